Source: an optimization exercise on an open RTL-to-GDS flow (aim: small area and a short achievable clock period). Production flows keep margins and buffers that such runs may drop. RTL that was checked went through simulation tests only; none was proved equivalent to the original. Runs are listed by start time; runs that overlapped did not see each other's results, and the first one shown may already differ from the original design. The series may have gaps, and a smaller design here may also do less where the tests do not look. Only the layout flow was run in runs 11, 12, 17 and 18; the RTL was not checked for function there. No activity file was given, so power comes from the tool's default toggle rates.

--- design/flow/run.sh ---
#!/bin/bash
# synth_recipe.tcl (not shown) runs the flow's synth.tcl, then flattens the netlist and writes it again
# the make line also repeats each setting of config.mk as NAME=value (left out here)
make -C /OpenROAD-flow-scripts/flow DESIGN_CONFIG=/design/flow/config.mk WORK_HOME=/design/flow/orfs CLKGATE_MAP_FILE= SYNTH_SCRIPT=/design/flow/synth_recipe.tcl finish
--- design/flow/config.mk ---
export PLATFORM = sky130hd
export DESIGN_NAME = ld19_frame_core
export DESIGN_NICKNAME = ld19_frame_core
export VERILOG_FILES = /design/flow/design.v
export SDC_FILE = /design/flow/constraint.sdc
export NUM_CORES = 4
export LEC_CHECK = 0
export CAP_MARGIN = 20
export CORE_MARGIN = 2
export CORE_UTILIZATION = 40
export SLEW_MARGIN = 20
--- design/flow/constraint.sdc ---
create_clock -name core_clock -period 12.0 [get_ports {clk}]
set_input_delay 2.4000 -clock core_clock [delete_from_list [all_inputs] [get_ports {clk}]]
set_output_delay 2.4000 -clock core_clock [all_outputs]
set_load 0.01 [all_outputs]
--- design/flow/design.v ---
module ld19_frame_core (
    input  wire         clk,
    input  wire         rst,         
    input  wire         in_valid,
    input  wire         in_eos,
    input  wire [7:0]   in_data,
    output wire         in_ready,
    input  wire         resume,      
    output reg          ev_valid,
    output reg  [2:0]   ev_kind,
    output wire [604:0] ev_payload
);
    localparam [18:0] MOD = 19'd396000;
    function [7:0] crc8_table(input [7:0] idx);
        integer i;
        reg [7:0] c;
        begin
            c = idx;
            for (i = 0; i < 8; i = i + 1)
                c = c[7] ? ((c << 1) ^ 8'h4D) : (c << 1);
            crc8_table = c;
        end
    endfunction
    reg  [7:0]  r [0:47];     
    reg  [18:0] g [0:11];     
    reg  [7:0]  aux8;         
    reg  [5:0]  ph;           
    reg  [5:0]  bcnt;         
    reg         rd;           
    reg         fd;           
    reg         ended;
    reg         pd, pi, pe;   
    reg         cln;          
    reg         rdy;
    reg         run;          
    reg         angok;        
    reg         fresh;        
    reg  [7:0]  crc;
    reg  signed [17:0] x;     
    assign in_ready = rdy;
    wire take = in_valid & rdy & ~rst;
    wire hdr  = (in_data == 8'h54);
    wire [5:0] ph_inc = (ph == 6'd47) ? 6'd0 : ph + 6'd1;
    wire ins = take & ~in_eos & (rd ? (bcnt <= 6'd46) : hdr);
    wire sphase = (ph >= 6'd34) && (ph <= 6'd44);
    wire dphase = (ph >= 6'd45) || (ph <= 6'd7);
    wire comp   = run & rd & (sphase | dphase);
    wire start  = rd & ~angok & (ph == 6'd33);
    wire signed [20:0] acc_s = $signed({2'b00, g[0]}) + x;
    wire signed [20:0] acc_w = acc_s + (x[17] ? $signed({2'b00, MOD}) : -$signed({2'b00, MOD}));
    wire [18:0] acc_r = x[17] ? (acc_s[20] ? acc_w[18:0] : acc_s[18:0])
                              : (acc_w[20] ? acc_s[18:0] : acc_w[18:0]);
    wire [15:0] e_val = {r[0], r[1]};
    wire signed [17:0] diff = $signed({2'b00, e_val}) - x;
    wire signed [17:0] dval = diff + (diff[17] ? 18'sd36000 : 18'sd0);
    wire valid_cmp = (crc == r[0]);
    integer i;
    always @(posedge clk) begin
        for (i = 1; i < 48; i = i + 1)
            r[i] <= r[i-1];
        if (rst)
            r[0] <= 8'd0;
        else if (ins)
            r[0] <= in_data;
        else if (rd && ph == 6'd47)
            r[0] <= {7'd0, valid_cmp};
        else if (rd)
            r[0] <= r[47];
        else
            r[0] <= 8'd0;
        for (i = 1; i < 12; i = i + 1)
            g[i] <= g[i-1];
        if (rst)
            g[0] <= 19'd0;
        else if (comp)
            g[0] <= acc_r;
        else if (rd && !start)
            g[0] <= g[11];
        else
            g[0] <= 19'd0;
        if (start)
            x <= {2'b00, r[27], r[28]};
        else if (run && ph == 6'd44)
            x <= dval;
        if (take && !rd && hdr)
            crc <= 8'd0;
        else if (fresh)
            crc <= crc8_table(crc ^ r[0]);
    end
    always @(posedge clk) begin
        if (rst) begin
            aux8  <= 8'd0;
            ph    <= 6'd0;
            bcnt  <= 6'd0;
            rd    <= 1'b0;
            fd    <= 1'b0;
            ended <= 1'b0;
            pd    <= 1'b0;
            pi    <= 1'b0;
            pe    <= 1'b0;
            cln   <= 1'b0;
            rdy   <= 1'b0;
            run   <= 1'b0;
            angok <= 1'b0;
            fresh <= 1'b0;
            ev_valid <= 1'b0;
            ev_kind  <= 3'd0;
        end else begin
            ph       <= ph_inc;
            ev_valid <= 1'b0;
            fresh    <= ins & (rd ? (bcnt <= 6'd45) : 1'b1);
            if (ev_valid)
                aux8 <= 8'd0;
            if (!rd) begin
                if (!cln && ph == 6'd47)
                    cln <= 1'b1;
                if (take) begin
                    if (in_eos) begin
                        ended <= 1'b1;
                        rdy   <= 1'b0;
                        if (cln) begin
                            ev_valid <= 1'b1;
                            ev_kind  <= 3'd5;
                        end else
                            pe <= 1'b1;
                    end else if (hdr) begin
                        rd    <= 1'b1;
                        ph    <= 6'd1;
                        bcnt  <= 6'd1;
                        cln   <= 1'b0;
                        angok <= 1'b0;
                        run   <= 1'b0;
                        rdy   <= 1'b1;
                    end else begin
                        aux8 <= in_data;
                        if (cln) begin
                            ev_valid <= 1'b1;
                            ev_kind  <= 3'd1;
                            rdy      <= 1'b1;
                        end else begin
                            pd  <= 1'b1;
                            rdy <= 1'b0;
                        end
                    end
                end else begin
                    if (cln && pi) begin
                        ev_valid <= 1'b1;
                        ev_kind  <= 3'd4;
                        pi <= 1'b0;
                        pe <= 1'b1;
                    end else if (cln && pe) begin
                        ev_valid <= 1'b1;
                        ev_kind  <= 3'd5;
                        pe <= 1'b0;
                    end else if (cln && pd) begin
                        ev_valid <= 1'b1;
                        ev_kind  <= 3'd1;
                        pd <= 1'b0;
                    end
                    if (resume)
                        ended <= 1'b0;
                    rdy <= (~ended | resume) & ~pi & ~pe & (~pd | cln);
                end
            end else begin
                if (start)
                    run <= 1'b1;
                if (run && ph == 6'd44)
                    angok <= (bcnt >= 6'd44);
                if (ph == 6'd7)
                    run <= 1'b0;
                if (take && in_eos) begin
                    aux8  <= {2'b00, bcnt};
                    ended <= 1'b1;
                    pi    <= 1'b1;
                    rd    <= 1'b0;
                    fd    <= 1'b0;
                    ph    <= 6'd0;
                    cln   <= 1'b0;
                    rdy   <= 1'b0;
                end else if (ph == 6'd7 && (fd || (take && bcnt == 6'd48))) begin
                    ev_valid <= 1'b1;
                    ev_kind  <= 3'd2;
                    rd    <= 1'b0;
                    fd    <= 1'b0;
                    ph    <= 6'd0;
                    cln   <= 1'b0;
                    rdy   <= 1'b1;
                end else if (take) begin
                    if (bcnt == 6'd6)
                        aux8 <= in_data;
                    if (bcnt == 6'd48) begin
                        fd  <= 1'b1;
                        rdy <= 1'b0;
                    end else begin
                        bcnt <= bcnt + 6'd1;
                        rdy  <= 1'b1;
                    end
                end else begin
                    rdy <= ~fd & ((bcnt >= 6'd47) | (ph_inc == bcnt));
                end
            end
        end
    end
    function integer st(input integer j);
        st = (7 - j + 48) % 48;
    endfunction
    genvar k;
    generate
        for (k = 0; k < 12; k = k + 1) begin : pts
            if (k == 0)
                assign ev_payload[7:0] = aux8;
            else
                assign ev_payload[43*k +: 8] = r[st(6 + 3*k)];
            assign ev_payload[43*k + 8  +: 8]  = r[st(7 + 3*k)];
            assign ev_payload[43*k + 16 +: 8]  = r[st(8 + 3*k)];
            assign ev_payload[43*k + 24 +: 19] = g[11 - k];
        end
    endgenerate
    assign ev_payload[523:516] = {1'b0, r[st(0)][6], 1'b0, r[st(0)][4], 1'b0, r[st(0)][2], 2'b00};
    assign ev_payload[531:524] = r[st(1)];
    assign ev_payload[547:532] = {r[st(3)],  r[st(2)]};
    assign ev_payload[563:548] = {r[st(5)],  r[st(4)]};
    assign ev_payload[579:564] = {r[st(43)], r[st(42)]};
    assign ev_payload[595:580] = {r[st(45)], r[st(44)]};
    assign ev_payload[603:596] = r[st(46)];
    assign ev_payload[604]     = r[st(47)][0];
endmodule
==> results of run 1 <==
-- worst min-delay path by stage --
| stage | slack [ps] | end | startpoint |
|---|---|---|---|
| finish | 330 | r[9][6]$_DFF_P_ | r[8][6]$_DFF_P_ |
| global route | 330 | r[9][6]$_DFF_P_ | r[8][6]$_DFF_P_ |
| CTS | 330 | r[9][4]$_DFF_P_ | r[8][4]$_DFF_P_ |
| detailed placement | 310 | r[9][4]$_DFF_P_ | r[8][4]$_DFF_P_ |
| global placement | 310 | r[8][7]$_DFF_P_ | r[7][7]$_DFF_P_ |
| floorplan | 310 | r[8][0]$_DFF_P_ | r[7][0]$_DFF_P_ |
-- metrics by stage --
| stage | setup slack [ps] | util, % | instance area (um2) |
|---|---|---|---|
| after global routing | 6740 | 59.3 | 28100 |
| after global placement | 6980 | 54.5 | 25900 |
| after floorplan | 7670 | - | 19200 |
| after CTS | 7090 | 59.3 | 28100 |
| after detailed placement | 6880 | 54.5 | 25900 |
| final | 7090 | 59.3 | 28100 |
-- per-layer routing --
layer / vias up / wire [um] / global-route usage [%]
met5: - / 0 / 0
met4: 0 / 1100 / 5.63
met3: 71 / 4350 / 8.15
met2: 411 / 28700 / 39.3
met1: 6272 / 23000 / 26.4
li1: 6405 / - / -
-- cell type report --
class / count / area share (%)
sequential: 673 / 48.5
timing repair buffer: 621 / 22.1
multi-input combinational: 732 / 18.1
clock buffer: 90 / 6.88
tap: 615 / 2.74
clock inverter: 28 / 1.16
inverter: 45 / 0.601
-- worst max-delay path, cell delays in order (launching register included) --
cell and delay [ps]:
edfxtp_1 440, ha_1 330, a211oi_2 350, o211ai_1 150, and2_4 170, a221o_1 390
a21o_1 200, a21oi_1 160, xnor2_1 160, ha_1 310, a21oi_1 320, o21ai_0 160
o21a_1 180, o21ai_0 140, nand2_1 100, a31oi_4 190, o21ai_4 90, xnor2_4 570
mux2i_1 270, o21ai_1 100
-- cells in the mapped netlist, types with 5 or more instances --
cell type and instances:
a211oi_1 23, a21o_1 16, a21oi_1 85, a22oi_1 11, a31oi_1 8, and2_1 6, and3_1 9, buf_4 17
clkbuf_1 36, dfxtp_1 657, edfxtp_1 16, ha_1 65, inv_1 45, mux2i_1 24, nand2_1 63, nand2b_1 7
nand3_1 22, nand4_1 11, nor2_1 99, nor2b_1 24, nor3_1 15, o211ai_1 13, o21a_1 10, o21ai_0 31
o21ai_1 16, or2_2 5, xnor2_1 53, xor2_1 30
-- kinds of logic after synthesis --
kind of cell | Yosys count
adder cells (fa/ha/maj) | 68
AO/OA/AOI/OAI | 261
flip-flops | 673
other | 1
XOR/XNOR | 84
AND/OR/NAND/NOR | 286
multiplexers | 28
buffers and inverters | 100
-- registers in the layout (all words and copies together), names as in the netlist, 3 cells and up --
signal,flops
r,384
g,228
x,18
aux8,8
crc,8
bcnt,6
ph,6
ev_kind,3
-- cells in the final DEF (no fill, tap or decap), drive strengths merged, types with 5 or more instances in the layout --
master,instances
buf,5
ha,65
nor2,99
clkinv,15
nand3,22
a211oi,24
nand2b,7
nor2b,24
a31oi,10
nor3,15
nand2,63
o211ai,13
o21ai,49
a21oi,85
a22oi,11
inv,50
xor2,30
nand4,11
and3,10
conb,5
dfxtp,657
bufinv,5
and2,7
clkbuf,90
a21o,16
clkdlybuf4s50,616
or2,5
xnor2,54
o21a,10
edfxtp,16
mux2i,24
==> results.toml, run 1 <==
[floorplan]
io_pins = 623
die_w_um = 223
fp-row-count = 80
start_util_pct = 40.3
dieArea_um2 = 49600
core-area_um2 = 47400
dieHeight_um = 223

[clocking]
cts_tree = "done"
clk_path_buf_depth = 3
cts.sinks = 673
htreeDepth = 3
cts-root-buf = "clkbuf_16"
cts_hold_buffers = 0
postCtsSetupRepairBufs = 0
clk_latency_ps = 600
cts_inserted_buffers = 68
path_clk_slew_ps = 60
cts-resized-gates = 0

[placement]
dp_cells = 2686
dp.final_hpwl_um = 43800
routabilityCongestion = 0.832
port_buffers = 617

[timing]
timing.final.crit_share_pct = 40.9
rsz0062_at_grt = "no"
slew_viol_final = 0
tightest_slew_ps = 929
relSlewSlack_pct = 37.8
skew_ps = 15.1
fin_tns_setup_ps = 0
hold_viol_final = 0
min_period_ps = 4910
holdWs_ps = 326
setup_viol = 0
timing.fmax_mhz = 204

[finish]
final_cell_count_no_fill = 2804
drive_gt1_share_pct = 6.35
nNetsFinal = 2222
seq_area_um2 = 13600
n_antenna_cell = 0
area_growth_pct = 46.9
fill_cells = 3921
multiInputGateArea_um2 = 5080

[yosys]
synth_cell_types = 77
syn_area_um2 = 19100
syn_avg_cell_area_um2 = 12.8
synth-seq-cells = 673
muxShareOfSynthArea_pct = 1.49
synth_edf_count = 16
syn-instance-count = 1501
yosysTopAreaCellShare_pct = 68.7
synth_area_leaders = "dfxtp_1 69%, ha_1 4.2%, edfxtp_1 2.5%"
synth_seq_area_share_pct = 71.2
yosys.area.top_type = "dfxtp_1"
ys.warnings.count = 3
synth_adder_area_share_pct = 4.56
synth_comb_area_leader = "compound AO/OA/AOI/OAI gates"
synth_compound_area_share_pct = 9.14
synth-simple-area-share_pct = 7.28
ys.flop_type = "dfxtp_1"
synth_xor_area_share_pct = 3.94
async_flop_share_pct = 0

[worst_setup_path]
reg2reg_to = "g[0][7]$_SDFF_PP0_"
cp_max_fo = 15
critPathLaunch = "x[1]$_DFFE_PP_"
endpoint_kind = "flip-flop"
critPathLaunchType = "flip-flop"
r2r_start = "x[1]$_DFFE_PP_"
r2r.worst_path.cells = 19
r2r_slack_ps = 7090
arrival_ps = 5380
cp-endpoint = "g[0][7]$_SDFF_PP0_"
cp.required_ps = 12460
path_class = "reg -> reg"

[route]
drtAntennaViolNets = 0
avgRoutedWirePerCell_um = 20.4
vias_per_cell = 4.69
dr.first_iter.drc_count = 558
firstDrtPassIters = 4
drcViolationCount = 0
wl_um = 57100
vias = 13200

[run]
maxCapViolCount = 0

[grt]
grtUsageTotal_pct = 22.6
grt_pass1_wl_um = 84300
gr-total-overflow = 0
grt_max_degree = 47
grt_pass1_vias = 13400
antenna_found_initial = 0

[outcome]
status = "complete, no violations"

[worst_hold_path]
whs_path_depth = 0
hold_path_class = "reg -> reg"
Power of run 1 is not shown: the default activity estimate is doubtful for this run.
==> run 2: changes to the inputs <==
--- a/design/flow/design.v
+++ b/design/flow/design.v
@@ -36,23 +36,24 @@
     reg         angok;        
     reg         fresh;        
     reg  [7:0]  crc;
-    reg  signed [17:0] x;     
+    reg  [17:0] x;            
     assign in_ready = rdy;
     wire take = in_valid & rdy & ~rst;
     wire hdr  = (in_data == 8'h54);
     wire [5:0] ph_inc = (ph == 6'd47) ? 6'd0 : ph + 6'd1;
-    wire ins = take & ~in_eos & (rd ? (bcnt <= 6'd46) : hdr);
-    wire sphase = (ph >= 6'd34) && (ph <= 6'd44);
-    wire dphase = (ph >= 6'd45) || (ph <= 6'd7);
-    wire comp   = run & rd & (sphase | dphase);
+    wire ins = take & ~in_eos & rd & (bcnt <= 6'd46);
     wire start  = rd & ~angok & (ph == 6'd33);
-    wire signed [20:0] acc_s = $signed({2'b00, g[0]}) + x;
-    wire signed [20:0] acc_w = acc_s + (x[17] ? $signed({2'b00, MOD}) : -$signed({2'b00, MOD}));
-    wire [18:0] acc_r = x[17] ? (acc_s[20] ? acc_w[18:0] : acc_s[18:0])
-                              : (acc_w[20] ? acc_s[18:0] : acc_w[18:0]);
+    wire gphase = (ph >= 6'd45) || (ph <= 6'd8);
+    wire gload  = run & rd & gphase;
+    reg  [20:0] lin;
+    wire [20:0] lin_m1 = lin - {2'b00, MOD};
+    wire [20:0] lin_m2 = lin - {1'b0, MOD, 1'b0};
+    wire [18:0] ang_r  = !lin_m2[20] ? lin_m2[18:0] :
+                         !lin_m1[20] ? lin_m1[18:0] : lin[18:0];
     wire [15:0] e_val = {r[0], r[1]};
-    wire signed [17:0] diff = $signed({2'b00, e_val}) - x;
-    wire signed [17:0] dval = diff + (diff[17] ? 18'sd36000 : 18'sd0);
+    wire [17:0] d0 = {2'b00, e_val} - x;
+    wire [17:0] d1 = {2'b00, e_val} - x + 18'd36000;
+    wire [17:0] dval = d0[17] ? d1 : d0;
     wire valid_cmp = (crc == r[0]);
     integer i;
     always @(posedge clk) begin
@@ -72,9 +73,9 @@
             g[i] <= g[i-1];
         if (rst)
             g[0] <= 19'd0;
-        else if (comp)
-            g[0] <= acc_r;
-        else if (rd && !start)
+        else if (gload)
+            g[0] <= ang_r;
+        else if (rd)
             g[0] <= g[11];
         else
             g[0] <= 19'd0;
@@ -82,8 +83,9 @@
             x <= {2'b00, r[27], r[28]};
         else if (run && ph == 6'd44)
             x <= dval;
+        lin <= start ? 21'd0 : lin + {{3{x[17]}}, x};
         if (take && !rd && hdr)
-            crc <= 8'd0;
+            crc <= 8'hEE;
         else if (fresh)
             crc <= crc8_table(crc ^ r[0]);
     end
@@ -108,7 +110,7 @@
         end else begin
             ph       <= ph_inc;
             ev_valid <= 1'b0;
-            fresh    <= ins & (rd ? (bcnt <= 6'd45) : 1'b1);
+            fresh    <= ins & (bcnt <= 6'd45);
             if (ev_valid)
                 aux8 <= 8'd0;
             if (!rd) begin
@@ -166,7 +168,7 @@
                     run <= 1'b1;
                 if (run && ph == 6'd44)
                     angok <= (bcnt >= 6'd44);
-                if (ph == 6'd7)
+                if (ph == 6'd8)
                     run <= 1'b0;
                 if (take && in_eos) begin
                     aux8  <= {2'b00, bcnt};
@@ -177,7 +179,7 @@
                     ph    <= 6'd0;
                     cln   <= 1'b0;
                     rdy   <= 1'b0;
-                end else if (ph == 6'd7 && (fd || (take && bcnt == 6'd48))) begin
+                end else if (ph == 6'd8 && (fd || (take && bcnt == 6'd48))) begin
                     ev_valid <= 1'b1;
                     ev_kind  <= 3'd2;
                     rd    <= 1'b0;
@@ -202,7 +204,7 @@
         end
     end
     function integer st(input integer j);
-        st = (7 - j + 48) % 48;
+        st = (8 - j + 48) % 48;
     endfunction
     genvar k;
     generate
@@ -216,7 +218,7 @@
             assign ev_payload[43*k + 24 +: 19] = g[11 - k];
         end
     endgenerate
-    assign ev_payload[523:516] = {1'b0, r[st(0)][6], 1'b0, r[st(0)][4], 1'b0, r[st(0)][2], 2'b00};
+    assign ev_payload[523:516] = {1'b0, ev_kind[1], 1'b0, ev_kind[1], 1'b0, ev_kind[1], 2'b00};
     assign ev_payload[531:524] = r[st(1)];
     assign ev_payload[547:532] = {r[st(3)],  r[st(2)]};
     assign ev_payload[563:548] = {r[st(5)],  r[st(4)]};
==> run 2 against run 1 <==
Critical path depth shrank 10. Clock skew rose by 0.67 ps. Sequential share of layout area is 0.59 points higher. Wire length is 5.0% lower. Synthesized cell count increased by 2.9%. Non-clock buffer count unchanged.
==> results.toml, run 2 <==
[clocking]
cts_hold_buffers = 0
clk_path_buf_depth = 3
htreeDepth = 3
path_clk_slew_ps = 60
cts-root-buf = "clkbuf_16"
cts-resized-gates = 0
cts_tree = "done"
clk_latency_ps = 610
cts_inserted_buffers = 72
postCtsSetupRepairBufs = 0
cts.sinks = 694

[finish]
reg.largest.list = "r x384, g x228, lin x21"
post-route-util_pct = 60.0
drive_gt1_share_pct = 6.18
final_common_cell = "dfxtp_1"
stdcell_area_um2 = 28600
largest-register = "r"
nNetsFinal = 2255
n_antenna_cell = 0
mostFrequentLayoutCells = "677 x dfxtp_1, 616 x clkdlybuf4s50_1, 98 x nand2_1"
area_growth_pct = 48.2
largest_reg_flops = 384

[grt]
antenna_found_initial = 1
gr-total-overflow = 0
grtUsageTotal_pct = 21.2
grt_pass1_wl_um = 81200
grt_max_degree = 68
grt_pass1_vias = 13800

[yosys]
synth.most_common_cell = "dfxtp_1"
synth-seq-cells = 694
muxShareOfSynthArea_pct = 0.427
ys.flop_type = "dfxtp_1"
yosysTopAreaCellShare_pct = 70.2
async_flop_share_pct = 0
ys.warnings.count = 3
synthTopCellsByCount = "678 x dfxtp_1, 98 x nand2_1, 94 x nor2_1"
synth_adder_area_share_pct = 3.31
yosys.area.top_type = "dfxtp_1"
synth_compound_area_share_pct = 8.97
synth_cell_types = 78
syn-instance-count = 1544
synth_edf_count = 16
synth_xor_area_share_pct = 3.67
synth_seq_area_share_pct = 72.7
synth-simple-area-share_pct = 8.92
syn_avg_cell_area_um2 = 12.5
syn_area_um2 = 19300
synth_area_leaders = "dfxtp_1 70%, ha_1 3.1%, xnor2_1 2.8%"
synth_comb_area_leader = "compound AO/OA/AOI/OAI gates"

[power_and_ir_drop]
finalPower_mw = 4.93
power_density_nw_per_um2 = 172
static-leakage-power_nw = 10.9
worst_ir_drop_vdd_uv = 126

[worst_setup_path]
slowest_delay_ps = 670
crit_slowest_cell = "nor2_1"
path_class = "in -> reg"
cp.required_ps = 12510
reg2reg_to = "x[15]$_DFFE_PP_"
crit_buf_inv = 1
cpLargestDelayFamily = "simple AND/OR/NAND/NOR gates"
critPathLaunchType = "input port"
r2r_start = "r[1][1]$_DFF_P_"
endpoint_kind = "flip-flop"
r2r_slack_ps = 8570
path_cells = "clkdlybuf4s50_1 > nand2_1 > nor2_1 > nand3_1 > nor2_1 > nand2_1 > o211ai_1 > o21ai_0 > a211oi_1"
cp_max_fo = 14
arrival_ps = 5110
r2r.worst_path.cells = 11

[run]
maxCapViolCount = 0

[route]
dr.first_iter.drc_count = 773
firstDrtPassIters = 5
vias_per_cell = 4.67
drcViolationCount = 0
avgRoutedWirePerCell_um = 18.9
drtAntennaViolNets = 0
wl_um = 54200
vias = 13400

[timing]
tightest_slew_ps = 896
timing.fmax_mhz = 217
setup_viol = 0
relSlewSlack_pct = 39.8
min_period_ps = 4600
hold_viol_final = 0
rsz0062_at_grt = "no"
fin_tns_setup_ps = 0
timing.final.crit_share_pct = 38.4
skew_ps = 15.7
slew_viol_final = 0

[worst_hold_path]
whs_path_depth = 0
min_from = "r[9][6]$_DFF_P_"
hold_path_class = "reg -> reg"
min_to = "r[10][6]$_DFF_P_"

[floorplan]
die_w_um = 224
fp-row-count = 80
core-area_um2 = 47700
io_pins = 623
dieArea_um2 = 50100
start_util_pct = 40.5
dieHeight_um = 224

[placement]
port_buffers = 617
dp.final_hpwl_um = 40500
placed_area_um2 = 26100
routabilityCongestion = 0.841

[outcome]
status = "complete, no violations"
==> run 2: changes by cell type after synthesis, sizes merged, moves of 6 or more <==
cell and delta:
a22oi -10, nand3 +31, xnor2 +8, ha -17, nand2 +35, nand2b +11
mux2i -18, a311oi +6, a211oi -10, a31oi +7, nor2b -11, xor2 -11
dfxtp +21, inv -6
==> run 2: report_power, final <==
| part | switching, mW | internal, mW | leakage (nW) | total [mW] |
|---|---|---|---|---|
| logic | 0.137 | 0.103 | 4.06 | 0.241 |
| clock network | 0.902 | 1.43 | 1.24 | 2.33 |
| registers | 0.0321 | 2.33 | 5.62 | 2.36 |
| total | 1.07 | 3.86 | 10.9 | 4.93 |
==> run 2: layout make-up <==
class	instances	area [um2]
multi-input combinational	764	4930
timing repair buffer	621	6200
clock buffer	106	2150
clock inverter	24	382
tap	615	769
fill	3928	19100
sequential	694	14100
inverter	39	146
==> run 2: worst max-delay path by stage <==
stage,cells past startpoint,from,slack (ps),end
global placement,8,in_valid,6970,ev_kind[0]$_SDFFE_PP0P_
CTS,9,in_valid,7460,aux8[3]$_SDFF_PP0_
global route,9,in_valid,7120,aux8[3]$_SDFF_PP0_
finish,9,in_valid,7400,aux8[3]$_SDFF_PP0_
floorplan,8,rst,7640,ev_kind[2]$_SDFFE_PP0P_
detailed placement,9,in_valid,6810,aux8[3]$_SDFF_PP0_
==> run 2: logic make-up (layout without fill, tap and decap cells) <==
family / count (synthesis) / in the layout
AO/OA/AOI/OAI: 264 / 264
XOR/XNOR: 81 / 81
adder cells (fa/ha/maj): 50 / 50
buffers and inverters: 90 / 790
flip-flops: 694 / 694
multiplexers: 8 / 8
other: 1 / 5
AND/OR/NAND/NOR: 356 / 356
==> run 2: routing by layer <==
metal / vias up / global-route usage (%) / share of wire [%] / routed length [um]
met1: 6312 / 25.0 / 41 / 22100
met5: - / 0 / 0 / 0
li1: 6553 / - / - / -
met4: 0 / 6.32 / 2.2 / 1190
met3: 83 / 8.01 / 8.4 / 4570
met2: 430 / 36.0 / 49 / 26400
==> run 2: worst reg2reg max path: cells and delay by family, from the launching register on <==
family	cells	cell delay, ps
DFF	1	540
xor gates and xnor gates	1	270
and+or+nand+nor	4	970
buffers and inverters	1	120
AOI/OAI and AO/OA	4	940
adders and majority gates	1	470
==> run 2: per-stage QoR <==
step           setup WS [ps]  std cells  hold slack [ps]
2_1_floorplan           7640       1548              310
3_3_place_gp            6970       2733              310
3_5_place_dp            6810       2733              313
4_1_cts                 7460       2863              315
5_1_grt                 7120       2863              333
6_report                7400       2863              314
==> run 3: changes to the inputs <==
==> design/flow/flow/run.sh (new file) <==
#!/bin/bash
# Standard layout, but with the smallest buffer cell on the ports.
set -euo pipefail
export BUFFER_PORTS_ARGS="-buffer_cell sky130_fd_sc_hd__buf_1"
bash standard.sh > standard.log 2>&1
==> design/flow/standard.sh (new file) <==
#!/bin/bash
# synth_recipe.tcl (not shown) runs the flow's synth.tcl, then flattens the netlist and writes it again
# the make line also repeats each setting of config.mk as NAME=value (left out here)
make -C /OpenROAD-flow-scripts/flow DESIGN_CONFIG=/design/flow/config.mk WORK_HOME=/design/flow/orfs CLKGATE_MAP_FILE= SYNTH_SCRIPT=/design/flow/synth_recipe.tcl "${@:-finish}"
removed: design/flow/run.sh
==> run 3 against run 2 <==
Still clean. Cell area is 14% lower. Synthesized area stayed put. Sequential share of layout area is 7.7 points higher. Via count is 0.46% higher. Synthesized cell count stayed put. Sequential power hardly changed. First-iteration DRC count is 6.2% higher. Wire length is 7.3% lower. Critical path type unchanged. Largest power group unchanged. Highest routed layer unchanged.
==> results.toml, run 3 <==
[yosys]
ys.flop_type = "dfxtp_1"
async_flop_share_pct = 0
yosys.area.top_type = "dfxtp_1"
syn_avg_cell_area_um2 = 12.5
synth_seq_area_share_pct = 72.7
synth_cell_types = 78
ys.warnings.count = 3
synth.most_common_cell = "dfxtp_1"
syn_area_um2 = 19300
synthTopCellsByCount = "678 x dfxtp_1, 98 x nand2_1, 94 x nor2_1"
synth_area_leaders = "dfxtp_1 70%, ha_1 3.1%, xnor2_1 2.8%"
synth-seq-cells = 694
yosysTopAreaCellShare_pct = 70.2
synth_edf_count = 16
syn-instance-count = 1544

[timing]
tightest_slew_ps = 963
rsz0062_at_grt = "no"
min_period_ps = 4500
fin_tns_setup_ps = 0
hold_viol_final = 0
timing.final.crit_share_pct = 37.5
slew_viol_final = 0
relSlewSlack_pct = 35.3
timing.fmax_mhz = 222
skew_ps = 21.6
setup_viol = 0

[worst_hold_path]
min_from = "r[8][3]$_DFF_P_"
hold_path_class = "reg -> reg"

[clocking]
cts_tree = "done"
clk_latency_ps = 610
cts_hold_buffers = 0
cts-root-buf = "clkbuf_16"
cts-resized-gates = 0
htreeDepth = 3
cts.sinks = 694
postCtsSetupRepairBufs = 0
cts_inserted_buffers = 69
clk_path_buf_depth = 3
path_clk_slew_ps = 60

[worst_setup_path]
path_class = "in -> reg"
arrival_ps = 4980
cp_max_fo = 55
critPathLaunch = "rst"
r2r_slack_ps = 8630
critPathLaunchType = "input port"
endpoint_kind = "flip-flop"
cp.required_ps = 12490
r2r_start = "x[1]$_DFFE_PP_"

[outcome]
status = "complete, no violations"

[grt]
grt_pass1_vias = 13400
gr-total-overflow = 0
met3_usage_pct = 5.50
use_met1_pct = 23.9
grtUsageMet2_pct = 32.6
top_usage_layer = "met2"
antenna_found_initial = 0
grt_max_degree = 56
grt_pass1_wl_um = 75100
grtUsageTotal_pct = 19.4

[finish]
drive_gt1_share_pct = 6.41
seq_area_um2 = 14100
multiInputGateArea_um2 = 4930
final_common_cell = "dfxtp_1"
largest-register = "r"
mostFrequentLayoutCells = "677 x dfxtp_1, 616 x buf_1, 98 x nand2_1"
nNetsFinal = 2252
area_growth_pct = 28.0
fill_cells = 4237
n_antenna_cell = 0
largest_reg_flops = 384
post-route-util_pct = 51.8
reg.largest.list = "r x384, g x228, lin x21"

[floorplan]
dieArea_um2 = 50100
die_w_um = 224
io_pins = 623
start_util_pct = 40.5
fp-row-count = 80
dieHeight_um = 224
core-area_um2 = 47700

[route]
wl_um = 50300
dr.first_iter.drc_count = 821
vias_per_cell = 4.70
drcViolationCount = 0
drtAntennaViolNets = 0
avgRoutedWirePerCell_um = 17.6
firstDrtPassIters = 5
vias = 13400

[run]
maxCapViolCount = 0

[placement]
port_buffers = 617
dp.final_hpwl_um = 37500
routabilityCongestion = 0.854

[power_and_ir_drop]
worst_ir_drop_vdd_uv = 152
power_density_nw_per_um2 = 198
static-leakage-power_nw = 9.53
## run 3: cell counts after synthesis
No cell type changed its count.
## run 3: routing by layer
metal	vias up	share of wire [%]
met3	79	6.4
met2	473	48
li1	6563	-
met1	6324	43
met4	0	2.6
met5	-	0
## run 3: cell type report
cell class	count	share of cell area [%]
timing repair buffer	621	9.49
inverter	39	0.592
sequential	694	56.8
multi-input combinational	764	19.9
clock inverter	38	2.26
tap	615	3.11
clock buffer	89	7.81
## run 3: cell families after synthesis
| logic type | after synthesis | synth area share (%) |
|---|---|---|
| simple gates | 356 | 8.92 |
| compound gates | 264 | 8.97 |
| buf+inv | 90 | 1.97 |
| flops | 694 | 72.7 |
| mux | 8 | 0.427 |
| other cells | 1 | 0.0194 |
| xor+xnor | 81 | 3.67 |
| fa+ha+maj | 50 | 3.31 |
## run 3: worst paths after layout
check,endpoint,cells after the start
min reg2reg,r[9][3]$_DFF_P_,0
max reg2reg,lin[17]$_SDFF_PP0_,10
min,r[9][3]$_DFF_P_,0
max,bcnt[5]$_SDFFE_PP0P_,10
## run 3: power by group
part,switching [mW],internal [mW]
combinational,0.138,0.0997
sequential,0.0315,2.33
clock,0.931,1.36
## run 3: stage by stage
step / instance area (um2) / setup WS (ps) / hold slack (ps) / total power, mW / cells
after CTS: 24700 / 7580 / 324 / 4.95 / 2860
after floorplan: 19300 / 7640 / 310 / 2.61 / 1548
after global routing: 24700 / 7300 / 331 / 5.08 / 2860
after global placement: 22200 / 7000 / 311 / 2.64 / 2733
final: 24700 / 7500 / 324 / 4.89 / 2860
after detailed placement: 22200 / 6950 / 313 / 2.65 / 2733
## run 3: worst max-delay path, cell delays in order
cell      delay (ps)
clkbuf_2          80
buf_4            300
nand3b_1         400
nor2_1           550
o211ai_1         250
o21ai_0          390
and3_1           240
nand3_1          120
xnor2_1          190
nor2_1            50
==> run 4: changes to the inputs <==
==> design/flow/design.v (replaced) <==
module ld19_frame_core (
    input  wire         clk,
    input  wire         rst,         
    input  wire         in_valid,
    input  wire         in_eos,
    input  wire [7:0]   in_data,
    output wire         in_ready,
    input  wire         resume,      
    output reg          ev_valid,
    output reg  [2:0]   ev_kind,
    output wire [604:0] ev_payload
);
    localparam [18:0] MOD = 19'd396000;
    function [7:0] crc8_table(input [7:0] idx);
        integer i;
        reg [7:0] c;
        begin
            c = idx;
            for (i = 0; i < 8; i = i + 1)
                c = c[7] ? ((c << 1) ^ 8'h4D) : (c << 1);
            crc8_table = c;
        end
    endfunction
    reg  [7:0]  r [0:47];     
    reg  [18:0] g [0:11];     
    reg         rdy;
    reg         tq, eq;       
    reg  [7:0]  dq;           
    reg  [7:0]  aux8;         
    reg  [5:0]  ph;           
    reg  [5:0]  bcnt;         
    reg         rd;           
    reg         fd;           
    reg         ended;
    reg         pd, pi, pe;   
    reg         cln;          
    reg         run;          
    reg         angok;        
    reg         fresh;        
    reg  [7:0]  crc;
    reg  [17:0] x;            
    reg  [20:0] lin;          
    assign in_ready = rdy;
    wire take = in_valid & rdy;
    wire [5:0] ph_inc = (ph == 6'd47) ? 6'd0 : ph + 6'd1;
    wire s_eos = tq & eq;
    wire s_byt = tq & ~eq;
    wire s_hdr = s_byt & ~rd & (dq == 8'h54);
    wire s_des = s_byt & ~rd & (dq != 8'h54);
    wire s_fb  = s_byt & rd;                     
    wire s_ins = s_fb & (bcnt <= 6'd46);         
    wire f_evt = rd & (ph == 6'd9) & (fd | (s_fb & (bcnt == 6'd48)));
    wire start  = rd & ~angok & (ph == 6'd34);
    wire gphase = (ph >= 6'd46) || (ph <= 6'd9);
    wire gload  = run & rd & gphase;
    wire [20:0] lin_m1 = lin - {2'b00, MOD};
    wire [20:0] lin_m2 = lin - {1'b0, MOD, 1'b0};
    wire [18:0] ang_r  = !lin_m2[20] ? lin_m2[18:0] :
                         !lin_m1[20] ? lin_m1[18:0] : lin[18:0];
    wire [15:0] e_val = {r[0], r[1]};
    wire [17:0] d0 = {2'b00, e_val} - x;
    wire [17:0] d1 = {2'b00, e_val} - x + 18'd36000;
    wire [17:0] dval = d0[17] ? d1 : d0;
    wire valid_cmp = (crc == r[0]);
    integer i;
    always @(posedge clk) begin
        for (i = 1; i < 48; i = i + 1)
            r[i] <= r[i-1];
        if (rst)
            r[0] <= 8'd0;
        else if (s_ins)
            r[0] <= dq;
        else if (rd && ph == 6'd0)
            r[0] <= {7'd0, valid_cmp};
        else if (rd)
            r[0] <= r[47];
        else
            r[0] <= 8'd0;
        for (i = 1; i < 12; i = i + 1)
            g[i] <= g[i-1];
        if (rst)
            g[0] <= 19'd0;
        else if (gload)
            g[0] <= ang_r;
        else if (rd)
            g[0] <= g[11];
        else
            g[0] <= 19'd0;
        if (start)
            x <= {2'b00, r[27], r[28]};
        else if (ph == 6'd45)
            x <= dval;
        lin <= start ? 21'd0 : lin + {{3{x[17]}}, x};
        if (s_hdr)
            crc <= 8'hEE;
        else if (fresh)
            crc <= crc8_table(crc ^ r[0]);
        dq <= in_data;
        eq <= in_eos;
    end
    reg [5:0] n_ph, n_bcnt;
    reg       n_rd, n_fd, n_ended, n_pd, n_pi, n_pe, n_cln;
    reg       n_ev;
    reg [2:0] n_kind;
    reg       r_idle;     
    reg       r_cont;     
    always @(*) begin
        n_ph    = ph_inc;
        n_bcnt  = bcnt;
        n_rd    = rd;
        n_fd    = fd;
        n_ended = ended & ~resume;
        n_pd    = pd;
        n_pi    = pi;
        n_pe    = pe;
        n_cln   = cln | (~rd & (ph == 6'd47));
        n_ev    = 1'b0;
        n_kind  = ev_kind;
        if (rd) begin
            if (s_eos) begin
                n_rd    = 1'b0;
                n_fd    = 1'b0;
                n_ph    = 6'd0;
                n_cln   = 1'b0;
                n_ended = 1'b1;
                n_pi    = 1'b1;
            end else if (f_evt) begin
                n_ev    = 1'b1;
                n_kind  = 3'd2;
                n_rd    = 1'b0;
                n_fd    = 1'b0;
                n_ph    = 6'd0;
                n_cln   = 1'b0;
            end else if (s_fb) begin
                if (bcnt == 6'd48)
                    n_fd = 1'b1;
                else
                    n_bcnt = bcnt + 6'd1;
            end
        end else begin
            if (s_eos) begin
                n_ended = 1'b1;
                if (cln) begin
                    n_ev   = 1'b1;
                    n_kind = 3'd5;
                end else
                    n_pe = 1'b1;
            end else if (s_hdr) begin
                n_rd   = 1'b1;
                n_ph   = 6'd1;
                n_bcnt = 6'd1;
                n_cln  = 1'b0;
            end else if (s_des) begin
                if (cln) begin
                    n_ev   = 1'b1;
                    n_kind = 3'd1;
                end else
                    n_pd = 1'b1;
            end else if (cln && pi) begin
                n_ev   = 1'b1;
                n_kind = 3'd4;
                n_pi   = 1'b0;
                n_pe   = 1'b1;
            end else if (cln && pe) begin
                n_ev   = 1'b1;
                n_kind = 3'd5;
                n_pe   = 1'b0;
            end else if (cln && pd) begin
                n_ev   = 1'b1;
                n_kind = 3'd1;
                n_pd   = 1'b0;
            end
        end
        r_idle = n_rd ? (~n_fd & ((n_bcnt >= 6'd47) | (n_ph == n_bcnt)))
                      : (~n_ended & ~n_pd & ~n_pi & ~n_pe);
        r_cont = rd & ~s_eos & ~f_evt & ((bcnt + {5'd0, tq}) <= 6'd47);
    end
    always @(posedge clk) begin
        if (rst) begin
            rdy      <= 1'b0;
            tq       <= 1'b0;
            aux8     <= 8'd0;
            ph       <= 6'd0;
            bcnt     <= 6'd0;
            rd       <= 1'b0;
            fd       <= 1'b0;
            ended    <= 1'b0;
            pd       <= 1'b0;
            pi       <= 1'b0;
            pe       <= 1'b0;
            cln      <= 1'b0;
            run      <= 1'b0;
            angok    <= 1'b0;
            fresh    <= 1'b0;
            ev_valid <= 1'b0;
            ev_kind  <= 3'd0;
        end else begin
            rdy      <= take ? (~in_eos & r_cont) : r_idle;
            tq       <= take;
            ph       <= n_ph;
            bcnt     <= n_bcnt;
            rd       <= n_rd;
            fd       <= n_fd;
            ended    <= n_ended;
            pd       <= n_pd;
            pi       <= n_pi;
            pe       <= n_pe;
            cln      <= n_cln;
            ev_valid <= n_ev;
            ev_kind  <= n_kind;
            fresh    <= s_ins & (bcnt <= 6'd45);
            if (s_hdr)
                angok <= 1'b0;
            else if (rd && run && ph == 6'd45)
                angok <= (bcnt >= 6'd44);
            if (start)
                run <= 1'b1;
            else if (s_hdr || ph == 6'd9)
                run <= 1'b0;
            if ((s_fb && bcnt == 6'd6) || s_des)
                aux8 <= dq;
            else if (rd && s_eos)
                aux8 <= {2'b00, bcnt};
            else if (ev_valid)
                aux8 <= 8'd0;
        end
    end
    function integer st(input integer j);
        st = (8 - j + 48) % 48;
    endfunction
    genvar k;
    generate
        for (k = 0; k < 12; k = k + 1) begin : pts
            if (k == 0)
                assign ev_payload[7:0] = aux8;
            else
                assign ev_payload[43*k +: 8] = r[st(6 + 3*k)];
            assign ev_payload[43*k + 8  +: 8]  = r[st(7 + 3*k)];
            assign ev_payload[43*k + 16 +: 8]  = r[st(8 + 3*k)];
            assign ev_payload[43*k + 24 +: 19] = g[11 - k];
        end
    endgenerate
    assign ev_payload[523:516] = {1'b0, ev_kind[1], 1'b0, ev_kind[1], 1'b0, ev_kind[1], 2'b00};
    assign ev_payload[531:524] = r[st(1)];
    assign ev_payload[547:532] = {r[st(3)],  r[st(2)]};
    assign ev_payload[563:548] = {r[st(5)],  r[st(4)]};
    assign ev_payload[579:564] = {r[st(43)], r[st(42)]};
    assign ev_payload[595:580] = {r[st(45)], r[st(44)]};
    assign ev_payload[603:596] = r[st(46)];
    assign ev_payload[604]     = r[st(47)][0];
endmodule
==> run 4 against run 3 <==
Critical path type is now reg -> out. Fmax rose by 20%. Non-clock buffer count did not move. Final cell count fell by 0.87%. Largest cell class unchanged. Clock skew fell by 4.7 ps. Flip-flop and latch count rose by 10. Via count fell by 1.4%. Synthesized area fell by 0.20%. First-iteration DRC count fell by 37%.
==> results.toml, run 4 <==
[floorplan]
fp-row-count = 80
dieHeight_um = 224
core-area_um2 = 47600
dieArea_um2 = 50000
io_pins = 623
start_util_pct = 40.5
die_w_um = 224

[finish]
drive_gt1_share_pct = 5.95
nNetsFinal = 2234
largest-register = "r"
n_antenna_cell = 0
reg.largest.list = "r x384, g x228, lin x21"
post-route-util_pct = 51.3
area_growth_pct = 26.7
fill_cells = 4315
final_common_cell = "dfxtp_1"
mostFrequentLayoutCells = "688 x dfxtp_1, 616 x buf_1, 94 x nor2_1"
largest_reg_flops = 384
stdcell_area_um2 = 24400

[timing]
skew_ps = 16.9
hold_viol_final = 0
min_period_ps = 3750
tightest_slew_ps = 996
timing.fmax_mhz = 267
slew_viol_final = 0
relSlewSlack_pct = 33.0
rsz0062_at_grt = "no"
fin_tns_setup_ps = 0
holdWs_ps = 327
timing.final.crit_share_pct = 31.2
setup_viol = 0

[worst_setup_path]
r2r.worst_path.cells = 10
arrival_ps = 1350
r2r_slack_ps = 8660
cp_max_fo = 4
path_cells = "buf_1"
critPathLaunch = "r[0][0]$_SDFF_PP0_"
critPathLaunchType = "flip-flop"
crit_slowest_cell = "dfxtp_1"
crit_buf_inv = 1
endpoint_kind = "output port"
reg2reg_to = "x[16]$_SDFFE_PP0N_"
path_class = "reg -> out"
r2r_start = "r[0][2]$_SDFF_PP0_"
cp.required_ps = 9600
slowest_delay_ps = 530
cpLargestDelayFamily = "flip-flops"

[power_and_ir_drop]
power_density_nw_per_um2 = 207
finalPower_mw = 5.05
static-leakage-power_nw = 9.54
worst_ir_drop_vdd_uv = 149

[clocking]
clk_latency_ps = 590
cts_hold_buffers = 0
cts-root-buf = "clkbuf_16"
cts.sinks = 704
htreeDepth = 3
cts_tree = "done"
cts_inserted_buffers = 69
cts-resized-gates = 0
clk_path_buf_depth = 3
path_clk_slew_ps = 60
postCtsSetupRepairBufs = 0

[yosys]
muxShareOfSynthArea_pct = 0.376
synth.most_common_cell = "dfxtp_1"
synth_area_leaders = "dfxtp_1 71%, ha_1 3.2%, edfxtp_1 2.5%"
yosysTopAreaCellShare_pct = 71.4
synth_adder_area_share_pct = 3.45
synth_comb_area_leader = "simple AND/OR/NAND/NOR gates"
synth_compound_area_share_pct = 8.16
synth_edf_count = 16
synth_seq_area_share_pct = 73.9
synth_cell_types = 78
yosys.area.top_type = "dfxtp_1"
syn-instance-count = 1516
synth_xor_area_share_pct = 3.72
syn_avg_cell_area_um2 = 12.7
synth-simple-area-share_pct = 8.34
async_flop_share_pct = 0
synthTopCellsByCount = "688 x dfxtp_1, 94 x nor2_1, 89 x nand2_1"
syn_area_um2 = 19300
synth-seq-cells = 704
ys.warnings.count = 3
ys.flop_type = "dfxtp_1"

[worst_hold_path]
whs_path_depth = 0
hold_path_class = "reg -> reg"
min_from = "r[2][0]$_DFF_P_"
min_to = "r[3][0]$_DFF_P_"

[route]
firstDrtPassIters = 5
vias_per_cell = 4.67
vias = 13200
drcViolationCount = 0
avgRoutedWirePerCell_um = 18.3
dr.first_iter.drc_count = 521
wl_um = 51700
drtAntennaViolNets = 0

[grt]
grt_max_degree = 53
grt_pass1_wl_um = 76600
gr-total-overflow = 0
antenna_found_initial = 1
grt_pass1_vias = 13400
grtUsageTotal_pct = 20.0

[placement]
routabilityCongestion = 0.872
port_buffers = 617
dp.final_hpwl_um = 38900
placed_area_um2 = 22200

[outcome]
status = "complete, no violations"

[run]
maxCapViolCount = 0
## run 4: cell count changes after synthesis, moves of 10 or more
cell / change
nand3_1: -20
a22o_1: +11
xor2_1: +12
xnor2_1: -11
o21ai_0: -31
o21ai_1: +30
dfxtp_1: +10
## run 4: routing by layer
metal | global-route usage [%] | vias to the layer above | share of wire (%)
li1 | - | 6468 | -
met1 | 23.8 | 6293 | 41
met2 | 35.0 | 408 | 50
met3 | 5.55 | 80 | 6.1
met4 | 6.80 | 0 | 2.5
met5 | 0 | - | 0
## run 4: kinds of logic after synthesis
family | Yosys count
buffers and inverters | 92
AND/OR/NAND/NOR | 333
AO/OA/AOI/OAI | 245
multiplexers | 7
XOR/XNOR | 82
other | 1
flip-flops | 704
adder cells (fa/ha/maj) | 52
## run 4: worst max-delay path by stage
stage,to,slack [ps],cells past startpoint
final,ev_payload[16],8250,1
after global routing,ev_payload[16],8160,1
after CTS,ev_payload[16],8160,1
after detailed placement,g[0][6]$_SDFF_PP0_,8200,4
after global placement,g[0][6]$_SDFF_PP0_,8270,4
after floorplan,g[0][10]$_SDFF_PP0_,8610,4
## run 4: per-stage QoR
step | worst slack (ps) | instances
2_1_floorplan | 8610 | 1520
3_3_place_gp | 8270 | 2713
3_5_place_dp | 8200 | 2713
4_1_cts | 8160 | 2835
5_1_grt | 8160 | 2835
6_report | 8250 | 2835
## run 4: layout make-up
type                            instances  area [um2]  area share [%]
Sequential cell                       704       14300            58.3
Multi-Input combinational cell        724        4670            19.1
Timing Repair Buffer                  621        2350            9.61
Clock buffer                           91        1940            7.95
Tap cell                              615         769            3.15
Clock inverter                         31         267            1.09
Inverter                               49         185           0.758
## run 4: where the power goes
group	internal [mW]	total, mW	switching (mW)	leakage (nW)
clock network	1.19	2.09	0.893	1.09
logic	0.225	0.506	0.281	2.75
registers	2.39	2.46	0.0683	5.70
==> run 5: changes to the inputs <==
--- a/design/flow/config.mk
+++ b/design/flow/config.mk
@@ -8,4 +8,5 @@
 export CAP_MARGIN = 20
 export CORE_MARGIN = 2
 export CORE_UTILIZATION = 40
+export CTS_BUF_LIST = sky130_fd_sc_hd__clkbuf_8
 export SLEW_MARGIN = 20
==> run 5 against run 4 <==
Highest routed layer unchanged. Critical path type unchanged. First-iteration DRC count rose by 0.96%. Largest power group unchanged. Critical endpoint unchanged. Critical path depth did not move. Flip-flop and latch count did not move.
==> results.toml, run 5 <==
[yosys]
syn_avg_cell_area_um2 = 12.7
async_flop_share_pct = 0
syn-instance-count = 1516
synth_seq_area_share_pct = 73.9
synth_area_leaders = "dfxtp_1 71%, ha_1 3.2%, edfxtp_1 2.5%"
synthTopCellsByCount = "688 x dfxtp_1, 94 x nor2_1, 89 x nand2_1"
synth.most_common_cell = "dfxtp_1"
yosys.area.top_type = "dfxtp_1"
yosysTopAreaCellShare_pct = 71.4
syn_area_um2 = 19300
synth_edf_count = 16
ys.warnings.count = 3
synth_cell_types = 78
ys.flop_type = "dfxtp_1"
synth-seq-cells = 704

[timing]
min_period_ps = 3850
timing.fmax_mhz = 259
hold_viol_final = 0
rsz0062_at_grt = "no"
skew_ps = 30.1
setup_viol = 0
timing.final.crit_share_pct = 32.1
slew_viol_final = 0
relSlewSlack_pct = 33.6
fin_tns_setup_ps = 0
tightest_slew_ps = 988

[clocking]
path_clk_slew_ps = 70
htreeDepth = 3
clk_path_buf_depth = 3
cts_tree = "done"
postCtsSetupRepairBufs = 0
cts.sinks = 704
cts_inserted_buffers = 106
clk_latency_ps = 700
cts_hold_buffers = 0
cts-root-buf = "clkbuf_8"
cts-resized-gates = 0

[worst_setup_path]
critPathLaunchType = "flip-flop"
endpoint_kind = "output port"
slowest_delay_ps = 530
cpLargestDelayFamily = "flip-flops"
path_cells = "buf_1"
cp.required_ps = 9600
reg2reg_to = "x[16]$_SDFFE_PP0N_"
crit_buf_inv = 1
path_class = "reg -> out"
arrival_ps = 1450
cp_max_fo = 4
r2r.worst_path.cells = 10
crit_slowest_cell = "dfxtp_1"
r2r_slack_ps = 8660
r2r_start = "r[0][3]$_SDFF_PP0_"

[power_and_ir_drop]
static-leakage-power_nw = 9.79
power_density_nw_per_um2 = 207
worst_ir_drop_vdd_uv = 160

[finish]
post-route-util_pct = 51.7
largest-register = "r"
area_growth_pct = 27.7
nNetsFinal = 2271
stdcell_area_um2 = 24600
drive_gt1_share_pct = 8.16
reg.largest.list = "r x384, g x228, lin x21"
mostFrequentLayoutCells = "688 x dfxtp_1, 616 x buf_1, 128 x clkbuf_8"
largest_reg_flops = 384
final_common_cell = "dfxtp_1"

[grt]
antenna_found_initial = 1
grt_pass1_vias = 13700
grt_pass1_wl_um = 77100
grt_max_degree = 53
gr-total-overflow = 0
grtUsageTotal_pct = 20.1

[route]
firstDrtPassIters = 5
drcViolationCount = 0
drtAntennaViolNets = 0
vias = 13500
dr.first_iter.drc_count = 526
wl_um = 52100
avgRoutedWirePerCell_um = 17.9
vias_per_cell = 4.64

[floorplan]
io_pins = 623
core-area_um2 = 47600
die_w_um = 224
fp-row-count = 80
start_util_pct = 40.5
dieArea_um2 = 50000
dieHeight_um = 224

[run]
maxCapViolCount = 0

[placement]
routabilityCongestion = 0.872
dp.final_hpwl_um = 38900
port_buffers = 617
placed_area_um2 = 22200

[worst_hold_path]
min_to = "r[9][2]$_DFF_P_"
min_from = "r[8][2]$_DFF_P_"
whs_path_depth = 0
hold_path_class = "reg -> reg"

[outcome]
status = "complete, no violations"
run 5: cell counts after synthesis:
No cell type changed its count.
run 5: how the worst max path moves through the flow:
stage	startpoint	end	slack, ps	cells past startpoint
CTS	r[0][0]$_SDFF_PP0_	ev_payload[16]	8040	1
global placement	rst	g[0][6]$_SDFF_PP0_	8270	4
global route	r[0][0]$_SDFF_PP0_	ev_payload[16]	8040	1
detailed placement	rst	g[0][6]$_SDFF_PP0_	8200	4
finish	r[0][0]$_SDFF_PP0_	ev_payload[16]	8150	1
floorplan	rst	g[0][10]$_SDFF_PP0_	8610	4
run 5: layout make-up:
class,count,area (um2)
Multi-Input combinational cell,724,4670
Timing Repair Buffer,621,2350
Clock inverter,67,644
Inverter,49,185
Clock buffer,128,1760
Antenna cell,1,2.50
Fill cell,4325,23000
Tap cell,615,769
Sequential cell,704,14300
run 5: cells by family after synthesis:
group	after synthesis	share of synthesized area, %
and+or+nand+nor	333	8.34
buffers and inverters	92	2.04
adders and majority gates	52	3.45
DFF	704	73.9
other	1	0.0194
muxes	7	0.376
AOI/OAI and AO/OA	245	8.16
xor gates and xnor gates	82	3.72
run 5: metal layers:
layer / vias to the layer above / part of all wire (%) / track usage [%]
met1: 6392 / 41 / 23.7
met4: 0 / 2.5 / 6.77
met2: 438 / 50 / 35.2
met5: - / 0 / 0
met3: 96 / 6.3 / 5.69
li1: 6563 / - / -
run 5: power breakdown:
part / total [mW] / switching [mW] / internal [mW]
Clock: 2.14 / 0.921 / 1.22
Sequential: 2.46 / 0.0690 / 2.39
Combinational: 0.507 / 0.282 / 0.225
Total: 5.11 / 1.27 / 3.84
run 5: through the flow:
| stage | hold slack, ps | worst slack, ps | cells | power, mW |
|---|---|---|---|---|
| 3_5_place_dp | 312 | 8200 | 2713 | 3.01 |
| 4_1_cts | 325 | 8040 | 2908 | 5.16 |
| 3_3_place_gp | 312 | 8270 | 2713 | 3.00 |
| 2_1_floorplan | 310 | 8610 | 1520 | 2.91 |
| 6_report | 327 | 8150 | 2909 | 5.11 |
| 5_1_grt | 330 | 8040 | 2908 | 5.34 |
==> run 6: changes to the inputs <==
==> design/flow/flow/run.sh (replaced) <==
#!/bin/bash
set -euo pipefail
export BUFFER_PORTS_ARGS="-buffer_cell sky130_fd_sc_hd__buf_1"
export CTS_ARGS="-sink_clustering_enable -repair_clock_nets -dont_use_dummy_load -sink_clustering_size 24 -sink_clustering_max_diameter 80"
bash standard.sh > standard.log 2>&1
--- a/design/flow/config.mk
+++ b/design/flow/config.mk
@@ -8,5 +8,4 @@
 export CAP_MARGIN = 20
 export CORE_MARGIN = 2
 export CORE_UTILIZATION = 40
-export CTS_BUF_LIST = sky130_fd_sc_hd__clkbuf_8
 export SLEW_MARGIN = 20
==> run 6 against run 5 <==
Final cell count down 5.4%. Flip-flop and latch count stayed put. Non-clock buffer count unchanged. Wire length fell by 2.6%. Critical path depth did not move. Sequential share of layout area rose by 3.5 points.
==> results.toml, run 6 <==
[power_and_ir_drop]
power_frac_clock_pct = 30.4
power.switching_mw = 1.05
power_density_nw_per_um2 = 183
static-leakage-power_nw = 8.95
internal-power_mw = 3.21
worst_ir_drop_vdd_uv = 155
power_frac_seq_pct = 57.7
comb_power_share_pct = 11.9
p_sw_share_pct = 24.6

[grt]
grt_max_degree = 53
grt_pass1_vias = 13000
antenna_found_initial = 1
grtUsageTotal_pct = 19.5
grt_pass1_wl_um = 74800
gr-total-overflow = 0

[floorplan]
core-area_um2 = 47600
dieArea_um2 = 50000
io_pins = 623
start_util_pct = 40.5
dieHeight_um = 224
fp-row-count = 80
die_w_um = 224

[worst_setup_path]
path_cells = "buf_1"
cpLargestDelayFamily = "flip-flops"
endpoint_kind = "output port"
slowest_delay_ps = 550
crit_slowest_cell = "dfxtp_1"
cp.required_ps = 9600
cp_max_fo = 4
arrival_ps = 1330
crit_buf_inv = 1
critPathLaunchType = "flip-flop"
path_class = "reg -> out"

[yosys]
async_flop_share_pct = 0
synth-seq-cells = 704
syn_avg_cell_area_um2 = 12.7
ys.warnings.count = 3
yosysTopAreaCellShare_pct = 71.4
synth_edf_count = 16
synth_seq_area_share_pct = 73.9
synthTopCellsByCount = "688 x dfxtp_1, 94 x nor2_1, 89 x nand2_1"
syn-instance-count = 1516
synth_cell_types = 78
syn_area_um2 = 19300
synth.most_common_cell = "dfxtp_1"
ys.flop_type = "dfxtp_1"
yosys.area.top_type = "dfxtp_1"
synth_area_leaders = "dfxtp_1 71%, ha_1 3.2%, edfxtp_1 2.5%"

[timing]
min_period_ps = 3730
rsz0062_at_grt = "no"
relSlewSlack_pct = 32.6
timing.fmax_mhz = 268
tightest_slew_ps = 1000
final.setup.worst_slack_ps = 8270
fin_tns_setup_ps = 0
hold_viol_final = 0
skew_ps = 52.1
slew_viol_final = 0
timing.final.crit_share_pct = 31.1
setup_viol = 0

[route]
vias_per_cell = 4.71
drcViolationCount = 0
firstDrtPassIters = 6
wl_um = 50700
dr.first_iter.drc_count = 589
drtAntennaViolNets = 0
avgRoutedWirePerCell_um = 18.4
vias = 13000

[finish]
reg.largest.list = "r x384, g x228, lin x21"
area_growth_pct = 20.4
mostFrequentLayoutCells = "688 x dfxtp_1, 616 x buf_1, 94 x nor2_1"
post-route-util_pct = 48.7
n_antenna_cell = 0
final_cell_count_no_fill = 2753
drive_gt1_share_pct = 2.85
nNetsFinal = 2205
largest_reg_flops = 384
largest-register = "r"
final_common_cell = "dfxtp_1"

[clocking]
clk_latency_ps = 580
htreeDepth = 2
cts_hold_buffers = 0
cts_inserted_buffers = 40
postCtsSetupRepairBufs = 0
clk_path_buf_depth = 3
cts.sinks = 704
path_clk_slew_ps = 90
cts-resized-gates = 0
cts-root-buf = "clkbuf_16"
cts_tree = "done"

[outcome]
status = "complete, no violations"

[run]
maxCapViolCount = 0

[placement]
dp_slack_ps = 8200
dp_cells = 2713
port_buffers = 617
dp.final_hpwl_um = 38900
routabilityCongestion = 0.872

[worst_hold_path]
hold_path_class = "reg -> reg"
[run 6: area by class of cell]
type	count	area [um2]
fill	4398	24400
sequential	704	14300
multi-input combinational	724	4670
timing repair buffer	621	2350
clock buffer	40	1000
tap	615	769
inverter	49	185
[run 6: routing by layer]
layer  part of all wire (%)  track usage, %
met5                      0               0
met4                    2.3            6.11
met3                    5.9            4.01
met2                     50            34.6
met1                     42            23.7
[run 6: cells by family (layout without fill, tap and decap cells)]
| kind of cell | count (synthesis) | in the layout | synth area share (%) |
|---|---|---|---|
| mux | 7 | 7 | 0.376 |
| compound gates | 245 | 245 | 8.16 |
| flops | 704 | 704 | 73.9 |
| xor+xnor | 82 | 82 | 3.72 |
| fa+ha+maj | 52 | 52 | 3.45 |
| simple gates | 333 | 333 | 8.34 |
| other cells | 1 | 5 | 0.0194 |
| buf+inv | 92 | 710 | 2.04 |
[run 6: path summary, 6_finish.rpt]
check,startpoint,endpoint,slack [ps],cells past startpoint
worst max-delay path,r[0][0]$_SDFF_PP0_,ev_payload[16],8270,1
worst min-delay path,g[0][4]$_SDFF_PP0_,g[1][4]$_DFF_P_,330,0
worst max register to register,r[0][2]$_SDFF_PP0_,x[16]$_SDFFE_PP0N_,8610,10
worst min register to register,g[0][4]$_SDFF_PP0_,g[1][4]$_DFF_P_,330,0
[run 6: metrics by stage]
step | hold WS [ps] | power (mW) | cell area (um2)
floorplan | 310 | 2.91 | 19300
global placement | 312 | 3.00 | 22200
detailed placement | 312 | 3.01 | 22200
CTS | 327 | 4.30 | 23200
global route | 330 | 4.46 | 23200
finish | 328 | 4.26 | 23200
[run 6: power groups by stage]
stage / logic (mW) / clock network [mW] / registers, mW
finish: 0.505 / 1.30 / 2.46
global route: 0.575 / 1.42 / 2.47
CTS: 0.504 / 1.34 / 2.46
detailed placement: 0.501 / 0 / 2.51
global placement: 0.488 / 0 / 2.51
floorplan: 0.423 / 0 / 2.49
==> run 7: changes to the inputs <==
--- a/design/flow/config.mk
+++ b/design/flow/config.mk
@@ -7,5 +7,5 @@
 export LEC_CHECK = 0
 export CAP_MARGIN = 20
 export CORE_MARGIN = 2
-export CORE_UTILIZATION = 40
+export CORE_UTILIZATION = 65
 export SLEW_MARGIN = 20
==> run 7 against run 6 <==
Still clean. Register-to-register slack worse by 190 ps. Sequential share of layout area is 1.1 points higher. Global-route usage is 13 points higher. Final cell count is 8.4% lower. Synthesized area stayed put. Non-clock buffer count is 1 lower. Utilization is 29 points higher. Combinational power is 0.8% higher. Largest cell class unchanged.
==> results.toml, run 7 <==
[outcome]
status = "complete, no violations"

[worst_setup_path]
arrival_ps = 1330
cp.required_ps = 9600
critPathLaunchType = "flip-flop"
cpLargestDelayFamily = "flip-flops"
slowest_delay_ps = 490
endpoint_kind = "output port"
crit_buf_inv = 1
cp_max_fo = 8
path_class = "reg -> out"
crit_slowest_cell = "dfxtp_1"
path_cells = "buf_1"

[power_and_ir_drop]
power_density_nw_per_um2 = 183
worst_ir_drop_vdd_uv = 167
static-leakage-power_nw = 8.88

[timing]
skew_ps = 18.7
hold_viol_final = 0
timing.final.crit_share_pct = 31.1
slew_viol_final = 0
rsz0062_at_grt = "no"
relSlewSlack_pct = 31.6
timing.fmax_mhz = 268
holdWs_ps = 331
tightest_slew_ps = 1020
fin_tns_setup_ps = 0
min_period_ps = 3730
setup_viol = 0

[yosys]
synth_seq_area_share_pct = 73.9
synth_area_leaders = "dfxtp_1 71%, ha_1 3.2%, edfxtp_1 2.5%"
yosysTopAreaCellShare_pct = 71.4
ys.warnings.count = 3
syn_area_um2 = 19300
ys.flop_type = "dfxtp_1"
yosys.area.top_type = "dfxtp_1"
synth-seq-cells = 704
syn_avg_cell_area_um2 = 12.7
synth.most_common_cell = "dfxtp_1"
synth_edf_count = 16
synth_cell_types = 78
async_flop_share_pct = 0
syn-instance-count = 1516
synthTopCellsByCount = "688 x dfxtp_1, 94 x nor2_1, 89 x nand2_1"

[route]
dr.first_iter.drc_count = 868
vias_per_cell = 5.37
drtAntennaViolNets = 0
drcViolationCount = 0
avgRoutedWirePerCell_um = 20.9
wl_um = 52700
vias = 13500
firstDrtPassIters = 5

[grt]
grt_pass1_wl_um = 76100
grtUsageTotal_pct = 32.2
gr-total-overflow = 0
grt_pass1_vias = 13000
antenna_found_initial = 2
grt_max_degree = 53

[floorplan]
fp-row-count = 63
io_pins = 623
core-area_um2 = 29400
dieHeight_um = 176
start_util_pct = 65.6
die_w_um = 176
dieArea_um2 = 31100

[finish]
nNetsFinal = 2199
largest-register = "r"
final_common_cell = "dfxtp_1"
drive_gt1_share_pct = 2.58
n_antenna_cell = 0
reg.largest.list = "r x384, g x228, lin x21"
mostFrequentLayoutCells = "688 x dfxtp_1, 616 x buf_1, 94 x nor2_1"
area_growth_pct = 18.3
largest_reg_flops = 384

[clocking]
htreeDepth = 2
cts-resized-gates = 0
cts_hold_buffers = 0
clk_latency_ps = 540
postCtsSetupRepairBufs = 0
cts_inserted_buffers = 35
cts.sinks = 704
clk_path_buf_depth = 3
cts_tree = "done"
path_clk_slew_ps = 90
cts-root-buf = "clkbuf_16"

[placement]
port_buffers = 617
dp.final_hpwl_um = 39500
routabilityCongestion = 0.952

[worst_hold_path]
hold_path_class = "reg -> reg"

[run]
maxCapViolCount = 0
==> run 7: cell counts after synthesis <==
Identical to the previous run, type by type.
==> run 7: power by group <==
group	internal, mW	switching [mW]
logic	0.226	0.283
clock network	0.525	0.687
registers	2.39	0.0685
total	3.14	1.04
==> run 7: area by class of cell <==
cell class              instances  area [um2]
multi-input cells             724        4670
clock buffers                  35         876
repair buffers                620        2340
flip-flops and latches        704       14300
inverters                      49         185
fillers                      1932        6590
well taps                     390         488
==> run 7: routing by layer <==
layer	GRT usage, %	wire, um	vias to the layer above
met2	56.0	25800	581
met5	0	0	-
met4	13.4	2290	0
met1	40.0	20900	6505
met3	5.32	3660	110
li1	-	-	6347
==> run 7: logic make-up (layout without fill, tap and decap cells) <==
family	after synthesis	after routing	synth area share, %
DFF	704	704	73.9
and+or+nand+nor	333	333	8.34
AOI/OAI and AO/OA	245	245	8.16
buffers and inverters	92	704	2.04
xor gates and xnor gates	82	82	3.72
adders and majority gates	52	52	3.45
muxes	7	7	0.376
other	1	5	0.0194
==> run 7: path summary, 6_finish.rpt <==
check	end	from	slack [ps]	depth (start not counted)
worst max-delay path	ev_valid	ev_valid$_SDFF_PP0_	8270	1
worst min-delay path	r[9][1]$_DFF_P_	r[8][1]$_DFF_P_	330	0
worst max register to register	rdy$_SDFF_PP0_	rd$_SDFF_PP0_	8420	9
worst min register to register	r[9][1]$_DFF_P_	r[8][1]$_DFF_P_	330	0
==> run 7: stage by stage <==
step | worst slack, ps | cells | total power [mW] | utilization, % | area (um2)
2_1_floorplan | 8610 | 1520 | 2.91 | - | 19300
3_3_place_gp | 7860 | 2487 | 2.99 | 74.6 | 21900
3_5_place_dp | 8190 | 2487 | 3.01 | 74.6 | 21900
4_1_cts | 8260 | 2522 | 4.18 | 77.6 | 22800
5_1_grt | 8190 | 2522 | 4.33 | 77.6 | 22800
6_report | 8270 | 2522 | 4.18 | 77.6 | 22800
==> run 8: changes to the inputs <==
==> design/flow/flow/run.sh (replaced) <==
#!/bin/bash
set -euo pipefail
export BUFFER_PORTS_ARGS="-buffer_cell sky130_fd_sc_hd__buf_1"
export CTS_ARGS="-sink_clustering_enable -repair_clock_nets -dont_use_dummy_load -sink_clustering_size 30 -sink_clustering_max_diameter 70"
bash standard.sh > standard.log 2>&1
==> run 8 against run 7 <==
Global-route usage is 0.51 points lower. Fmax is 0.27% higher. Sequential power hardly changed. Largest cell class unchanged. Largest power group unchanged. Highest routed layer is now met5.
==> results.toml, run 8 <==
[finish]
n_antenna_cell = 0
nNetsFinal = 2198
largest_reg_flops = 384
drive_gt1_share_pct = 2.53
mostFrequentLayoutCells = "688 x dfxtp_1, 616 x buf_1, 94 x nor2_1"
area_growth_pct = 18.1
reg.largest.list = "r x384, g x228, lin x21"
final_common_cell = "dfxtp_1"
largest-register = "r"

[floorplan]
start_util_pct = 65.6
io_pins = 623
dieHeight_um = 176
dieArea_um2 = 31100
die_w_um = 176
core-area_um2 = 29400
fp-row-count = 63

[timing]
rsz0062_at_grt = "no"
tightest_slew_ps = 993
slew_viol_final = 0
fin_tns_setup_ps = 0
timing.fmax_mhz = 269
setup_viol = 0
relSlewSlack_pct = 33.3
min_period_ps = 3720
timing.final.crit_share_pct = 31.0
hold_viol_final = 0
skew_ps = 59.0

[worst_setup_path]
cpLargestDelayFamily = "flip-flops"
arrival_ps = 1320
cp.required_ps = 9600
cp_max_fo = 8
critPathLaunchType = "flip-flop"
slowest_delay_ps = 490
endpoint_kind = "output port"
crit_slowest_cell = "dfxtp_1"
crit_buf_inv = 1
path_class = "reg -> out"
path_cells = "buf_1"

[yosys]
synth_edf_count = 16
yosys.area.top_type = "dfxtp_1"
synth_compound_area_share_pct = 8.16
ys.warnings.count = 3
syn-instance-count = 1516
async_flop_share_pct = 0
synth-seq-cells = 704
synth_xor_area_share_pct = 3.72
synth_cell_types = 78
ys.flop_type = "dfxtp_1"
synth.most_common_cell = "dfxtp_1"
syn_area_um2 = 19300
synthTopCellsByCount = "688 x dfxtp_1, 94 x nor2_1, 89 x nand2_1"
yosysTopAreaCellShare_pct = 71.4
syn_avg_cell_area_um2 = 12.7
synth_area_leaders = "dfxtp_1 71%, ha_1 3.2%, edfxtp_1 2.5%"
synth_seq_area_share_pct = 73.9
synth-simple-area-share_pct = 8.34
synth_comb_area_leader = "simple AND/OR/NAND/NOR gates"
muxShareOfSynthArea_pct = 0.376
synth_adder_area_share_pct = 3.45

[grt]
antenna_found_initial = 1
top_usage_layer = "met2"
grt_pass1_wl_um = 74800
grtUsageMet2_pct = 56.0
gr-total-overflow = 0
use_met1_pct = 39.2
met3_usage_pct = 5.49
grt_max_degree = 53
grtUsageTotal_pct = 31.7
grt_pass1_vias = 12800

[route]
firstDrtPassIters = 5
drtAntennaViolNets = 0
vias_per_cell = 5.38
drcViolationCount = 0
avgRoutedWirePerCell_um = 20.7
wl_um = 52200
dr.first_iter.drc_count = 897
vias = 13600

[power_and_ir_drop]
power_frac_seq_pct = 59.2
internal-power_mw = 3.13
comb_power_share_pct = 12.4
power.switching_mw = 1.03
finalPower_mw = 4.16
power_density_nw_per_um2 = 182
p_sw_share_pct = 24.8
power_frac_clock_pct = 28.5
worst_ir_drop_vdd_uv = 180
static-leakage-power_nw = 8.87

[clocking]
htreeDepth = 2
clk_path_buf_depth = 3
cts-root-buf = "clkbuf_16"
clk_latency_ps = 540
cts_hold_buffers = 0
cts-resized-gates = 0
postCtsSetupRepairBufs = 0
path_clk_slew_ps = 110
cts.sinks = 704
cts_tree = "done"
cts_inserted_buffers = 34

[outcome]
status = "complete, no violations"

[run]
maxCapViolCount = 0

[placement]
port_buffers = 617
dp.final_hpwl_um = 39500
routabilityCongestion = 0.952

[worst_hold_path]
hold_path_class = "reg -> reg"
run 8: cell count changes in the layout (fill, tap and decap cells not counted):
cell | previous run | this run
clkbuf_16 | 35 | 34
run 8: per-stage QoR:
step / cells / hold slack [ps] / worst slack [ps] / utilization (%) / instance area (um2)
global route: 2521 / 285 / 8190 / 77.5 / 22800
global placement: 2487 / 312 / 7860 / 74.6 / 21900
detailed placement: 2487 / 313 / 8190 / 74.6 / 21900
CTS: 2521 / 292 / 8240 / 77.5 / 22800
finish: 2521 / 291 / 8280 / 77.5 / 22800
floorplan: 1520 / 310 / 8610 / - / 19300
run 8: cell families (layout without fill, tap and decap cells):
| family | count (synthesis) | count (layout) |
|---|---|---|
| flip-flops | 704 | 704 |
| buffers and inverters | 92 | 703 |
| XOR/XNOR | 82 | 82 |
| adder cells (fa/ha/maj) | 52 | 52 |
| AND/OR/NAND/NOR | 333 | 333 |
| other | 1 | 5 |
| multiplexers | 7 | 7 |
| AO/OA/AOI/OAI | 245 | 245 |
run 8: cell type report:
class / instances / area [um2]
sequential: 704 / 14300
fill: 1968 / 6620
multi-input combinational: 724 / 4670
timing repair buffer: 620 / 2340
clock buffer: 34 / 851
tap: 390 / 488
inverter: 49 / 185
run 8: final timing paths:
| path | startpoint | to | slack [ps] | cells after the start |
|---|---|---|---|---|
| setup / recovery | ev_valid$_SDFF_PP0_ | ev_valid | 8280 | 1 |
| hold / removal | r[2][3]$_DFF_P_ | r[3][3]$_DFF_P_ | 290 | 0 |
| setup reg to reg | rd$_SDFF_PP0_ | rdy$_SDFF_PP0_ | 8380 | 9 |
| hold reg to reg | r[2][3]$_DFF_P_ | r[3][3]$_DFF_P_ | 290 | 0 |
run 8: layer usage:
layer | vias up | wire length (um)
met4 | 2 | 1880
met5 | - | 11
met2 | 573 | 26000
li1 | 6339 | -
met3 | 104 | 3500
met1 | 6545 | 20800
run 8: power by group through the flow:
| stage | Sequential, mW | Combinational (mW) | Clock, mW |
|---|---|---|---|
| global placement | 2.51 | 0.484 | 0 |
| CTS | 2.46 | 0.507 | 1.19 |
| floorplan | 2.49 | 0.423 | 0 |
| global route | 2.47 | 0.573 | 1.27 |
| detailed placement | 2.51 | 0.503 | 0 |
| finish | 2.46 | 0.514 | 1.18 |
==> run 9: changes to the inputs <==
==> design/flow/flow/run.sh (replaced) <==
#!/bin/bash
set -euo pipefail
export BUFFER_PORTS_ARGS="-buffer_cell sky130_fd_sc_hd__buf_1"
export CTS_ARGS="-sink_clustering_enable -repair_clock_nets -dont_use_dummy_load -sink_clustering_size 40 -sink_clustering_max_diameter 45"
bash standard.sh > standard.log 2>&1
==> run 9 against run 8 <==
Setup slack lost 24 ps. Critical endpoint unchanged. Fmax shrank 0.63%. Highest routed layer is now met4. Sequential share of layout area shrank 0.89 points.
==> results.toml, run 9 <==
[outcome]
status = "complete, no violations"

[grt]
grt_max_degree = 53
antenna_found_initial = 2
gr-total-overflow = 0
grt_pass1_wl_um = 76500
grt_pass1_vias = 13100
grtUsageTotal_pct = 32.4

[placement]
routabilityCongestion = 0.952
port_buffers = 617
dp_cells = 2487
dp_slack_ps = 8190
dp.final_hpwl_um = 39500

[clocking]
path_clk_slew_ps = 100
clk_latency_ps = 570
clk_path_buf_depth = 3
cts.sinks = 704
cts-root-buf = "clkbuf_16"
cts_hold_buffers = 0
postCtsSetupRepairBufs = 0
cts_inserted_buffers = 47
cts_tree = "done"
cts-resized-gates = 0
htreeDepth = 2

[power_and_ir_drop]
finalPower_mw = 4.38
static-leakage-power_nw = 9.03
power_density_nw_per_um2 = 189
worst_ir_drop_vdd_uv = 172

[yosys]
synth.most_common_cell = "dfxtp_1"
async_flop_share_pct = 0
yosysTopAreaCellShare_pct = 71.4
synth-seq-cells = 704
syn-instance-count = 1516
synth_area_leaders = "dfxtp_1 71%, ha_1 3.2%, edfxtp_1 2.5%"
ys.warnings.count = 3
synth_cell_types = 78
synthTopCellsByCount = "688 x dfxtp_1, 94 x nor2_1, 89 x nand2_1"
synth_edf_count = 16
synth_seq_area_share_pct = 73.9
ys.flop_type = "dfxtp_1"
yosys.area.top_type = "dfxtp_1"
syn_avg_cell_area_um2 = 12.7
syn_area_um2 = 19300

[timing]
skew_ps = 72.7
final.setup.worst_slack_ps = 8260
slew_viol_final = 0
hold_viol_final = 0
timing.fmax_mhz = 267
min_period_ps = 3740
tightest_slew_ps = 1010
fin_tns_setup_ps = 0
setup_viol = 0
relSlewSlack_pct = 31.9
timing.final.crit_share_pct = 31.2
rsz0062_at_grt = "no"

[worst_setup_path]
path_cells = "buf_1"
critPathLaunchType = "flip-flop"
slowest_delay_ps = 480
path_class = "reg -> out"
arrival_ps = 1340
endpoint_kind = "output port"
cp.required_ps = 9600
crit_buf_inv = 1
cp_max_fo = 8
crit_slowest_cell = "dfxtp_1"
cpLargestDelayFamily = "flip-flops"

[run]
maxCapViolCount = 0

[route]
firstDrtPassIters = 5
drcViolationCount = 0
vias = 13600
vias_per_cell = 5.37
avgRoutedWirePerCell_um = 20.9
drtAntennaViolNets = 0
dr.first_iter.drc_count = 804
wl_um = 52900

[floorplan]
core-area_um2 = 29400
io_pins = 623
fp-row-count = 63
start_util_pct = 65.6
dieArea_um2 = 31100
dieHeight_um = 176
die_w_um = 176

[worst_hold_path]
hold_path_class = "reg -> reg"

[finish]
final_cell_count_no_fill = 2536
fill_cells = 1883
mostFrequentLayoutCells = "688 x dfxtp_1, 616 x buf_1, 94 x nor2_1"
largest_reg_flops = 384
drive_gt1_share_pct = 3.13
reg.largest.list = "r x384, g x228, lin x21"
area_growth_pct = 19.8
nNetsFinal = 2211
final_common_cell = "dfxtp_1"
largest-register = "r"
post-route-util_pct = 78.6
run 9: cell counts after synthesis:
No cell type changed its count.
run 9: final cells by class:
cell class / count / area (um2) / area share [%]
Tap cell: 390 / 488 / 2.11
Timing Repair Buffer: 620 / 2340 / 10.1
Multi-Input combinational cell: 724 / 4670 / 20.2
Inverter: 49 / 185 / 0.801
Antenna cell: 2 / 5.00 / 0.0217
Sequential cell: 704 / 14300 / 61.7
Clock buffer: 47 / 1180 / 5.09
run 9: routing by layer:
| metal | share of wire, % | wire [um] | global-route usage, % | vias up |
|---|---|---|---|---|
| met2 | 50 | 26300 | 56.4 | 594 |
| met5 | 0 | 0 | 0 | - |
| met1 | 39 | 20700 | 40.0 | 6549 |
| li1 | - | - | - | 6376 |
| met4 | 3.8 | 2020 | 12.9 | 0 |
| met3 | 7.2 | 3820 | 6.01 | 96 |
run 9: kinds of logic (layout without fill, tap and decap cells):
group	Yosys count	after routing	share of synthesized area (%)
AO/OA/AOI/OAI	245	245	8.16
XOR/XNOR	82	82	3.72
adder cells (fa/ha/maj)	52	52	3.45
buffers and inverters	92	716	2.04
flip-flops	704	704	73.9
multiplexers	7	7	0.376
other	1	7	0.0194
AND/OR/NAND/NOR	333	333	8.34
run 9: power breakdown:
group	internal, mW	total (mW)	switching [mW]
sequential	2.39	2.46	0.0693
clock	0.692	1.40	0.713
combinational	0.226	0.511	0.285
run 9: path summary, 6_finish.rpt:
path	start	to	slack (ps)	cells after the start
worst max-delay path	ev_valid$_SDFF_PP0_	ev_valid	8260	1
worst min-delay path	g[0][10]$_SDFF_PP0_	g[1][10]$_DFF_P_	310	0
worst max register to register	rd$_SDFF_PP0_	rdy$_SDFF_PP0_	8490	9
worst min register to register	g[0][10]$_SDFF_PP0_	g[1][10]$_DFF_P_	310	0
run 9: per-stage QoR:
step	hold slack (ps)	cell area, um2
2_1_floorplan	310	19300
3_3_place_gp	312	21900
3_5_place_dp	313	21900
4_1_cts	309	23100
5_1_grt	315	23100
6_report	307	23100
==> run 10: changes to the inputs <==
==> design/flow/flow/run.sh (replaced) <==
#!/bin/bash
set -euo pipefail
export BUFFER_PORTS_ARGS="-buffer_cell sky130_fd_sc_hd__buf_1"
export CTS_ARGS="-sink_clustering_enable -repair_clock_nets -dont_use_dummy_load -sink_clustering_size 30 -sink_clustering_max_diameter 70"
bash standard.sh > standard.log 2>&1
--- a/design/flow/config.mk
+++ b/design/flow/config.mk
@@ -7,5 +7,5 @@
 export LEC_CHECK = 0
 export CAP_MARGIN = 20
 export CORE_MARGIN = 2
-export CORE_UTILIZATION = 65
+export CORE_UTILIZATION = 80
 export SLEW_MARGIN = 20
==> run 10 against run 9 <==
Synthesized area did not move. Synthesized cell count stayed put. The run now fails in I/O pin placement.
==> results.toml, run 10 <==
[outcome]
status = "stopped before the end"
failing_step = "I/O pin placement"
error = "[ERROR PPL-0024] Number of IO pins (623) exceeds maximum number of available positions (568). Increase the die perimeter from 637.10um to 847.28um."

[yosys]
yosys.area.top_type = "dfxtp_1"
synth.most_common_cell = "dfxtp_1"
async_flop_share_pct = 0
ys.flop_type = "dfxtp_1"
synth_comb_area_leader = "simple AND/OR/NAND/NOR gates"
ys.warnings.count = 3
synth_adder_area_share_pct = 3.45
syn-instance-count = 1516
muxShareOfSynthArea_pct = 0.376
synth_cell_types = 78
synth-seq-cells = 704
syn_avg_cell_area_um2 = 12.7
synth_edf_count = 16
synth_area_leaders = "dfxtp_1 71%, ha_1 3.2%, edfxtp_1 2.5%"
yosysTopAreaCellShare_pct = 71.4
synth_xor_area_share_pct = 3.72
synth_seq_area_share_pct = 73.9
syn_area_um2 = 19300
synth_compound_area_share_pct = 8.16
synth-simple-area-share_pct = 8.34
synthTopCellsByCount = "688 x dfxtp_1, 94 x nor2_1, 89 x nand2_1"

[floorplan]
dieHeight_um = 159
fp-row-count = 56
start_util_pct = 81.9
die_w_um = 159
run 10: cell counts after synthesis:
Identical to the previous run, type by type.
run 10: cell families after synthesis:
logic type / after synthesis
xor gates and xnor gates: 82
buffers and inverters: 92
DFF: 704
other: 1
muxes: 7
adders and majority gates: 52
AOI/OAI and AO/OA: 245
and+or+nand+nor: 333
==> run 11: changes to the inputs <==
--- a/design/flow/design.v
+++ b/design/flow/design.v
@@ -36,7 +36,8 @@
     reg         cln;          
     reg         run;          
     reg         angok;        
-    reg         fresh;        
+    reg         vflag;        
+    reg         evq;          
     reg  [7:0]  crc;
     reg  [17:0] x;            
     reg  [20:0] lin;          
@@ -49,19 +50,18 @@
     wire s_des = s_byt & ~rd & (dq != 8'h54);
     wire s_fb  = s_byt & rd;                     
     wire s_ins = s_fb & (bcnt <= 6'd46);         
-    wire f_evt = rd & (ph == 6'd9) & (fd | (s_fb & (bcnt == 6'd48)));
-    wire start  = rd & ~angok & (ph == 6'd34);
-    wire gphase = (ph >= 6'd46) || (ph <= 6'd9);
+    wire f_evt = rd & (ph == 6'd8) & (fd | (s_fb & (bcnt == 6'd48)));
+    wire start  = rd & ~angok & (ph == 6'd33);
+    wire gphase = (ph >= 6'd45) || (ph <= 6'd8);
     wire gload  = run & rd & gphase;
     wire [20:0] lin_m1 = lin - {2'b00, MOD};
     wire [20:0] lin_m2 = lin - {1'b0, MOD, 1'b0};
     wire [18:0] ang_r  = !lin_m2[20] ? lin_m2[18:0] :
                          !lin_m1[20] ? lin_m1[18:0] : lin[18:0];
-    wire [15:0] e_val = {r[0], r[1]};
+    wire [15:0] e_val = {dq, r[0]};
     wire [17:0] d0 = {2'b00, e_val} - x;
     wire [17:0] d1 = {2'b00, e_val} - x + 18'd36000;
     wire [17:0] dval = d0[17] ? d1 : d0;
-    wire valid_cmp = (crc == r[0]);
     integer i;
     always @(posedge clk) begin
         for (i = 1; i < 48; i = i + 1)
@@ -71,7 +71,7 @@
         else if (s_ins)
             r[0] <= dq;
         else if (rd && ph == 6'd0)
-            r[0] <= {7'd0, valid_cmp};
+            r[0] <= {7'd0, vflag};
         else if (rd)
             r[0] <= r[47];
         else
@@ -87,14 +87,16 @@
         else
             g[0] <= 19'd0;
         if (start)
-            x <= {2'b00, r[27], r[28]};
-        else if (ph == 6'd45)
+            x <= {2'b00, r[26], r[27]};
+        else if (ph == 6'd44)
             x <= dval;
         lin <= start ? 21'd0 : lin + {{3{x[17]}}, x};
         if (s_hdr)
             crc <= 8'hEE;
-        else if (fresh)
-            crc <= crc8_table(crc ^ r[0]);
+        else if (s_fb && bcnt <= 6'd45)
+            crc <= crc8_table(crc ^ dq);
+        if (s_fb && bcnt == 6'd46)
+            vflag <= (crc == dq);
         dq <= in_data;
         eq <= in_eos;
     end
@@ -191,8 +193,8 @@
             cln      <= 1'b0;
             run      <= 1'b0;
             angok    <= 1'b0;
-            fresh    <= 1'b0;
             ev_valid <= 1'b0;
+            evq      <= 1'b0;
             ev_kind  <= 3'd0;
         end else begin
             rdy      <= take ? (~in_eos & r_cont) : r_idle;
@@ -208,25 +210,25 @@
             cln      <= n_cln;
             ev_valid <= n_ev;
             ev_kind  <= n_kind;
-            fresh    <= s_ins & (bcnt <= 6'd45);
+            evq      <= n_ev;
             if (s_hdr)
                 angok <= 1'b0;
-            else if (rd && run && ph == 6'd45)
-                angok <= (bcnt >= 6'd44);
+            else if (rd && run && ph == 6'd44)
+                angok <= s_fb & (bcnt == 6'd43);
             if (start)
                 run <= 1'b1;
-            else if (s_hdr || ph == 6'd9)
+            else if (s_hdr || ph == 6'd8)
                 run <= 1'b0;
             if ((s_fb && bcnt == 6'd6) || s_des)
                 aux8 <= dq;
             else if (rd && s_eos)
                 aux8 <= {2'b00, bcnt};
-            else if (ev_valid)
+            else if (evq)
                 aux8 <= 8'd0;
         end
     end
     function integer st(input integer j);
-        st = (8 - j + 48) % 48;
+        st = (7 - j + 48) % 48;
     endfunction
     genvar k;
     generate
--- a/design/flow/config.mk
+++ b/design/flow/config.mk
@@ -7,5 +7,5 @@
 export LEC_CHECK = 0
 export CAP_MARGIN = 20
 export CORE_MARGIN = 2
-export CORE_UTILIZATION = 80
+export CORE_UTILIZATION = 65
 export SLEW_MARGIN = 20
==> run 11 against run 10 <==
Now clean on timing, DRC and antenna. Synthesized cell count rose by 0.73%. Synthesized area up 0.64%.
==> results.toml, run 11 <==
[outcome]
status = "complete, no violations"

[power_and_ir_drop]
power_density_nw_per_um2 = 182
p_sw_share_pct = 24.9
power_frac_clock_pct = 28.4
internal-power_mw = 3.13
power_frac_seq_pct = 59.2
static-leakage-power_nw = 8.77
finalPower_mw = 4.17
power.switching_mw = 1.04
comb_power_share_pct = 12.4
worst_ir_drop_vdd_uv = 165

[placement]
routabilityCongestion = 0.927
port_buffers = 617
dp.final_hpwl_um = 40900
dp_slack_ps = 8470

[timing]
holdWs_ps = 286
skew_ps = 88.3
min_period_ps = 3680
tightest_slew_ps = 1030
timing.fmax_mhz = 272
final.setup.worst_slack_ps = 8320
relSlewSlack_pct = 30.9
setup_viol = 0
timing.final.crit_share_pct = 30.7
fin_tns_setup_ps = 0
hold_viol_final = 0
rsz0062_at_grt = "no"
slew_viol_final = 0

[yosys]
async_flop_share_pct = 0
synth.most_common_cell = "dfxtp_1"
yosys.area.top_type = "dfxtp_1"
ys.warnings.count = 3
ys.flop_type = "dfxtp_1"
synth-seq-cells = 704
synth_seq_area_share_pct = 73.5
synth_cell_types = 74
syn-instance-count = 1527
yosysTopAreaCellShare_pct = 70.9
synth_area_leaders = "dfxtp_1 71%, ha_1 3.2%, edfxtp_1 2.6%"
syn_area_um2 = 19400
synth_edf_count = 17
synthTopCellsByCount = "687 x dfxtp_1, 108 x nor2_1, 96 x a21oi_1"
syn_avg_cell_area_um2 = 12.7

[grt]
gr-total-overflow = 0
antenna_found_initial = 1
grtUsageTotal_pct = 32.8
grt_pass1_vias = 13000
grt_max_degree = 64
grt_pass1_wl_um = 77700

[finish]
area_growth_pct = 18.0
nNetsFinal = 2202
mostFrequentLayoutCells = "687 x dfxtp_1, 616 x buf_1, 108 x nor2_1"
final_common_cell = "dfxtp_1"
fill_cells = 1929
multiInputGateArea_um2 = 4800
reg.largest.list = "r x384, g x228, lin x21"
seq_area_um2 = 14300
largest_reg_flops = 384
largest-register = "r"
n_antenna_cell = 0
drive_gt1_share_pct = 2.76

[clocking]
cts_hold_buffers = 0
clk_path_buf_depth = 3
cts.sinks = 704
cts_inserted_buffers = 34
clk_latency_ps = 550
postCtsSetupRepairBufs = 0
path_clk_slew_ps = 100
cts_tree = "done"
htreeDepth = 2
cts-resized-gates = 0
cts-root-buf = "clkbuf_16"

[worst_setup_path]
crit_buf_inv = 1
path_cells = "buf_1"
cp_max_fo = 3
cp.required_ps = 9600
critPathLaunchType = "flip-flop"
slowest_delay_ps = 400
cpLargestDelayFamily = "flip-flops"
path_class = "reg -> out"
endpoint_kind = "output port"
arrival_ps = 1280
crit_slowest_cell = "dfxtp_1"

[floorplan]
die_w_um = 177
fp-row-count = 63
core-area_um2 = 29600
start_util_pct = 65.7
dieHeight_um = 177
dieArea_um2 = 31300
io_pins = 623

[route]
wl_um = 53200
avgRoutedWirePerCell_um = 21.1
drtAntennaViolNets = 0
vias = 13600
vias_per_cell = 5.37
firstDrtPassIters = 5
drcViolationCount = 0
dr.first_iter.drc_count = 924

[worst_hold_path]
hold_path_class = "reg -> reg"

[run]
maxCapViolCount = 0
[run 11: cell types whose count changed after synthesis, moves of 7 or more]
cell | before | now
o21ai_1 | 32 | 1
a21oi_1 | 76 | 96
o21ai_0 | 19 | 36
nor2_1 | 94 | 108
nand2_1 | 89 | 76
a22o_1 | 13 | 2
a31oi_1 | 8 | 17
nand3_1 | 33 | 42
nand4_1 | 11 | 4
o31ai_1 | 8 | 1
[run 11: worst paths after layout]
| path | startpoint | slack (ps) | cells after the start | endpoint |
|---|---|---|---|---|
| setup / recovery | r[0][0]$_SDFF_PP0_ | 8320 | 1 | ev_payload[8] |
| hold / removal | r[1][6]$_DFF_P_ | 290 | 0 | r[2][6]$_DFF_P_ |
| setup reg to reg | x[4]$_DFFE_PP_ | 8320 | 12 | x[13]$_DFFE_PP_ |
| hold reg to reg | r[1][6]$_DFF_P_ | 290 | 0 | r[2][6]$_DFF_P_ |
[run 11: power groups by stage]
stage | logic, mW | clock network (mW) | registers, mW
after floorplan | 0.441 | 0 | 2.48
after global placement | 0.496 | 0 | 2.52
after detailed placement | 0.508 | 0 | 2.52
after CTS | 0.511 | 1.19 | 2.47
after global routing | 0.584 | 1.27 | 2.48
final | 0.516 | 1.19 | 2.47
[run 11: per-layer routing]
layer / wire (um) / vias up / track usage (%)
met5: 0 / - / 0
met4: 991 / 0 / 7.58
met3: 4120 / 72 / 6.59
met2: 25800 / 581 / 55.4
met1: 22300 / 6580 / 43.8
li1: - / 6339 / -
[run 11: through the flow]
stage	cell area, um2	util (%)	instances
6_report	22900	77.5	2526
3_3_place_gp	22000	74.5	2492
3_5_place_dp	22000	74.6	2492
5_1_grt	22900	77.5	2526
4_1_cts	22900	77.4	2526
2_1_floorplan	19400	-	1531
[run 11: worst register-to-register path, stage by stage (launching register included)]
cell	delay, ps
edfxtp_1	400
inv_1	60
ha_1	430
nand2_1	100
a211oi_1	350
nor3b_2	140
o41ai_1	380
a31oi_1	170
xnor2_1	690
inv_1	210
nand3_1	160
xor2_1	140
o21ai_0	80
[run 11: cell families (layout without fill, tap and decap cells)]
family                     Yosys count  after routing  share of synthesized area, %
buffers and inverters               90            695                          1.98
DFF                                704            704                          73.5
AOI/OAI and AO/OA                  250            250                          8.55
other                                1              5                        0.0193
xor gates and xnor gates            91             91                          4.11
muxes                                5              5                         0.264
and+or+nand+nor                    335            335                          8.24
adders and majority gates           51             51                          3.36
[run 11: layout make-up]
class	instances	share of cell area (%)
clock buffer	34	3.72
inverter	39	0.639
multi-input combinational	737	20.9
sequential	704	62.3
tap	390	2.13
timing repair buffer	622	10.3
==> run 12: changes to the inputs <==
--- a/design/flow/design.v
+++ b/design/flow/design.v
@@ -36,8 +36,7 @@
     reg         cln;          
     reg         run;          
     reg         angok;        
-    reg         vflag;        
-    reg         evq;          
+    reg         fresh;        
     reg  [7:0]  crc;
     reg  [17:0] x;            
     reg  [20:0] lin;          
@@ -50,18 +49,22 @@
     wire s_des = s_byt & ~rd & (dq != 8'h54);
     wire s_fb  = s_byt & rd;                     
     wire s_ins = s_fb & (bcnt <= 6'd46);         
-    wire f_evt = rd & (ph == 6'd8) & (fd | (s_fb & (bcnt == 6'd48)));
-    wire start  = rd & ~angok & (ph == 6'd33);
-    wire gphase = (ph >= 6'd45) || (ph <= 6'd8);
-    wire gload  = run & rd & gphase;
+    wire f_evt = rd & (ph == 6'd11) & (fd | (s_fb & (bcnt == 6'd48)));
+    wire start  = rd & ~angok & (ph == 6'd32);
+    wire gload  = run & rd & (ph <= 6'd11);
+    wire addx   = ((ph >= 6'd33) && (ph <= 6'd43)) || (ph <= 6'd10);
     wire [20:0] lin_m1 = lin - {2'b00, MOD};
     wire [20:0] lin_m2 = lin - {1'b0, MOD, 1'b0};
     wire [18:0] ang_r  = !lin_m2[20] ? lin_m2[18:0] :
                          !lin_m1[20] ? lin_m1[18:0] : lin[18:0];
-    wire [15:0] e_val = {dq, r[0]};
-    wire [17:0] d0 = {2'b00, e_val} - x;
-    wire [17:0] d1 = {2'b00, e_val} - x + 18'd36000;
-    wire [17:0] dval = d0[17] ? d1 : d0;
+    reg        cb;       
+    reg        wrap;     
+    wire       bsub  = (ph == 6'd44) || (ph == 6'd45);
+    wire [7:0] b_a   = bsub ? r[0] : ((ph == 6'd46) ? x[7:0] : x[15:8]);
+    wire [7:0] b_b   = bsub ? ~r[38] : (wrap ? ((ph == 6'd46) ? 8'hA0 : 8'h8C) : 8'h00);
+    wire       b_ci  = (ph == 6'd44) | ((ph != 6'd46) & cb);
+    wire [8:0] b_sum = {1'b0, b_a} + {1'b0, b_b} + {8'd0, b_ci};
+    wire valid_cmp = (crc == r[0]);
     integer i;
     always @(posedge clk) begin
         for (i = 1; i < 48; i = i + 1)
@@ -71,7 +74,7 @@
         else if (s_ins)
             r[0] <= dq;
         else if (rd && ph == 6'd0)
-            r[0] <= {7'd0, vflag};
+            r[0] <= {7'd0, valid_cmp};
         else if (rd)
             r[0] <= r[47];
         else
@@ -87,16 +90,23 @@
         else
             g[0] <= 19'd0;
         if (start)
-            x <= {2'b00, r[26], r[27]};
-        else if (ph == 6'd44)
-            x <= dval;
-        lin <= start ? 21'd0 : lin + {{3{x[17]}}, x};
+            x <= {2'b00, r[25], r[26]};
+        else begin
+            if (ph == 6'd44 || ph == 6'd46)
+                x[7:0] <= b_sum[7:0];
+            if (ph == 6'd45 || ph == 6'd47)
+                x[15:8] <= b_sum[7:0];
+            if (ph == 6'd47)
+                x[17:16] <= {2{wrap & ~b_sum[8]}};
+        end
+        cb <= b_sum[8];
+        if (ph == 6'd45)
+            wrap <= ~b_sum[8];
+        lin <= start ? 21'd0 : lin + (addx ? {{3{x[17]}}, x} : 21'd0);
         if (s_hdr)
             crc <= 8'hEE;
-        else if (s_fb && bcnt <= 6'd45)
-            crc <= crc8_table(crc ^ dq);
-        if (s_fb && bcnt == 6'd46)
-            vflag <= (crc == dq);
+        else if (fresh)
+            crc <= crc8_table(crc ^ r[0]);
         dq <= in_data;
         eq <= in_eos;
     end
@@ -193,8 +203,8 @@
             cln      <= 1'b0;
             run      <= 1'b0;
             angok    <= 1'b0;
+            fresh    <= 1'b0;
             ev_valid <= 1'b0;
-            evq      <= 1'b0;
             ev_kind  <= 3'd0;
         end else begin
             rdy      <= take ? (~in_eos & r_cont) : r_idle;
@@ -210,25 +220,25 @@
             cln      <= n_cln;
             ev_valid <= n_ev;
             ev_kind  <= n_kind;
-            evq      <= n_ev;
+            fresh    <= s_ins & (bcnt <= 6'd45);
             if (s_hdr)
                 angok <= 1'b0;
-            else if (rd && run && ph == 6'd44)
-                angok <= s_fb & (bcnt == 6'd43);
+            else if (rd && run && ph == 6'd45)
+                angok <= (bcnt >= 6'd44);
             if (start)
                 run <= 1'b1;
-            else if (s_hdr || ph == 6'd8)
+            else if (s_hdr || ph == 6'd11)
                 run <= 1'b0;
             if ((s_fb && bcnt == 6'd6) || s_des)
                 aux8 <= dq;
             else if (rd && s_eos)
                 aux8 <= {2'b00, bcnt};
-            else if (evq)
+            else if (ev_valid)
                 aux8 <= 8'd0;
         end
     end
     function integer st(input integer j);
-        st = (7 - j + 48) % 48;
+        st = (10 - j + 48) % 48;
     endfunction
     genvar k;
     generate
==> run 12 against run 11 <==
Still clean on timing, DRC and antenna. Clock-buffer cell count is 5 lower. Non-clock buffer count is 1 lower. Flip-flop and latch count is 1 higher. Hold slack better by 34 ps. Fmax is 19% lower. Largest cell class unchanged. Highest routed layer unchanged.
==> results.toml, run 12 <==
[power_and_ir_drop]
static-leakage-power_nw = 8.73
worst_ir_drop_vdd_uv = 174
power_density_nw_per_um2 = 180
finalPower_mw = 4.06

[worst_setup_path]
cp-endpoint = "lin[20]$_SDFF_PP0_"
cp_max_fo = 17
path_cells = "ha_1 > nor2b_1 > a211o_1 > o22a_1 > nor2_1 > and2_1 > ha_1 > a21o_1 > a21o_1 > a2111oi_0 > o21ai_0 > o211ai_1 > a41oi_1 > or3_1 > a21oi_1"
r2r.worst_path.cells = 15
crit_slowest_cell = "nor2_1"
endpoint_kind = "flip-flop"
path_class = "reg -> reg"
critPathLaunch = "ph[1]$_SDFF_PP0_"
cp.required_ps = 12480
r2r_slack_ps = 7480
slowest_delay_ps = 580
r2r_start = "ph[1]$_SDFF_PP0_"
reg2reg_to = "lin[20]$_SDFF_PP0_"
arrival_ps = 5010
critPathLaunchType = "flip-flop"

[clocking]
cts.sinks = 705
path_clk_slew_ps = 100
cts_tree = "done"
clk_path_buf_depth = 3
cts-resized-gates = 0
cts_hold_buffers = 0
cts_inserted_buffers = 29
clk_latency_ps = 610
postCtsSetupRepairBufs = 0
htreeDepth = 1
cts-root-buf = "clkbuf_16"

[placement]
routabilityCongestion = 0.927
port_buffers = 617
dp.final_hpwl_um = 40600

[route]
vias_per_cell = 5.33
dr.first_iter.drc_count = 930
vias = 13300
avgRoutedWirePerCell_um = 21.1
wl_um = 52500
drcViolationCount = 0
drtAntennaViolNets = 0
firstDrtPassIters = 5

[finish]
largest-register = "r"
area_growth_pct = 17.5
post-route-util_pct = 78.0
largest_reg_flops = 384
drive_gt1_share_pct = 2.32
mostFrequentLayoutCells = "688 x dfxtp_1, 616 x buf_1, 88 x nand2_1"
nNetsFinal = 2167
reg.largest.list = "r x384, g x228, lin x21"
final_common_cell = "dfxtp_1"

[yosys]
syn-instance-count = 1504
ys.flop_type = "dfxtp_1"
yosys.area.top_type = "dfxtp_1"
synth_cell_types = 75
yosysTopAreaCellShare_pct = 71.7
syn_area_um2 = 19200
ys.warnings.count = 3
synth-simple-area-share_pct = 9.72
syn_avg_cell_area_um2 = 12.8
synth-seq-cells = 705
synth_edf_count = 17
synth_area_leaders = "dfxtp_1 72%, ha_1 2.7%, edfxtp_1 2.7%"
synth_adder_area_share_pct = 2.98
async_flop_share_pct = 0
synth_comb_area_leader = "simple AND/OR/NAND/NOR gates"
synth_compound_area_share_pct = 7.93
synthTopCellsByCount = "688 x dfxtp_1, 88 x nand2_1, 86 x nor2_1"
synth_seq_area_share_pct = 74.3
muxShareOfSynthArea_pct = 0.736
synth_xor_area_share_pct = 2.55
synth.most_common_cell = "dfxtp_1"

[floorplan]
start_util_pct = 66.4
core-area_um2 = 28900
dieArea_um2 = 31000
die_w_um = 176
fp-row-count = 62
io_pins = 623
dieHeight_um = 176

[timing]
relSlewSlack_pct = 39.6
timing.final.crit_share_pct = 37.7
timing.fmax_mhz = 221
fin_tns_setup_ps = 0
min_period_ps = 4520
hold_viol_final = 0
tightest_slew_ps = 905
rsz0062_at_grt = "no"
setup_viol = 0
slew_viol_final = 0
skew_ps = 77.0

[grt]
grt_max_degree = 69
gr-total-overflow = 0
antenna_found_initial = 3
grt_pass1_vias = 12900
grt_pass1_wl_um = 76200
grtUsageTotal_pct = 32.4

[worst_hold_path]
hold_path_class = "reg -> reg"

[run]
maxCapViolCount = 0

[outcome]
status = "complete, no violations"
[run 12: worst min-delay path by stage]
stage                       startpoint               end  depth (start not counted)  slack [ps]
finish                r[10][6]$_DFF_P_  r[11][6]$_DFF_P_                          0         320
global route        g[0][6]$_SDFF_PP0_   g[1][6]$_DFF_P_                          0         320
CTS                   r[10][6]$_DFF_P_  r[11][6]$_DFF_P_                          0         320
detailed placement     r[4][2]$_DFF_P_   r[5][2]$_DFF_P_                          0         310
global placement      r[10][2]$_DFF_P_  r[11][2]$_DFF_P_                          0         310
floorplan             r[10][0]$_DFF_P_  r[11][0]$_DFF_P_                          0         310
[run 12: cell families (layout without fill, tap and decap cells)]
kind of cell,Yosys count,in the layout
buffers and inverters,78,678
AO/OA/AOI/OAI,234,234
multiplexers,14,14
other,1,7
flip-flops,705,705
XOR/XNOR,55,55
adder cells (fa/ha/maj),44,44
AND/OR/NAND/NOR,373,373
[run 12: area by class of cell]
class | instances | area, um2
tap | 384 | 480
sequential | 705 | 14300
multi-input combinational | 725 | 4630
fill | 1932 | 6360
antenna | 2 | 5.00
timing repair buffer | 621 | 2350
clock buffer | 29 | 726
inverter | 28 | 105
[run 12: report_power, final]
group,switching [mW],internal (mW)
clock,0.660,0.433
combinational,0.280,0.208
sequential,0.0831,2.39
[run 12: critical path, delay by kind of cell, from the launching register on]
kind                     cells  cell delay, ps
AO/OA/AOI/OAI                9            2150
adder cells (fa/ha/maj)      2             600
AND/OR/NAND/NOR              4            1220
flip-flops                   1             430
[run 12: through the flow]
step | hold WS, ps | worst slack (ps) | instance area (um2) | std cells
4_1_cts | 316 | 7510 | 22600 | 2492
3_5_place_dp | 312 | 7550 | 21800 | 2463
6_report | 320 | 7480 | 22600 | 2494
2_1_floorplan | 310 | 8190 | 19200 | 1508
5_1_grt | 319 | 7180 | 22600 | 2494
3_3_place_gp | 310 | 7750 | 21800 | 2463
[run 12: per-layer routing]
layer	up-vias	GRT usage, %	share of wire (%)
li1	6297	-	-
met2	586	55.5	49
met5	-	0	0
met3	121	7.15	7.4
met1	6299	39.6	39
met4	0	13.9	4.7
==> run 13: changes to the inputs <==
==> design/flow/design.v: back to that of run 4 <==
==> design/flow/flow/run.sh (replaced) <==
#!/bin/bash
set -euo pipefail
export BUFFER_PORTS_ARGS="-buffer_cell sky130_fd_sc_hd__buf_1"
export CTS_ARGS="-sink_clustering_enable -repair_clock_nets -dont_use_dummy_load -sink_clustering_size 30 -sink_clustering_max_diameter 70 -sink_clustering_levels 1"
bash standard.sh > standard.log 2>&1
==> run 13 against run 12 <==
Largest cell class unchanged. Sequential share of layout area shrank 0.71 points. Hold slack lost 30 ps. Highest routed layer is now met5. Critical endpoint is now ev_valid. Largest power group unchanged. Non-clock buffer count shrank 1. Utilization shrank 0.53 points. Sequential power is essentially flat.
==> results.toml, run 13 <==
[finish]
final_common_cell = "dfxtp_1"
largest_reg_flops = 384
largest-register = "r"
n_antenna_cell = 0
reg.largest.list = "r x384, g x228, lin x21"
area_growth_pct = 18.1
nNetsFinal = 2198
mostFrequentLayoutCells = "688 x dfxtp_1, 616 x buf_1, 94 x nor2_1"
drive_gt1_share_pct = 2.53

[worst_setup_path]
r2r_slack_ps = 8380
reg2reg_to = "rdy$_SDFF_PP0_"
endpoint_kind = "output port"
r2r_start = "rd$_SDFF_PP0_"
arrival_ps = 1320
cp_max_fo = 8
slowest_delay_ps = 490
path_class = "reg -> out"
path_cells = "buf_1"
critPathLaunchType = "flip-flop"
crit_slowest_cell = "dfxtp_1"
cp.required_ps = 9600
cpLargestDelayFamily = "flip-flops"
crit_buf_inv = 1
r2r.worst_path.cells = 9

[clocking]
clk_path_buf_depth = 3
cts-resized-gates = 0
postCtsSetupRepairBufs = 0
cts_tree = "done"
cts-root-buf = "clkbuf_16"
htreeDepth = 2
cts.sinks = 704
clk_latency_ps = 540
cts_inserted_buffers = 34
path_clk_slew_ps = 110
cts_hold_buffers = 0

[timing]
final.setup.worst_slack_ps = 8280
skew_ps = 59.0
fin_tns_setup_ps = 0
rsz0062_at_grt = "no"
hold_viol_final = 0
slew_viol_final = 0
setup_viol = 0
min_period_ps = 3720
timing.final.crit_share_pct = 31.0
timing.fmax_mhz = 269
relSlewSlack_pct = 33.3
tightest_slew_ps = 993

[route]
wl_um = 52200
drtAntennaViolNets = 0
drcViolationCount = 0
vias_per_cell = 5.38
dr.first_iter.drc_count = 897
firstDrtPassIters = 5
avgRoutedWirePerCell_um = 20.7
vias = 13600

[yosys]
synth-seq-cells = 704
synthTopCellsByCount = "688 x dfxtp_1, 94 x nor2_1, 89 x nand2_1"
synth_edf_count = 16
yosys.area.top_type = "dfxtp_1"
ys.warnings.count = 3
ys.flop_type = "dfxtp_1"
synth_seq_area_share_pct = 73.9
synth_cell_types = 78
synth.most_common_cell = "dfxtp_1"
syn_avg_cell_area_um2 = 12.7
syn-instance-count = 1516
synth_area_leaders = "dfxtp_1 71%, ha_1 3.2%, edfxtp_1 2.5%"
syn_area_um2 = 19300
async_flop_share_pct = 0
yosysTopAreaCellShare_pct = 71.4

[floorplan]
dieArea_um2 = 31100
core-area_um2 = 29400
io_pins = 623
die_w_um = 176
dieHeight_um = 176
start_util_pct = 65.6
fp-row-count = 63

[placement]
port_buffers = 617
routabilityCongestion = 0.952
dp.final_hpwl_um = 39500
dp_slack_ps = 8190

[worst_hold_path]
min_from = "r[2][3]$_DFF_P_"
hold_path_class = "reg -> reg"
whs_path_depth = 0
min_to = "r[3][3]$_DFF_P_"

[power_and_ir_drop]
static-leakage-power_nw = 8.87
worst_ir_drop_vdd_uv = 180
finalPower_mw = 4.16
power_density_nw_per_um2 = 182

[grt]
grt_max_degree = 53
gr-total-overflow = 0
grt_pass1_wl_um = 74800
grtUsageTotal_pct = 31.7
grt_pass1_vias = 12800
antenna_found_initial = 1

[outcome]
status = "complete, no violations"

[run]
maxCapViolCount = 0
-- run 13: changes by cell type after synthesis, moves of 8 or more --
cell     delta
xor2_1     +16
a21o_1     -10
and3_1      -8
mux2i_1     -8
a22o_1     +13
o21ai_1    +29
xnor2_1    +12
o21ai_0    -25
nand3_1     -8
inv_1      +16
nor2_1      +8
ha_1        +9
nor3_1     -18
and2_1     -22
-- run 13: metrics by stage --
stage	cells	instance area [um2]	utilization (%)	hold slack (ps)
finish	2521	22800	77.5	291
global placement	2487	21900	74.6	312
detailed placement	2487	21900	74.6	313
global route	2521	22800	77.5	285
floorplan	1520	19300	-	310
CTS	2521	22800	77.5	292
-- run 13: where the power goes --
group	switching, mW	total (mW)	internal [mW]
sequential	0.0687	2.46	2.39
combinational	0.288	0.514	0.226
clock	0.673	1.18	0.510
-- run 13: worst max-delay path by stage --
stage	start	slack, ps	to	cells past startpoint
floorplan	rst	8610	g[0][10]$_SDFF_PP0_	4
global placement	rst	7860	g[0][11]$_SDFF_PP0_	4
detailed placement	rst	8190	g[0][16]$_SDFF_PP0_	4
CTS	ev_valid$_SDFF_PP0_	8240	ev_valid	1
global route	rd$_SDFF_PP0_	8190	rdy$_SDFF_PP0_	9
finish	ev_valid$_SDFF_PP0_	8280	ev_valid	1
-- run 13: final cells by class --
type | instances | area [um2]
Tap cell | 390 | 488
Timing Repair Buffer | 620 | 2340
Inverter | 49 | 185
Clock buffer | 34 | 851
Fill cell | 1968 | 6620
Multi-Input combinational cell | 724 | 4670
Sequential cell | 704 | 14300
-- run 13: kinds of logic (layout without fill, tap and decap cells) --
family | Yosys count | count (layout) | synth area share, %
AOI/OAI and AO/OA | 245 | 245 | 8.16
and+or+nand+nor | 333 | 333 | 8.34
other | 1 | 5 | 0.0194
muxes | 7 | 7 | 0.376
adders and majority gates | 52 | 52 | 3.45
DFF | 704 | 704 | 73.9
xor gates and xnor gates | 82 | 82 | 3.72
buffers and inverters | 92 | 703 | 2.04
-- run 13: layer usage --
layer	global-route usage [%]	share of wire [%]	vias up
li1	-	-	6339
met1	39.2	40	6545
met2	56.0	50	573
met3	5.49	6.7	104
met4	11.4	3.6	2
met5	0	0.021	-
==> run 14: changes to the inputs <==
==> design/flow/flow/run.sh (replaced) <==
#!/bin/bash
set -euo pipefail
export BUFFER_PORTS_ARGS="-buffer_cell sky130_fd_sc_hd__buf_1"
export CTS_ARGS="-sink_clustering_enable -repair_clock_nets -dont_use_dummy_load -sink_clustering_size 30 -sink_clustering_max_diameter 70 -branching_point_buffers_distance 1000 -distance_between_buffers 1000"
bash standard.sh > standard.log 2>&1
==> run 14 against run 13 <==
Sequential share of layout area stayed put. Non-clock buffer count unchanged. Final cell count stayed put. Critical path depth is the same. Synthesized cell count stayed put. Total power unchanged. Clock-buffer cell count is the same. Global-route usage is the same. Flip-flop and latch count stayed put. Critical path type unchanged. Highest routed layer unchanged.
==> results.toml, run 14 <==
[finish]
drive_gt1_share_pct = 2.53
n_antenna_cell = 0
area_growth_pct = 18.1
largest_reg_flops = 384
mostFrequentLayoutCells = "688 x dfxtp_1, 616 x buf_1, 94 x nor2_1"
multiInputGateArea_um2 = 4670
fill_cells = 1968
post-route-util_pct = 77.5
nNetsFinal = 2198
seq_area_um2 = 14300
reg.largest.list = "r x384, g x228, lin x21"
final_common_cell = "dfxtp_1"
largest-register = "r"

[worst_setup_path]
slowest_delay_ps = 490
crit_slowest_cell = "dfxtp_1"
cp_max_fo = 8
arrival_ps = 1320
path_class = "reg -> out"
cpLargestDelayFamily = "flip-flops"
cp.required_ps = 9600
path_cells = "buf_1"
endpoint_kind = "output port"
critPathLaunchType = "flip-flop"
crit_buf_inv = 1

[yosys]
synth_edf_count = 16
yosysTopAreaCellShare_pct = 71.4
synth.most_common_cell = "dfxtp_1"
synth_comb_area_leader = "simple AND/OR/NAND/NOR gates"
async_flop_share_pct = 0
muxShareOfSynthArea_pct = 0.376
syn-instance-count = 1516
synth-simple-area-share_pct = 8.34
synth_area_leaders = "dfxtp_1 71%, ha_1 3.2%, edfxtp_1 2.5%"
synth_adder_area_share_pct = 3.45
syn_area_um2 = 19300
syn_avg_cell_area_um2 = 12.7
synth_seq_area_share_pct = 73.9
synth-seq-cells = 704
ys.flop_type = "dfxtp_1"
synthTopCellsByCount = "688 x dfxtp_1, 94 x nor2_1, 89 x nand2_1"
ys.warnings.count = 3
synth_compound_area_share_pct = 8.16
synth_cell_types = 78
yosys.area.top_type = "dfxtp_1"
synth_xor_area_share_pct = 3.72

[grt]
antenna_found_initial = 1
grtUsageTotal_pct = 31.7
grt_pass1_vias = 12800
grt_pass1_wl_um = 74800
gr-total-overflow = 0
grt_max_degree = 53

[placement]
port_buffers = 617
routabilityCongestion = 0.952
dp.final_hpwl_um = 39500

[timing]
timing.fmax_mhz = 269
timing.final.crit_share_pct = 31.0
rsz0062_at_grt = "no"
slew_viol_final = 0
tightest_slew_ps = 993
hold_viol_final = 0
fin_tns_setup_ps = 0
relSlewSlack_pct = 33.3
setup_viol = 0
min_period_ps = 3720
skew_ps = 59.0
holdWs_ps = 291

[clocking]
postCtsSetupRepairBufs = 0
clk_latency_ps = 540
htreeDepth = 2
cts_tree = "done"
cts-resized-gates = 0
path_clk_slew_ps = 110
clk_path_buf_depth = 3
cts-root-buf = "clkbuf_16"
cts.sinks = 704
cts_hold_buffers = 0
cts_inserted_buffers = 34

[route]
avgRoutedWirePerCell_um = 20.7
dr.first_iter.drc_count = 897
drtAntennaViolNets = 0
drcViolationCount = 0
vias = 13600
firstDrtPassIters = 5
wl_um = 52200
vias_per_cell = 5.38

[floorplan]
start_util_pct = 65.6
die_w_um = 176
dieArea_um2 = 31100
io_pins = 623
fp-row-count = 63
core-area_um2 = 29400
dieHeight_um = 176

[power_and_ir_drop]
static-leakage-power_nw = 8.87
finalPower_mw = 4.16
power_density_nw_per_um2 = 182
worst_ir_drop_vdd_uv = 180

[worst_hold_path]
hold_path_class = "reg -> reg"

[outcome]
status = "complete, no violations"

[run]
maxCapViolCount = 0
[run 14: cell counts after synthesis]
No cell type changed its count.
[run 14: layout make-up]
type	count	share of cell area (%)
flip-flops and latches	704	62.6
clock buffers	34	3.73
well taps	390	2.14
inverters	49	0.813
multi-input cells	724	20.5
repair buffers	620	10.3
[run 14: path summary, 6_finish.rpt]
| path | start | endpoint | slack, ps | cells past startpoint |
|---|---|---|---|---|
| hold / removal | r[2][3]$_DFF_P_ | r[3][3]$_DFF_P_ | 290 | 0 |
| hold reg to reg | r[2][3]$_DFF_P_ | r[3][3]$_DFF_P_ | 290 | 0 |
| setup / recovery | ev_valid$_SDFF_PP0_ | ev_valid | 8280 | 1 |
| setup reg to reg | rd$_SDFF_PP0_ | rdy$_SDFF_PP0_ | 8380 | 9 |
[run 14: metal layers]
metal	GRT usage, %	share of wire, %
met1	39.2	40
met2	56.0	50
met3	5.49	6.7
met4	11.4	3.6
met5	0	0.021
[run 14: cell families (layout without fill, tap and decap cells)]
family,after synthesis,count (layout)
AO/OA/AOI/OAI,245,245
XOR/XNOR,82,82
adder cells (fa/ha/maj),52,52
buffers and inverters,92,703
flip-flops,704,704
multiplexers,7,7
other,1,5
AND/OR/NAND/NOR,333,333
[run 14: stage by stage]
step	instances	area (um2)	setup WS [ps]
2_1_floorplan	1520	19300	8610
3_3_place_gp	2487	21900	7860
3_5_place_dp	2487	21900	8190
4_1_cts	2521	22800	8240
5_1_grt	2521	22800	8190
6_report	2521	22800	8280
[run 14: report_power, final]
| part | total, mW | internal, mW | switching [mW] |
|---|---|---|---|
| registers | 2.46 | 2.39 | 0.0687 |
| clock network | 1.18 | 0.510 | 0.673 |
| logic | 0.514 | 0.226 | 0.288 |
[run 14: worst reg2reg max path: stages (launching register included)]
cell and delay, ps:
dfxtp_1 880, inv_2 300, nor4_1 860, a211oi_1 240, xnor2_1 200, nor3_1 350, a32oi_1 210, o311ai_1 330
nand2_1 90, o31ai_1 60
==> run 15: changes to the inputs <==
==> design/flow/flow/run.sh (replaced) <==
#!/bin/bash
set -euo pipefail
export BUFFER_PORTS_ARGS="-buffer_cell sky130_fd_sc_hd__buf_1"
export CTS_ARGS="-sink_clustering_enable -repair_clock_nets -dont_use_dummy_load -sink_clustering_size 30 -sink_clustering_max_diameter 70"
bash standard.sh > standard.log 2>&1
--- a/design/flow/config.mk
+++ b/design/flow/config.mk
@@ -8,4 +8,5 @@
 export CAP_MARGIN = 20
 export CORE_MARGIN = 2
 export CORE_UTILIZATION = 65
+export PLACE_DENSITY = 0.85
 export SLEW_MARGIN = 20
==> run 15 against run 14 <==
Synthesized cell count unchanged. Hold slack better by 26 ps. Still clean on timing, DRC and antenna. Via count up 0.59%. Sequential power about the same. Clock-buffer cell count up 1. Critical path depth unchanged.
==> results.toml, run 15 <==
[worst_setup_path]
r2r_slack_ps = 8440
crit_buf_inv = 1
crit_slowest_cell = "dfxtp_1"
reg2reg_to = "rdy$_SDFF_PP0_"
cp-endpoint = "ev_payload[22]"
arrival_ps = 1310
r2r.worst_path.cells = 9
critPathLaunch = "r[0][6]$_SDFF_PP0_"
path_cells = "buf_1"
path_class = "reg -> out"
slowest_delay_ps = 560
critPathLaunchType = "flip-flop"
cp.required_ps = 9600
r2r_start = "rd$_SDFF_PP0_"
cpLargestDelayFamily = "flip-flops"
cp.depth = 1
cp_max_fo = 4
endpoint_kind = "output port"

[yosys]
synth-seq-cells = 704
synth_compound_area_share_pct = 8.16
yosys.area.top_type = "dfxtp_1"
synth.most_common_cell = "dfxtp_1"
synth_edf_count = 16
synth_cell_types = 78
synthTopCellsByCount = "688 x dfxtp_1, 94 x nor2_1, 89 x nand2_1"
ys.flop_type = "dfxtp_1"
synth_adder_area_share_pct = 3.45
async_flop_share_pct = 0
synth_comb_area_leader = "simple AND/OR/NAND/NOR gates"
yosysTopAreaCellShare_pct = 71.4
syn_area_um2 = 19300
synth-simple-area-share_pct = 8.34
ys.warnings.count = 3
syn-instance-count = 1516
synth_xor_area_share_pct = 3.72
synth_area_leaders = "dfxtp_1 71%, ha_1 3.2%, edfxtp_1 2.5%"
synth_seq_area_share_pct = 73.9
muxShareOfSynthArea_pct = 0.376
syn_avg_cell_area_um2 = 12.7

[clocking]
clk_latency_ps = 550
htreeDepth = 2
cts_hold_buffers = 0
cts-resized-gates = 0
postCtsSetupRepairBufs = 0
cts_inserted_buffers = 35
cts.sinks = 704
clk_path_buf_depth = 3
cts-root-buf = "clkbuf_16"
cts_tree = "done"
path_clk_slew_ps = 100

[grt]
antenna_found_initial = 0
gr-total-overflow = 0
grt_pass1_vias = 13000
grtUsageTotal_pct = 32.5
grt_pass1_wl_um = 76700
grt_max_degree = 53

[finish]
n_antenna_cell = 0
stdcell_area_um2 = 22800
nNetsFinal = 2199
seq_area_um2 = 14300
fill_cells = 1896
multiInputGateArea_um2 = 4670
largest_reg_flops = 384
mostFrequentLayoutCells = "688 x dfxtp_1, 616 x buf_1, 94 x nor2_1"
final_common_cell = "dfxtp_1"
reg.largest.list = "r x384, g x228, lin x21"
drive_gt1_share_pct = 2.58
area_growth_pct = 18.3
largest-register = "r"

[timing]
rsz0062_at_grt = "no"
slew_viol_final = 0
fin_tns_setup_ps = 0
hold_viol_final = 0
setup_viol = 0
timing.final.crit_share_pct = 30.9
relSlewSlack_pct = 34.8
timing.fmax_mhz = 269
tightest_slew_ps = 969
min_period_ps = 3710
skew_ps = 54.4

[floorplan]
dieArea_um2 = 31100
io_pins = 623
die_w_um = 176
fp-row-count = 63
core-area_um2 = 29400
start_util_pct = 65.6
dieHeight_um = 176

[placement]
dp.final_hpwl_um = 40400
placed_area_um2 = 21900
routabilityCongestion = 0.938
port_buffers = 617

[power_and_ir_drop]
power_frac_seq_pct = 59.1
power.switching_mw = 1.03
power_frac_clock_pct = 28.7
power_density_nw_per_um2 = 183
worst_ir_drop_vdd_uv = 165
p_sw_share_pct = 24.7
comb_power_share_pct = 12.2
internal-power_mw = 3.14
static-leakage-power_nw = 8.88

[route]
vias = 13600
drtAntennaViolNets = 0
vias_per_cell = 5.41
firstDrtPassIters = 6
avgRoutedWirePerCell_um = 21.1
drcViolationCount = 0
dr.first_iter.drc_count = 1089
wl_um = 53200

[outcome]
status = "complete, no violations"

[worst_hold_path]
hold_path_class = "reg -> reg"

[run]
maxCapViolCount = 0
==> run 15: cell type report <==
type,count,share of cell area (%)
sequential,704,62.5
multi-input combinational,724,20.5
timing repair buffer,620,10.3
clock buffer,35,3.84
tap,390,2.14
inverter,49,0.812
==> run 15: logic make-up after synthesis <==
kind of cell / Yosys count
flops: 704
simple gates: 333
compound gates: 245
buf+inv: 92
xor+xnor: 82
fa+ha+maj: 52
mux: 7
other cells: 1
==> run 15: routing by layer <==
| metal | track usage (%) | part of all wire [%] | wire length [um] |
|---|---|---|---|
| met3 | 5.40 | 7.1 | 3770 |
| met2 | 57.0 | 50 | 26600 |
| met1 | 41.4 | 40 | 21300 |
| met4 | 9.88 | 2.9 | 1520 |
| met5 | 0 | 0 | 0 |
==> run 15: how the worst min path moves through the flow <==
stage,start,end,cells past startpoint
global placement,r[2][4]$_DFF_P_,r[3][4]$_DFF_P_,0
global route,r[37][5]$_DFF_P_,r[38][5]$_DFF_P_,0
finish,r[37][5]$_DFF_P_,r[38][5]$_DFF_P_,0
floorplan,r[9][1]$_DFF_P_,r[10][1]$_DFF_P_,0
CTS,r[37][5]$_DFF_P_,r[38][5]$_DFF_P_,0
detailed placement,r[9][1]$_DFF_P_,r[10][1]$_DFF_P_,0
==> run 15: power groups by stage <==
| stage | logic (mW) | clock network (mW) | registers (mW) |
|---|---|---|---|
| after CTS | 0.505 | 1.20 | 2.46 |
| after detailed placement | 0.497 | 0 | 2.51 |
| final | 0.509 | 1.20 | 2.46 |
| after global routing | 0.566 | 1.28 | 2.47 |
| after global placement | 0.473 | 0 | 2.51 |
| after floorplan | 0.423 | 0 | 2.49 |
==> run 15: through the flow <==
stage / utilization (%) / instances / hold WS [ps] / setup WS [ps] / power (mW)
floorplan: - / 1520 / 310 / 8610 / 2.91
global placement: 74.6 / 2487 / 312 / 7930 / 2.98
detailed placement: 74.6 / 2487 / 312 / 7830 / 3.01
CTS: 77.5 / 2522 / 316 / 8260 / 4.17
global route: 77.6 / 2522 / 316 / 8200 / 4.32
finish: 77.6 / 2522 / 316 / 8290 / 4.17
==> run 16: changes to the inputs <==
--- a/design/flow/config.mk
+++ b/design/flow/config.mk
@@ -7,6 +7,5 @@
 export LEC_CHECK = 0
 export CAP_MARGIN = 20
 export CORE_MARGIN = 2
-export CORE_UTILIZATION = 65
-export PLACE_DENSITY = 0.85
+export CORE_UTILIZATION = 72
 export SLEW_MARGIN = 20
==> run 16 against run 15 <==
The flow now stops in I/O pin placement. Synthesized cell count stayed put. Synthesized area unchanged.
==> results.toml, run 16 <==
[outcome]
status = "stopped before the end"
failing_step = "I/O pin placement"
error = "[ERROR PPL-0024] Number of IO pins (623) exceeds maximum number of available positions (598). Increase the die perimeter from 670.70um to 847.28um."

[yosys]
synth_cell_types = 78
async_flop_share_pct = 0
yosys.area.top_type = "dfxtp_1"
ys.warnings.count = 3
syn_area_um2 = 19300
synth_edf_count = 16
syn-instance-count = 1516
synthTopCellsByCount = "688 x dfxtp_1, 94 x nor2_1, 89 x nand2_1"
synth_area_leaders = "dfxtp_1 71%, ha_1 3.2%, edfxtp_1 2.5%"
ys.flop_type = "dfxtp_1"
yosysTopAreaCellShare_pct = 71.4
synth-seq-cells = 704
synth_seq_area_share_pct = 73.9
synth.most_common_cell = "dfxtp_1"
syn_avg_cell_area_um2 = 12.7

[floorplan]
dieHeight_um = 168
die_w_um = 168
start_util_pct = 73.6
fp-row-count = 59
run 16: cell counts after synthesis:
No cell type changed its count.
run 16: logic make-up after synthesis:
family,Yosys count,share of synthesized area (%)
compound gates,245,8.16
mux,7,0.376
other cells,1,0.0194
buf+inv,92,2.04
flops,704,73.9
fa+ha+maj,52,3.45
xor+xnor,82,3.72
simple gates,333,8.34
==> run 17: changes to the inputs <==
--- a/design/flow/design.v
+++ b/design/flow/design.v
@@ -30,6 +30,8 @@
     reg  [5:0]  ph;           
     reg  [5:0]  bcnt;         
     reg         rd;           
+    reg         rdd;          
+    reg         evq;          
     reg         fd;           
     reg         ended;
     reg         pd, pi, pe;   
@@ -49,8 +51,9 @@
     wire s_des = s_byt & ~rd & (dq != 8'h54);
     wire s_fb  = s_byt & rd;                     
     wire s_ins = s_fb & (bcnt <= 6'd46);         
-    wire f_evt = rd & (ph == 6'd9) & (fd | (s_fb & (bcnt == 6'd48)));
+    wire f_evt = rd & (ph == 6'd1) & angok & ~run & (fd | (s_fb & (bcnt == 6'd48)));
     wire start  = rd & ~angok & (ph == 6'd34);
+    wire lds    = rd & ~angok & (ph == 6'd7);    
     wire gphase = (ph >= 6'd46) || (ph <= 6'd9);
     wire gload  = run & rd & gphase;
     wire [20:0] lin_m1 = lin - {2'b00, MOD};
@@ -70,9 +73,9 @@
             r[0] <= 8'd0;
         else if (s_ins)
             r[0] <= dq;
-        else if (rd && ph == 6'd0)
+        else if (rdd && ph == 6'd0)
             r[0] <= {7'd0, valid_cmp};
-        else if (rd)
+        else if (rdd)
             r[0] <= r[47];
         else
             r[0] <= 8'd0;
@@ -82,12 +85,12 @@
             g[0] <= 19'd0;
         else if (gload)
             g[0] <= ang_r;
-        else if (rd)
+        else if (rdd)
             g[0] <= g[11];
         else
             g[0] <= 19'd0;
-        if (start)
-            x <= {2'b00, r[27], r[28]};
+        if (lds)
+            x <= {2'b00, r[0], r[1]};
         else if (ph == 6'd45)
             x <= dval;
         lin <= start ? 21'd0 : lin + {{3{x[17]}}, x};
@@ -183,6 +186,8 @@
             ph       <= 6'd0;
             bcnt     <= 6'd0;
             rd       <= 1'b0;
+            rdd      <= 1'b0;
+            evq      <= 1'b0;
             fd       <= 1'b0;
             ended    <= 1'b0;
             pd       <= 1'b0;
@@ -200,6 +205,8 @@
             ph       <= n_ph;
             bcnt     <= n_bcnt;
             rd       <= n_rd;
+            rdd      <= n_rd;
+            evq      <= n_ev;
             fd       <= n_fd;
             ended    <= n_ended;
             pd       <= n_pd;
@@ -221,12 +228,12 @@
                 aux8 <= dq;
             else if (rd && s_eos)
                 aux8 <= {2'b00, bcnt};
-            else if (ev_valid)
+            else if (evq)
                 aux8 <= 8'd0;
         end
     end
     function integer st(input integer j);
-        st = (8 - j + 48) % 48;
+        st = (48 - j) % 48;
     endfunction
     genvar k;
     generate
@@ -237,7 +244,7 @@
                 assign ev_payload[43*k +: 8] = r[st(6 + 3*k)];
             assign ev_payload[43*k + 8  +: 8]  = r[st(7 + 3*k)];
             assign ev_payload[43*k + 16 +: 8]  = r[st(8 + 3*k)];
-            assign ev_payload[43*k + 24 +: 19] = g[11 - k];
+            assign ev_payload[43*k + 24 +: 19] = g[(15 - k) % 12];
         end
     endgenerate
     assign ev_payload[523:516] = {1'b0, ev_kind[1], 1'b0, ev_kind[1], 1'b0, ev_kind[1], 2'b00};
--- a/design/flow/config.mk
+++ b/design/flow/config.mk
@@ -7,5 +7,5 @@
 export LEC_CHECK = 0
 export CAP_MARGIN = 20
 export CORE_MARGIN = 2
-export CORE_UTILIZATION = 72
+export CORE_UTILIZATION = 65
 export SLEW_MARGIN = 20
==> run 17 against run 16 <==
Synthesized area up 1.1%. Now clean on timing, DRC and antenna. Synthesized cell count up 1.2%.
==> results.toml, run 17 <==
[worst_setup_path]
slowest_delay_ps = 400
cpLargestDelayFamily = "flip-flops"
r2r.worst_path.cells = 14
r2r_slack_ps = 8500
reg2reg_to = "x[15]$_DFFE_PP_"
cp_max_fo = 4
path_class = "reg -> out"
crit_buf_inv = 1
crit_slowest_cell = "dfxtp_1"
endpoint_kind = "output port"
path_cells = "buf_1"
arrival_ps = 1360
critPathLaunchType = "flip-flop"
r2r_start = "r[1][0]$_DFF_P_"
cp.required_ps = 9600

[route]
avgRoutedWirePerCell_um = 19.2
firstDrtPassIters = 7
vias_per_cell = 5.23
vias = 13200
drtAntennaViolNets = 0
drt-met1-wl_um = 19200
met2WireLength_um = 24900
wl_um = 48600
top_layer = "met4"
route.met3.wl_um = 3350
dr.first_iter.drc_count = 746
drcViolationCount = 0

[floorplan]
dieArea_um2 = 31400
start_util_pct = 66.0
core-area_um2 = 29600
fp-row-count = 63
dieHeight_um = 177
die_w_um = 177
io_pins = 623

[yosys]
async_flop_share_pct = 0
syn_area_um2 = 19500
synth_seq_area_share_pct = 73.1
syn-instance-count = 1534
synth-seq-cells = 704
synth.most_common_cell = "dfxtp_1"
synth_edf_count = 16
synth_area_leaders = "dfxtp_1 71%, ha_1 3.2%, edfxtp_1 2.5%"
syn_avg_cell_area_um2 = 12.7
ys.flop_type = "dfxtp_1"
yosysTopAreaCellShare_pct = 70.6
synthTopCellsByCount = "688 x dfxtp_1, 125 x nor2_1, 85 x a21oi_1"
ys.warnings.count = 3
yosys.area.top_type = "dfxtp_1"
synth_cell_types = 84

[worst_hold_path]
hold_path_class = "reg -> reg"
min_from = "r[34][3]$_DFF_P_"
min_to = "r[35][3]$_DFF_P_"
whs_path_depth = 0

[timing]
rsz0062_at_grt = "no"
fin_tns_setup_ps = 0
final.setup.worst_slack_ps = 8240
relSlewSlack_pct = 47.6
tightest_slew_ps = 766
timing.final.crit_share_pct = 31.3
min_period_ps = 3760
skew_ps = 55.9
setup_viol = 0
hold_viol_final = 0
slew_viol_final = 0
timing.fmax_mhz = 266

[clocking]
cts.sinks = 704
cts_tree = "done"
postCtsSetupRepairBufs = 0
path_clk_slew_ps = 100
cts-resized-gates = 0
cts_inserted_buffers = 31
cts_hold_buffers = 0
clk_path_buf_depth = 3
cts-root-buf = "clkbuf_16"
htreeDepth = 1
clk_latency_ps = 600

[grt]
gr-total-overflow = 0
antenna_found_initial = 1
grt_max_degree = 62
grt_pass1_vias = 12900
grt_pass1_wl_um = 72500
grtUsageTotal_pct = 29.5

[placement]
dp.final_hpwl_um = 35900
port_buffers = 617
routabilityCongestion = 0.880
dp_slack_ps = 8060

[finish]
multiInputGateArea_um2 = 4870
nNetsFinal = 2208
final_common_cell = "dfxtp_1"
post-route-util_pct = 77.4
reg.largest.list = "r x384, g x228, lin x21"
fill_cells = 1962
drive_gt1_share_pct = 3.22
largest-register = "r"
mostFrequentLayoutCells = "688 x dfxtp_1, 616 x buf_1, 125 x nor2_1"
largest_reg_flops = 384
area_growth_pct = 17.3
seq_area_um2 = 14300

[outcome]
status = "complete, no violations"

[power_and_ir_drop]
power_density_nw_per_um2 = 178
worst_ir_drop_vdd_uv = 171
static-leakage-power_nw = 8.92

[run]
maxCapViolCount = 0
==> run 17: cell type report <==
cell class                 instances  area share, %
clock buffer                      31           3.39
timing repair buffer             621           10.3
antenna                            2         0.0219
inverter                          40          0.656
multi-input combinational        745           21.3
tap                              390           2.13
sequential                       704           62.3
==> run 17: stage by stage <==
stage	hold slack [ps]	total power [mW]	instances	cell area, um2
final	295	4.08	2533	22900
after global routing	303	4.24	2532	22900
after CTS	296	4.09	2531	22900
after detailed placement	314	3.00	2500	22100
after global placement	311	2.98	2500	22100
after floorplan	310	2.92	1538	19500
==> run 17: cells by family (layout without fill, tap and decap cells) <==
kind of cell	after synthesis	in the layout	share of synthesized area [%]
AOI/OAI and AO/OA	238	238	7.93
xor gates and xnor gates	86	86	4.09
adders and majority gates	52	52	3.41
buffers and inverters	89	692	2.07
DFF	704	704	73.1
muxes	9	9	0.487
other	1	7	0.0192
and+or+nand+nor	355	355	8.93
==> run 17: worst max-delay path by stage <==
stage,from,endpoint,slack [ps],depth (start not counted)
after CTS,r[1][0]$_DFF_P_,ev_payload[604],8230,1
after detailed placement,rst,rdy$_SDFF_PP0_,8060,6
after global routing,r[1][0]$_DFF_P_,ev_payload[604],8150,1
final,r[1][0]$_DFF_P_,ev_payload[604],8240,1
after floorplan,in_eos,rdy$_SDFF_PP0_,8500,5
after global placement,rst,rdy$_SDFF_PP0_,8120,6
==> run 17: report_power, final <==
group          internal [mW]  leakage (nW)  switching (mW)
registers               2.39          5.70          0.0774
clock network          0.460         0.382           0.664
logic                  0.230          2.84           0.259
==> run 17: metal layers <==
| metal | vias up | global-route usage [%] |
|---|---|---|
| li1 | 6350 | - |
| met1 | 6353 | 35.4 |
| met2 | 450 | 52.9 |
| met3 | 85 | 6.85 |
| met4 | 0 | 8.47 |
| met5 | - | 0 |
==> run 18: changes to the inputs <==
--- a/design/flow/design.v
+++ b/design/flow/design.v
@@ -30,8 +30,9 @@
     reg  [5:0]  ph;           
     reg  [5:0]  bcnt;         
     reg         rd;           
-    reg         rdd;          
-    reg         evq;          
+    reg         vflag;        
+    reg         hdr1;         
+    reg         vok;          
     reg         fd;           
     reg         ended;
     reg         pd, pi, pe;   
@@ -51,7 +52,7 @@
     wire s_des = s_byt & ~rd & (dq != 8'h54);
     wire s_fb  = s_byt & rd;                     
     wire s_ins = s_fb & (bcnt <= 6'd46);         
-    wire f_evt = rd & (ph == 6'd1) & angok & ~run & (fd | (s_fb & (bcnt == 6'd48)));
+    wire f_evt = rd & (ph == 6'd1) & angok & ~run & vok & (fd | (s_fb & (bcnt == 6'd48)));
     wire start  = rd & ~angok & (ph == 6'd34);
     wire lds    = rd & ~angok & (ph == 6'd7);    
     wire gphase = (ph >= 6'd46) || (ph <= 6'd9);
@@ -73,9 +74,9 @@
             r[0] <= 8'd0;
         else if (s_ins)
             r[0] <= dq;
-        else if (rdd && ph == 6'd0)
-            r[0] <= {7'd0, valid_cmp};
-        else if (rdd)
+        else if (rd && ph == 6'd7 && bcnt >= 6'd47)
+            r[0] <= {7'd0, vflag};        
+        else if (rd)
             r[0] <= r[47];
         else
             r[0] <= 8'd0;
@@ -85,7 +86,7 @@
             g[0] <= 19'd0;
         else if (gload)
             g[0] <= ang_r;
-        else if (rdd)
+        else if (rd)
             g[0] <= g[11];
         else
             g[0] <= 19'd0;
@@ -94,6 +95,8 @@
         else if (ph == 6'd45)
             x <= dval;
         lin <= start ? 21'd0 : lin + {{3{x[17]}}, x};
+        if (ph == 6'd0)
+            vflag <= valid_cmp;
         if (s_hdr)
             crc <= 8'hEE;
         else if (fresh)
@@ -118,7 +121,7 @@
         n_pe    = pe;
         n_cln   = cln | (~rd & (ph == 6'd47));
         n_ev    = 1'b0;
-        n_kind  = ev_kind;
+        n_kind  = 3'd2;
         if (rd) begin
             if (s_eos) begin
                 n_rd    = 1'b0;
@@ -129,7 +132,6 @@
                 n_pi    = 1'b1;
             end else if (f_evt) begin
                 n_ev    = 1'b1;
-                n_kind  = 3'd2;
                 n_rd    = 1'b0;
                 n_fd    = 1'b0;
                 n_ph    = 6'd0;
@@ -174,8 +176,14 @@
                 n_pd   = 1'b0;
             end
         end
-        r_idle = n_rd ? (~n_fd & ((n_bcnt >= 6'd47) | (n_ph == n_bcnt)))
-                      : (~n_ended & ~n_pd & ~n_pi & ~n_pe);
+        if (rd & ~s_eos & ~f_evt)
+            r_idle = ~fd & ~(s_fb & (bcnt == 6'd48)) &
+                     ((bcnt >= 6'd47) | (s_fb & (bcnt >= 6'd46)) |
+                      (s_fb ? (ph == bcnt) : (ph_inc == bcnt)));
+        else if (s_hdr)
+            r_idle = 1'b1;
+        else
+            r_idle = ~n_ended & ~n_pd & ~n_pi & ~n_pe & ~n_rd;
         r_cont = rd & ~s_eos & ~f_evt & ((bcnt + {5'd0, tq}) <= 6'd47);
     end
     always @(posedge clk) begin
@@ -186,8 +194,8 @@
             ph       <= 6'd0;
             bcnt     <= 6'd0;
             rd       <= 1'b0;
-            rdd      <= 1'b0;
-            evq      <= 1'b0;
+            hdr1     <= 1'b0;
+            vok      <= 1'b0;
             fd       <= 1'b0;
             ended    <= 1'b0;
             pd       <= 1'b0;
@@ -205,8 +213,7 @@
             ph       <= n_ph;
             bcnt     <= n_bcnt;
             rd       <= n_rd;
-            rdd      <= n_rd;
-            evq      <= n_ev;
+            hdr1     <= f_evt & ~s_eos;
             fd       <= n_fd;
             ended    <= n_ended;
             pd       <= n_pd;
@@ -216,6 +223,10 @@
             ev_valid <= n_ev;
             ev_kind  <= n_kind;
             fresh    <= s_ins & (bcnt <= 6'd45);
+            if (s_hdr)
+                vok <= 1'b0;
+            else if (rd && ph == 6'd7 && bcnt >= 6'd47)
+                vok <= 1'b1;
             if (s_hdr)
                 angok <= 1'b0;
             else if (rd && run && ph == 6'd45)
@@ -228,7 +239,7 @@
                 aux8 <= dq;
             else if (rd && s_eos)
                 aux8 <= {2'b00, bcnt};
-            else if (evq)
+            else if (n_ev && n_kind == 3'd5)
                 aux8 <= 8'd0;
         end
     end
@@ -247,12 +258,12 @@
             assign ev_payload[43*k + 24 +: 19] = g[(15 - k) % 12];
         end
     endgenerate
-    assign ev_payload[523:516] = {1'b0, ev_kind[1], 1'b0, ev_kind[1], 1'b0, ev_kind[1], 2'b00};
+    assign ev_payload[523:516] = {1'b0, hdr1, 1'b0, hdr1, 1'b0, hdr1, 2'b00};
     assign ev_payload[531:524] = r[st(1)];
     assign ev_payload[547:532] = {r[st(3)],  r[st(2)]};
     assign ev_payload[563:548] = {r[st(5)],  r[st(4)]};
     assign ev_payload[579:564] = {r[st(43)], r[st(42)]};
     assign ev_payload[595:580] = {r[st(45)], r[st(44)]};
     assign ev_payload[603:596] = r[st(46)];
-    assign ev_payload[604]     = r[st(47)][0];
+    assign ev_payload[604]     = r[st(6)][0];
 endmodule
==> run 18 against run 17 <==
Still clean on timing, DRC and antenna. Via count is 0.48% lower. Clock-buffer cell count stayed put. Sequential share of layout area is 0.057 points higher. Sequential power hardly changed. Total power is 1.0% lower. Synthesized cell count is 1.3% lower. Setup slack better by 140 ps. Clock skew is 4.8 ps lower. Flip-flop and latch count is 3 higher. Critical path depth stayed put. Non-clock buffer count is 1 lower. Register-to-register slack better by 200 ps. Highest routed layer unchanged.
==> results.toml, run 18 <==
[finish]
reg.largest.list = "r x384, g x228, lin x21"
largest_reg_flops = 384
largest-register = "r"
n_antenna_cell = 0
final_common_cell = "dfxtp_1"
nNetsFinal = 2184
drive_gt1_share_pct = 3.69
mostFrequentLayoutCells = "690 x dfxtp_1, 616 x buf_1, 90 x nor2_1"
stdcell_area_um2 = 23000
area_growth_pct = 17.2

[placement]
routabilityCongestion = 0.871
port_buffers = 617
dp.final_hpwl_um = 36100
placed_area_um2 = 22200

[worst_setup_path]
cp.required_ps = 9600
critPathLaunchType = "flip-flop"
r2r_start = "x[0]$_DFFE_PP_"
reg2reg_to = "x[15]$_DFFE_PP_"
slowest_delay_ps = 440
arrival_ps = 1210
path_class = "reg -> out"
cpLargestDelayFamily = "flip-flops"
endpoint_kind = "output port"
path_cells = "buf_1"
crit_buf_inv = 1
crit_slowest_cell = "dfxtp_1"
r2r.worst_path.cells = 12
r2r_slack_ps = 8700
cp_max_fo = 2

[clocking]
cts_tree = "done"
cts-resized-gates = 0
postCtsSetupRepairBufs = 0
cts_inserted_buffers = 31
clk_path_buf_depth = 3
clk_latency_ps = 590
htreeDepth = 1
path_clk_slew_ps = 110
cts-root-buf = "clkbuf_16"
cts_hold_buffers = 0
cts.sinks = 707

[timing]
setup_viol = 0
slew_viol_final = 0
min_period_ps = 3610
rsz0062_at_grt = "no"
tightest_slew_ps = 1020
timing.fmax_mhz = 277
fin_tns_setup_ps = 0
relSlewSlack_pct = 32.1
skew_ps = 51.1
hold_viol_final = 0
timing.final.crit_share_pct = 30.1

[power_and_ir_drop]
worst_ir_drop_vdd_uv = 162
power_density_nw_per_um2 = 176
static-leakage-power_nw = 8.95

[run]
maxCapViolCount = 0

[yosys]
syn-instance-count = 1514
async_flop_share_pct = 0
yosysTopAreaCellShare_pct = 70.5
synth_area_leaders = "dfxtp_1 70%, ha_1 3.3%, xnor2_1 2.6%"
synth.most_common_cell = "dfxtp_1"
syn_avg_cell_area_um2 = 12.9
synthTopCellsByCount = "690 x dfxtp_1, 90 x nor2_1, 79 x nand2_1"
synth-seq-cells = 707
ys.flop_type = "dfxtp_1"
ys.warnings.count = 3
syn_area_um2 = 19600
synth_edf_count = 17
yosys.area.top_type = "dfxtp_1"
synth_seq_area_share_pct = 73.1
synth_cell_types = 83

[floorplan]
core-area_um2 = 29600
dieArea_um2 = 31600
die_w_um = 178
fp-row-count = 63
io_pins = 623
start_util_pct = 66.1
dieHeight_um = 178

[grt]
met3_usage_pct = 5.29
grt_max_degree = 43
grt_pass1_vias = 12700
grt_pass1_wl_um = 70000
gr-total-overflow = 0
top_usage_layer = "met2"
antenna_found_initial = 0
use_met1_pct = 34.7
grtUsageTotal_pct = 28.6
grtUsageMet2_pct = 52.6

[route]
avgRoutedWirePerCell_um = 19.1
wl_um = 47800
drcViolationCount = 0
firstDrtPassIters = 5
dr.first_iter.drc_count = 746
drtAntennaViolNets = 0
vias = 13200
vias_per_cell = 5.26

[worst_hold_path]
min_from = "r[22][7]$_DFF_P_"
whs_path_depth = 0
hold_path_class = "reg -> reg"
min_to = "r[23][7]$_DFF_P_"

[outcome]
status = "complete, no violations"
[run 18: cells by family after synthesis]
family | count (synthesis) | share of synthesized area, %
flip-flops | 707 | 73.1
adder cells (fa/ha/maj) | 53 | 3.46
buffers and inverters | 97 | 2.14
AO/OA/AOI/OAI | 243 | 8.84
AND/OR/NAND/NOR | 317 | 7.96
other | 1 | 0.0191
XOR/XNOR | 89 | 4.13
multiplexers | 7 | 0.383
[run 18: layer usage]
metal  wire (um)  up-vias
met3        3360       68
met4         869        0
li1            -     6309
met5           0        -
met2       24800      507
met1       18800     6290
[run 18: layout make-up]
| cell class | instances | area (um2) |
|---|---|---|
| repair buffers | 620 | 2340 |
| multi-input cells | 714 | 4890 |
| inverters | 44 | 165 |
| flip-flops and latches | 707 | 14300 |
| clock buffers | 31 | 776 |
| well taps | 390 | 488 |
| fillers | 1941 | 6660 |
[run 18: report_power, final]
group          leakage (nW)  switching [mW]  total (mW)  internal (mW)
clock network         0.382           0.658        1.12          0.460
logic                  2.85           0.261       0.462          0.201
registers              5.72          0.0620        2.45           2.39
[run 18: how the worst max path moves through the flow]
stage / startpoint / end / slack (ps) / cells after the start
floorplan: rst / ph[3]$_SDFF_PP0_ / 8740 / 5
global placement: rst / g[0][11]$_SDFF_PP0_ / 7710 / 3
detailed placement: rst / g[0][11]$_SDFF_PP0_ / 7610 / 3
CTS: rst / g[0][14]$_SDFF_PP0_ / 8200 / 3
global route: rst / g[0][7]$_SDFF_PP0_ / 8300 / 4
finish: g[11][14]$_DFF_P_ / ev_payload[210] / 8390 / 1
[run 18: stage by stage]
step | util (%) | instances | setup slack (ps) | hold slack (ps) | total power, mW
2_1_floorplan | - | 1518 | 8740 | 310 | 2.87
3_3_place_gp | 74.9 | 2475 | 7710 | 311 | 2.94
3_5_place_dp | 74.9 | 2475 | 7610 | 312 | 2.96
4_1_cts | 77.5 | 2506 | 8200 | 301 | 4.04
5_1_grt | 77.5 | 2506 | 8300 | 291 | 4.18
6_report | 77.5 | 2506 | 8390 | 291 | 4.04

re-timing with driven ports:
No port has a modelled driver above. Below, the same layouts with a new extraction and two added sets of constraints.
Step 1: set_driving_cell puts a clkbuf_16 on clk and a buf_2 on each other input, an assumption about the parent block.
Step 2 also shifts input and output timing later by t, the mid clock arrival at the registers, as if the neighbouring blocks saw the same clock.
Three values: ideal ports, drivers, drivers and shift; two values: the first two.
run	t, ns	setup slack, ns	worst setup path after step 2	worst data-port slew with drivers (ns)
run 1	0.649	7.086 / 7.086 / 6.886	input to register	0.05
run 2	0.657	7.397 / 7.422 / 6.766	input to register	0.04
run 3	0.656	7.500 / 7.530 / 6.874	input to register	0.04
run 4	0.644	8.255 / 8.198 / 8.187	input to register	0.03
run 5	0.741	8.146 / 8.087 / 8.172	input to register	0.03
run 6	0.609	8.271 / 8.213 / 8.178	input to register	0.03
run 7	0.583	8.269 / 8.217 / 8.166	input to register	0.07
run 8	0.571	8.280 / 8.224 / 8.168	input to register	0.07
run 9	0.592	8.256 / 8.203 / 8.175	input to register	0.07
run 11	0.567	8.317 / 8.260 / 8.325	register to register	0.08
run 12	0.625	7.476 / 7.476 / 7.476	register to register	0.09
run 13	0.571	8.280 / 8.224 / 8.168	input to register	0.07
run 14	0.571	8.280 / 8.224 / 8.168	input to register	0.07
run 15	0.579	8.287 / 8.229 / 8.157	input to register	0.06
run 17	0.623	8.242 / 8.189 / 8.078	input to register	0.10
run 18	0.623	8.386 / 8.331 / 7.833	input to register	0.07
After both steps every run listed still meets setup and hold. For run 2, which loses most, drivers alone change the setup slack by +0.025 ns; drivers and shift together by -0.631 ns.
